From an optimization exercise on the open Yosys and OpenROAD flow, aimed at small area; shortcuts taken in it are not production practice.
The RTL was checked by simulation tests, not by an equivalence proof against the original design.
The runs stand in the order in which they began. Some may have run side by side, so a run need not build on the results above it, and the first need not be the original design.
Some runs may be left out. An edit can pass the tests and still lose a function that they never use.
No activity file was given, so power comes from the tool's default toggle rates.

==> design/flow/design.v <==
`timescale 1ns/1ps
module scfd #(
    parameter MAX_FRAME = 128,
    parameter T_SETTLE  = 16
) (
    input  wire       clk,
    input  wire       rst,
    input  wire       rx_valid,
    input  wire [7:0] rx_data,
    output wire       tx_valid,
    output wire [7:0] tx_data,
    input  wire       tx_ready,
    output wire       bus_cs,
    output wire       bus_valid,
    output wire       bus_we,
    output wire [7:0] bus_wdata,
    input  wire       bus_ready,
    input  wire [7:0] bus_rdata,
    input  wire       bus_fail
);
    localparam [7:0] HEADER = 8'h7E;
    localparam [7:0] TAIL   = 8'h7F;
    localparam [6:0] CLAMP  = MAX_FRAME - 10;    
    localparam integer L    = MAX_FRAME - 7;     
    localparam [3:0] S_IDLE = 4'd0;
    localparam [3:0] S_ROT  = 4'd1;    
    localparam [3:0] S_B0   = 4'd2;    
    localparam [3:0] S_B1   = 4'd3;    
    localparam [3:0] S_B2   = 4'd4;    
    localparam [3:0] S_B3   = 4'd5;    
    localparam [3:0] S_SET  = 4'd6;    
    localparam [3:0] S_T0   = 4'd8;    
    localparam [3:0] S_T1   = 4'd9;    
    localparam [3:0] S_T2   = 4'd10;   
    localparam [3:0] S_T3   = 4'd11;   
    localparam [3:0] S_T4   = 4'd12;   
    localparam [1:0] K_NACK = 2'd0;
    localparam [1:0] K_WR   = 2'd1;
    localparam [1:0] K_RD   = 2'd2;
    localparam [1:0] K_VF   = 2'd3;
    reg        coll;        
    reg  [6:0] ac;          
    reg  [7:0] acc;         
    reg        wsel;        
    reg        cv;          
    reg  [2:0] c3;          
    reg  [7:0] p0, p1, p3;
    reg        p2z;         
    reg  [3:0] st;
    wire [6:0] idx       = ac + 7'd1;                  
    wire       ovf       = (ac == 7'd127);
    wire       app       = rx_valid && coll && !ovf;   
    wire       completes = app && (rx_data == TAIL) && (ac >= 7'd2);
    wire       hand_off  = completes && (acc == 8'd0) && (st == S_IDLE);
    wire       c_is7     = cv && (c3 == 3'd6);
    wire       c_is2     = cv && (c3 == 3'd1);
    wire       in_data   = (idx >= 7'd6) || (c_is2 && idx >= 7'd4) ||
                           (c_is7 && idx >= 7'd3);
    wire       col_shift = app && !completes && in_data;
    always @(posedge clk) begin
        if (rst) begin
            coll <= 1'b0;
        end else if (rx_valid) begin
            if (!coll) begin
                coll <= (rx_data == HEADER);
            end else if (ovf || completes) begin
                coll <= 1'b0;
            end
        end
    end
    always @(posedge clk) begin
        if (rx_valid) begin
            if (!coll) begin
                ac  <= 7'd0;
                acc <= rx_data;
            end else begin
                ac  <= idx;
                acc <= acc ^ rx_data;
            end
        end
    end
    always @(posedge clk) begin
        if (app) begin
            if (idx == 7'd1) begin
                cv <= (rx_data[7:4] == 4'd0) && (rx_data[3:0] != 4'd0) &&
                      (rx_data[3:0] <= 4'd8);
                c3 <= rx_data[2:0] - 3'd1;
            end
            if (idx == 7'd2) p0  <= rx_data;
            if (idx == 7'd3) p1  <= rx_data;
            if (idx == 7'd4) p2z <= (rx_data == 8'd0);
            if (idx == 7'd5) p3  <= rx_data;
        end
    end
    always @(posedge clk) begin
        if (rst)
            wsel <= 1'b0;
        else if (hand_off)
            wsel <= ~wsel;
    end
    wire [6:0]  plen    = ac - 7'd2;    
    wire        blk_ok  = (plen >= 7'd4) && p2z && ({1'b0, p3[6:0]} == {1'b0, plen - 7'd4}) && !p3[7];
    wire        pid_ok  = (p0[7:2] == 6'd0);
    wire [6:0]  ra_size = (p2z && p3 <= {1'b0, CLAMP}) ? p3[6:0] : CLAMP;
    wire [6:0]  cl_size = (p0 == 8'd0 && p1 <= {1'b0, CLAMP}) ? p1[6:0] : CLAMP;
    reg  [1:0]  d_kind;
    reg         d_ones, d_rd1;
    reg  [15:0] d_addr;
    reg  [6:0]  d_cnt;
    always @(*) begin
        d_kind = K_NACK;
        d_ones = 1'b0;
        d_rd1  = 1'b0;
        d_addr = {p0, p1};
        d_cnt  = 7'd0;
        if (cv) begin
            case (c3)
                3'd0: if (plen == 7'd2) begin d_kind = K_RD; d_cnt = 7'd1; d_rd1 = 1'b1; end
                3'd1: if (plen == 7'd3) begin d_kind = K_WR; d_cnt = 7'd1; end
                3'd2: if (plen == 7'd4) begin d_kind = K_RD; d_cnt = ra_size; end
                3'd3: if (blk_ok)       begin d_kind = K_WR; d_cnt = p3[6:0]; end
                3'd4: if (plen == 7'd2) begin
                    d_kind = K_WR; d_cnt = cl_size; d_ones = 1'b1; d_addr = 16'h0000;
                end
                3'd5: if (blk_ok)       begin d_kind = K_VF; d_cnt = p3[6:0]; end
                3'd6: if (plen == 7'd65 && pid_ok) begin
                    d_kind = K_WR; d_cnt = 7'd64; d_addr = {8'h01, p0[1:0], 6'd0};
                end
                default: if (plen == 7'd1 && pid_ok) begin
                    d_kind = K_RD; d_cnt = 7'd64; d_addr = {8'h01, p0[1:0], 6'd0};
                end
            endcase
        end
    end
    reg  [1:0]  kind;
    reg         ones, rd1;
    reg  [15:0] addr;
    reg  [6:0]  cnt;
    reg  [6:0]  tmr;
    reg         bad, mism;
    reg  [7:0]  csum;
    reg  [8*L-1:0] qa, qb;
    wire [7:0]  tail_a = qa[8*L-1 -: 8];
    wire [7:0]  tail_b = qb[8*L-1 -: 8];
    wire [7:0]  tail   = wsel ? tail_a : tail_b;    
    wire xfer     = bus_ready && (st == S_B0 || st == S_B1 || st == S_B2 || st == S_B3);
    wire dx       = bus_ready && (st == S_B3);       
    wire tx_acc   = tx_ready && tx_valid;
    wire has_pay  = bad || (kind == K_NACK) || (kind == K_RD && cnt != 7'd0);
    wire err_pay  = bad || (kind == K_NACK);
    wire last_rd  = (tmr + 7'd1 == cnt);
    wire d_rot    = (st == S_ROT && tmr != 7'd0) ||
                    (dx && kind != K_RD) ||
                    (st == S_T2 && tx_ready && !err_pay);
    wire d_rdin   = dx && kind == K_RD;
    wire d_shift  = d_rot || d_rdin;
    wire [7:0] d_in = d_rdin ? bus_rdata : tail;
    always @(posedge clk) begin
        if (wsel ? col_shift : d_shift)
            qb <= {qb[8*L-9:0], wsel ? rx_data : d_in};
        if (wsel ? d_shift : col_shift)
            qa <= {qa[8*L-9:0], wsel ? d_in : rx_data};
    end
    always @(posedge clk) begin
        if (rst) begin
            st <= S_IDLE;
        end else begin
            case (st)
                S_IDLE: if (hand_off) begin
                    st <= (d_kind == K_RD && d_cnt != 7'd0) ? S_B0 : S_ROT;
                end
                S_ROT: if (tmr == 7'd0) begin
                    st <= (kind == K_RD || cnt == 7'd0) ? S_T0 : S_B0;
                end
                S_B0: if (bus_ready) st <= S_B1;
                S_B1: if (bus_ready) st <= S_B2;
                S_B2: if (bus_ready) st <= S_B3;
                S_B3: if (bus_ready) begin
                    if (kind == K_WR)
                        st <= S_SET;
                    else if (last_rd)
                        st <= S_ROT;
                end
                S_SET: if (tmr == T_SETTLE - 1) st <= (cnt == 7'd0 || bad) ? S_T0 : S_B0;
                S_T0: if (tx_ready) st <= S_T1;
                S_T1: if (tx_ready) st <= has_pay ? S_T2 : S_T3;
                S_T2: if (tx_ready && (err_pay || last_rd)) st <= S_T3;
                S_T3: if (tx_ready) st <= S_T4;
                S_T4: if (tx_ready) st <= S_IDLE;
                default: st <= S_IDLE;
            endcase
        end
    end
    always @(posedge clk) begin
        case (st)
            S_IDLE: if (hand_off) begin
                kind <= d_kind;
                ones <= d_ones;
                rd1  <= d_rd1;
                addr <= d_addr;
                cnt  <= d_cnt;
                bad  <= 1'b0;
                mism <= 1'b0;
                tmr  <= (d_kind == K_RD) ? 7'd0 : (L - 1) - d_cnt;
            end
            S_ROT: if (tmr != 7'd0) tmr <= tmr - 7'd1;
            S_B3: if (bus_ready) begin
                bad <= bus_fail;
                if (kind == K_WR) begin
                    cnt  <= cnt - 7'd1;
                    addr <= addr + 16'd1;
                    tmr  <= 7'd0;
                end else begin
                    if (bus_rdata != tail) mism <= 1'b1;
                    if (last_rd) begin
                        tmr <= (kind == K_RD && !bus_fail) ? L - cnt : 7'd0;
                        if (kind == K_VF) cnt <= 7'd0;
                    end else begin
                        tmr <= tmr + 7'd1;
                    end
                end
            end
            S_SET: tmr <= tmr + 7'd1;
            S_T2: if (tx_ready) tmr <= tmr + 7'd1;
            default: ;
        endcase
    end
    assign bus_cs    = (st == S_B0 || st == S_B1 || st == S_B2 || st == S_B3);
    assign bus_valid = bus_cs;
    assign bus_we    = (st != S_B3) || (kind == K_WR);
    assign bus_wdata = (st == S_B0) ? {6'd0, 1'b1, kind != K_WR} :
                       (st == S_B1) ? addr[15:8] :
                       (st == S_B2) ? addr[7:0] :
                       ones ? 8'hFF : tail;
    reg [7:0] code_byte;
    always @(*) begin
        if (bad || kind == K_NACK) code_byte = 8'h11;
        else if (kind == K_WR)     code_byte = 8'h10;
        else if (kind == K_RD)     code_byte = rd1 ? 8'h12 : 8'h13;
        else                       code_byte = mism ? 8'h15 : 8'h14;
    end
    assign tx_valid = st[3];
    assign tx_data  = (st == S_T0) ? HEADER :
                      (st == S_T1) ? code_byte :
                      (st == S_T2) ? (err_pay ? (bad ? 8'h04 : 8'h01) : tail) :
                      (st == S_T3) ? csum : TAIL;
    always @(posedge clk) begin
        if (tx_ready) begin
            if (st == S_T0)
                csum <= HEADER;
            else if (st == S_T1 || st == S_T2)
                csum <= csum ^ tx_data;
        end
    end
endmodule
==> design/flow/run.sh <==
#!/bin/bash
# synth_recipe.tcl (not shown) runs the flow's synth.tcl, then flattens the netlist and writes it again
# the make line also repeats each setting of config.mk as NAME=value (left out here)
make -C /OpenROAD-flow-scripts/flow DESIGN_CONFIG=/design/flow/config.mk WORK_HOME=/design/flow/orfs CLKGATE_MAP_FILE= SYNTH_SCRIPT=/design/flow/synth_recipe.tcl finish
==> design/flow/config.mk <==
export PLATFORM = sky130hd
export DESIGN_NAME = scfd
export DESIGN_NICKNAME = scfd
export VERILOG_FILES = /design/flow/design.v
export SDC_FILE = /design/flow/constraint.sdc
export NUM_CORES = 4
export LEC_CHECK = 0
export CAP_MARGIN = 20
export CORE_MARGIN = 2
export CORE_UTILIZATION = 40
export PLACE_DENSITY = 0.6
export SLEW_MARGIN = 20
==> design/flow/constraint.sdc <==
create_clock -name core_clock -period 10.0 [get_ports {clk}]
set_input_delay 2.0000 -clock core_clock [delete_from_list [all_inputs] [get_ports {clk}]]
set_output_delay 2.0000 -clock core_clock [all_outputs]
set_load 0.01 [all_outputs]
==> results of run 1 <==
## final cells by class
| class | count | area [µm²] | share of cell area [%] |
|---|---|---|---|
| repair buffers | 62 | 693 | 0.925 |
| inverters | 36 | 135 | 0.180 |
| clock buffers | 240 | 5030 | 6.71 |
| diodes | 1 | 2.50 | 0.00334 |
| clock inverters | 111 | 960 | 1.28 |
| flip-flops and latches | 2030 | 60900 | 81.3 |
| multi-input cells | 690 | 4480 | 5.98 |
| well taps | 2175 | 2720 | 3.63 |
## state kept, by name (all words and copies together) (netlist names), 8 cells and up
register and count:
addr 16, acc 8, p0 8, p3 8
p1 8, csum 8, qa 968, qb 968
## cell usage in the layout (no fill, tap or decap), types with 7 or more instances in the layout
cell / netlist / layout
a31oi_1: 11 / 11
nor2b_1: 7 / 7
or3_1: 9 / 9
clkdlybuf4s50_1: 0 / 41
xor2_1: 24 / 24
nand2_1: 98 / 98
clkinv_2: 0 / 33
buf_4: 2 / 11
clkbuf_16: 0 / 194
ha_1: 27 / 26
nand4_1: 11 / 11
mux2i_1: 25 / 25
nand2b_1: 10 / 10
and3_1: 9 / 9
clkinv_1: 0 / 45
o221ai_1: 7 / 7
inv_1: 36 / 36
o22ai_1: 20 / 20
nand3_1: 43 / 43
or2_2: 7 / 7
bufinv_16: 0 / 10
o21ai_0: 72 / 71
nor3_1: 31 / 30
xnor2_1: 49 / 49
nor2_1: 57 / 57
buf_12: 0 / 10
nor4_1: 12 / 12
and2_1: 17 / 17
edfxtp_1: 2024 / 2024
a21oi_1: 45 / 44
clkbuf_1: 43 / 46
## synthesized netlist by cell type (all sizes together) (9+ instances only)
cell type,n
xnor2,49
nor2,57
and3,9
ha,27
and2,17
xor2,24
a21oi,45
nor3,31
nand2b,10
edfxtp,2024
a31oi,11
o22ai,20
nand4,11
nand3,43
or3,10
nor4,12
clkbuf,43
inv,36
o21ai,72
nand2,98
mux2i,25
## per-stage QoR
stage	cell area, µm²	util, %	std cells	hold WS, ns	worst slack, ns
after floorplan	65700	-	2806	0.400	-8.93
after global placement	68900	42.3	4993	0.400	4.27
after detailed placement	68900	42.3	4993	0.405	4.23
after CTS	74900	46.0	5344	0.401	3.94
after global routing	74900	46.0	5345	0.408	3.63
final	74900	46.0	5345	0.402	3.96
## layer usage
layer  routed length [µm]  vias up
met3                 8000      177
met5                  198        -
met4                 2000       16
li1                     -    11600
met2                32400      702
met1                50900    13000
## cell families (layout without fill, tap and decap cells)
kind of cell    Yosys count  count (layout)  synth area share (%)
mux                      26              26                 0.398
simple gates            334             334                  2.53
buf+inv                  86             449                 0.516
fa+ha+maj                27              27                 0.514
other cells               0               1                     0
xor+xnor                 76              76                  1.08
compound gates          227             227                  2.25
flops                  2030            2030                  92.7
## critical path: cells and delay by family (launching register included)
family	cells	cell delay, ns
flops	1	0.31
buf+inv	4	1.40
simple gates	3	1.53
## worst max-delay path by stage
| stage | from | end | slack [ns] | cells after the start |
|---|---|---|---|---|
| after floorplan | rx_data[2] | qb[0]$_DFFE_PP_ | -8.93 | 5 |
| after global placement | rx_data[1] | qb[762]$_DFFE_PP_ | 4.27 | 8 |
| after detailed placement | rx_data[0] | qb[650]$_DFFE_PP_ | 4.23 | 8 |
| after CTS | st[0]$_SDFFE_PP0P_ | bus_we | 3.94 | 7 |
| after global routing | st[0]$_SDFFE_PP0P_ | bus_we | 3.63 | 7 |
| final | st[0]$_SDFFE_PP0P_ | bus_we | 3.96 | 7 |
==> flow_summary_export.csv, run 1 <==
group,metric,value,unit
die,num_rows,148,
place,place_hpwl,48900,µm
worst_setup_path,reg2reg_depth,19,
synth,synth_seq_cells,2030,
global_routing,grt_usage,10.9,%
synth,synthesis.area,65700,µm²
hold_path,hold_class,"register to register",
global_routing,gr-usage-met2,11.6,%
sta,finalSetupTns,0,ns
worst_setup_path,rr_startpoint,"ac[1]$_SDFFCE_PN0P_",
route,wl,93500,µm
synth,synth_top_area_share,92.5,%
finish,nFillCells,13400,
route,detail-route-antenna-nets,0,
global_routing,antenna_found_initial,8,
run,drv_cap,0,
sta,hold_viol,0,
global_routing,overflow,0,
global_routing,gr-max-usage-layer,"met1",
synth,async_flop_share,0,%
worst_setup_path,critical_path_class,"register to output port",
worst_setup_path,crit_chain,"buf_4 -> inv_1 -> nor2_1 -> nand2_1 -> nor2_1 -> inv_1 -> clkdlybuf4s50_1",
die,die_height,409,µm
route,route.vias.total,25500,
clocking,htreeDepth,4,
worst_setup_path,cp_max_fo,32,
place,place.gp.congestion,0.889,
finish,drive_above_1_share,9.53,%
clocking,tritoncts,"done",
status,status,"finished clean",
sta,worst_slew_pin_slew,1.03,ns
worst_setup_path,rrSetupSlack,4.65,ns
clocking,postCtsHoldBufs,0,
die,core,163000,µm²
die,die_w,409,µm
synth,synth_cells,2806,
worst_setup_path,timing.rr.end,"tmr[6]$_DFFE_PP_",
clocking,path_clk_slew,0.06,ns
clocking,clock_sinks,2030,
sta,rsz0062_at_grt,"false",
sta,fmax,166,MHz
sta,fin_crit,6.04,ns
worst_setup_path,required,8.00,ns
synth,postSynthAreaPerCell,23.4,µm²
worst_setup_path,critPathMaxStageDelay,0.64,ns
worst_setup_path,end_kind,"output port",
sta,min_period_over_period,60.4,%
synth,synth.largest_area_cell,"edfxtp_1",
clocking,clock_path_buffers,3,
synth,synth_edf_count,2024,
synth,synth_seq_area_share,92.7,%
sta,relSlewSlack,31.4,%
finish,nNetsFinal,3061,
clocking,cts-root-buf,"clkbuf_16",
synth,yosysWarnings,1,
clocking,postCtsSetupBuffers,0,
clocking,cts-resized-gates,0,
synth,synth_cell_types,68,
synth,synth_nets,2855,
global_routing,grt_pass1_vias,23800,
place,port_buffers,41,
sta,setup_viol,0,
die,die_area,167000,µm²
synth,synth_ff_type,"edfxtp_1",
hold_path,min_from,"qa[723]$_DFFE_PP_",
route,vias_per_cell,4.77,
worst_setup_path,cp_slowest_cell,"clkdlybuf4s50_1",
clocking,clock_latency,0.81,ns
route,drtPass1Iterations,6,
global_routing,grt_max_degree,210,
hold_path,holdPathStages,0,
global_routing,grt_pass1_wl,142000,µm
route,drtIter0Drc,3026,
worst_setup_path,cp_data_arrival_time,4.04,ns
clocking,cts_made_buffers,192,
route,wire_per_inst,17.5,µm
global_routing,met3_usage,4.11,%
synth,synth_area_leaders,"edfxtp_1 93%, xnor2_1 0.65%, nand2_1 0.56%, o21ai_0 0.55%, ha_1 0.51%",
die,top_level_ports,42,
route,drc,0,
hold_path,whs_endpoint,"qa[731]$_DFFE_PP_",
finish,area_delta_synth_final,14.1,%
sta,finClkSkew,0.0473,ns
sta,maxSlewViolCount,0,
die,start_util,40.3,%
global_routing,met1_usage,19.0,%
worst_setup_path,cp-start-kind,"register",
Power of run 1 is not shown: the default activity estimate is doubtful for this run.
==> run 2, diff against run 1 <==
--- a/design/flow/config.mk
+++ b/design/flow/config.mk
@@ -7,6 +7,9 @@
 export LEC_CHECK = 0
 export CAP_MARGIN = 20
 export CORE_MARGIN = 2
-export CORE_UTILIZATION = 40
-export PLACE_DENSITY = 0.6
+export CORE_UTILIZATION = 75
+export CTS_BUF_LIST = sky130_fd_sc_hd__clkbuf_4 sky130_fd_sc_hd__clkbuf_8
+export CTS_CLUSTER_DIAMETER = 60
+export CTS_CLUSTER_SIZE = 20
+export PLACE_DENSITY = 0.85
 export SLEW_MARGIN = 20
==> flow_summary_export.csv, run 2 <==
group,metric,value,unit
status,status,"finished clean",
finish,nFillCells,3928,
place,place_area,67600,µm²
worst_setup_path,end_kind,"output port",
synth,synth_seq_cells,2030,
synth,yosys-top-cells-count,"2024 x edfxtp_1, 98 x nand2_1, 72 x o21ai_0",
clocking,clock_path_buffers,3,
route,vias_per_cell,6.20,
finish,drive_above_1_share,6.71,%
worst_setup_path,critPathMaxStageDelay,0.98,ns
clocking,postCtsSetupBuffers,0,
synth,synth_nets,2855,
clocking,cts-root-buf,"clkbuf_8",
synth,synth_cell_types,68,
finish,layout_common_cells,"2024 x edfxtp_1, 121 x clkbuf_8, 98 x nand2_1",
synth,synth_ff_type,"edfxtp_1",
die,core,86800,µm²
finish,area.sequential,60900,µm²
sta,fmax,154,MHz
route,drtIter0Drc,3215,
sta,rsz0062_at_grt,"false",
worst_setup_path,critical_path_class,"register to output port",
clocking,postCtsHoldBufs,0,
sta,worst_slew_pin_slew,1.12,ns
route,route.vias.total,25700,
finish,fin_area,69700,µm²
sta,relSlewSlack,25.6,%
clocking,cts-resized-gates,0,
route,wire_per_inst,24.4,µm
die,die_w,300,µm
place,place_hpwl,59800,µm
die,die_height,300,µm
synth,synthesis.area,65700,µm²
synth,synth_cells,2806,
place,port_buffers,41,
clocking,tritoncts,"done",
sta,fin_crit,6.49,ns
global_routing,grt_pass1_wl,149000,µm
worst_setup_path,cp.buffers_inverters,3,
synth,synth.largest_area_cell,"edfxtp_1",
die,top_level_ports,42,
clocking,path_clk_slew,0.12,ns
worst_setup_path,crit_chain,"inv_1 -> nor2_1 -> nand2_1 -> nor2_1 -> inv_1 -> clkdlybuf4s50_1",
finish,area_delta_synth_final,6.05,%
worst_setup_path,required,8.00,ns
sta,finalSetupTns,0,ns
sta,maxSlewViolCount,0,
route,wl,101000,µm
die,num_rows,108,
synth,async_flop_share,0,%
synth,postSynthAreaPerCell,23.4,µm²
worst_setup_path,crit_family,"simple AND/OR/NAND/NOR gates",
global_routing,grt_max_degree,211,
clocking,htreeDepth,3,
synth,synth_seq_area_share,92.7,%
synth,synth.most_common_cell,"edfxtp_1",
global_routing,antenna_found_initial,4,
finish,multi_input_area,4480,µm²
finish,nNetsFinal,2986,
route,drtPass1Iterations,6,
die,die_area,90000,µm²
run,drv_cap,0,
place,place.gp.congestion,0.908,
synth,synth_area_leaders,"edfxtp_1 93%, xnor2_1 0.65%, nand2_1 0.56%, o21ai_0 0.55%, ha_1 0.51%",
global_routing,grt_pass1_vias,24500,
global_routing,overflow,0,
global_routing,grt_usage,22.5,%
sta,finClkSkew,0.0443,ns
route,drc,0,
synth,synth_edf_count,2024,
worst_setup_path,cp-start-kind,"register",
synth,yosysWarnings,1,
clocking,clock_sinks,2030,
finish,reg.largest.list,"qa (968), qb (968), addr (16)",
worst_setup_path,cp_max_fo,32,
finish,final_common_cell,"edfxtp_1",
route,detail-route-antenna-nets,0,
clocking,cts_made_buffers,117,
die,start_util,75.7,%
hold_path,hold_class,"register to register",
synth,synth_top_area_share,92.5,%
sta,min_period_over_period,64.9,%
clocking,clock_latency,0.80,ns
sta,hold_viol,0,
worst_setup_path,cp_data_arrival_time,4.49,ns
sta,setup_viol,0,
worst_setup_path,cp_slowest_cell,"dfxtp_1",
-- run 2: changes by cell type in the layout (fill, tap and decap cells not counted), sizes merged --
cell | before | now
bufinv | 10 | 2
clkbuf | 240 | 136
clkinv | 86 | 14
diode | 1 | 5
inv | 45 | 42
-- run 2: final timing paths --
path,to,slack [ns],startpoint,depth (start not counted)
min reg2reg,qb[773]$_DFFE_PP_,0.41,qb[765]$_DFFE_PP_,0
max,bus_we,3.51,st[0]$_SDFFE_PP0P_,6
max reg2reg,qb[110]$_DFFE_PP_,3.68,st[0]$_SDFFE_PP0P_,10
min,qb[773]$_DFFE_PP_,0.41,qb[765]$_DFFE_PP_,0
-- run 2: per-layer routing --
metal,share of wire [%],track usage (%),up-vias,wire length [µm]
li1,-,-,11300,-
met1,43,36.0,13200,43900
met2,45,32.7,1075,45900
met3,9.7,5.64,138,9820
met4,1.6,5.35,2,1610
met5,0.043,0,-,44
-- run 2: layout make-up --
cell class,count,area share (%)
multi-input combinational,690,6.44
clock inverter,28,0.359
clock buffer,136,2.55
antenna,5,0.0180
tap,1155,2.07
inverter,36,0.194
sequential,2030,87.4
timing repair buffer,62,0.934
-- run 2: cells by family (layout without fill, tap and decap cells) --
family          Yosys count  count (layout)  synth area share [%]
buf+inv                  86             262                 0.516
fa+ha+maj                27              27                 0.514
compound gates          227             227                  2.25
flops                  2030            2030                  92.7
xor+xnor                 76              76                  1.08
other cells               0               5                     0
simple gates            334             334                  2.53
mux                      26              26                 0.398
-- run 2: metrics by stage --
step           instances  worst slack, ns  util (%)  hold slack (ns)
4_1_cts             4137             3.58      80.3            0.393
2_1_floorplan       2806            -8.93         -            0.400
3_5_place_dp        3973             3.61      77.9            0.405
3_3_place_gp        3973             3.90      77.9            0.401
6_report            4142             3.51      80.3            0.411
5_1_grt             4139             3.05      80.3            0.393
-- run 2: worst reg2reg max path, stage by stage, from the launching register on --
cell,delay (ns)
dfxtp_1,0.98
inv_1,0.43
nor2_1,0.42
nand2_1,0.62
inv_1,0.83
nand2_1,0.17
o221ai_1,0.23
nor2_1,0.15
a21oi_4,0.57
buf_4,0.63
buf_4,0.87
Power of run 2 is not shown: the default activity estimate is doubtful for this run.
==> run 3, diff against run 2 <==
--- a/design/flow/design.v
+++ b/design/flow/design.v
@@ -21,23 +21,34 @@
     localparam [7:0] HEADER = 8'h7E;
     localparam [7:0] TAIL   = 8'h7F;
     localparam [6:0] CLAMP  = MAX_FRAME - 10;    
-    localparam integer L    = MAX_FRAME - 7;     
-    localparam [3:0] S_IDLE = 4'd0;
-    localparam [3:0] S_ROT  = 4'd1;    
-    localparam [3:0] S_B0   = 4'd2;    
-    localparam [3:0] S_B1   = 4'd3;    
-    localparam [3:0] S_B2   = 4'd4;    
-    localparam [3:0] S_B3   = 4'd5;    
-    localparam [3:0] S_SET  = 4'd6;    
-    localparam [3:0] S_T0   = 4'd8;    
-    localparam [3:0] S_T1   = 4'd9;    
-    localparam [3:0] S_T2   = 4'd10;   
-    localparam [3:0] S_T3   = 4'd11;   
-    localparam [3:0] S_T4   = 4'd12;   
+    localparam integer L    = 120;               
+    localparam integer NP   = L / 8;             
+    localparam integer NS   = 8;                 
+    localparam [6:0] LAST   = L - 1;             
+    localparam [3:0] S_IDLE  = 4'd0;
+    localparam [3:0] S_WAIT  = 4'd1;    
+    localparam [3:0] S_FETCH = 4'd2;    
+    localparam [3:0] S_SET   = 4'd3;    
+    localparam [3:0] S_B0    = 4'd4;    
+    localparam [3:0] S_B1    = 4'd5;    
+    localparam [3:0] S_B2    = 4'd6;    
+    localparam [3:0] S_B3    = 4'd7;    
+    localparam [3:0] S_T0    = 4'd8;    
+    localparam [3:0] S_T1    = 4'd9;    
+    localparam [3:0] S_T2    = 4'd10;   
+    localparam [3:0] S_T3    = 4'd11;   
+    localparam [3:0] S_T4    = 4'd12;   
+    localparam [3:0] S_TF    = 4'd13;   
+    localparam [3:0] S_CMP   = 4'd14;   
+    localparam [3:0] S_RW    = 4'd15;   
     localparam [1:0] K_NACK = 2'd0;
     localparam [1:0] K_WR   = 2'd1;
     localparam [1:0] K_RD   = 2'd2;
     localparam [1:0] K_VF   = 2'd3;
+    function [6:0] inc;    
+        input [6:0] p;
+        inc = (p == LAST) ? 7'd0 : p + 7'd1;
+    endfunction
     reg        coll;        
     reg  [6:0] ac;          
     reg  [7:0] acc;         
@@ -52,11 +63,13 @@
     wire       app       = rx_valid && coll && !ovf;   
     wire       completes = app && (rx_data == TAIL) && (ac >= 7'd2);
     wire       hand_off  = completes && (acc == 8'd0) && (st == S_IDLE);
+    wire       header    = rx_valid && !coll && (rx_data == HEADER);
+    wire       abandon   = (completes && !hand_off) || (rx_valid && coll && ovf);
     wire       c_is7     = cv && (c3 == 3'd6);
     wire       c_is2     = cv && (c3 == 3'd1);
     wire       in_data   = (idx >= 7'd6) || (c_is2 && idx >= 7'd4) ||
                            (c_is7 && idx >= 7'd3);
-    wire       col_shift = app && !completes && in_data;
+    wire       data_in   = app && !completes && in_data;
     always @(posedge clk) begin
         if (rst) begin
             coll <= 1'b0;
@@ -98,8 +111,54 @@
         else if (hand_off)
             wsel <= ~wsel;
     end
+    reg          pv;              
+    reg  [7:0]   pr;
+    reg  [8*NS-1:0] sr;           
+    reg  [3:0]   occ;             
+    reg  [3:0]   fl;              
+    reg  [6:0]   pc;              
+    reg  [6:0]   fpc;             
+    reg          fw;              
+    reg          ffw;             
+    wire         s_in   = data_in && pv;
+    wire         swr    = (occ != 4'd0) && (pc[2:0] == 3'd0);
+    wire [7:0]   s_out  = sr[8*(occ-4'd1) +: 8];
+    wire         s_disp = (fl != 4'd0);              
+    wire         s_first_c = swr && !s_disp && !fw;   
+    wire [3:0]   occ_w  = occ - {3'd0, swr};
+    wire [3:0]   fl_w   = fl - {3'd0, swr && s_disp};
+    always @(posedge clk) begin
+        if (rst || header || completes || (rx_valid && coll && ovf))
+            pv <= 1'b0;
+        else if (data_in)
+            pv <= 1'b1;
+        if (data_in)
+            pr <= rx_data;
+        if (s_in)
+            sr <= {sr[8*NS-9:0], pr};
+    end
+    always @(posedge clk) begin
+        if (rst) begin
+            occ <= 4'd0;
+            fl  <= 4'd0;
+        end else begin
+            fl  <= hand_off ? occ_w : fl_w;
+            occ <= abandon ? fl_w : occ_w + {3'd0, s_in};
+        end
+    end
+    always @(posedge clk) begin
+        if (rst)
+            pc <= 7'd0;
+        else
+            pc <= swr ? pc : inc(pc);
+        fpc <= s_first_c ? inc(pc) : inc(fpc);
+        if (header)
+            fw <= 1'b0;
+        else if (s_first_c)
+            fw <= 1'b1;
+    end
     wire [6:0]  plen    = ac - 7'd2;    
-    wire        blk_ok  = (plen >= 7'd4) && p2z && ({1'b0, p3[6:0]} == {1'b0, plen - 7'd4}) && !p3[7];
+    wire        blk_ok  = (plen >= 7'd4) && p2z && !p3[7] && (p3[6:0] == plen - 7'd4);
     wire        pid_ok  = (p0[7:2] == 6'd0);
     wire [6:0]  ra_size = (p2z && p3 <= {1'b0, CLAMP}) ? p3[6:0] : CLAMP;
     wire [6:0]  cl_size = (p0 == 8'd0 && p1 <= {1'b0, CLAMP}) ? p1[6:0] : CLAMP;
@@ -139,52 +198,89 @@
     reg  [6:0]  tmr;
     reg         bad, mism;
     reg  [7:0]  csum;
-    reg  [8*L-1:0] qa, qb;
-    wire [7:0]  tail_a = qa[8*L-1 -: 8];
-    wire [7:0]  tail_b = qb[8*L-1 -: 8];
-    wire [7:0]  tail   = wsel ? tail_a : tail_b;    
-    wire xfer     = bus_ready && (st == S_B0 || st == S_B1 || st == S_B2 || st == S_B3);
-    wire dx       = bus_ready && (st == S_B3);       
-    wire tx_acc   = tx_ready && tx_valid;
-    wire has_pay  = bad || (kind == K_NACK) || (kind == K_RD && cnt != 7'd0);
-    wire err_pay  = bad || (kind == K_NACK);
-    wire last_rd  = (tmr + 7'd1 == cnt);
-    wire d_rot    = (st == S_ROT && tmr != 7'd0) ||
-                    (dx && kind != K_RD) ||
-                    (st == S_T2 && tx_ready && !err_pay);
-    wire d_rdin   = dx && kind == K_RD;
-    wire d_shift  = d_rot || d_rdin;
-    wire [7:0] d_in = d_rdin ? bus_rdata : tail;
-    always @(posedge clk) begin
-        if (wsel ? col_shift : d_shift)
-            qb <= {qb[8*L-9:0], wsel ? rx_data : d_in};
-        if (wsel ? d_shift : col_shift)
-            qa <= {qa[8*L-9:0], wsel ? d_in : rx_data};
+    reg  [7:0]  h;
+    reg  [6:0]  dp;           
+    reg  [8*L-1:0] ra, rb;
+    wire [7:0]  tail = wsel ? ra[8*L-1 -: 8] : rb[8*L-1 -: 8];   
+    wire rd_at   = (dp == LAST);                   
+    wire wr_at   = (dp[2:0] == 3'd0);              
+    wire hwr     = (st == S_RW) && wr_at;          
+    wire done_x  = (tmr == cnt);                   
+    wire has_pay = bad || (kind == K_NACK) || (kind == K_RD && cnt != 7'd0);
+    wire err_pay = bad || (kind == K_NACK);
+    wire d_stall = ((st == S_FETCH || st == S_TF || st == S_CMP) && rd_at) || hwr;
+    wire [7:0]  dp_sum = {1'b0, dp} + {1'b0, cnt};
+    wire [6:0]  dp_cnt = (dp_sum >= L) ? dp_sum - L : dp_sum[6:0];
+    always @(posedge clk) begin
+        if (hand_off) begin
+            dp  <= s_first_c ? inc(pc) : inc(fpc);
+            ffw <= !fw && !s_first_c;
+        end else if (swr && s_disp && ffw) begin
+            dp  <= inc(pc);
+            ffw <= 1'b0;
+        end else if (hwr && done_x) begin
+            dp  <= dp_cnt;
+        end else if (!d_stall) begin
+            dp  <= inc(dp);
+        end
     end
+    wire        a_s  = swr && (s_disp == wsel);      
+    wire        b_s  = swr && (s_disp != wsel);
+    wire        a_h  = hwr && wsel;                  
+    wire        b_h  = hwr && !wsel;
+    wire [3:0]  a_pt = a_h ? dp[6:3] : pc[6:3];
+    wire [3:0]  b_pt = b_h ? dp[6:3] : pc[6:3];
+    wire [7:0]  a_d  = a_h ? h : s_out;
+    wire [7:0]  b_d  = b_h ? h : s_out;
+    genvar gp;
+    generate
+        for (gp = 0; gp < L; gp = gp + 1) begin : g_ring
+            if (gp % 8 == 1) begin : g_port
+                always @(posedge clk) begin
+                    ra[8*gp +: 8] <= ((a_s || a_h) && a_pt == gp / 8) ? a_d : ra[8*(gp-1) +: 8];
+                    rb[8*gp +: 8] <= ((b_s || b_h) && b_pt == gp / 8) ? b_d : rb[8*(gp-1) +: 8];
+                end
+            end else begin : g_plain
+                always @(posedge clk) begin
+                    ra[8*gp +: 8] <= ra[8*((gp+L-1)%L) +: 8];
+                    rb[8*gp +: 8] <= rb[8*((gp+L-1)%L) +: 8];
+                end
+            end
+        end
+    endgenerate
     always @(posedge clk) begin
         if (rst) begin
             st <= S_IDLE;
         end else begin
             case (st)
-                S_IDLE: if (hand_off) begin
-                    st <= (d_kind == K_RD && d_cnt != 7'd0) ? S_B0 : S_ROT;
-                end
-                S_ROT: if (tmr == 7'd0) begin
-                    st <= (kind == K_RD || cnt == 7'd0) ? S_T0 : S_B0;
+                S_IDLE: if (hand_off) st <= S_WAIT;
+                S_WAIT: if (fl == 4'd0) begin
+                    if (cnt == 7'd0)
+                        st <= S_T0;
+                    else if (kind == K_WR && !ones)
+                        st <= S_FETCH;
+                    else
+                        st <= S_B0;
                 end
+                S_FETCH: if (rd_at) st <= S_B0;
                 S_B0: if (bus_ready) st <= S_B1;
                 S_B1: if (bus_ready) st <= S_B2;
                 S_B2: if (bus_ready) st <= S_B3;
                 S_B3: if (bus_ready) begin
-                    if (kind == K_WR)
-                        st <= S_SET;
-                    else if (last_rd)
-                        st <= S_ROT;
+                    case (kind)
+                        K_WR:    st <= S_SET;
+                        K_RD:    st <= S_RW;
+                        default: st <= S_CMP;
+                    endcase
                 end
-                S_SET: if (tmr == T_SETTLE - 1) st <= (cnt == 7'd0 || bad) ? S_T0 : S_B0;
+                S_SET: if (tmr == T_SETTLE - 1)
+                    st <= (cnt == 7'd0 || bad) ? S_T0 : ones ? S_B0 : S_FETCH;
+                S_CMP: if (rd_at) st <= done_x ? S_T0 : S_B3;
+                S_RW:  if (wr_at) st <= done_x ? S_T0 : S_B3;
                 S_T0: if (tx_ready) st <= S_T1;
-                S_T1: if (tx_ready) st <= has_pay ? S_T2 : S_T3;
-                S_T2: if (tx_ready && (err_pay || last_rd)) st <= S_T3;
+                S_T1: if (tx_ready) st <= !has_pay ? S_T3 : err_pay ? S_T2 : S_TF;
+                S_TF: if (rd_at) st <= S_T2;
+                S_T2: if (tx_ready) st <= (err_pay || tmr + 7'd1 == cnt) ? S_T3 : S_TF;
                 S_T3: if (tx_ready) st <= S_T4;
                 S_T4: if (tx_ready) st <= S_IDLE;
                 default: st <= S_IDLE;
@@ -201,37 +297,35 @@
                 cnt  <= d_cnt;
                 bad  <= 1'b0;
                 mism <= 1'b0;
-                tmr  <= (d_kind == K_RD) ? 7'd0 : (L - 1) - d_cnt;
+                tmr  <= 7'd0;
             end
-            S_ROT: if (tmr != 7'd0) tmr <= tmr - 7'd1;
+            S_FETCH: if (rd_at) h <= tail;
+            S_TF:    if (rd_at) h <= tail;
             S_B3: if (bus_ready) begin
                 bad <= bus_fail;
+                h   <= bus_rdata;
                 if (kind == K_WR) begin
                     cnt  <= cnt - 7'd1;
                     addr <= addr + 16'd1;
                     tmr  <= 7'd0;
                 end else begin
-                    if (bus_rdata != tail) mism <= 1'b1;
-                    if (last_rd) begin
-                        tmr <= (kind == K_RD && !bus_fail) ? L - cnt : 7'd0;
-                        if (kind == K_VF) cnt <= 7'd0;
-                    end else begin
-                        tmr <= tmr + 7'd1;
-                    end
+                    tmr  <= tmr + 7'd1;
                 end
             end
+            S_CMP: if (rd_at && h != tail) mism <= 1'b1;
+            S_RW:  if (wr_at && done_x) tmr <= 7'd0;
             S_SET: tmr <= tmr + 7'd1;
-            S_T2: if (tx_ready) tmr <= tmr + 7'd1;
+            S_T2:  if (tx_ready) tmr <= tmr + 7'd1;
             default: ;
         endcase
     end
-    assign bus_cs    = (st == S_B0 || st == S_B1 || st == S_B2 || st == S_B3);
-    assign bus_valid = bus_cs;
+    assign bus_valid = (st[3:2] == 2'b01);
+    assign bus_cs    = bus_valid || ((st == S_CMP || st == S_RW) && !done_x);
     assign bus_we    = (st != S_B3) || (kind == K_WR);
     assign bus_wdata = (st == S_B0) ? {6'd0, 1'b1, kind != K_WR} :
                        (st == S_B1) ? addr[15:8] :
                        (st == S_B2) ? addr[7:0] :
-                       ones ? 8'hFF : tail;
+                       ones ? 8'hFF : h;
     reg [7:0] code_byte;
     always @(*) begin
         if (bad || kind == K_NACK) code_byte = 8'h11;
@@ -239,10 +333,10 @@
         else if (kind == K_RD)     code_byte = rd1 ? 8'h12 : 8'h13;
         else                       code_byte = mism ? 8'h15 : 8'h14;
     end
-    assign tx_valid = st[3];
+    assign tx_valid = (st == S_T0 || st == S_T1 || st == S_T2 || st == S_T3 || st == S_T4);
     assign tx_data  = (st == S_T0) ? HEADER :
                       (st == S_T1) ? code_byte :
-                      (st == S_T2) ? (err_pay ? (bad ? 8'h04 : 8'h01) : tail) :
+                      (st == S_T2) ? (err_pay ? (bad ? 8'h04 : 8'h01) : h) :
                       (st == S_T3) ? csum : TAIL;
     always @(posedge clk) begin
         if (tx_ready) begin
--- a/design/flow/config.mk
+++ b/design/flow/config.mk
@@ -9,7 +9,7 @@
 export CORE_MARGIN = 2
 export CORE_UTILIZATION = 75
 export CTS_BUF_LIST = sky130_fd_sc_hd__clkbuf_4 sky130_fd_sc_hd__clkbuf_8
-export CTS_CLUSTER_DIAMETER = 60
-export CTS_CLUSTER_SIZE = 20
+export CTS_CLUSTER_DIAMETER = 50
+export CTS_CLUSTER_SIZE = 16
 export PLACE_DENSITY = 0.85
 export SLEW_MARGIN = 20
==> flow_summary_export.csv, run 3 <==
group,metric,value,unit
clocking,clock_sinks,2126,
synth,synth_seq_cells,2126,
worst_setup_path,cp-start-kind,"register",
route,route.vias.total,26500,
sta,finalSetupTns,0,ns
synth,synth.most_common_cell,"dfxtp_1",
clocking,path_clk_slew,0.10,ns
worst_setup_path,crit_path_frequent_cell,"nor2_1",
power,switchingPower,3.95,mW
sta,rsz0062_at_grt,"false",
worst_setup_path,critPathMaxStageDelay,0.77,ns
synth,synth_cells,3481,
synth,postSynthAreaPerCell,15.6,µm²
die,top_level_ports,42,
clocking,clock_path_buffers,3,
sta,fin_crit,5.69,ns
worst_setup_path,cp_slowest_cell,"dfxtp_1",
finish,final_common_cell,"dfxtp_1",
route,detail-route-antenna-nets,0,
clocking,cts-resized-gates,0,
worst_setup_path,rrSetupSlack,5.58,ns
synth,synth_ff_type,"dfxtp_1",
synth,synth_cell_types,93,
sta,setup_viol,0,
worst_setup_path,reg2reg_depth,6,
route,drtIter0Drc,2458,
global_routing,antenna_found_initial,6,
route,drc,0,
route,wl,118000,µm
power,swShare,26.1,%
synth,yosysWarnings,1,
synth,synth_top_area_share,71.9,%
worst_setup_path,required,8.00,ns
sta,relSlewSlack,25.8,%
power,irDropWorstVdd,223,µV
power,p_clk_share,28.5,%
sta,min_period_over_period,56.9,%
power,p_per_area,260,nW/µm²
worst_setup_path,cp_data_arrival_time,3.69,ns
power,p_leak,23.0,nW
worst_setup_path,rr_startpoint,"st[2]$_SDFFE_PP0P_",
clocking,cts-root-buf,"clkbuf_8",
power,p_seq_share,62.3,%
sta,maxSlewViolCount,0,
die,die_height,273,µm
route,vias_per_cell,5.77,
global_routing,grt_pass1_wl,179000,µm
clocking,htreeDepth,4,
die,core,71600,µm²
die,num_rows,98,
synth,synthesis.area,54300,µm²
die,start_util,75.9,%
worst_setup_path,critPathLaunch,"st[2]$_SDFFE_PP0P_",
synth,async_flop_share,0,%
synth,yosys-top-cells-count,"1950 x dfxtp_1, 176 x edfxtp_1, 165 x mux2_1",
sta,worst_slew_pin_slew,1.10,ns
run,drv_cap,0,
clocking,postCtsSetupBuffers,0,
clocking,postCtsHoldBufs,0,
finish,nNetsFinal,3657,
synth,synth_edf_count,176,
clocking,cts_made_buffers,159,
sta,fmax,176,MHz
hold_path,hold_class,"register to register",
sta,hold_viol,0,
die,die_w,273,µm
finish,fin_cells,4588,
route,wire_per_inst,25.8,µm
global_routing,overflow,0,
clocking,clock_latency,0.87,ns
worst_setup_path,crit_chain,"nand2b_1 -> nor2_1 -> nor2_1 -> a211oi_1 -> a21oi_1 -> clkdlybuf4s50_1",
finish,area_delta_synth_final,7.35,%
place,dp.cells,4383,
sta,finClkSkew,0.0755,ns
synth,synth_nets,3544,
finish,reg.largest.list,"ra (960), rb (960), sr (64)",
worst_setup_path,cp_max_fo,21,
worst_setup_path,end_kind,"output port",
clocking,tritoncts,"done",
place,place_hpwl,71500,µm
global_routing,grt_pass1_vias,28500,
die,die_area,74600,µm²
worst_setup_path,critical_path_class,"register to output port",
worst_setup_path,crit_path_end,"bus_wdata[0]",
finish,drive_above_1_share,10.1,%
power,pwr-share-comb,9.2,%
global_routing,grt_usage,32.5,%
synth,synth_area_leaders,"dfxtp_1 72%, edfxtp_1 9.7%, mux2_1 3.4%, mux2_2 2.0%, ha_1 0.92%",
finish,layout_common_cells,"1950 x dfxtp_1, 176 x edfxtp_1, 165 x mux2_1",
place,place.gp.congestion,0.857,
place,port_buffers,41,
synth,synth_seq_area_share,81.6,%
power,p_int,11.2,mW
global_routing,grt_max_degree,66,
route,drtPass1Iterations,6,
synth,synth.largest_area_cell,"dfxtp_1",
status,status,"finished clean",
worst_setup_path,timing.rr.end,"rb[10]$_DFF_P_",
-- run 3: cell types whose count changed after synthesis, sizes merged, moves of 16 or more --
cell,change
dfxtp,+1944
edfxtp,-1848
mux2,+259
nor2,+80
buf,+24
clkbuf,+24
o21ai,-22
a211oi,+20
mux4,+16
-- run 3: metal layers --
metal	routed length [µm]	vias to the layer above	track usage [%]	part of all wire (%)
met5	11	-	0	0.0093
met1	46100	13100	40.3	39
li1	-	11900	-	-
met3	7260	350	6.54	6.1
met2	59900	1127	55.8	51
met4	5130	2	14.0	4.3
-- run 3: cells by family (layout without fill, tap and decap cells) --
family / count (synthesis) / after routing / share of synthesized area (%)
AOI/OAI and AO/OA: 303 / 303 / 3.91
xor gates and xnor gates: 93 / 93 / 1.61
adders and majority gates: 41 / 41 / 0.958
buffers and inverters: 146 / 300 / 1.08
DFF: 2126 / 2126 / 81.6
muxes: 291 / 291 / 6.33
other: 0 / 3 / 0
and+or+nand+nor: 481 / 481 / 4.52
-- run 3: worst max-delay path, delay by kind of cell (launching register included) --
kind	cells	cell delay (ns)
AO/OA/AOI/OAI	2	0.31
flip-flops	1	0.77
buffers and inverters	1	0.49
AND/OR/NAND/NOR	3	1.32
-- run 3: how the worst min path moves through the flow --
stage	depth (start not counted)	from	end	slack, ns
CTS	0	ra[940]$_DFF_P_	ra[948]$_DFF_P_	0.29
detailed placement	0	ra[947]$_DFF_P_	ra[955]$_DFF_P_	0.31
global placement	0	rb[908]$_DFF_P_	rb[916]$_DFF_P_	0.31
finish	0	ra[686]$_DFF_P_	ra[694]$_DFF_P_	0.29
floorplan	0	ra[92]$_DFF_P_	ra[100]$_DFF_P_	0.31
global route	0	rb[59]$_DFF_P_	rb[67]$_DFF_P_	0.31
-- run 3: power by group through the flow --
| stage | logic [mW] | registers [mW] | clock network [mW] |
|---|---|---|---|
| finish | 1.39 | 9.45 | 4.32 |
| global route | 1.45 | 9.49 | 4.66 |
| CTS | 1.35 | 9.45 | 4.35 |
| detailed placement | 1.31 | 9.61 | 0 |
| global placement | 1.24 | 9.56 | 0 |
| floorplan | 0.820 | 9.45 | 0 |
-- run 3: layout make-up --
class | count | area, µm²
fillers | 3073 | 13300
diodes | 3 | 7.51
well taps | 950 | 1190
clock buffers | 173 | 2310
repair buffers | 50 | 478
multi-input cells | 1209 | 9430
inverters | 48 | 180
clock inverters | 29 | 393
flip-flops and latches | 2126 | 44300
-- run 3: through the flow --
stage	hold slack [ns]	setup WS (ns)	util [%]	instance area [µm²]	power, mW
after detailed placement	0.312	4.23	77.6	55600	10.9
after CTS	0.293	4.36	81.4	58300	15.1
final	0.294	4.31	81.4	58300	15.2
after global routing	0.312	4.06	81.4	58300	15.6
after floorplan	0.310	3.55	-	54300	10.3
after global placement	0.310	4.45	77.6	55600	10.8
==> run 4, diff against run 3 <==
==> design/flow/config.mk (replaced) <==
export PLATFORM = sky130hd
export DESIGN_NAME = scfd
export DESIGN_NICKNAME = scfd
export VERILOG_FILES = /design/flow/design.v
export SDC_FILE = /design/flow/constraint.sdc
export NUM_CORES = 4
export LEC_CHECK = 0
export ABC_AREA = 1
export CAP_MARGIN = 20
export CORE_MARGIN = 2
export CORE_UTILIZATION = 85
export CTS_BUF_LIST = sky130_fd_sc_hd__clkbuf_8
export CTS_CLUSTER_DIAMETER = 40
export CTS_CLUSTER_SIZE = 20
export PLACE_DENSITY = 0.92
export SLEW_MARGIN = 20
==> flow_summary_export.csv, run 4 <==
group,metric,value,unit
synth,synth_cell_types,51,
place,place_hpwl,87500,µm
synth,synth_seq_area_share,82.4,%
synth,synth_cells,4093,
synth,synth_edf_count,176,
clocking,cts_made_buffers,145,
place,place_area,55100,µm²
clocking,clock_path_buffers,3,
synth,synth_top_area_share,72.6,%
synth,synth_ff_type,"dfxtp_1",
die,start_util,85.6,%
synth,synth_seq_cells,2126,
synth,postSynthAreaPerCell,13.1,µm²
synth,yosysWarnings,1,
clocking,htreeDepth,4,
synth,yosys-top-cells-count,"1950 x dfxtp_1, 571 x nand2_1, 298 x nor2_1",
place,dp.cells,4920,
global_routing,overflow,76,
clocking,clock_sinks,2126,
place,port_buffers,41,
clocking,postCtsHoldBufs,0,
die,die_w,256,µm
global_routing,grt_usage,61.4,%
synth,synthesis.area,53800,µm²
synth,synth_nets,4156,
die,num_rows,92,
status,status,"did not finish",
die,top_level_ports,42,
synth,synth.most_common_cell,"dfxtp_1",
place,place.gp.congestion,0.929,
clocking,cts-resized-gates,0,
synth,synth.largest_area_cell,"dfxtp_1",
synth,synth_area_leaders,"dfxtp_1 73%, edfxtp_1 9.8%, nand2_1 4.0%, nor2_1 2.1%, o21ai_0 2.0%",
place,place_ws,4.56,ns
synth,async_flop_share,0,%
clocking,postCtsSetupBuffers,0,
status,haltStage,"global routing (5_1_grt)",
status,firstError,"[ERROR GRT-0232] Routing congestion too high. Check the congestion heatmap in the GUI.",
global_routing,grt_max_degree,66,
clocking,cts-root-buf,"clkbuf_8",
die,die_height,256,µm
[run 4: power by group through the flow]
stage	registers, mW	clock network, mW	logic, mW
4_1_cts	9.59	4.62	1.65
3_5_place_dp	9.73	0	1.52
2_1_floorplan	9.54	0	0.793
3_3_place_gp	9.61	0	1.35
[run 4: worst max path at each step]
| stage | start | to | slack (ns) | depth (start not counted) |
|---|---|---|---|---|
| 3_3_place_gp | rx_valid | occ[3]$_SDFF_PP0_ | 4.73 | 10 |
| 2_1_floorplan | rx_data[0] | occ[2]$_SDFF_PP0_ | 3.74 | 11 |
| 4_1_cts | st[3]$_SDFFE_PP0P_ | bus_we | 4.53 | 7 |
| 3_5_place_dp | rx_valid | occ[0]$_SDFF_PP0_ | 4.56 | 10 |
[run 4: kinds of logic after synthesis]
| group | share of synthesized area, % |
|---|---|
| compound gates | 4.72 |
| xor+xnor | 1.03 |
| fa+ha+maj | 0.968 |
| buf+inv | 2.08 |
| flops | 82.4 |
| mux | 0.251 |
| simple gates | 8.54 |
[run 4: through the flow]
step                total power [mW]  hold WS [ns]  util (%)
detailed placement              11.2         0.312      87.6
floorplan                       10.3         0.310         -
global placement                11.0         0.310      87.6
CTS                             15.9         0.282      92.4
[run 4: metal layers]
layer / GRT usage (%) / overflow
met1: 61.3 / 1
met2: 83.2 / 35
met3: 42.7 / 2
met4: 54.9 / 38
met5: 18.6 / 0
==> run 5, diff against run 4 <==
--- a/design/flow/design.v
+++ b/design/flow/design.v
@@ -117,14 +117,10 @@
     reg  [3:0]   occ;             
     reg  [3:0]   fl;              
     reg  [6:0]   pc;              
-    reg  [6:0]   fpc;             
-    reg          fw;              
-    reg          ffw;             
     wire         s_in   = data_in && pv;
     wire         swr    = (occ != 4'd0) && (pc[2:0] == 3'd0);
     wire [7:0]   s_out  = sr[8*(occ-4'd1) +: 8];
     wire         s_disp = (fl != 4'd0);              
-    wire         s_first_c = swr && !s_disp && !fw;   
     wire [3:0]   occ_w  = occ - {3'd0, swr};
     wire [3:0]   fl_w   = fl - {3'd0, swr && s_disp};
     always @(posedge clk) begin
@@ -146,16 +142,12 @@
             occ <= abandon ? fl_w : occ_w + {3'd0, s_in};
         end
     end
+    wire [6:0]   pc_n   = swr ? pc : inc(pc);
     always @(posedge clk) begin
         if (rst)
             pc <= 7'd0;
         else
-            pc <= swr ? pc : inc(pc);
-        fpc <= s_first_c ? inc(pc) : inc(fpc);
-        if (header)
-            fw <= 1'b0;
-        else if (s_first_c)
-            fw <= 1'b1;
+            pc <= pc_n;
     end
     wire [6:0]  plen    = ac - 7'd2;    
     wire        blk_ok  = (plen >= 7'd4) && p2z && !p3[7] && (p3[6:0] == plen - 7'd4);
@@ -209,20 +201,15 @@
     wire has_pay = bad || (kind == K_NACK) || (kind == K_RD && cnt != 7'd0);
     wire err_pay = bad || (kind == K_NACK);
     wire d_stall = ((st == S_FETCH || st == S_TF || st == S_CMP) && rd_at) || hwr;
-    wire [7:0]  dp_sum = {1'b0, dp} + {1'b0, cnt};
-    wire [6:0]  dp_cnt = (dp_sum >= L) ? dp_sum - L : dp_sum[6:0];
-    always @(posedge clk) begin
-        if (hand_off) begin
-            dp  <= s_first_c ? inc(pc) : inc(fpc);
-            ffw <= !fw && !s_first_c;
-        end else if (swr && s_disp && ffw) begin
-            dp  <= inc(pc);
-            ffw <= 1'b0;
-        end else if (hwr && done_x) begin
-            dp  <= dp_cnt;
-        end else if (!d_stall) begin
-            dp  <= inc(dp);
-        end
+    wire [6:0]  ad_a   = hand_off ? pc_n : dp;
+    wire [6:0]  ad_b   = hand_off ? d_cnt - {3'd0, occ_w} : cnt;
+    wire [7:0]  dp_sum = {1'b0, ad_a} + {1'b0, ad_b};
+    wire [6:0]  dp_add = (dp_sum >= L) ? dp_sum - L : dp_sum[6:0];
+    always @(posedge clk) begin
+        if (hand_off || (hwr && done_x))
+            dp <= dp_add;
+        else if (!d_stall)
+            dp <= inc(dp);
     end
     wire        a_s  = swr && (s_disp == wsel);      
     wire        b_s  = swr && (s_disp != wsel);
@@ -235,11 +222,18 @@
     genvar gp;
     generate
         for (gp = 0; gp < L; gp = gp + 1) begin : g_ring
-            if (gp % 8 == 1) begin : g_port
+            if (gp % 8 == 1 && gp / 8 == NP - 1) begin : g_port
                 always @(posedge clk) begin
                     ra[8*gp +: 8] <= ((a_s || a_h) && a_pt == gp / 8) ? a_d : ra[8*(gp-1) +: 8];
                     rb[8*gp +: 8] <= ((b_s || b_h) && b_pt == gp / 8) ? b_d : rb[8*(gp-1) +: 8];
                 end
+            end else if (gp % 8 == 1) begin : g_iport
+                wire [7:0] ad = ((gp / 8) % 2) ? ~a_d : a_d;
+                wire [7:0] bd = ((gp / 8) % 2) ? ~b_d : b_d;
+                always @(posedge clk) begin
+                    ra[8*gp +: 8] <= ~(((a_s || a_h) && a_pt == gp / 8) ? ad : ra[8*(gp-1) +: 8]);
+                    rb[8*gp +: 8] <= ~(((b_s || b_h) && b_pt == gp / 8) ? bd : rb[8*(gp-1) +: 8]);
+                end
             end else begin : g_plain
                 always @(posedge clk) begin
                     ra[8*gp +: 8] <= ra[8*((gp+L-1)%L) +: 8];
@@ -280,7 +274,7 @@
                 S_T0: if (tx_ready) st <= S_T1;
                 S_T1: if (tx_ready) st <= !has_pay ? S_T3 : err_pay ? S_T2 : S_TF;
                 S_TF: if (rd_at) st <= S_T2;
-                S_T2: if (tx_ready) st <= (err_pay || tmr + 7'd1 == cnt) ? S_T3 : S_TF;
+                S_T2: if (tx_ready) st <= (err_pay || cnt == 7'd1) ? S_T3 : S_TF;
                 S_T3: if (tx_ready) st <= S_T4;
                 S_T4: if (tx_ready) st <= S_IDLE;
                 default: st <= S_IDLE;
@@ -313,9 +307,8 @@
                 end
             end
             S_CMP: if (rd_at && h != tail) mism <= 1'b1;
-            S_RW:  if (wr_at && done_x) tmr <= 7'd0;
             S_SET: tmr <= tmr + 7'd1;
-            S_T2:  if (tx_ready) tmr <= tmr + 7'd1;
+            S_T2:  if (tx_ready) cnt <= cnt - 7'd1;
             default: ;
         endcase
     end
--- a/design/flow/config.mk
+++ b/design/flow/config.mk
@@ -8,9 +8,9 @@
 export ABC_AREA = 1
 export CAP_MARGIN = 20
 export CORE_MARGIN = 2
-export CORE_UTILIZATION = 85
+export CORE_UTILIZATION = 75
 export CTS_BUF_LIST = sky130_fd_sc_hd__clkbuf_8
 export CTS_CLUSTER_DIAMETER = 40
-export CTS_CLUSTER_SIZE = 20
-export PLACE_DENSITY = 0.92
+export CTS_CLUSTER_SIZE = 14
+export PLACE_DENSITY = 0.85
 export SLEW_MARGIN = 20
==> flow_summary_export.csv, run 5 <==
group,metric,value,unit
clocking,tritoncts,"done",
worst_setup_path,cp_slowest_cell,"edfxtp_1",
place,port_buffers,41,
global_routing,grt_max_degree,66,
synth,synth_cell_types,54,
synth,synth.most_common_cell,"dfxtp_1",
sta,finClkSkew,0.0530,ns
status,status,"finished clean",
hold_path,hold_class,"register to register",
route,route.vias.total,27800,
synth,synth_ff_type,"dfxtp_1",
finish,final_core_util,82.4,%
clocking,cts_made_buffers,182,
route,vias_per_cell,5.42,
clocking,path_clk_slew,0.09,ns
clocking,clock_latency,0.87,ns
finish,reg.largest.list,"ra (960), rb (960), sr (64)",
hold_path,whs_endpoint,"rb[885]$_DFF_P_",
global_routing,gr-usage-met2,52.0,%
sta,setup_viol,0,
worst_setup_path,end_kind,"register",
route,drtIter0Drc,2800,
worst_setup_path,rrSetupSlack,3.72,ns
worst_setup_path,cp_max_fo,9,
sta,worst_slew_pin_slew,1.09,ns
place,place.gp.congestion,0.932,
synth,synthesis.area,53000,µm²
power,p_per_area,266,nW/µm²
global_routing,antenna_found_initial,2,
die,core,70000,µm²
global_routing,grt_pass1_vias,29000,
power,irDropWorstVdd,244,µV
sta,min_period_over_period,62.8,%
route,drc,0,
global_routing,grt_usage,31.1,%
finish,final_common_cell,"dfxtp_1",
global_routing,gr-max-usage-layer,"met2",
sta,hold_slack,0.288,ns
worst_setup_path,reg2reg_depth,33,
finish,area_delta_synth_final,8.79,%
synth,synth_top_area_share,73.3,%
route,drtPass1Iterations,6,
finish,drive_above_1_share,7.67,%
worst_setup_path,rr_startpoint,"ac[1]$_SDFFCE_PN0P_",
die,die_area,72900,µm²
global_routing,met3_usage,5.49,%
clocking,clock_sinks,2117,
synth,synth.largest_area_cell,"dfxtp_1",
finish,layout_common_cells,"1942 x dfxtp_1, 520 x nand2_1, 312 x o21ai_0",
place,place_ws,3.29,ns
synth,async_flop_share,0,%
synth,yosysWarnings,1,
synth,yosys-top-cells-count,"1942 x dfxtp_1, 520 x nand2_1, 312 x o21ai_0",
route,detail-route-antenna-nets,0,
sta,rsz0062_at_grt,"false",
synth,synth_cells,3930,
clocking,clock_path_buffers,3,
sta,maxSlewViolCount,0,
route,wl,112000,µm
run,drv_cap,0,
clocking,cts-root-buf,"clkbuf_8",
finish,nFillCells,3277,
worst_setup_path,timing.rr.end,"dp[4]$_DFFE_PP_",
worst_setup_path,critPathMaxStageDelay,0.49,ns
synth,synth_edf_count,175,
sta,layout_setup_ws,3.72,ns
route,wire_per_inst,21.8,µm
worst_setup_path,crit_path_frequent_cell,"nand2_1",
synth,synth_area_leaders,"dfxtp_1 73%, edfxtp_1 9.9%, nand2_1 3.7%, o21ai_0 2.9%, nor2_1 1.6%",
place,place_hpwl,68200,µm
die,start_util,75.7,%
global_routing,overflow,0,
global_routing,met1_usage,40.1,%
sta,hold_viol,0,
die,top_level_ports,42,
finish,nNetsFinal,4194,
synth,synth_nets,3998,
worst_setup_path,cp-start-kind,"register",
die,num_rows,97,
hold_path,min_from,"rb[877]$_DFF_P_",
power,p_leak,23.1,nW
worst_setup_path,required,10.61,ns
sta,finalSetupTns,0,ns
worst_setup_path,cp_data_arrival_time,6.89,ns
sta,fin_crit,6.28,ns
die,die_height,270,µm
sta,fmax,159,MHz
die,die_w,270,µm
global_routing,grt_pass1_wl,170000,µm
clocking,cts-resized-gates,0,
worst_setup_path,critical_path_class,"register to register",
synth,synth_seq_cells,2117,
clocking,htreeDepth,4,
sta,relSlewSlack,27.6,%
clocking,postCtsHoldBufs,0,
hold_path,holdPathStages,0,
clocking,postCtsSetupBuffers,0,
synth,synth_seq_area_share,83.2,%
synth,postSynthAreaPerCell,13.5,µm²
run 5: cell families after synthesis:
kind of cell / Yosys count / synth area share, %
AO/OA/AOI/OAI: 524 / 5.37
adder cells (fa/ha/maj): 46 / 1.11
buffers and inverters: 268 / 2.01
XOR/XNOR: 53 / 0.875
flip-flops: 2117 / 83.2
AND/OR/NAND/NOR: 922 / 7.43
run 5: worst max path at each step:
stage                              startpoint                end  cells after the start
final                     ac[1]$_SDFFCE_PN0P_    dp[4]$_DFFE_PP_                     33
after global routing      ac[1]$_SDFFCE_PN0P_    dp[4]$_DFFE_PP_                     33
after CTS                 ac[1]$_SDFFCE_PN0P_    dp[4]$_DFFE_PP_                     33
after detailed placement             rx_valid  occ[2]$_SDFF_PP0_                     14
after global placement               rx_valid    dp[4]$_DFFE_PP_                     22
after floorplan                    rx_data[0]  occ[2]$_SDFF_PP0_                     13
run 5: through the flow:
stage	cells	cell area (µm²)	power [mW]
2_1_floorplan	3930	53000	10.2
3_3_place_gp	4881	54600	10.8
5_1_grt	5129	57700	15.8
3_5_place_dp	4881	54600	10.9
6_report	5129	57700	15.4
4_1_cts	5126	57700	15.4
run 5: metal layers:
metal | part of all wire (%) | wire length (µm) | vias up
met5 | 0 | 0 | -
met4 | 4.3 | 4800 | 0
met3 | 6.0 | 6720 | 297
met2 | 49 | 55000 | 1072
met1 | 40 | 45200 | 13400
li1 | - | - | 13000
run 5: critical path, delay by kind of cell, from the launching register on:
family | cells | cell delay [ns]
AO/OA/AOI/OAI | 8 | 1.00
XOR/XNOR | 2 | 0.65
adder cells (fa/ha/maj) | 5 | 1.55
buffers and inverters | 3 | 0.33
flip-flops | 1 | 0.49
AND/OR/NAND/NOR | 15 | 2.01
run 5: layout make-up:
type	instances	area, µm²	area share (%)
multi-input cells	1545	7860	13.6
inverters	214	806	1.40
diodes	2	5.00	0.00867
repair buffers	66	602	1.04
clock buffers	188	2590	4.48
clock inverters	57	541	0.937
flip-flops and latches	2117	44100	76.5
well taps	940	1180	2.04
run 5: where the power goes:
group / internal (mW) / switching (mW)
Combinational: 0.294 / 0.938
Clock: 1.88 / 2.70
Sequential: 9.27 / 0.277
Total: 11.5 / 3.91
==> run 6, diff against run 5 <==
==> design/flow/flow/run.sh (new file) <==
#!/bin/bash
# Standard layout, except that the port buffers are the smallest buffer
# (sky130_fd_sc_hd__buf_1) instead of the one buffer_ports picks by default.
set -euo pipefail
export BUFFER_PORTS_ARGS="-buffer_cell sky130_fd_sc_hd__buf_1"
bash standard.sh > standard_flow.log 2>&1
==> design/flow/standard.sh (new file) <==
#!/bin/bash
# synth_recipe.tcl (not shown) runs the flow's synth.tcl, then flattens the netlist and writes it again
# the make line also repeats each setting of config.mk as NAME=value (left out here)
make -C /OpenROAD-flow-scripts/flow DESIGN_CONFIG=/design/flow/config.mk WORK_HOME=/design/flow/orfs CLKGATE_MAP_FILE= SYNTH_SCRIPT=/design/flow/synth_recipe.tcl "${@:-finish}"
removed: design/flow/run.sh
==> flow_summary_export.csv, run 6 <==
group,metric,value,unit
finish,final_common_cell,"dfxtp_1",
worst_setup_path,cp_slowest_cell,"dfxtp_1",
place,port_buffers,41,
route,detail-route-antenna-nets,0,
power,swShare,25.6,%
worst_setup_path,required,10.62,ns
synth,synth_compound_area_share,5.37,%
clocking,clock_path_buffers,3,
finish,layout_common_cells,"1942 x dfxtp_1, 520 x nand2_1, 312 x o21ai_0",
place,place_area,54300,µm²
clocking,cts-root-buf,"clkbuf_8",
synth,synth_ff_type,"dfxtp_1",
global_routing,grt_pass1_wl,169000,µm
finish,fin_cells,5125,
sta,layout_setup_ws,3.38,ns
clocking,path_clk_slew,0.09,ns
global_routing,grt_pass1_vias,28900,
clocking,cts_made_buffers,181,
synth,synth_cells,3930,
worst_setup_path,cp-start-kind,"register",
clocking,tritoncts,"done",
route,drtPass1Iterations,8,
synth,synth_top_area_share,73.3,%
finish,nNetsFinal,4190,
power,p_seq_share,62.4,%
power,p_int,11.4,mW
sta,fmax,151,MHz
synth,yosys-top-cells-count,"1942 x dfxtp_1, 520 x nand2_1, 312 x o21ai_0",
place,dp.cells,4879,
die,core,70000,µm²
die,die_height,270,µm
route,drtIter0Drc,2576,
power,p_leak,23.0,nW
global_routing,grt_max_degree,66,
synth,synth_seq_area_share,83.2,%
die,num_rows,97,
place,place.gp.congestion,0.923,
synth,synth_comb_area_leader,"simple AND/OR/NAND/NOR gates",
power,pwr-share-comb,8.0,%
die,die_area,72900,µm²
clocking,postCtsSetupBuffers,0,
power,p_clk_share,29.6,%
power,irDropWorstVdd,250,µV
synth,synth_seq_cells,2117,
clocking,clock_latency,0.89,ns
die,top_level_ports,42,
worst_setup_path,end_kind,"register",
power,p_per_area,267,nW/µm²
synth,synth_area_leaders,"dfxtp_1 73%, edfxtp_1 9.9%, nand2_1 3.7%, o21ai_0 2.9%, nor2_1 1.6%",
die,start_util,75.7,%
finish,area_delta_synth_final,8.16,%
clocking,cts-resized-gates,0,
finish,nFillCells,3392,
finish,drive_above_1_share,7.70,%
synth,synth.largest_area_cell,"dfxtp_1",
status,status,"finished clean",
worst_setup_path,cp_max_fo,35,
sta,relSlewSlack,24.5,%
worst_setup_path,crit_path_frequent_cell,"inv_1",
worst_setup_path,cp_data_arrival_time,7.23,ns
finish,final_core_util,81.9,%
worst_setup_path,critPathMaxStageDelay,1.06,ns
sta,rsz0062_at_grt,"false",
route,vias_per_cell,5.41,
worst_setup_path,crit_chain,"inv_1 -> ha_1 -> nand2_1 -> nand3_1 -> inv_1 -> ha_1 -> ha_1 -> inv_1 -> fa_1 -> nand3b_1 -> and2_0 -> inv_1 -> a21oi_1 -> o21ai_0 -> o21ai_0 -> ha_1 -> inv_1 -> o21ai_0 -> xor2_1 -> nand4_1 -> nand2_1 -> o21ai_0 -> nand2_1 -> nand2_1",
synth,yosysWarnings,1,
sta,finalSetupTns,0,ns
global_routing,overflow,0,
synth,synthesis.area,53000,µm²
synth,async_flop_share,0,%
run,drv_cap,0,
finish,fin_area,57400,µm²
worst_setup_path,reg2reg_depth,24,
sta,min_period_over_period,66.2,%
sta,hold_viol,0,
die,die_w,270,µm
hold_path,hold_class,"register to register",
sta,setup_viol,0,
sta,worst_slew_pin_slew,1.13,ns
synth,synth_adder_area_share,1.11,%
synth,postSynthAreaPerCell,13.5,µm²
synth,synth_edf_count,175,
synth,synthSimpleGateAreaFrac,7.43,%
sta,fin_crit,6.62,ns
route,route.vias.total,27700,
clocking,clock_sinks,2117,
route,drc,0,
route,wire_per_inst,21.6,µm
power,switchingPower,3.93,mW
sta,maxSlewViolCount,0,
clocking,postCtsHoldBufs,0,
synth,synth_mux_area_share,0,%
global_routing,antenna_found_initial,1,
place,place_ws,3.09,ns
synth,synth_cell_types,54,
worst_setup_path,critical_path_class,"register to register",
finish,reg.largest.list,"ra (960), rb (960), sr (64)",
sta,finClkSkew,0.0536,ns
synth,synth-xor-area-share,0.875,%
synth,synth.most_common_cell,"dfxtp_1",
synth,synth_nets,3998,
clocking,htreeDepth,4,
place,place_hpwl,67100,µm
route,wl,111000,µm
global_routing,grt_usage,30.8,%
hold_path,holdPathStages,0,
[run 6: changes by cell type in the layout (fill, tap and decap cells not counted), moves of 4 or more]
| cell | change |
|---|---|
| clkinv_2 | +5 |
| inv_12 | +5 |
| clkdlybuf4s50_1 | -41 |
| inv_8 | -6 |
| buf_1 | +41 |
| inv_4 | +4 |
[run 6: cells by family (layout without fill, tap and decap cells)]
logic type               count (synthesis)  after routing
AO/OA/AOI/OAI                          524            524
XOR/XNOR                                53             53
adder cells (fa/ha/maj)                 46             46
buffers and inverters                  268            522
flip-flops                            2117           2117
other                                    0              1
AND/OR/NAND/NOR                        922            922
[run 6: worst paths after layout]
| check | from | endpoint | slack [ns] |
|---|---|---|---|
| setup / recovery | occ[0]$_SDFF_PP0_ | dp[4]$_DFFE_PP_ | 3.38 |
| hold / removal | rb[329]$_DFF_P_ | rb[337]$_DFF_P_ | 0.30 |
| setup reg to reg | occ[0]$_SDFF_PP0_ | dp[4]$_DFFE_PP_ | 3.38 |
| hold reg to reg | rb[329]$_DFF_P_ | rb[337]$_DFF_P_ | 0.30 |
[run 6: critical path, delay by kind of cell (launching register included)]
kind,cells,cell delay (ns)
AOI/OAI and AO/OA,5,0.69
and+or+nand+nor,8,1.35
adders and majority gates,5,1.65
DFF,1,1.06
xor gates and xnor gates,1,0.34
buffers and inverters,5,1.27
[run 6: layer usage]
metal / up-vias / wire [µm] / GRT usage, %
li1: 13000 / - / -
met2: 1053 / 54800 / 52.4
met1: 13400 / 44800 / 39.2
met3: 300 / 6860 / 5.76
met4: 0 / 4460 / 12.8
met5: - / 0 / 0
[run 6: stage by stage]
| stage | power [mW] | hold WS [ns] |
|---|---|---|
| after floorplan | 10.2 | 0.310 |
| after global placement | 10.8 | 0.310 |
| after detailed placement | 10.9 | 0.312 |
| after CTS | 15.3 | 0.300 |
| after global routing | 15.8 | 0.293 |
| final | 15.3 | 0.297 |
[run 6: cell type report]
cell class	count	area [µm²]	share of cell area (%)
inverter	214	806	1.40
clock buffer	186	2560	4.46
clock inverter	59	514	0.896
sequential	2117	44100	76.9
tap	940	1180	2.05
multi-input combinational	1545	7860	13.7
timing repair buffer	63	319	0.556
antenna	1	2.50	0.00436
[run 6: power by group through the flow]
stage	clock network [mW]	registers, mW	logic, mW
floorplan	0	9.57	0.597
global placement	0	9.65	1.12
detailed placement	0	9.72	1.15
CTS	4.58	9.56	1.19
global route	4.87	9.61	1.29
finish	4.53	9.56	1.22
==> run 7, diff against run 6 <==
--- a/design/flow/config.mk
+++ b/design/flow/config.mk
@@ -10,7 +10,7 @@
 export CORE_MARGIN = 2
 export CORE_UTILIZATION = 75
 export CTS_BUF_LIST = sky130_fd_sc_hd__clkbuf_8
-export CTS_CLUSTER_DIAMETER = 40
-export CTS_CLUSTER_SIZE = 14
+export CTS_CLUSTER_DIAMETER = 35
+export CTS_CLUSTER_SIZE = 16
 export PLACE_DENSITY = 0.85
 export SLEW_MARGIN = 20
==> flow_summary_export.csv, run 7 <==
group,metric,value,unit
synth,synth_cell_types,54,
clocking,postCtsSetupBuffers,0,
die,num_rows,97,
sta,fin_crit,6.57,ns
synth,async_flop_share,0,%
die,core,70000,µm²
synth,yosysWarnings,1,
synth,synth_edf_count,175,
clocking,htreeDepth,4,
global_routing,grt_max_degree,66,
place,place_hpwl,67100,µm
worst_setup_path,critical_path_class,"register to register",
synth,synth_seq_area_share,83.2,%
clocking,tritoncts,"done",
sta,setup_viol,0,
synth,synth_top_area_share,73.3,%
clocking,clock_sinks,2117,
worst_setup_path,critPathMaxStageDelay,1.02,ns
clocking,clock_latency,0.85,ns
clocking,clock_path_buffers,3,
finish,layout_common_cells,"1942 x dfxtp_1, 520 x nand2_1, 312 x o21ai_0",
global_routing,overflow,0,
synth,yosys-top-cells-count,"1942 x dfxtp_1, 520 x nand2_1, 312 x o21ai_0",
worst_setup_path,cp-start-kind,"register",
synth,synth_ff_type,"dfxtp_1",
clocking,cts-resized-gates,0,
synth,synth_cells,3930,
route,vias_per_cell,5.45,
clocking,cts_made_buffers,181,
synth,postSynthAreaPerCell,13.5,µm²
sta,maxSlewViolCount,0,
finish,area_delta_synth_final,9.47,%
sta,finClkSkew,0.0474,ns
power,p_int,11.8,mW
place,place.gp.congestion,0.923,
worst_setup_path,cp_slowest_cell,"dfxtp_1",
worst_setup_path,end_kind,"register",
finish,drive_above_1_share,8.92,%
finish,reg.largest.list,"ra (960), rb (960), sr (64)",
status,status,"finished clean",
route,wire_per_inst,22.2,µm
die,top_level_ports,42,
route,wl,115000,µm
worst_setup_path,required,10.61,ns
sta,worst_slew_pin_slew,1.16,ns
clocking,path_clk_slew,0.10,ns
clocking,cts-root-buf,"clkbuf_8",
die,die_area,72900,µm²
global_routing,grt_pass1_wl,174000,µm
power,pwr-share-comb,7.7,%
sta,relSlewSlack,22.4,%
clocking,postCtsHoldBufs,0,
synth,synth_nets,3998,
global_routing,grt_usage,31.9,%
die,start_util,75.7,%
power,switchingPower,4.10,mW
place,place_ws,3.09,ns
power,p_seq_share,60.1,%
synth,synth.largest_area_cell,"dfxtp_1",
sta,hold_viol,0,
route,drc,0,
sta,fmax,152,MHz
die,die_height,270,µm
run,drv_cap,0,
route,drtPass1Iterations,9,
sta,finalSetupTns,0,ns
die,die_w,270,µm
global_routing,antenna_found_initial,3,
route,route.vias.total,28200,
sta,layout_setup_ws,3.43,ns
power,irDropWorstVdd,255,µV
hold_path,hold_class,"register to register",
synth,synth.most_common_cell,"dfxtp_1",
power,p_leak,23.3,nW
synth,synthesis.area,53000,µm²
global_routing,grt_pass1_vias,29300,
worst_setup_path,cp_max_fo,35,
route,detail-route-antenna-nets,0,
place,port_buffers,41,
sta,min_period_over_period,65.7,%
power,p_clk_share,32.2,%
synth,synth_area_leaders,"dfxtp_1 73%, edfxtp_1 9.9%, nand2_1 3.7%, o21ai_0 2.9%, nor2_1 1.6%",
synth,synth_seq_cells,2117,
finish,nNetsFinal,4190,
sta,rsz0062_at_grt,"false",
power,swShare,25.7,%
worst_setup_path,cp_data_arrival_time,7.17,ns
finish,final_common_cell,"dfxtp_1",
power,p_per_area,274,nW/µm²
route,drtIter0Drc,2767,
run 7: cell counts after synthesis:
Identical to the previous run, type by type.
run 7: kinds of logic after synthesis:
kind of cell,count (synthesis),synth area share (%)
flops,2117,83.2
fa+ha+maj,46,1.11
xor+xnor,53,0.875
simple gates,922,7.43
compound gates,524,5.37
buf+inv,268,2.01
run 7: final cells by class:
cell class              instances  area (µm²)
flip-flops and latches       2117       44100
fillers                      3205       12000
multi-input cells            1545        7860
clock buffers                 199        2740
well taps                     940        1180
clock inverters               101        1030
inverters                     214         806
repair buffers                 63         319
diodes                          1        2.50
run 7: stage by stage:
step	hold WS (ns)	instances	total power [mW]	utilization (%)	area, µm²
floorplan	0.310	3930	10.2	-	53000
global placement	0.310	4879	10.8	77.5	54300
detailed placement	0.312	4879	10.9	77.5	54300
CTS	0.291	5179	15.9	82.9	58100
global route	0.305	5180	16.4	82.9	58100
finish	0.302	5180	15.9	82.9	58100
run 7: metal layers:
metal | track usage (%) | routed length (µm)
met5 | 0 | 24
met4 | 13.7 | 4710
met3 | 6.13 | 7370
met2 | 54.9 | 57700
met1 | 39.5 | 45400
run 7: path summary, 6_finish.rpt:
check        slack [ns]              start               to  cells after the start
max                3.43  occ[0]$_SDFF_PP0_  dp[4]$_DFFE_PP_                     25
min reg2reg        0.30    rb[920]$_DFF_P_  rb[928]$_DFF_P_                      0
max reg2reg        3.43  occ[0]$_SDFF_PP0_  dp[4]$_DFFE_PP_                     25
min                0.30    rb[920]$_DFF_P_  rb[928]$_DFF_P_                      0
run 7: worst max-delay path, delay by kind of cell (launching register included):
kind,cells,cell delay [ns]
adders and majority gates,4,1.42
buffers and inverters,5,1.26
AOI/OAI and AO/OA,5,0.69
DFF,1,1.02
xor gates and xnor gates,2,0.58
and+or+nand+nor,9,1.38
run 7: power by group through the flow:
stage	combinational [mW]	sequential (mW)	clock, mW
detailed placement	1.15	9.72	0
global placement	1.12	9.65	0
floorplan	0.597	9.57	0
finish	1.22	9.57	5.13
global route	1.28	9.62	5.48
CTS	1.19	9.57	5.18
==> run 8, diff against run 7 <==
--- a/design/flow/config.mk
+++ b/design/flow/config.mk
@@ -10,7 +10,7 @@
 export CORE_MARGIN = 2
 export CORE_UTILIZATION = 75
 export CTS_BUF_LIST = sky130_fd_sc_hd__clkbuf_8
-export CTS_CLUSTER_DIAMETER = 35
-export CTS_CLUSTER_SIZE = 16
+export CTS_CLUSTER_DIAMETER = 30
+export CTS_CLUSTER_SIZE = 18
 export PLACE_DENSITY = 0.85
 export SLEW_MARGIN = 20
==> flow_summary_export.csv, run 8 <==
group,metric,value,unit
synth,postSynthAreaPerCell,13.5,µm²
clocking,postCtsSetupBuffers,0,
finish,nNetsFinal,4218,
worst_setup_path,end_kind,"register",
place,port_buffers,41,
route,detail-route-antenna-nets,0,
synth,synth_seq_cells,2117,
synth,synth_cell_types,54,
synth,synth.most_common_cell,"dfxtp_1",
global_routing,grt_usage,33.0,%
power,power,17.0,mW
sta,finalSetupTns,0,ns
finish,drive_above_1_share,10.9,%
clocking,htreeDepth,4,
clocking,cts_made_buffers,209,
worst_setup_path,cp-start-kind,"register",
place,place_hpwl,67100,µm
sta,maxSlewViolCount,0,
route,wl,119000,µm
synth,synthesis.area,53000,µm²
worst_setup_path,critPathMaxStageDelay,0.50,ns
finish,nFillCells,2945,
sta,hold_slack,0.302,ns
synth,synth_top_area_share,73.3,%
clocking,path_clk_slew,0.09,ns
synth,yosys-top-cells-count,"1942 x dfxtp_1, 520 x nand2_1, 312 x o21ai_0",
synth,synth_area_leaders,"dfxtp_1 73%, edfxtp_1 9.9%, nand2_1 3.7%, o21ai_0 2.9%, nor2_1 1.6%",
global_routing,overflow,0,
synth,synth_seq_area_share,83.2,%
worst_setup_path,critical_path_class,"register to register",
power,p_per_area,287,nW/µm²
power,p_leak,23.9,nW
worst_setup_path,required,10.64,ns
route,drc,0,
clocking,cts-resized-gates,0,
sta,finClkSkew,0.0432,ns
sta,rsz0062_at_grt,"false",
sta,fin_crit,6.35,ns
sta,layout_setup_ws,3.65,ns
sta,relSlewSlack,25.1,%
route,drtPass1Iterations,8,
synth,synth_nets,3998,
clocking,clock_sinks,2117,
die,die_w,270,µm
route,drtIter0Drc,2860,
global_routing,grt_max_degree,66,
finish,reg.largest.list,"ra (960), rb (960), sr (64)",
worst_setup_path,cp_max_fo,9,
global_routing,grt_pass1_vias,30200,
finish,area_delta_synth_final,12.0,%
clocking,clock_path_buffers,3,
sta,fmax,158,MHz
worst_setup_path,crit_path_frequent_cell,"nand2_1",
sta,min_period_over_period,63.5,%
die,die_height,270,µm
global_routing,grt_pass1_wl,181000,µm
die,top_level_ports,42,
place,place_ws,3.09,ns
run,drv_cap,0,
synth,synth_edf_count,175,
sta,hold_viol,0,
place,place.gp.congestion,0.923,
clocking,tritoncts,"done",
route,vias_per_cell,5.45,
route,wire_per_inst,22.6,µm
die,start_util,75.7,%
power,irDropWorstVdd,285,µV
die,die_area,72900,µm²
worst_setup_path,cp_slowest_cell,"edfxtp_1",
synth,synth_ff_type,"dfxtp_1",
global_routing,antenna_found_initial,4,
sta,setup_viol,0,
synth,synth_cells,3930,
finish,final_common_cell,"dfxtp_1",
worst_setup_path,cp_data_arrival_time,6.99,ns
synth,synth.largest_area_cell,"dfxtp_1",
die,core,70000,µm²
synth,yosysWarnings,1,
die,num_rows,97,
route,route.vias.total,28700,
synth,async_flop_share,0,%
clocking,postCtsHoldBufs,0,
clocking,clock_latency,0.89,ns
hold_path,hold_class,"register to register",
finish,layout_common_cells,"1941 x dfxtp_1, 520 x nand2_1, 312 x o21ai_0",
sta,worst_slew_pin_slew,1.12,ns
status,status,"finished clean",
clocking,cts-root-buf,"clkbuf_8",
## run 8: cell type report
type / instances / area, µm² / share of cell area, %
multi-input cells: 1545 / 7860 / 13.2
well taps: 940 / 1180 / 1.98
diodes: 2 / 5.00 / 0.00843
flip-flops and latches: 2117 / 44100 / 74.3
inverters: 214 / 806 / 1.36
repair buffers: 63 / 319 / 0.537
clock buffers: 222 / 3060 / 5.14
clock inverters: 171 / 2030 / 3.42
## run 8: final timing paths
check                                          from         endpoint  slack, ns  cells past startpoint
worst max-delay path            ac[1]$_SDFFCE_PN0P_  dp[4]$_DFFE_PP_       3.65                     33
worst min-delay path                ra[693]$_DFF_P_  ra[701]$_DFF_P_       0.30                      0
worst max register to register  ac[1]$_SDFFCE_PN0P_  dp[4]$_DFFE_PP_       3.65                     33
worst min register to register      ra[693]$_DFF_P_  ra[701]$_DFF_P_       0.30                      0
## run 8: per-stage QoR
step / cells / instance area [µm²] / utilization (%)
6_report: 5274 / 59400 / 84.8
4_1_cts: 5272 / 59400 / 84.8
3_3_place_gp: 4879 / 54300 / 77.5
3_5_place_dp: 4879 / 54300 / 77.5
2_1_floorplan: 3930 / 53000 / -
5_1_grt: 5274 / 59400 / 84.8
## run 8: worst max-delay path, delay by kind of cell (launching register included)
kind            cells  cell delay (ns)
simple gates       15             1.98
fa+ha+maj           5             1.59
compound gates      8             1.01
xor+xnor            2             0.66
flops               1             0.50
buf+inv             3             0.36
## run 8: cell families after synthesis
logic type,Yosys count,synth area share [%]
AO/OA/AOI/OAI,524,5.37
XOR/XNOR,53,0.875
adder cells (fa/ha/maj),46,1.11
buffers and inverters,268,2.01
flip-flops,2117,83.2
AND/OR/NAND/NOR,922,7.43
## run 8: where the power goes
| part | internal, mW | switching [mW] |
|---|---|---|
| registers | 9.27 | 0.300 |
| clock network | 2.89 | 3.32 |
| logic | 0.288 | 0.951 |
## run 8: metal layers
layer / part of all wire (%) / vias up / global-route usage (%) / wire length (µm)
li1: - / 13200 / - / -
met1: 39 / 13900 / 40.8 / 46800
met2: 50 / 1279 / 56.1 / 59200
met3: 6.7 / 325 / 7.01 / 8000
met4: 4.2 / 2 / 14.5 / 4980
met5: 0.011 / - / 0 / 13
==> run 9, diff against run 8 <==
--- a/design/flow/design.v
+++ b/design/flow/design.v
@@ -25,6 +25,7 @@
     localparam integer NP   = L / 8;             
     localparam integer NS   = 8;                 
     localparam [6:0] LAST   = L - 1;             
+    localparam integer NR   = 4;                 
     localparam [3:0] S_IDLE  = 4'd0;
     localparam [3:0] S_WAIT  = 4'd1;    
     localparam [3:0] S_FETCH = 4'd2;    
@@ -193,8 +194,18 @@
     reg  [7:0]  h;
     reg  [6:0]  dp;           
     reg  [8*L-1:0] ra, rb;
-    wire [7:0]  tail = wsel ? ra[8*L-1 -: 8] : rb[8*L-1 -: 8];   
-    wire rd_at   = (dp == LAST);                   
+    reg  [7:0]  tail;
+    reg         rd_at;                             
+    integer     r;
+    always @(*) begin
+        tail  = 8'd0;
+        rd_at = 1'b0;
+        for (r = 0; r < NR; r = r + 1)
+            if (dp == (r + 1) * (L / NR) - 1) begin
+                rd_at = 1'b1;
+                tail  = wsel ? ra[8*((r+1)*(L/NR)-1) +: 8] : rb[8*((r+1)*(L/NR)-1) +: 8];
+            end
+    end
     wire wr_at   = (dp[2:0] == 3'd0);              
     wire hwr     = (st == S_RW) && wr_at;          
     wire done_x  = (tmr == cnt);                   
--- a/design/flow/config.mk
+++ b/design/flow/config.mk
@@ -10,7 +10,7 @@
 export CORE_MARGIN = 2
 export CORE_UTILIZATION = 75
 export CTS_BUF_LIST = sky130_fd_sc_hd__clkbuf_8
-export CTS_CLUSTER_DIAMETER = 30
-export CTS_CLUSTER_SIZE = 18
+export CTS_CLUSTER_DIAMETER = 40
+export CTS_CLUSTER_SIZE = 14
 export PLACE_DENSITY = 0.85
 export SLEW_MARGIN = 20
==> flow_summary_export.csv, run 9 <==
group,metric,value,unit
place,place_hpwl,72700,µm
sta,setup_viol,0,
sta,finalSetupTns,0,ns
hold_path,hold_class,"register to register",
route,detail-route-antenna-nets,0,
sta,relSlewSlack,30.6,%
clocking,postCtsSetupBuffers,0,
global_routing,grt_usage,32.4,%
sta,fin_crit,5.93,ns
finish,final_core_util,81.6,%
synth,postSynthAreaPerCell,13.3,µm²
clocking,tritoncts,"done",
route,drc,0,
global_routing,grt_pass1_wl,177000,µm
clocking,path_clk_slew,0.08,ns
finish,drive_above_1_share,7.92,%
synth,synthesis.area,53800,µm²
clocking,cts-root-buf,"clkbuf_8",
route,route.vias.total,28500,
synth,synth_cell_types,63,
synth,synth_nets,4106,
clocking,postCtsHoldBufs,0,
sta,maxSlewViolCount,0,
clocking,clock_sinks,2117,
route,vias_per_cell,5.45,
worst_setup_path,cp.buffers_inverters,5,
place,dp.cells,4990,
finish,fin_cells,5232,
route,wl,117000,µm
sta,min_period_over_period,59.3,%
worst_setup_path,crit_family,"simple AND/OR/NAND/NOR gates",
worst_setup_path,required,10.57,ns
finish,fin_area,58100,µm²
power,p_per_area,267,nW/µm²
die,die_area,73900,µm²
run,drv_cap,0,
synth,synth_seq_cells,2117,
synth,synth_seq_area_share,82.0,%
synth,yosysWarnings,1,
sta,rsz0062_at_grt,"false",
route,drtIter0Drc,2514,
synth,synth_area_leaders,"dfxtp_1 72%, edfxtp_1 9.8%, nand2_1 4.3%, o21ai_0 2.4%, nor2_1 1.5%",
sta,hold_slack,0.313,ns
worst_setup_path,critPathMaxStageDelay,0.51,ns
route,drtPass1Iterations,8,
clocking,cts-resized-gates,0,
power,p_leak,23.3,nW
synth,synth_top_area_share,72.3,%
clocking,clock_path_buffers,3,
global_routing,antenna_found_initial,8,
power,irDropWorstVdd,218,µV
route,wire_per_inst,22.5,µm
die,num_rows,98,
finish,nFillCells,3354,
place,place.gp.congestion,0.924,
place,place_area,55000,µm²
worst_setup_path,cp-start-kind,"register",
synth,yosys-top-cells-count,"1942 x dfxtp_1, 621 x nand2_1, 258 x o21ai_0",
sta,hold_viol,0,
finish,layout_common_cells,"1942 x dfxtp_1, 621 x nand2_1, 258 x o21ai_0",
worst_setup_path,critical_path_class,"register to register",
status,status,"finished clean",
worst_setup_path,end_kind,"register",
die,start_util,75.5,%
synth,synth_ff_type,"dfxtp_1",
synth,synth.most_common_cell,"dfxtp_1",
sta,fmax,169,MHz
finish,area_delta_synth_final,8.04,%
worst_setup_path,cp_max_fo,8,
synth,synth_cells,4037,
clocking,cts_made_buffers,184,
die,top_level_ports,42,
clocking,htreeDepth,4,
die,die_w,272,µm
worst_setup_path,cp_data_arrival_time,6.51,ns
sta,finClkSkew,0.0688,ns
synth,async_flop_share,0,%
clocking,clock_latency,0.87,ns
worst_setup_path,cp_slowest_cell,"edfxtp_1",
die,die_height,272,µm
synth,synth_edf_count,175,
finish,final_common_cell,"dfxtp_1",
finish,reg.largest.list,"ra (960), rb (960), sr (64)",
die,core,71200,µm²
finish,nNetsFinal,4295,
sta,worst_slew_pin_slew,1.03,ns
place,port_buffers,41,
global_routing,overflow,0,
synth,synth.largest_area_cell,"dfxtp_1",
global_routing,grt_max_degree,66,
worst_setup_path,crit_path_frequent_cell,"nand2_1",
global_routing,grt_pass1_vias,29800,
[run 9: worst paths after layout]
kind                                           from  slack, ns         endpoint  cells past startpoint
worst max register to register  ac[1]$_SDFFCE_PN0P_       4.07  dp[5]$_DFFE_PP_                     34
worst min register to register      rb[468]$_DFF_P_       0.31  rb[476]$_DFF_P_                      0
worst min-delay path                rb[468]$_DFF_P_       0.31  rb[476]$_DFF_P_                      0
worst max-delay path            ac[1]$_SDFFCE_PN0P_       4.07  dp[5]$_DFFE_PP_                     34
[run 9: routing by layer]
metal / routed length, µm / track usage, % / part of all wire [%] / vias up
li1: - / - / - / 13400
met1: 47000 / 40.9 / 40 / 13800
met2: 58500 / 55.5 / 50 / 1086
met3: 7030 / 5.58 / 6.0 / 298
met4: 4930 / 13.9 / 4.2 / 8
met5: 48 / 0 / 0.041 / -
[run 9: layout make-up]
type / instances / area (µm²) / share of cell area, %
Clock buffer: 190 / 2620 / 4.50
Antenna cell: 2 / 5.00 / 0.00861
Tap cell: 950 / 1190 / 2.05
Sequential cell: 2117 / 44100 / 75.9
Multi-Input combinational cell: 1640 / 8500 / 14.6
Clock inverter: 50 / 522 / 0.898
Inverter: 218 / 826 / 1.42
Timing Repair Buffer: 65 / 334 / 0.575
[run 9: power by group]
group	total [mW]	switching, mW	internal [mW]	leakage (nW)
Sequential	9.69	0.321	9.37	17.5
Clock	4.60	2.75	1.84	1.65
Combinational	1.24	0.971	0.274	4.12
Total	15.5	4.05	11.5	23.3
[run 9: logic make-up (layout without fill, tap and decap cells)]
logic type | after synthesis | in the layout | share of synthesized area, %
flops | 2117 | 2117 | 82.0
simple gates | 1023 | 1023 | 8.35
compound gates | 509 | 509 | 5.31
buf+inv | 280 | 523 | 2.18
xor+xnor | 54 | 54 | 0.879
fa+ha+maj | 47 | 47 | 1.12
mux | 7 | 7 | 0.130
other cells | 0 | 2 | 0
[run 9: worst reg2reg max path: cells and delay by family (launching register included)]
kind | cells | cell delay (ns)
compound gates | 6 | 0.82
xor+xnor | 1 | 0.31
fa+ha+maj | 5 | 1.49
buf+inv | 5 | 0.54
flops | 1 | 0.51
simple gates | 17 | 1.96
[run 9: stage by stage]
step	worst slack, ns	total power [mW]
2_1_floorplan	3.36	10.3
3_3_place_gp	3.43	10.9
3_5_place_dp	3.36	11.0
4_1_cts	4.07	15.5
5_1_grt	3.40	16.0
6_report	4.07	15.5
==> run 10, diff against run 9 <==
--- a/design/flow/design.v
+++ b/design/flow/design.v
@@ -25,7 +25,6 @@
     localparam integer NP   = L / 8;             
     localparam integer NS   = 8;                 
     localparam [6:0] LAST   = L - 1;             
-    localparam integer NR   = 4;                 
     localparam [3:0] S_IDLE  = 4'd0;
     localparam [3:0] S_WAIT  = 4'd1;    
     localparam [3:0] S_FETCH = 4'd2;    
@@ -194,18 +193,9 @@
     reg  [7:0]  h;
     reg  [6:0]  dp;           
     reg  [8*L-1:0] ra, rb;
-    reg  [7:0]  tail;
-    reg         rd_at;                             
-    integer     r;
-    always @(*) begin
-        tail  = 8'd0;
-        rd_at = 1'b0;
-        for (r = 0; r < NR; r = r + 1)
-            if (dp == (r + 1) * (L / NR) - 1) begin
-                rd_at = 1'b1;
-                tail  = wsel ? ra[8*((r+1)*(L/NR)-1) +: 8] : rb[8*((r+1)*(L/NR)-1) +: 8];
-            end
-    end
+    wire        rd_at = (dp[4:0] == 5'd31) || (dp == LAST);
+    wire [6:0]  rpos  = (dp[6:5] == 2'd3) ? LAST : {dp[6:5], 5'd31};
+    wire [7:0]  tail  = wsel ? ra[8*rpos +: 8] : rb[8*rpos +: 8];
     wire wr_at   = (dp[2:0] == 3'd0);              
     wire hwr     = (st == S_RW) && wr_at;          
     wire done_x  = (tmr == cnt);                   
==> flow_summary_export.csv, run 10 <==
group,metric,value,unit
route,wl,120000,µm
synth,synth_compound_area_share,5.42,%
finish,nNetsFinal,4296,
sta,rsz0062_at_grt,"false",
power,irDropWorstVdd,237,µV
finish,reg.largest.list,"ra (960), rb (960), sr (64)",
clocking,htreeDepth,4,
route,wl_met3,7630,µm
synth,synth_seq_cells,2117,
die,num_rows,97,
synth,synthSimpleGateAreaFrac,7.98,%
sta,fmax,161,MHz
die,die_w,271,µm
synth,synth_top_area_share,72.6,%
global_routing,antenna_found_initial,7,
finish,layout_common_cells,"1942 x dfxtp_1, 540 x nand2_1, 296 x o21ai_0",
route,wl_met1,47100,µm
sta,hold_viol,0,
route,drtPass1Iterations,6,
synth,synth.most_common_cell,"dfxtp_1",
run,drv_cap,0,
clocking,cts_made_buffers,182,
sta,finClkSkew,0.0591,ns
synth,synth-xor-area-share,0.752,%
sta,maxSlewViolCount,0,
finish,fin_area,57900,µm²
global_routing,overflow,0,
route,drtIter0Drc,2679,
worst_setup_path,cp_slowest_cell,"edfxtp_1",
synth,synth_cell_types,59,
finish,area_delta_synth_final,7.99,%
worst_setup_path,required,10.57,ns
synth,synth_area_leaders,"dfxtp_1 73%, edfxtp_1 9.8%, nand2_1 3.8%, o21ai_0 2.8%, nor2_1 1.6%",
global_routing,grt_pass1_wl,180000,µm
sta,setup_viol,0,
die,top_level_ports,42,
route,detail-route-antenna-nets,0,
die,core,70400,µm²
power,p_per_area,271,nW/µm²
route,drc,0,
synth,synth_adder_area_share,1.10,%
clocking,path_clk_slew,0.09,ns
global_routing,grt_pass1_vias,30000,
route,wl_met2,59500,µm
synth,synth_mux_area_share,0.149,%
power,p_leak,23.4,nW
synth,async_flop_share,0,%
power,power,15.7,mW
finish,drive_above_1_share,7.36,%
worst_setup_path,cp_data_arrival_time,6.78,ns
clocking,cts-resized-gates,0,
die,die_height,271,µm
synth,synthesis.area,53600,µm²
synth,synth_ff_type,"dfxtp_1",
clocking,postCtsHoldBufs,0,
clocking,clock_latency,0.87,ns
route,route.vias.total,28900,
sta,fin_crit,6.21,ns
finish,final_common_cell,"dfxtp_1",
place,place_area,54800,µm²
clocking,postCtsSetupBuffers,0,
sta,finalSetupTns,0,ns
global_routing,grt_usage,33.0,%
worst_setup_path,cp_max_fo,8,
synth,postSynthAreaPerCell,13.3,µm²
sta,min_period_over_period,62.1,%
place,dp.cells,4984,
route,wire_per_inst,23.1,µm
worst_setup_path,end_kind,"register",
clocking,clock_path_buffers,3,
route,top_layer,"met5",
route,vias_per_cell,5.53,
clocking,tritoncts,"done",
synth,synth_seq_area_share,82.4,%
global_routing,grt_max_degree,66,
synth,synth_comb_area_leader,"simple AND/OR/NAND/NOR gates",
hold_path,hold_class,"register to register",
worst_setup_path,critPathMaxStageDelay,0.48,ns
die,die_area,73600,µm²
synth,yosysWarnings,1,
sta,relSlewSlack,34.5,%
clocking,clock_sinks,2117,
synth,synth_nets,4110,
synth,synth.largest_area_cell,"dfxtp_1",
status,status,"finished clean",
finish,fin_cells,5224,
worst_setup_path,critical_path_class,"register to register",
synth,synth_edf_count,175,
place,place_hpwl,72900,µm
worst_setup_path,cp-start-kind,"register",
sta,worst_slew_pin_slew,0.979,ns
synth,yosys-top-cells-count,"1942 x dfxtp_1, 540 x nand2_1, 296 x o21ai_0",
synth,synth_cells,4042,
place,place.gp.congestion,0.941,
die,start_util,76.1,%
clocking,cts-root-buf,"clkbuf_8",
place,port_buffers,41,
worst_setup_path,rrSetupSlack,3.79,ns
==> run 10: worst paths after layout <==
check	from	end	depth (start not counted)
worst min-delay path	ra[426]$_DFF_P_	ra[434]$_DFF_P_	0
worst min register to register	ra[426]$_DFF_P_	ra[434]$_DFF_P_	0
worst max register to register	ac[1]$_SDFFCE_PN0P_	dp[5]$_DFFE_PP_	33
worst max-delay path	ac[1]$_SDFFCE_PN0P_	dp[5]$_DFFE_PP_	33
==> run 10: report_power, final <==
group          internal (mW)  switching, mW
sequential              9.45          0.343
clock                   1.77           2.75
combinational          0.286           1.06
==> run 10: routing by layer <==
| layer | vias up | track usage, % |
|---|---|---|
| li1 | 13400 | - |
| met4 | 4 | 17.0 |
| met5 | - | 0 |
| met2 | 1172 | 55.5 |
| met1 | 13900 | 40.8 |
| met3 | 370 | 6.64 |
==> run 10: kinds of logic after synthesis <==
logic type / after synthesis
fa+ha+maj: 46
xor+xnor: 46
mux: 8
compound gates: 526
buf+inv: 301
simple gates: 998
flops: 2117
==> run 10: layout make-up <==
| class | count | area (µm²) |
|---|---|---|
| Inverter | 232 | 873 |
| Timing Repair Buffer | 71 | 379 |
| Fill cell | 3333 | 12500 |
| Clock inverter | 53 | 474 |
| Multi-Input combinational cell | 1624 | 8270 |
| Tap cell | 940 | 1180 |
| Antenna cell | 2 | 5.00 |
| Sequential cell | 2117 | 44100 |
| Clock buffer | 185 | 2550 |
==> run 10: critical path, delay by kind of cell, from the launching register on <==
family	cells	cell delay, ns
compound gates	9	1.21
xor+xnor	1	0.29
fa+ha+maj	5	1.49
buf+inv	3	0.41
flops	1	0.48
simple gates	15	2.06
==> run 10: through the flow <==
stage                     setup slack (ns)  hold slack, ns  util (%)
after floorplan                       3.62           0.310         -
after global placement                3.63           0.310      77.9
after detailed placement              3.45           0.312      77.9
after CTS                             3.75           0.302      82.2
after global routing                  3.12           0.319      82.2
final                                 3.79           0.310      82.2
==> run 11, diff against run 10 <==
==> design/flow/flow/run.sh (replaced) <==
#!/bin/bash
set -euo pipefail
export BUFFER_PORTS_ARGS="-buffer_cell sky130_fd_sc_hd__buf_1"
export CTS_ARGS="-sink_clustering_enable -repair_clock_nets -sink_clustering_size 14 -sink_clustering_max_diameter 40 -buf_list sky130_fd_sc_hd__clkbuf_8 -dont_use_dummy_load"
bash standard.sh > standard_flow.log 2>&1
==> flow_summary_export.csv, run 11 <==
group,metric,value,unit
die,start_util,76.1,%
finish,multi_input_area,8270,µm²
sta,relSlewSlack,28.6,%
clocking,cts_made_buffers,182,
sta,fin_crit,6.25,ns
place,place_hpwl,72900,µm
synth,synthesis.area,53600,µm²
synth,yosysWarnings,1,
finish,final_core_util,81.5,%
finish,final_common_cell,"dfxtp_1",
global_routing,gr-max-usage-layer,"met2",
worst_setup_path,rrSetupSlack,3.75,ns
synth,synth_ff_type,"dfxtp_1",
sta,finalSetupTns,0,ns
finish,nNetsFinal,4296,
route,vias_per_cell,5.57,
sta,maxSlewViolCount,0,
power,switchingPower,3.94,mW
worst_setup_path,cp_max_fo,8,
synth,synth-xor-area-share,0.752,%
worst_setup_path,required,10.49,ns
sta,hold_viol,0,
power,p_leak,23.1,nW
finish,layout_common_cells,"1942 x dfxtp_1, 540 x nand2_1, 296 x o21ai_0",
power,p_seq_share,64.0,%
clocking,cts-root-buf,"clkbuf_8",
global_routing,overflow,0,
global_routing,met3_usage,5.88,%
worst_setup_path,end_kind,"register",
synth,synth_seq_cells,2117,
worst_setup_path,rr_startpoint,"ac[1]$_SDFFCE_PN0P_",
power,p_clk_share,27.1,%
hold_path,min_from,"rb[96]$_DFF_P_",
global_routing,grt_pass1_vias,29700,
synth,synthSimpleGateAreaFrac,7.98,%
run,drv_cap,0,
die,die_area,73600,µm²
sta,setup_viol,0,
die,core,70400,µm²
route,wire_per_inst,23.2,µm
sta,worst_slew_pin_slew,1.07,ns
synth,postSynthAreaPerCell,13.3,µm²
worst_setup_path,critical_path_class,"register to register",
place,port_buffers,41,
power,p_int,11.4,mW
worst_setup_path,cp_slowest_cell,"edfxtp_1",
clocking,clock_path_buffers,3,
route,wl,120000,µm
synth,synth_seq_area_share,82.4,%
synth,synth_area_leaders,"dfxtp_1 73%, edfxtp_1 9.8%, nand2_1 3.8%, o21ai_0 2.8%, nor2_1 1.6%",
clocking,clock_latency,0.87,ns
worst_setup_path,cp-start-kind,"register",
worst_setup_path,timing.rr.end,"dp[5]$_DFFE_PP_",
finish,area_delta_synth_final,7.04,%
sta,finClkSkew,0.146,ns
sta,rsz0062_at_grt,"false",
synth,synth_cells,4042,
clocking,postCtsSetupBuffers,0,
clocking,clock_sinks,2117,
place,place.gp.congestion,0.941,
clocking,cts-resized-gates,0,
hold_path,hold_class,"register to register",
global_routing,antenna_found_initial,2,
route,route.vias.total,28800,
die,die_height,271,µm
global_routing,gr-usage-met2,55.0,%
synth,synth.most_common_cell,"dfxtp_1",
route,drc,0,
synth,synth_compound_area_share,5.42,%
worst_setup_path,cp_data_arrival_time,6.74,ns
worst_setup_path,crit_family,"simple AND/OR/NAND/NOR gates",
route,drtIter0Drc,2941,
synth,synth_nets,4110,
synth,synth_comb_area_leader,"simple AND/OR/NAND/NOR gates",
synth,synth_cell_types,59,
finish,reg.largest.list,"ra (960), rb (960), sr (64)",
hold_path,holdPathStages,0,
worst_setup_path,cp.buffers_inverters,3,
worst_setup_path,reg2reg_depth,33,
global_routing,grt_pass1_wl,179000,µm
synth,synth_adder_area_share,1.10,%
sta,hold_slack,0.272,ns
power,irDropWorstVdd,206,µV
synth,synth_mux_area_share,0.149,%
power,swShare,25.8,%
worst_setup_path,critPathMaxStageDelay,0.47,ns
die,num_rows,97,
finish,nFillCells,3369,
synth,synth_top_area_share,72.6,%
die,die_w,271,µm
route,detail-route-antenna-nets,0,
clocking,tritoncts,"done",
hold_path,whs_endpoint,"rb[104]$_DFF_P_",
route,drtPass1Iterations,6,
finish,drive_above_1_share,6.55,%
synth,synth.largest_area_cell,"dfxtp_1",
status,status,"finished clean",
die,top_level_ports,42,
sta,fmax,160,MHz
power,p_per_area,267,nW/µm²
synth,synth_edf_count,175,
global_routing,grt_usage,32.9,%
power,pwr-share-comb,8.8,%
synth,yosys-top-cells-count,"1942 x dfxtp_1, 540 x nand2_1, 296 x o21ai_0",
clocking,path_clk_slew,0.09,ns
global_routing,met1_usage,41.5,%
global_routing,grt_max_degree,66,
sta,min_period_over_period,62.5,%
clocking,htreeDepth,4,
clocking,postCtsHoldBufs,0,
finish,area.sequential,44100,µm²
synth,async_flop_share,0,%
## run 11: stage by stage
step | power, mW | instances | worst slack [ns] | instance area [µm²]
after detailed placement | 11.2 | 4984 | 3.45 | 54800
after floorplan | 10.4 | 4042 | 3.62 | 53600
after global placement | 11.1 | 4984 | 3.63 | 54800
after global routing | 15.7 | 5167 | 3.07 | 57300
final | 15.3 | 5170 | 3.75 | 57300
after CTS | 15.3 | 5166 | 3.72 | 57300
## run 11: per-layer routing
layer,part of all wire (%),vias up
met5,0,-
met4,5.2,0
met3,6.5,388
met2,49,1185
met1,39,13900
li1,-,13300
## run 11: area by class of cell
class                           count  share of cell area [%]
Antenna cell                        4                  0.0175
Multi-Input combinational cell   1624                    14.4
Clock buffer                      182                    4.37
Sequential cell                  2117                    77.0
Timing Repair Buffer               71                   0.661
Tap cell                          940                    2.05
Inverter                          232                    1.52
## run 11: kinds of logic after synthesis
family / after synthesis
flip-flops: 2117
AND/OR/NAND/NOR: 998
AO/OA/AOI/OAI: 526
buffers and inverters: 301
XOR/XNOR: 46
adder cells (fa/ha/maj): 46
multiplexers: 8
## run 11: how the worst max path moves through the flow
stage / start / endpoint / slack [ns] / cells past startpoint
6_report: ac[1]$_SDFFCE_PN0P_ / dp[5]$_DFFE_PP_ / 3.75 / 33
5_1_grt: ac[1]$_SDFFCE_PN0P_ / dp[5]$_DFFE_PP_ / 3.07 / 34
4_1_cts: ac[1]$_SDFFCE_PN0P_ / dp[5]$_DFFE_PP_ / 3.72 / 33
3_5_place_dp: rx_valid / dp[5]$_DFFE_PP_ / 3.45 / 20
3_3_place_gp: rx_valid / dp[5]$_DFFE_PP_ / 3.63 / 20
2_1_floorplan: rx_data[0] / occ[2]$_SDFF_PP0_ / 3.62 / 12
## run 11: power by group through the flow
| stage | sequential [mW] | clock (mW) | combinational [mW] |
|---|---|---|---|
| global placement | 9.85 | 0 | 1.21 |
| floorplan | 9.76 | 0 | 0.608 |
| global route | 9.85 | 4.49 | 1.39 |
| finish | 9.80 | 4.15 | 1.35 |
| detailed placement | 9.94 | 0 | 1.25 |
| CTS | 9.80 | 4.20 | 1.30 |
==> run 12, diff against run 11 <==
==> design/flow/flow/run.sh (replaced) <==
#!/bin/bash
set -euo pipefail
export BUFFER_PORTS_ARGS="-buffer_cell sky130_fd_sc_hd__buf_1"
export CTS_ARGS="-sink_clustering_enable -repair_clock_nets -sink_clustering_size 9 -sink_clustering_max_diameter 30 -buf_list \"sky130_fd_sc_hd__clkbuf_4 sky130_fd_sc_hd__clkbuf_8\" -sink_clustering_buffer sky130_fd_sc_hd__clkbuf_4 -dont_use_dummy_load"
bash standard.sh > standard_flow.log 2>&1
==> flow_summary_export.csv, run 12 <==
group,metric,value,unit
status,status,"finished clean",
worst_setup_path,cp-start-kind,"register",
power,p_leak,23.3,nW
synth,synth_seq_cells,2117,
finish,nNetsFinal,4416,
worst_setup_path,cp_data_arrival_time,6.75,ns
clocking,postCtsHoldBufs,0,
synth,yosysWarnings,1,
die,top_level_ports,42,
run,drv_cap,0,
finish,area_delta_synth_final,7.15,%
finish,final_common_cell,"dfxtp_1",
clocking,tritoncts,"done",
worst_setup_path,end_kind,"register",
synth,synthesis.area,53600,µm²
synth,synth_area_leaders,"dfxtp_1 73%, edfxtp_1 9.8%, nand2_1 3.8%, o21ai_0 2.8%, nor2_1 1.6%",
worst_setup_path,required,10.59,ns
clocking,clock_path_buffers,4,
global_routing,gr-max-usage-layer,"met2",
clocking,cts-root-buf,"clkbuf_8",
global_routing,met1_usage,40.7,%
clocking,cts-resized-gates,0,
worst_setup_path,crit_path_end,"dp[5]$_DFFE_PP_",
synth,synth_cells,4042,
hold_path,hold_class,"register to register",
synth,synth_top_area_share,72.6,%
sta,hold_slack,0.271,ns
global_routing,antenna_found_initial,5,
global_routing,gr-usage-met2,54.4,%
synth,synth_nets,4110,
sta,fin_crit,6.16,ns
synth,synth.largest_area_cell,"dfxtp_1",
global_routing,grt_usage,32.6,%
hold_path,min_from,"ra[416]$_DFF_P_",
die,die_height,271,µm
clocking,htreeDepth,5,
route,drtPass1Iterations,6,
global_routing,grt_max_degree,66,
global_routing,overflow,0,
worst_setup_path,cp_slowest_cell,"edfxtp_1",
route,drtIter0Drc,2523,
route,wire_per_inst,22.4,µm
synth,postSynthAreaPerCell,13.3,µm²
die,die_area,73600,µm²
synth,synth_edf_count,175,
power,irDropWorstVdd,199,µV
place,place_hpwl,72900,µm
clocking,clock_sinks,2117,
place,port_buffers,41,
sta,hold_viol,0,
global_routing,grt_pass1_wl,179000,µm
sta,finalSetupTns,0,ns
worst_setup_path,reg2reg_depth,33,
synth,synth_cell_types,59,
clocking,postCtsSetupBuffers,0,
worst_setup_path,critical_path_class,"register to register",
sta,fmax,162,MHz
worst_setup_path,critPathMaxStageDelay,0.47,ns
place,place_area,54800,µm²
finish,drive_above_1_share,9.13,%
synth,async_flop_share,0,%
sta,finClkSkew,0.0906,ns
worst_setup_path,critPathLaunch,"ac[1]$_SDFFCE_PN0P_",
route,drc,0,
global_routing,met3_usage,6.19,%
die,core,70400,µm²
sta,setup_viol,0,
worst_setup_path,timing.rr.end,"dp[5]$_DFFE_PP_",
global_routing,grt_pass1_vias,30600,
clocking,path_clk_slew,0.09,ns
synth,synth_seq_area_share,82.4,%
sta,relSlewSlack,30.8,%
die,start_util,76.1,%
finish,reg.largest.list,"ra (960), rb (960), sr (64)",
sta,maxSlewViolCount,0,
sta,worst_slew_pin_slew,1.03,ns
synth,synth.most_common_cell,"dfxtp_1",
route,wl,119000,µm
route,route.vias.total,29400,
finish,fin_area,57400,µm²
die,num_rows,97,
place,place.gp.congestion,0.941,
synth,synth_ff_type,"dfxtp_1",
clocking,cts_made_buffers,302,
route,detail-route-antenna-nets,0,
finish,multi_input_area,8270,µm²
finish,layout_common_cells,"1942 x dfxtp_1, 540 x nand2_1, 296 x o21ai_0",
finish,area.sequential,44100,µm²
route,vias_per_cell,5.55,
sta,rsz0062_at_grt,"false",
clocking,clock_latency,0.87,ns
sta,min_period_over_period,61.6,%
die,die_w,271,µm
worst_setup_path,rr_startpoint,"ac[1]$_SDFFCE_PN0P_",
synth,yosys-top-cells-count,"1942 x dfxtp_1, 540 x nand2_1, 296 x o21ai_0",
worst_setup_path,cp_max_fo,8,
finish,nFillCells,3480,
worst_setup_path,rrSetupSlack,3.84,ns
power,p_per_area,268,nW/µm²
==> run 12: cell counts after synthesis <==
No cell type changed its count.
==> run 12: worst min path at each step <==
stage	endpoint	slack (ns)	cells past startpoint
2_1_floorplan	ra[100]$_DFF_P_	0.31	0
5_1_grt	ra[424]$_DFF_P_	0.28	0
4_1_cts	ra[424]$_DFF_P_	0.27	0
3_3_place_gp	ra[196]$_DFF_P_	0.31	0
3_5_place_dp	ra[80]$_DFF_P_	0.31	0
6_report	ra[424]$_DFF_P_	0.27	0
==> run 12: routing by layer <==
layer	vias to the layer above	wire length (µm)
met5	-	13
met4	2	6000
met3	389	7210
met2	1224	58200
met1	14100	47200
li1	13700	-
==> run 12: layout make-up <==
class | instances | share of cell area [%]
flip-flops and latches | 2117 | 76.9
inverters | 232 | 1.52
diodes | 1 | 0.00436
repair buffers | 71 | 0.660
well taps | 940 | 2.05
clock buffers | 302 | 4.48
multi-input cells | 1624 | 14.4
==> run 12: kinds of logic after synthesis <==
group	synth area share [%]
AOI/OAI and AO/OA	5.42
and+or+nand+nor	7.98
adders and majority gates	1.10
DFF	82.4
muxes	0.149
buffers and inverters	2.21
xor gates and xnor gates	0.752
==> run 12: critical path, delay by kind of cell, from the launching register on <==
kind	cells	cell delay, ns
xor gates and xnor gates	1	0.29
DFF	1	0.47
adders and majority gates	5	1.49
AOI/OAI and AO/OA	9	1.20
and+or+nand+nor	15	2.04
buffers and inverters	3	0.40
==> run 12: power breakdown <==
group	leakage, nW	total (mW)	internal (mW)	switching (mW)
sequential	17.5	9.79	9.45	0.337
combinational	4.26	1.33	0.286	1.04
clock	1.52	4.24	1.61	2.62
==> run 12: through the flow <==
step	setup slack [ns]	instances	total power, mW	util (%)
CTS	3.78	5286	15.4	81.5
detailed placement	3.45	4984	11.2	77.9
floorplan	3.62	4042	10.4	-
global route	3.16	5287	15.8	81.5
global placement	3.63	4984	11.1	77.9
finish	3.84	5287	15.4	81.5
==> run 13, diff against run 12 <==
==> design/flow/flow/run.sh (replaced) <==
#!/bin/bash
set -euo pipefail
export BUFFER_PORTS_ARGS="-buffer_cell sky130_fd_sc_hd__buf_1"
export CTS_ARGS="-sink_clustering_enable -repair_clock_nets -sink_clustering_size 16 -sink_clustering_max_diameter 40 -buf_list sky130_fd_sc_hd__clkbuf_8 -dont_use_dummy_load"
bash standard.sh > standard_flow.log 2>&1
==> flow_summary_export.csv, run 13 <==
group,metric,value,unit
route,detail-route-antenna-nets,0,
synth,synth_top_area_share,72.6,%
clocking,htreeDepth,4,
worst_setup_path,critPathMaxStageDelay,0.47,ns
global_routing,grt_pass1_wl,175000,µm
die,top_level_ports,42,
place,place.gp.congestion,0.941,
power,irDropWorstVdd,251,µV
synth,synth_seq_area_share,82.4,%
clocking,postCtsHoldBufs,0,
sta,fmax,161,MHz
global_routing,grt_usage,32.1,%
worst_setup_path,cp.buffers_inverters,3,
sta,setup_viol,0,
power,swShare,25.6,%
worst_setup_path,rrSetupSlack,3.77,ns
power,p_int,11.2,mW
synth,synth.most_common_cell,"dfxtp_1",
worst_setup_path,cp_max_fo,8,
clocking,postCtsSetupBuffers,0,
route,drtIter0Drc,2554,
worst_setup_path,crit_family,"simple AND/OR/NAND/NOR gates",
route,wire_per_inst,22.7,µm
sta,worst_slew_pin_slew,1.01,ns
power,switchingPower,3.87,mW
finish,final_common_cell,"dfxtp_1",
sta,rsz0062_at_grt,"false",
clocking,clock_latency,0.88,ns
synth,synth_area_leaders,"dfxtp_1 73%, edfxtp_1 9.8%, nand2_1 3.8%, o21ai_0 2.8%, nor2_1 1.6%",
finish,layout_common_cells,"1942 x dfxtp_1, 540 x nand2_1, 296 x o21ai_0",
synth,synth_adder_area_share,1.10,%
synth,postSynthAreaPerCell,13.3,µm²
place,place_area,54800,µm²
global_routing,grt_pass1_vias,29500,
worst_setup_path,cp-start-kind,"register",
global_routing,gr-max-usage-layer,"met2",
global_routing,grt_max_degree,66,
worst_setup_path,end_kind,"register",
synth,synth_cell_types,59,
sta,finalSetupTns,0,ns
global_routing,gr-usage-met2,53.8,%
global_routing,antenna_found_initial,6,
global_routing,overflow,0,
synth,synth_edf_count,175,
synth,synth_comb_area_leader,"simple AND/OR/NAND/NOR gates",
sta,maxSlewViolCount,0,
power,p_leak,23.0,nW
power,p_seq_share,64.8,%
synth,synthesis.area,53600,µm²
worst_setup_path,cp_data_arrival_time,6.72,ns
clocking,clock_sinks,2117,
sta,min_period_over_period,62.3,%
run,drv_cap,0,
die,core,70400,µm²
synth,synth_mux_area_share,0.149,%
sta,hold_viol,0,
synth,synth_seq_cells,2117,
synth,synth_cells,4042,
global_routing,met1_usage,40.5,%
finish,nNetsFinal,4283,
clocking,tritoncts,"done",
finish,reg.largest.list,"ra (960), rb (960), sr (64)",
clocking,cts-resized-gates,0,
worst_setup_path,required,10.49,ns
synth,async_flop_share,0,%
sta,relSlewSlack,32.5,%
synth,synthSimpleGateAreaFrac,7.98,%
sta,finClkSkew,0.159,ns
synth,synth_nets,4110,
route,drtPass1Iterations,5,
power,pwr-share-comb,8.8,%
global_routing,met3_usage,6.24,%
sta,layout_setup_ws,3.77,ns
sta,hold_slack,0.274,ns
route,route.vias.total,28500,
worst_setup_path,cp_slowest_cell,"edfxtp_1",
power,p_per_area,264,nW/µm²
power,p_clk_share,26.4,%
route,vias_per_cell,5.54,
route,drc,0,
finish,final_core_util,81.2,%
die,die_area,73600,µm²
clocking,path_clk_slew,0.09,ns
finish,area_delta_synth_final,6.69,%
place,place_ws,3.45,ns
synth,yosysWarnings,1,
synth,synth-xor-area-share,0.752,%
synth,yosys-top-cells-count,"1942 x dfxtp_1, 540 x nand2_1, 296 x o21ai_0",
clocking,cts-root-buf,"clkbuf_8",
die,die_w,271,µm
hold_path,hold_class,"register to register",
die,num_rows,97,
synth,synth.largest_area_cell,"dfxtp_1",
place,port_buffers,41,
status,status,"finished clean",
die,start_util,76.1,%
synth,synth_compound_area_share,5.42,%
worst_setup_path,critical_path_class,"register to register",
die,die_height,271,µm
clocking,clock_path_buffers,3,
finish,drive_above_1_share,6.27,%
synth,synth_ff_type,"dfxtp_1",
clocking,cts_made_buffers,169,
finish,fin_area,57200,µm²
sta,fin_crit,6.23,ns
route,wl,117000,µm
place,place_hpwl,72900,µm
[run 13: cell count changes in the layout (fill, tap and decap cells not counted)]
cell	before	now
clkbuf_4	253	0
clkbuf_8	49	169
[run 13: area by class of cell]
| class | count | area [µm²] |
|---|---|---|
| Inverter | 232 | 873 |
| Timing Repair Buffer | 71 | 379 |
| Antenna cell | 1 | 2.50 |
| Sequential cell | 2117 | 44100 |
| Clock buffer | 169 | 2330 |
| Fill cell | 3431 | 13200 |
| Multi-Input combinational cell | 1624 | 8270 |
| Tap cell | 940 | 1180 |
[run 13: per-stage QoR]
stage | std cells | power (mW)
6_report | 5154 | 15.1
3_3_place_gp | 4984 | 11.1
4_1_cts | 5153 | 15.1
3_5_place_dp | 4984 | 11.2
5_1_grt | 5154 | 15.6
2_1_floorplan | 4042 | 10.4
[run 13: worst paths after layout]
kind                endpoint           startpoint  depth (start not counted)
max reg2reg  dp[5]$_DFFE_PP_  ac[1]$_SDFFCE_PN0P_                         33
max          dp[5]$_DFFE_PP_  ac[1]$_SDFFCE_PN0P_                         33
min reg2reg  ra[758]$_DFF_P_      ra[750]$_DFF_P_                          0
min          ra[758]$_DFF_P_      ra[750]$_DFF_P_                          0
[run 13: layer usage]
metal  wire [µm]  vias up
met5          22        -
met4        5620        4
met3        7250      326
met2       57500     1097
met1       46600    13800
li1            -    13300
[run 13: logic make-up after synthesis]
| family | count (synthesis) |
|---|---|
| AND/OR/NAND/NOR | 998 |
| XOR/XNOR | 46 |
| buffers and inverters | 301 |
| multiplexers | 8 |
| adder cells (fa/ha/maj) | 46 |
| AO/OA/AOI/OAI | 526 |
| flip-flops | 2117 |
[run 13: power groups by stage]
stage / Clock, mW / Combinational [mW] / Sequential, mW
2_1_floorplan: 0 / 0.608 / 9.76
3_3_place_gp: 0 / 1.21 / 9.85
3_5_place_dp: 0 / 1.25 / 9.94
4_1_cts: 4.04 / 1.30 / 9.79
5_1_grt: 4.32 / 1.39 / 9.84
6_report: 3.99 / 1.34 / 9.79
[run 13: worst reg2reg max path, delay by kind of cell, from the launching register on]
family	cells	cell delay (ns)
fa+ha+maj	5	1.49
xor+xnor	1	0.31
buf+inv	3	0.41
simple gates	15	2.06
compound gates	9	1.22
flops	1	0.47
==> run 14, diff against run 13 <==
--- a/design/flow/config.mk
+++ b/design/flow/config.mk
@@ -8,9 +8,9 @@
 export ABC_AREA = 1
 export CAP_MARGIN = 20
 export CORE_MARGIN = 2
-export CORE_UTILIZATION = 75
+export CORE_UTILIZATION = 80
 export CTS_BUF_LIST = sky130_fd_sc_hd__clkbuf_8
 export CTS_CLUSTER_DIAMETER = 40
-export CTS_CLUSTER_SIZE = 14
-export PLACE_DENSITY = 0.85
+export CTS_CLUSTER_SIZE = 16
+export PLACE_DENSITY = 0.88
 export SLEW_MARGIN = 20
==> flow_summary_export.csv, run 14 <==
group,metric,value,unit
status,status,"finished clean",
clocking,htreeDepth,4,
die,top_level_ports,42,
power,p_seq_share,64.9,%
finish,layout_common_cells,"1942 x dfxtp_1, 540 x nand2_1, 296 x o21ai_0",
finish,final_common_cell,"dfxtp_1",
worst_setup_path,timing.rr.end,"dp[4]$_DFFE_PP_",
place,port_buffers,41,
worst_setup_path,cp-start-kind,"register",
sta,worst_slew_pin_slew,1.06,ns
die,num_rows,94,
power,p_leak,23.0,nW
synth,synth_area_leaders,"dfxtp_1 73%, edfxtp_1 9.8%, nand2_1 3.8%, o21ai_0 2.8%, nor2_1 1.6%",
clocking,clock_latency,0.84,ns
worst_setup_path,required,10.48,ns
synth,postSynthAreaPerCell,13.3,µm²
global_routing,grt_max_degree,66,
sta,maxSlewViolCount,0,
power,irDropWorstVdd,253,µV
synth,synth_ff_type,"dfxtp_1",
global_routing,overflow,0,
power,p_clk_share,26.1,%
power,p_int,11.2,mW
die,die_area,69100,µm²
synth,synth_seq_area_share,82.4,%
finish,nNetsFinal,4275,
power,pwr-share-comb,9.0,%
place,place.gp.congestion,0.959,
sta,rsz0062_at_grt,"false",
sta,finalSetupTns,0,ns
global_routing,grt_pass1_vias,31600,
synth,async_flop_share,0,%
place,place_ws,3.39,ns
global_routing,grt_pass1_wl,188000,µm
hold_path,holdPathStages,0,
sta,setup_viol,0,
power,switchingPower,3.94,mW
die,die_w,263,µm
synth,synth_nets,4110,
sta,relSlewSlack,29.6,%
clocking,cts-root-buf,"clkbuf_8",
worst_setup_path,reg2reg_depth,26,
route,drtPass1Iterations,9,
worst_setup_path,cp_slowest_cell,"dfxtp_1",
synth,synthesis.area,53600,µm²
worst_setup_path,critPathMaxStageDelay,0.97,ns
finish,nFillCells,2547,
route,drc,0,
hold_path,hold_class,"register to register",
route,wire_per_inst,24.8,µm
clocking,path_clk_slew,0.09,ns
clocking,tritoncts,"done",
synth,synth.largest_area_cell,"dfxtp_1",
global_routing,grt_usage,36.7,%
finish,reg.largest.list,"ra (960), rb (960), sr (64)",
synth,synth_cell_types,59,
clocking,cts-resized-gates,0,
sta,fin_crit,6.84,ns
clocking,cts_made_buffers,164,
run,drv_cap,0,
worst_setup_path,rr_startpoint,"occ[0]$_SDFF_PP0_",
sta,layout_setup_ws,3.16,ns
sta,hold_slack,0.256,ns
hold_path,min_from,"rb[919]$_DFF_P_",
power,swShare,26.0,%
global_routing,antenna_found_initial,5,
sta,finClkSkew,0.101,ns
worst_setup_path,rrSetupSlack,3.16,ns
sta,fmax,146,MHz
synth,synth_seq_cells,2117,
synth,yosysWarnings,1,
finish,drive_above_1_share,6.16,%
synth,synth.most_common_cell,"dfxtp_1",
synth,synth_top_area_share,72.6,%
clocking,postCtsSetupBuffers,0,
die,start_util,81.2,%
die,core,66000,µm²
route,detail-route-antenna-nets,0,
sta,hold_viol,0,
worst_setup_path,end_kind,"register",
synth,synth_edf_count,175,
synth,synth_cells,4042,
worst_setup_path,critical_path_class,"register to register",
route,wl,126000,µm
clocking,clock_sinks,2117,
hold_path,whs_endpoint,"rb[927]$_DFF_P_",
power,p_per_area,266,nW/µm²
route,vias_per_cell,5.90,
route,route.vias.total,29900,
worst_setup_path,cp_data_arrival_time,7.32,ns
synth,yosys-top-cells-count,"1942 x dfxtp_1, 540 x nand2_1, 296 x o21ai_0",
finish,area_delta_synth_final,6.38,%
route,drtIter0Drc,3449,
sta,min_period_over_period,68.4,%
clocking,postCtsHoldBufs,0,
die,die_height,263,µm
clocking,clock_path_buffers,3,
worst_setup_path,cp_max_fo,35,
place,place_hpwl,77500,µm
-- run 14: layout make-up --
cell class	instances	area (µm²)	area share, %
well taps	864	1080	1.90
flip-flops and latches	2117	44100	77.4
clock buffers	164	2260	3.96
diodes	3	7.51	0.0132
inverters	232	873	1.53
multi-input cells	1624	8280	14.5
repair buffers	68	357	0.626
-- run 14: how the worst max path moves through the flow --
stage | start | end | slack, ns | cells past startpoint
2_1_floorplan | rx_data[0] | occ[2]$_SDFF_PP0_ | 3.62 | 12
3_3_place_gp | occ[0]$_SDFF_PP0_ | dp[4]$_DFFE_PP_ | 3.61 | 26
3_5_place_dp | occ[0]$_SDFF_PP0_ | dp[5]$_DFFE_PP_ | 3.39 | 26
4_1_cts | occ[0]$_SDFF_PP0_ | dp[4]$_DFFE_PP_ | 3.24 | 26
5_1_grt | occ[0]$_SDFF_PP0_ | dp[3]$_DFFE_PP_ | 2.39 | 26
6_report | occ[0]$_SDFF_PP0_ | dp[4]$_DFFE_PP_ | 3.16 | 26
-- run 14: worst max-delay path, delay by kind of cell, from the launching register on --
family	cells	cell delay, ns
simple gates	11	1.76
buf+inv	2	1.01
fa+ha+maj	5	1.57
compound gates	8	1.20
flops	1	0.97
-- run 14: cell families after synthesis --
logic type               Yosys count  synth area share [%]
adder cells (fa/ha/maj)           46                  1.10
flip-flops                      2117                  82.4
AND/OR/NAND/NOR                  998                  7.98
multiplexers                       8                 0.149
AO/OA/AOI/OAI                    526                  5.42
buffers and inverters            301                  2.21
XOR/XNOR                          46                 0.752
-- run 14: power groups by stage --
stage | Clock, mW | Combinational (mW) | Sequential, mW
3_5_place_dp | 0 | 1.27 | 9.97
2_1_floorplan | 0 | 0.608 | 9.76
3_3_place_gp | 0 | 1.22 | 9.86
5_1_grt | 4.23 | 1.41 | 9.87
4_1_cts | 3.97 | 1.31 | 9.82
6_report | 3.95 | 1.36 | 9.83
-- run 14: stage by stage --
step | instances | utilization (%) | instance area [µm²] | total power [mW]
4_1_cts | 5069 | 86.3 | 57000 | 15.1
3_5_place_dp | 4905 | 82.9 | 54700 | 11.2
3_3_place_gp | 4905 | 82.9 | 54700 | 11.1
2_1_floorplan | 4042 | - | 53600 | 10.4
6_report | 5072 | 86.4 | 57000 | 15.2
5_1_grt | 5070 | 86.4 | 57000 | 15.5
-- run 14: per-layer routing --
metal | part of all wire (%) | vias up | global-route usage (%) | routed length (µm)
met2 | 48 | 1751 | 61.5 | 61000
met3 | 7.9 | 589 | 7.39 | 9880
li1 | - | 13300 | - | -
met5 | 0.0087 | - | 0 | 11
met4 | 6.6 | 2 | 21.7 | 8260
met1 | 37 | 14300 | 44.4 | 46700
==> run 15, diff against run 14 <==
--- a/design/flow/design.v
+++ b/design/flow/design.v
@@ -113,16 +113,33 @@
     end
     reg          pv;              
     reg  [7:0]   pr;
-    reg  [8*NS-1:0] sr;           
-    reg  [3:0]   occ;             
-    reg  [3:0]   fl;              
+    reg  [8*NS-1:0] dl;           
+    reg  [NS-1:0] sv, sf;
     reg  [6:0]   pc;              
     wire         s_in   = data_in && pv;
-    wire         swr    = (occ != 4'd0) && (pc[2:0] == 3'd0);
-    wire [7:0]   s_out  = sr[8*(occ-4'd1) +: 8];
-    wire         s_disp = (fl != 4'd0);              
-    wire [3:0]   occ_w  = occ - {3'd0, swr};
-    wire [3:0]   fl_w   = fl - {3'd0, swr && s_disp};
+    wire         swr    = (sv != {NS{1'b0}}) && (pc[2:0] == 3'd0);
+    wire [NS-1:0] s_old;
+    genvar gq;
+    generate
+        for (gq = 0; gq < NS; gq = gq + 1) begin : g_old
+            if (gq == NS - 1) begin : g_top
+                assign s_old[gq] = sv[gq];
+            end else begin : g_low
+                assign s_old[gq] = sv[gq] && (sv[NS-1:gq+1] == {(NS-1-gq){1'b0}});
+            end
+        end
+    endgenerate
+    reg  [7:0]   s_out;
+    integer      q;
+    always @(*) begin
+        s_out = 8'd0;
+        for (q = 0; q < NS; q = q + 1)
+            s_out = s_out | (dl[8*q +: 8] & {8{s_old[q]}});
+    end
+    wire         s_disp = |(sf & s_old);              
+    wire [NS-1:0] sv_w  = swr ? (sv & ~s_old) : sv;    
+    wire [NS-1:0] sf_w  = sf & sv_w;
+    wire         flush_end = swr && s_disp && (sf_w == {NS{1'b0}});
     always @(posedge clk) begin
         if (rst || header || completes || (rx_valid && coll && ovf))
             pv <= 1'b0;
@@ -130,16 +147,15 @@
             pv <= 1'b1;
         if (data_in)
             pr <= rx_data;
-        if (s_in)
-            sr <= {sr[8*NS-9:0], pr};
+        dl <= {dl[8*NS-9:0], pr};
     end
     always @(posedge clk) begin
         if (rst) begin
-            occ <= 4'd0;
-            fl  <= 4'd0;
+            sv <= {NS{1'b0}};
+            sf <= {NS{1'b0}};
         end else begin
-            fl  <= hand_off ? occ_w : fl_w;
-            occ <= abandon ? fl_w : occ_w + {3'd0, s_in};
+            sv <= {(abandon ? sf_w[NS-2:0] : sv_w[NS-2:0]), s_in};
+            sf <= {(hand_off ? sv_w[NS-2:0] : sf_w[NS-2:0]), 1'b0};
         end
     end
     wire [6:0]   pc_n   = swr ? pc : inc(pc);
@@ -202,12 +218,13 @@
     wire has_pay = bad || (kind == K_NACK) || (kind == K_RD && cnt != 7'd0);
     wire err_pay = bad || (kind == K_NACK);
     wire d_stall = ((st == S_FETCH || st == S_TF || st == S_CMP) && rd_at) || hwr;
-    wire [6:0]  ad_a   = hand_off ? pc_n : dp;
-    wire [6:0]  ad_b   = hand_off ? d_cnt - {3'd0, occ_w} : cnt;
+    wire        hand_n = hand_off && (sv_w == {NS{1'b0}});    
+    wire [6:0]  ad_a   = (hand_n || flush_end) ? pc_n : dp;
+    wire [6:0]  ad_b   = hand_off ? d_cnt : cnt;
     wire [7:0]  dp_sum = {1'b0, ad_a} + {1'b0, ad_b};
     wire [6:0]  dp_add = (dp_sum >= L) ? dp_sum - L : dp_sum[6:0];
     always @(posedge clk) begin
-        if (hand_off || (hwr && done_x))
+        if (hand_n || flush_end || (hwr && done_x))
             dp <= dp_add;
         else if (!d_stall)
             dp <= inc(dp);
@@ -249,7 +266,7 @@
         end else begin
             case (st)
                 S_IDLE: if (hand_off) st <= S_WAIT;
-                S_WAIT: if (fl == 4'd0) begin
+                S_WAIT: if (sf == {NS{1'b0}}) begin
                     if (cnt == 7'd0)
                         st <= S_T0;
                     else if (kind == K_WR && !ones)
--- a/design/flow/config.mk
+++ b/design/flow/config.mk
@@ -8,9 +8,9 @@
 export ABC_AREA = 1
 export CAP_MARGIN = 20
 export CORE_MARGIN = 2
-export CORE_UTILIZATION = 80
+export CORE_UTILIZATION = 75
 export CTS_BUF_LIST = sky130_fd_sc_hd__clkbuf_8
 export CTS_CLUSTER_DIAMETER = 40
-export CTS_CLUSTER_SIZE = 16
-export PLACE_DENSITY = 0.88
+export CTS_CLUSTER_SIZE = 14
+export PLACE_DENSITY = 0.85
 export SLEW_MARGIN = 20
==> flow_summary_export.csv, run 15 <==
group,metric,value,unit
status,status,"finished clean",
finish,nNetsFinal,4326,
route,route.vias.total,28400,
clocking,cts-root-buf,"clkbuf_8",
synth,synth_seq_cells,2124,
place,dp.cells,5036,
sta,finalSetupTns,0,ns
clocking,clock_sinks,2124,
route,drc,0,
sta,worst_slew_pin_slew,1.01,ns
sta,maxSlewViolCount,0,
synth,synth_edf_count,111,
route,wl,115000,µm
finish,final_common_cell,"dfxtp_1",
place,place_hpwl,74300,µm
sta,fin_crit,5.97,ns
synth,postSynthAreaPerCell,12.9,µm²
worst_setup_path,cp-start-kind,"input port",
route,wire_per_inst,22.1,µm
finish,reg.largest.list,"ra (960), rb (960), dl (64)",
route,drtIter0Drc,2639,
finish,final_core_util,80.6,%
sta,min_period_over_period,59.7,%
worst_setup_path,end_kind,"register",
sta,rsz0062_at_grt,"false",
clocking,path_clk_slew,0.09,ns
sta,hold_viol,0,
route,detail-route-antenna-nets,0,
worst_setup_path,cp_data_arrival_time,6.49,ns
synth,yosysWarnings,1,
clocking,tritoncts,"done",
finish,area_delta_synth_final,6.57,%
synth,synth_seq_area_share,82.4,%
finish,drive_above_1_share,5.86,%
clocking,cts_made_buffers,172,
die,start_util,75.7,%
die,die_area,72800,µm²
clocking,clock_path_buffers,3,
finish,nFillCells,3615,
clocking,cts-resized-gates,0,
route,vias_per_cell,5.44,
global_routing,grt_pass1_wl,172000,µm
die,top_level_ports,42,
clocking,clock_latency,0.86,ns
global_routing,antenna_found_initial,5,
clocking,postCtsHoldBufs,0,
synth,synth_cell_types,54,
synth,async_flop_share,0,%
clocking,postCtsSetupBuffers,0,
run,drv_cap,0,
sta,fmax,168,MHz
global_routing,grt_max_degree,43,
global_routing,met1_usage,40.4,%
finish,layout_common_cells,"2013 x dfxtp_1, 438 x nand2_1, 419 x nor2_1",
synth,synth_nets,4152,
sta,relSlewSlack,32.3,%
die,die_w,270,µm
synth,synthesis.area,53000,µm²
global_routing,gr-max-usage-layer,"met2",
finish,fin_cells,5212,
clocking,htreeDepth,4,
sta,setup_viol,0,
synth,synth_top_area_share,76.1,%
place,port_buffers,41,
global_routing,grt_usage,31.9,%
die,core,70000,µm²
synth,synth_cells,4096,
route,drtPass1Iterations,6,
hold_path,hold_class,"register to register",
global_routing,grt_pass1_vias,29300,
synth,synth.largest_area_cell,"dfxtp_1",
worst_setup_path,critical_path_class,"input port to register",
synth,yosys-top-cells-count,"2013 x dfxtp_1, 438 x nand2_1, 419 x nor2_1",
global_routing,met3_usage,5.38,%
global_routing,overflow,0,
place,place.gp.congestion,0.921,
sta,finClkSkew,0.153,ns
global_routing,gr-usage-met2,53.4,%
worst_setup_path,cp_max_fo,18,
synth,synth.most_common_cell,"dfxtp_1",
die,die_height,270,µm
synth,synth_ff_type,"dfxtp_1",
synth,synth_area_leaders,"dfxtp_1 76%, edfxtp_1 6.3%, nand2_1 3.1%, nor2_1 3.0%, a21oi_1 2.6%",
worst_setup_path,required,10.52,ns
die,num_rows,97,
## run 15: changes by cell type after synthesis, moves of 12 or more
cell and change:
o21ai_0 -194, nor2_1 +192, a21oi_1 +169, nand2_1 -102, dfxtp_1 +71, edfxtp_1 -64, nand4_1 +25, inv_1 +16
buf_2 -13, o22ai_1 -13, nand2_2 +12, nor3_1 +12
## run 15: routing by layer
metal	wire length, µm	up-vias	share of wire (%)
met1	46700	13700	41
met3	6510	317	5.7
li1	-	13300	-
met5	17	-	0.015
met4	5700	4	5.0
met2	56200	1001	49
## run 15: cell type report
cell class	instances	area [µm²]	area share (%)
multi-input cells	1659	8020	14.2
repair buffers	63	319	0.565
clock buffers	172	2370	4.19
well taps	940	1180	2.08
inverters	250	938	1.66
diodes	4	10.0	0.0177
flip-flops and latches	2124	43600	77.3
## run 15: final timing paths
| kind | slack (ns) | start | to | cells past startpoint |
|---|---|---|---|---|
| min reg2reg | 0.27 | ra[272]$_DFF_P_ | ra[280]$_DFF_P_ | 0 |
| min | 0.27 | ra[272]$_DFF_P_ | ra[280]$_DFF_P_ | 0 |
| max | 4.03 | rx_valid | dp[5]$_DFFE_PP_ | 25 |
| max reg2reg | 4.91 | ac[1]$_SDFFCE_PN0P_ | dp[5]$_DFFE_PP_ | 27 |
## run 15: critical path: stages
cell and delay (ns):
buf_1 0.67, nand2_1 0.16, inv_1 0.09, nand2_1 0.09, nor3_1 0.21, nand3_1 0.18
nor2_1 0.24, nand3_1 0.31, nand2_1 0.42, inv_1 0.11, nand2_1 0.07, nand2_1 0.07
ha_1 0.35, a21oi_1 0.17, nand2_1 0.10, a21oi_1 0.16, o21bai_1 0.11, xor2_1 0.35
nand3_1 0.16, nand2_1 0.18, inv_1 0.08, nand2_1 0.06, nand2_1 0.05, nand2_1 0.05
nand2_1 0.05
## run 15: metrics by stage
stage | worst slack, ns | hold WS [ns] | instance area [µm²]
2_1_floorplan | 4.80 | 0.310 | 53000
3_3_place_gp | 3.32 | 0.310 | 54100
3_5_place_dp | 3.29 | 0.312 | 54100
4_1_cts | 4.12 | 0.262 | 56500
5_1_grt | 3.48 | 0.280 | 56500
6_report | 4.03 | 0.265 | 56500
## run 15: logic make-up (layout without fill, tap and decap cells)
logic type | Yosys count | in the layout | synth area share (%)
flip-flops | 2124 | 2124 | 82.4
AND/OR/NAND/NOR | 1124 | 1124 | 9.00
AO/OA/AOI/OAI | 458 | 458 | 4.61
buffers and inverters | 313 | 485 | 2.52
XOR/XNOR | 43 | 43 | 0.711
adder cells (fa/ha/maj) | 34 | 34 | 0.817
other | 0 | 4 | 0
Power of run 15 is not shown: the default activity estimate is doubtful for this run.
==> run 16, diff against run 15 <==
==> design/flow/flow/run.sh (replaced) <==
#!/bin/bash
set -euo pipefail
export BUFFER_PORTS_ARGS="-buffer_cell sky130_fd_sc_hd__buf_1"
export CTS_ARGS="-sink_clustering_enable -repair_clock_nets -sink_clustering_size 15 -sink_clustering_max_diameter 45 -buf_list sky130_fd_sc_hd__clkbuf_8 -dont_use_dummy_load"
bash standard.sh > standard_flow.log 2>&1
==> flow_summary_export.csv, run 16 <==
group,metric,value,unit
sta,finClkSkew,0.154,ns
global_routing,gr-max-usage-layer,"met2",
synth,synth_seq_area_share,82.4,%
route,route.vias.total,28400,
synth,postSynthAreaPerCell,12.9,µm²
synth,async_flop_share,0,%
synth,synth.largest_area_cell,"dfxtp_1",
global_routing,met3_usage,5.12,%
die,top_level_ports,42,
route,detail-route-antenna-nets,0,
finish,reg.largest.list,"ra (960), rb (960), dl (64)",
synth,synthesis.area,53000,µm²
route,drtIter0Drc,2502,
worst_setup_path,cp-start-kind,"input port",
place,place_hpwl,74300,µm
die,num_rows,97,
worst_setup_path,crit_path_frequent_cell,"nand2_1",
finish,area_delta_synth_final,6.55,%
finish,layout_common_cells,"2013 x dfxtp_1, 438 x nand2_1, 419 x nor2_1",
sta,finalSetupTns,0,ns
synth,synth_cells,4096,
sta,rsz0062_at_grt,"false",
clocking,postCtsSetupBuffers,0,
clocking,postCtsHoldBufs,0,
worst_setup_path,cp_data_arrival_time,6.53,ns
sta,min_period_over_period,60.3,%
sta,fmax,166,MHz
global_routing,met1_usage,40.6,%
global_routing,gr-usage-met2,55.2,%
sta,setup_viol,0,
worst_setup_path,cp_slowest_cell,"buf_1",
sta,relSlewSlack,31.4,%
place,place.gp.congestion,0.921,
die,core,70000,µm²
clocking,clock_sinks,2124,
finish,drive_above_1_share,5.84,%
finish,final_common_cell,"dfxtp_1",
synth,synth_cell_types,54,
worst_setup_path,critical_path_class,"input port to register",
worst_setup_path,critPathMaxStageDelay,0.67,ns
worst_setup_path,required,10.50,ns
clocking,path_clk_slew,0.09,ns
global_routing,grt_max_degree,43,
status,status,"finished clean",
global_routing,grt_pass1_wl,174000,µm
clocking,cts-resized-gates,0,
sta,maxSlewViolCount,0,
worst_setup_path,end_kind,"register",
global_routing,grt_usage,32.3,%
clocking,cts-root-buf,"clkbuf_8",
route,wire_per_inst,22.4,µm
die,die_area,72800,µm²
sta,hold_viol,0,
clocking,clock_latency,0.84,ns
synth,synth_edf_count,111,
clocking,cts_made_buffers,171,
clocking,tritoncts,"done",
synth,synth_area_leaders,"dfxtp_1 76%, edfxtp_1 6.3%, nand2_1 3.1%, nor2_1 3.0%, a21oi_1 2.6%",
place,port_buffers,41,
global_routing,antenna_found_initial,6,
sta,worst_slew_pin_slew,1.03,ns
synth,yosys-top-cells-count,"2013 x dfxtp_1, 438 x nand2_1, 419 x nor2_1",
run,drv_cap,0,
route,vias_per_cell,5.46,
die,die_height,270,µm
synth,yosysWarnings,1,
synth,synth_top_area_share,76.1,%
worst_setup_path,cp_max_fo,18,
global_routing,grt_pass1_vias,29400,
die,die_w,270,µm
route,drtPass1Iterations,6,
synth,synth_seq_cells,2124,
synth,synth_ff_type,"dfxtp_1",
clocking,htreeDepth,4,
sta,fin_crit,6.03,ns
synth,synth_nets,4152,
synth,synth.most_common_cell,"dfxtp_1",
hold_path,hold_class,"register to register",
die,start_util,75.7,%
finish,nNetsFinal,4325,
route,wl,117000,µm
clocking,clock_path_buffers,3,
route,drc,0,
global_routing,overflow,0,
==> run 16: metrics by stage <==
stage	hold WS (ns)	setup WS [ns]	instance area, µm²	util (%)	instances
floorplan	0.310	4.80	53000	-	4096
global placement	0.310	3.32	54100	77.2	5036
detailed placement	0.312	3.29	54100	77.2	5036
CTS	0.252	4.09	56400	80.6	5207
global route	0.257	3.47	56400	80.6	5208
finish	0.244	3.97	56500	80.6	5211
==> run 16: metal layers <==
layer	vias up	part of all wire [%]
li1	13300	-
met1	13800	40
met2	1019	50
met3	288	5.5
met4	2	4.4
met5	-	0.011
==> run 16: worst paths after layout <==
kind              cells after the start                 from  slack, ns              end
hold / removal                        0       dl[22]$_DFF_P_       0.24   dl[30]$_DFF_P_
hold reg to reg                       0       dl[22]$_DFF_P_       0.24   dl[30]$_DFF_P_
setup / recovery                     25             rx_valid       3.97  dp[3]$_DFFE_PP_
setup reg to reg                     27  ac[1]$_SDFFCE_PN0P_       4.89  dp[3]$_DFFE_PP_
==> run 16: area by class of cell <==
cell class              instances  area, µm²
inverters                     250        938
multi-input cells            1659       8020
repair buffers                 63        319
flip-flops and latches       2124      43600
diodes                          4       10.0
well taps                     940       1180
fillers                      3560      13600
clock buffers                 171       2350
==> run 16: logic make-up (layout without fill, tap and decap cells) <==
kind of cell / after synthesis / in the layout / synth area share [%]
flip-flops: 2124 / 2124 / 82.4
AND/OR/NAND/NOR: 1124 / 1124 / 9.00
AO/OA/AOI/OAI: 458 / 458 / 4.61
buffers and inverters: 313 / 484 / 2.52
XOR/XNOR: 43 / 43 / 0.711
adder cells (fa/ha/maj): 34 / 34 / 0.817
other: 0 / 4 / 0
==> run 16: critical path, delay by kind of cell <==
kind	cells	cell delay, ns
AO/OA/AOI/OAI	3	0.45
XOR/XNOR	1	0.35
adder cells (fa/ha/maj)	1	0.35
buffers and inverters	4	0.95
AND/OR/NAND/NOR	16	2.42
Power of run 16 is not shown: the default activity estimate is doubtful for this run.
==> run 17, diff against run 16 <==
==> design/flow/flow/run.sh (replaced) <==
#!/bin/bash
set -euo pipefail
export BUFFER_PORTS_ARGS="-buffer_cell sky130_fd_sc_hd__buf_1"
export CTS_ARGS="-sink_clustering_enable -repair_clock_nets -sink_clustering_size 16 -sink_clustering_max_diameter 50 -buf_list sky130_fd_sc_hd__clkbuf_8 -dont_use_dummy_load"
bash standard.sh > standard_flow.log 2>&1
==> flow_summary_export.csv, run 17 <==
group,metric,value,unit
finish,nNetsFinal,4312,
global_routing,antenna_found_initial,6,
synth,synth_area_leaders,"dfxtp_1 76%, edfxtp_1 6.3%, nand2_1 3.1%, nor2_1 3.0%, a21oi_1 2.6%",
synth,synth_mux_area_share,0,%
route,drtPass1Iterations,7,
clocking,clock_latency,0.85,ns
worst_setup_path,critPathMaxStageDelay,0.69,ns
route,vias_per_cell,5.44,
die,top_level_ports,42,
die,die_w,270,µm
clocking,cts-resized-gates,0,
synth,synth-xor-area-share,0.711,%
worst_setup_path,cp-start-kind,"input port",
synth,synth_seq_area_share,82.4,%
hold_path,hold_class,"register to register",
global_routing,grt_usage,31.4,%
clocking,clock_path_buffers,3,
synth,synth_ff_type,"dfxtp_1",
finish,reg.largest.list,"ra (960), rb (960), dl (64)",
sta,relSlewSlack,28.2,%
die,num_rows,97,
sta,rsz0062_at_grt,"false",
clocking,tritoncts,"done",
synth,synth_cell_types,54,
synth,synth.most_common_cell,"dfxtp_1",
route,wire_per_inst,21.9,µm
finish,final_common_cell,"dfxtp_1",
synth,synthesis.area,53000,µm²
sta,setup_viol,0,
clocking,clock_sinks,2124,
synth,synth_edf_count,111,
synth,synth_compound_area_share,4.61,%
die,die_height,270,µm
route,drtIter0Drc,2526,
clocking,postCtsSetupBuffers,0,
sta,finalSetupTns,0,ns
synth,synth_top_area_share,76.1,%
place,dp.cells,5036,
finish,area_delta_synth_final,6.20,%
synth,yosysWarnings,1,
worst_setup_path,cp_slowest_cell,"buf_1",
synth,synthSimpleGateAreaFrac,9.00,%
finish,drive_above_1_share,5.55,%
clocking,path_clk_slew,0.10,ns
sta,worst_slew_pin_slew,1.08,ns
sta,hold_slack,0.270,ns
run,drv_cap,0,
synth,synth.largest_area_cell,"dfxtp_1",
synth,synth_seq_cells,2124,
sta,fmax,166,MHz
place,place_hpwl,74300,µm
route,route.vias.total,28300,
sta,maxSlewViolCount,0,
route,detail-route-antenna-nets,0,
status,status,"finished clean",
synth,synth_nets,4152,
worst_setup_path,end_kind,"register",
global_routing,grt_pass1_wl,170000,µm
worst_setup_path,crit_path_frequent_cell,"nand2_1",
die,die_area,72800,µm²
global_routing,grt_max_degree,43,
die,start_util,75.7,%
finish,fin_cells,5197,
sta,fin_crit,6.01,ns
clocking,postCtsHoldBufs,0,
sta,layout_setup_ws,3.99,ns
sta,hold_viol,0,
sta,min_period_over_period,60.1,%
global_routing,grt_pass1_vias,28900,
finish,nFillCells,3678,
worst_setup_path,critical_path_class,"input port to register",
place,port_buffers,41,
synth,synth_comb_area_leader,"simple AND/OR/NAND/NOR gates",
die,core,70000,µm²
route,wl,114000,µm
synth,synth_cells,4096,
worst_setup_path,required,10.51,ns
clocking,htreeDepth,4,
synth,yosys-top-cells-count,"2013 x dfxtp_1, 438 x nand2_1, 419 x nor2_1",
clocking,cts-root-buf,"clkbuf_8",
synth,async_flop_share,0,%
worst_setup_path,cp_data_arrival_time,6.52,ns
sta,finClkSkew,0.123,ns
worst_setup_path,cp_max_fo,18,
synth,postSynthAreaPerCell,12.9,µm²
synth,synth_adder_area_share,0.817,%
place,place_ws,3.29,ns
global_routing,overflow,0,
finish,layout_common_cells,"2013 x dfxtp_1, 438 x nand2_1, 419 x nor2_1",
place,place.gp.congestion,0.921,
worst_setup_path,rrSetupSlack,4.86,ns
route,drc,0,
clocking,cts_made_buffers,158,
-- run 17: cell types whose count changed in the layout (fill, tap and decap cells not counted), sizes merged --
cell | before | now
diode | 4 | 3
clkbuf | 171 | 158
-- run 17: stage by stage --
stage                     util [%]  area, µm²
after detailed placement      77.2      54100
after CTS                     80.3      56300
after global placement        77.2      54100
final                         80.4      56300
after floorplan                  -      53000
after global routing          80.3      56300
-- run 17: cell type report --
type | instances | area (µm²) | area share [%]
Multi-Input combinational cell | 1659 | 8020 | 14.3
Sequential cell | 2124 | 43600 | 77.5
Inverter | 250 | 938 | 1.67
Antenna cell | 3 | 7.51 | 0.0133
Timing Repair Buffer | 63 | 319 | 0.567
Tap cell | 940 | 1180 | 2.09
Clock buffer | 158 | 2170 | 3.86
-- run 17: worst max-delay path, delay by kind of cell --
family                   cells  cell delay [ns]
adder cells (fa/ha/maj)      1             0.35
XOR/XNOR                     1             0.36
buffers and inverters        4             0.97
AND/OR/NAND/NOR             16             2.38
AO/OA/AOI/OAI                3             0.44
-- run 17: logic make-up (layout without fill, tap and decap cells) --
logic type / after synthesis / in the layout
other cells: 0 / 3
compound gates: 458 / 458
buf+inv: 313 / 471
xor+xnor: 43 / 43
flops: 2124 / 2124
fa+ha+maj: 34 / 34
simple gates: 1124 / 1124
-- run 17: final timing paths --
path | from | to | cells after the start
max reg2reg | ac[1]$_SDFFCE_PN0P_ | dp[3]$_DFFE_PP_ | 27
min reg2reg | rb[567]$_DFF_P_ | rb[575]$_DFF_P_ | 0
min | rb[567]$_DFF_P_ | rb[575]$_DFF_P_ | 0
max | rx_valid | dp[3]$_DFFE_PP_ | 25
-- run 17: layer usage --
metal  up-vias  wire (µm)  GRT usage, %
met1     13800      46400          40.0
met2       926      55900          53.4
met4         0       5320          13.8
li1      13300          -             -
met3       284       6350          5.40
met5         -          0             0
Power of run 17 is not shown: the default activity estimate is doubtful for this run.
==> run 18, diff against run 17 <==
==> design/flow/flow/run.sh (replaced) <==
#!/bin/bash
set -euo pipefail
export BUFFER_PORTS_ARGS="-buffer_cell sky130_fd_sc_hd__buf_1"
export CTS_ARGS="-sink_clustering_enable -repair_clock_nets -sink_clustering_size 18 -sink_clustering_max_diameter 50 -buf_list sky130_fd_sc_hd__clkbuf_8 -dont_use_dummy_load"
bash standard.sh > standard_flow.log 2>&1
==> flow_summary_export.csv, run 18 <==
group,metric,value,unit
route,wl,114000,µm
clocking,path_clk_slew,0.10,ns
sta,setup_viol,0,
route,drtPass1Iterations,8,
global_routing,overflow,0,
sta,fmax,167,MHz
worst_setup_path,required,10.51,ns
hold_path,hold_class,"register to register",
route,route.vias.total,28000,
synth,synth_nets,4152,
clocking,tritoncts,"done",
clocking,clock_sinks,2124,
finish,final_common_cell,"dfxtp_1",
sta,hold_viol,0,
sta,worst_slew_pin_slew,1.06,ns
synth,async_flop_share,0,%
place,place.gp.congestion,0.921,
sta,finClkSkew,0.153,ns
place,place_ws,3.29,ns
synth,synth_cells,4096,
status,status,"finished clean",
die,num_rows,97,
synth,yosysWarnings,1,
clocking,cts_made_buffers,146,
finish,nFillCells,3668,
finish,reg.largest.list,"ra (960), rb (960), dl (64)",
finish,multi_input_area,8020,µm²
synth,synth_area_leaders,"dfxtp_1 76%, edfxtp_1 6.3%, nand2_1 3.1%, nor2_1 3.0%, a21oi_1 2.6%",
run,drv_cap,0,
synth,yosys-top-cells-count,"2013 x dfxtp_1, 438 x nand2_1, 419 x nor2_1",
place,dp.cells,5036,
worst_setup_path,cp-start-kind,"input port",
sta,finalSetupTns,0,ns
die,die_height,270,µm
die,die_w,270,µm
finish,fin_cells,5185,
synth,synth_cell_types,54,
global_routing,grt_pass1_wl,170000,µm
worst_setup_path,cp_data_arrival_time,6.52,ns
synth,synth_ff_type,"dfxtp_1",
synth,synth_top_area_share,76.1,%
place,place_hpwl,74300,µm
clocking,htreeDepth,4,
worst_setup_path,rrSetupSlack,4.86,ns
sta,layout_setup_ws,4.00,ns
route,drc,0,
finish,layout_common_cells,"2013 x dfxtp_1, 438 x nand2_1, 419 x nor2_1",
global_routing,grt_max_degree,43,
worst_setup_path,critical_path_class,"input port to register",
synth,postSynthAreaPerCell,12.9,µm²
global_routing,grt_pass1_vias,28800,
sta,maxSlewViolCount,0,
sta,fin_crit,6.01,ns
synth,synth.largest_area_cell,"dfxtp_1",
clocking,postCtsSetupBuffers,0,
die,start_util,75.7,%
sta,rsz0062_at_grt,"false",
worst_setup_path,cp_max_fo,18,
clocking,cts-resized-gates,0,
finish,area.sequential,43600,µm²
die,die_area,72800,µm²
clocking,clock_latency,0.84,ns
synth,synth.most_common_cell,"dfxtp_1",
synth,synth_edf_count,111,
worst_setup_path,critPathMaxStageDelay,0.68,ns
die,core,70000,µm²
route,detail-route-antenna-nets,0,
worst_setup_path,end_kind,"register",
synth,synthesis.area,53000,µm²
synth,synth_seq_cells,2124,
clocking,clock_path_buffers,3,
worst_setup_path,crit_path_frequent_cell,"nand2_1",
synth,synth_seq_area_share,82.4,%
die,top_level_ports,42,
finish,drive_above_1_share,5.28,%
finish,nNetsFinal,4300,
global_routing,antenna_found_initial,7,
clocking,cts-root-buf,"clkbuf_8",
place,port_buffers,41,
clocking,postCtsHoldBufs,0,
route,wire_per_inst,22.0,µm
route,drtIter0Drc,2544,
sta,min_period_over_period,60.1,%
finish,area_delta_synth_final,5.89,%
global_routing,grt_usage,31.5,%
worst_setup_path,cp_slowest_cell,"buf_1",
route,vias_per_cell,5.41,
sta,relSlewSlack,28.9,%
-- run 18: cell counts after synthesis --
Identical to the previous run, type by type.
-- run 18: cell families (layout without fill, tap and decap cells) --
logic type / count (synthesis) / count (layout) / synth area share (%)
XOR/XNOR: 43 / 43 / 0.711
AO/OA/AOI/OAI: 458 / 458 / 4.61
buffers and inverters: 313 / 459 / 2.52
flip-flops: 2124 / 2124 / 82.4
other: 0 / 3 / 0
adder cells (fa/ha/maj): 34 / 34 / 0.817
AND/OR/NAND/NOR: 1124 / 1124 / 9.00
-- run 18: routing by layer --
metal / vias to the layer above / part of all wire (%) / track usage [%]
li1: 13300 / - / -
met1: 13500 / 40 / 40.2
met2: 1017 / 49 / 53.2
met3: 288 / 5.7 / 5.04
met4: 2 / 4.7 / 14.7
met5: - / 0.0088 / 0
-- run 18: path summary, 6_finish.rpt --
| kind | cells past startpoint | startpoint | to |
|---|---|---|---|
| min reg2reg | 0 | ra[469]$_DFF_P_ | ra[477]$_DFF_P_ |
| max | 25 | rx_valid | dp[3]$_DFFE_PP_ |
| min | 0 | ra[469]$_DFF_P_ | ra[477]$_DFF_P_ |
| max reg2reg | 27 | ac[1]$_SDFFCE_PN0P_ | dp[3]$_DFFE_PP_ |
-- run 18: critical path: cells and delay by family --
| kind | cells | cell delay (ns) |
|---|---|---|
| AO/OA/AOI/OAI | 3 | 0.44 |
| buffers and inverters | 4 | 0.96 |
| adder cells (fa/ha/maj) | 1 | 0.35 |
| AND/OR/NAND/NOR | 16 | 2.39 |
| XOR/XNOR | 1 | 0.35 |
-- run 18: per-stage QoR --
stage	util (%)	cell area (µm²)	hold WS (ns)
global placement	77.2	54100	0.310
global route	80.1	56100	0.292
floorplan	-	53000	0.310
CTS	80.1	56100	0.282
finish	80.1	56100	0.277
detailed placement	77.2	54100	0.312
-- run 18: layout make-up --
class	instances	share of cell area (%)
multi-input cells	1659	14.3
repair buffers	63	0.569
clock buffers	146	3.58
flip-flops and latches	2124	77.8
inverters	250	1.67
diodes	3	0.0134
well taps	940	2.10
Power of run 18 is not shown: the default activity estimate is doubtful for this run.
==> run 19, diff against run 18 <==
==> design/flow/flow/run.sh (replaced) <==
#!/bin/bash
# The standard layout (bash standard.sh, the standard flow's own ORFS flow), with two
# changes:
#  - the port buffers are the smallest buffer (sky130_fd_sc_hd__buf_1)
#    instead of the one buffer_ports picks by default;
#  - clock tree synthesis adds no dummy loads. Its other arguments are the
#    ones cts.tcl builds from config.mk (clkbuf_8, clusters of up to 18
#    sinks within 50 um).
# The whole output of the standard flow goes to standard_flow.log here; ORFS
# keeps each step's log under orfs/logs/.
set -euo pipefail
export BUFFER_PORTS_ARGS="-buffer_cell sky130_fd_sc_hd__buf_1"
export CTS_ARGS="-sink_clustering_enable -repair_clock_nets -sink_clustering_size 18 -sink_clustering_max_diameter 50 -buf_list sky130_fd_sc_hd__clkbuf_8 -dont_use_dummy_load"
bash standard.sh > standard_flow.log 2>&1
--- a/design/flow/config.mk
+++ b/design/flow/config.mk
@@ -10,7 +10,7 @@
 export CORE_MARGIN = 2
 export CORE_UTILIZATION = 75
 export CTS_BUF_LIST = sky130_fd_sc_hd__clkbuf_8
-export CTS_CLUSTER_DIAMETER = 40
-export CTS_CLUSTER_SIZE = 14
+export CTS_CLUSTER_DIAMETER = 50
+export CTS_CLUSTER_SIZE = 18
 export PLACE_DENSITY = 0.85
 export SLEW_MARGIN = 20
==> flow_summary_export.csv, run 19 <==
group,metric,value,unit
global_routing,antenna_found_initial,7,
worst_setup_path,required,10.51,ns
hold_path,hold_class,"register to register",
clocking,postCtsSetupBuffers,0,
finish,reg.largest.list,"ra (960), rb (960), dl (64)",
worst_setup_path,crit_path_frequent_cell,"nand2_1",
synth,synth_cells,4096,
die,die_area,72800,µm²
worst_setup_path,end_kind,"register",
route,drtIter0Drc,2544,
synth,async_flop_share,0,%
place,place.gp.congestion,0.921,
sta,setup_viol,0,
run,drv_cap,0,
clocking,postCtsHoldBufs,0,
synth,postSynthAreaPerCell,12.9,µm²
sta,rsz0062_at_grt,"false",
sta,maxSlewViolCount,0,
worst_setup_path,crit_family,"simple AND/OR/NAND/NOR gates",
clocking,htreeDepth,4,
synth,yosys-top-cells-count,"2013 x dfxtp_1, 438 x nand2_1, 419 x nor2_1",
worst_setup_path,critPathMaxStageDelay,0.68,ns
finish,drive_above_1_share,5.28,%
die,top_level_ports,42,
status,status,"finished clean",
route,route.vias.total,28000,
die,core,70000,µm²
sta,worst_slew_pin_slew,1.06,ns
synth,synth_seq_cells,2124,
synth,synth_area_leaders,"dfxtp_1 76%, edfxtp_1 6.3%, nand2_1 3.1%, nor2_1 3.0%, a21oi_1 2.6%",
clocking,cts-resized-gates,0,
clocking,cts_made_buffers,146,
clocking,cts-root-buf,"clkbuf_8",
finish,nNetsFinal,4300,
sta,finalSetupTns,0,ns
worst_setup_path,critical_path_class,"input port to register",
sta,min_period_over_period,60.1,%
route,vias_per_cell,5.41,
synth,synth.largest_area_cell,"dfxtp_1",
clocking,clock_sinks,2124,
global_routing,grt_pass1_vias,28800,
worst_setup_path,cp_max_fo,18,
finish,area_delta_synth_final,5.89,%
die,start_util,75.7,%
global_routing,grt_max_degree,43,
synth,synth_top_area_share,76.1,%
clocking,clock_path_buffers,3,
synth,synth.most_common_cell,"dfxtp_1",
synth,synth_nets,4152,
clocking,tritoncts,"done",
worst_setup_path,cp.buffers_inverters,4,
die,die_height,270,µm
synth,synth_seq_area_share,82.4,%
synth,synth_ff_type,"dfxtp_1",
clocking,path_clk_slew,0.10,ns
global_routing,grt_pass1_wl,170000,µm
worst_setup_path,cp_slowest_cell,"buf_1",
global_routing,grt_usage,31.5,%
die,die_w,270,µm
global_routing,overflow,0,
route,drc,0,
synth,synthesis.area,53000,µm²
route,detail-route-antenna-nets,0,
clocking,clock_latency,0.84,ns
sta,finClkSkew,0.153,ns
sta,relSlewSlack,28.9,%
die,num_rows,97,
synth,synth_cell_types,54,
place,port_buffers,41,
synth,yosysWarnings,1,
route,wl,114000,µm
route,wire_per_inst,22.0,µm
finish,layout_common_cells,"2013 x dfxtp_1, 438 x nand2_1, 419 x nor2_1",
sta,hold_viol,0,
sta,fin_crit,6.01,ns
worst_setup_path,cp-start-kind,"input port",
sta,fmax,167,MHz
worst_setup_path,cp_data_arrival_time,6.52,ns
synth,synth_edf_count,111,
route,drtPass1Iterations,8,
place,place_hpwl,74300,µm
finish,final_common_cell,"dfxtp_1",
run 19: cell counts in the layout (fill, tap and decap cells not counted):
Identical to the previous run, type by type.
run 19: cells by family (layout without fill, tap and decap cells):
group                      after synthesis  in the layout  synth area share [%]
and+or+nand+nor                       1124           1124                  9.00
DFF                                   2124           2124                  82.4
buffers and inverters                  313            459                  2.52
adders and majority gates               34             34                 0.817
xor gates and xnor gates                43             43                 0.711
other                                    0              3                     0
AOI/OAI and AO/OA                      458            458                  4.61
run 19: final cells by class:
type,instances,area [µm²]
inverter,250,938
sequential,2124,43600
fill,3668,13900
antenna,3,7.51
multi-input combinational,1659,8020
clock buffer,146,2010
timing repair buffer,63,319
tap,940,1180
run 19: metal layers:
layer  vias to the layer above  global-route usage, %  routed length, µm
li1                      13300                      -                  -
met1                     13500                   40.2              46100
met2                      1017                   53.2              55900
met3                       288                   5.04               6520
met4                         2                   14.7               5410
met5                         -                      0                 10
run 19: through the flow:
step | instances | hold slack, ns | instance area [µm²] | setup WS (ns) | utilization [%]
after global routing | 5183 | 0.292 | 56100 | 3.48 | 80.1
after CTS | 5182 | 0.282 | 56100 | 4.10 | 80.1
after floorplan | 4096 | 0.310 | 53000 | 4.80 | -
final | 5185 | 0.277 | 56100 | 4.00 | 80.1
after global placement | 5036 | 0.310 | 54100 | 3.32 | 77.2
after detailed placement | 5036 | 0.312 | 54100 | 3.29 | 77.2
run 19: worst paths after layout:
path	from	end	slack, ns	depth (start not counted)
max	rx_valid	dp[3]$_DFFE_PP_	4.00	25
min	ra[469]$_DFF_P_	ra[477]$_DFF_P_	0.28	0
max reg2reg	ac[1]$_SDFFCE_PN0P_	dp[3]$_DFFE_PP_	4.86	27
min reg2reg	ra[469]$_DFF_P_	ra[477]$_DFF_P_	0.28	0
run 19: worst register-to-register path, delay by kind of cell (launching register included):
kind            cells  cell delay [ns]
simple gates       16             2.02
fa+ha+maj           3             0.95
compound gates      4             0.57
xor+xnor            2             0.51
flops               1             0.49
buf+inv             2             0.32
Power of run 19 is not shown: the default activity estimate is doubtful for this run.
==> run 20, diff against run 19 <==
--- a/design/flow/design.v
+++ b/design/flow/design.v
@@ -25,6 +25,7 @@
     localparam integer NP   = L / 8;             
     localparam integer NS   = 8;                 
     localparam [6:0] LAST   = L - 1;             
+    localparam [6:0] XPOS   = 7'd8;              
     localparam [3:0] S_IDLE  = 4'd0;
     localparam [3:0] S_WAIT  = 4'd1;    
     localparam [3:0] S_FETCH = 4'd2;    
@@ -39,7 +40,7 @@
     localparam [3:0] S_T3    = 4'd11;   
     localparam [3:0] S_T4    = 4'd12;   
     localparam [3:0] S_TF    = 4'd13;   
-    localparam [3:0] S_CMP   = 4'd14;   
+    localparam [3:0] S_GAP   = 4'd14;   
     localparam [3:0] S_RW    = 4'd15;   
     localparam [1:0] K_NACK = 2'd0;
     localparam [1:0] K_WR   = 2'd1;
@@ -52,7 +53,6 @@
     reg        coll;        
     reg  [6:0] ac;          
     reg  [7:0] acc;         
-    reg        wsel;        
     reg        cv;          
     reg  [2:0] c3;          
     reg  [7:0] p0, p1, p3;
@@ -105,12 +105,6 @@
             if (idx == 7'd5) p3  <= rx_data;
         end
     end
-    always @(posedge clk) begin
-        if (rst)
-            wsel <= 1'b0;
-        else if (hand_off)
-            wsel <= ~wsel;
-    end
     reg          pv;              
     reg  [7:0]   pr;
     reg  [8*NS-1:0] dl;           
@@ -159,9 +153,12 @@
         end
     end
     wire [6:0]   pc_n   = swr ? pc : inc(pc);
+    wire         x_start;         
     always @(posedge clk) begin
         if (rst)
             pc <= 7'd0;
+        else if (x_start)
+            pc <= XPOS;
         else
             pc <= pc_n;
     end
@@ -208,55 +205,63 @@
     reg  [7:0]  csum;
     reg  [7:0]  h;
     reg  [6:0]  dp;           
-    reg  [8*L-1:0] ra, rb;
+    reg  [8*L-1:0] rc, rd;
     wire        rd_at = (dp[4:0] == 5'd31) || (dp == LAST);
     wire [6:0]  rpos  = (dp[6:5] == 2'd3) ? LAST : {dp[6:5], 5'd31};
-    wire [7:0]  tail  = wsel ? ra[8*rpos +: 8] : rb[8*rpos +: 8];
-    wire wr_at   = (dp[2:0] == 3'd0);              
-    wire hwr     = (st == S_RW) && wr_at;          
-    wire done_x  = (tmr == cnt);                   
+    wire [7:0]  tail  = rd[8*rpos +: 8];
+    wire wr_at   = (dp[4:0] == 5'd0);              
+    reg         pf;                                
     wire has_pay = bad || (kind == K_NACK) || (kind == K_RD && cnt != 7'd0);
     wire err_pay = bad || (kind == K_NACK);
-    wire d_stall = ((st == S_FETCH || st == S_TF || st == S_CMP) && rd_at) || hwr;
+    wire at_x    = (kind == K_RD) ? wr_at : rd_at;
+    wire x3      = (st == S_B3) && bus_ready;                
+    wire xd      = (x3 && kind != K_WR && at_x) ||           
+                   ((st == S_RW) && at_x);                   
+    wire [7:0] xb = (st == S_RW) ? h : bus_rdata;            
+    wire xr      = xd && (kind == K_RD);                     
+    wire last_x  = (tmr + 7'd1 == cnt);                      
+    wire done_x  = (tmr == cnt);                             
+    wire pf_need = (cnt != 7'd0) && !ones && !bad && !pf;    
+    wire t2_next = (st == S_T2) && tx_ready && !err_pay && (cnt != 7'd1) && rd_at;
+    wire d_stall = ((st == S_FETCH || st == S_TF) && rd_at) ||
+                   xd || t2_next ||
+                   ((st == S_SET) && pf_need && rd_at);
     wire        hand_n = hand_off && (sv_w == {NS{1'b0}});    
+    assign      x_start = hand_n || flush_end;
+    wire        xfer   = (st == S_WAIT) && (sf == {NS{1'b0}});   
     wire [6:0]  ad_a   = (hand_n || flush_end) ? pc_n : dp;
     wire [6:0]  ad_b   = hand_off ? d_cnt : cnt;
     wire [7:0]  dp_sum = {1'b0, ad_a} + {1'b0, ad_b};
     wire [6:0]  dp_add = (dp_sum >= L) ? dp_sum - L : dp_sum[6:0];
     always @(posedge clk) begin
-        if (hand_n || flush_end || (hwr && done_x))
+        if (hand_n || flush_end || (xr && (st == S_RW ? done_x : last_x)))
             dp <= dp_add;
         else if (!d_stall)
             dp <= inc(dp);
     end
-    wire        a_s  = swr && (s_disp == wsel);      
-    wire        b_s  = swr && (s_disp != wsel);
-    wire        a_h  = hwr && wsel;                  
-    wire        b_h  = hwr && !wsel;
-    wire [3:0]  a_pt = a_h ? dp[6:3] : pc[6:3];
-    wire [3:0]  b_pt = b_h ? dp[6:3] : pc[6:3];
-    wire [7:0]  a_d  = a_h ? h : s_out;
-    wire [7:0]  b_d  = b_h ? h : s_out;
     genvar gp;
     generate
         for (gp = 0; gp < L; gp = gp + 1) begin : g_ring
-            if (gp % 8 == 1 && gp / 8 == NP - 1) begin : g_port
-                always @(posedge clk) begin
-                    ra[8*gp +: 8] <= ((a_s || a_h) && a_pt == gp / 8) ? a_d : ra[8*(gp-1) +: 8];
-                    rb[8*gp +: 8] <= ((b_s || b_h) && b_pt == gp / 8) ? b_d : rb[8*(gp-1) +: 8];
-                end
-            end else if (gp % 8 == 1) begin : g_iport
-                wire [7:0] ad = ((gp / 8) % 2) ? ~a_d : a_d;
-                wire [7:0] bd = ((gp / 8) % 2) ? ~b_d : b_d;
-                always @(posedge clk) begin
-                    ra[8*gp +: 8] <= ~(((a_s || a_h) && a_pt == gp / 8) ? ad : ra[8*(gp-1) +: 8]);
-                    rb[8*gp +: 8] <= ~(((b_s || b_h) && b_pt == gp / 8) ? bd : rb[8*(gp-1) +: 8]);
-                end
-            end else begin : g_plain
-                always @(posedge clk) begin
-                    ra[8*gp +: 8] <= ra[8*((gp+L-1)%L) +: 8];
-                    rb[8*gp +: 8] <= rb[8*((gp+L-1)%L) +: 8];
-                end
+            if (gp % 8 == 1 && gp / 8 == NP - 1) begin : g_cport
+                always @(posedge clk)
+                    rc[8*gp +: 8] <= (swr && pc[6:3] == gp / 8) ? s_out : rc[8*(gp-1) +: 8];
+            end else if (gp % 8 == 1) begin : g_ciport
+                wire [7:0] cd = ((gp / 8) % 2) ? ~s_out : s_out;
+                always @(posedge clk)
+                    rc[8*gp +: 8] <= ~((swr && pc[6:3] == gp / 8) ? cd : rc[8*(gp-1) +: 8]);
+            end else begin : g_cplain
+                always @(posedge clk)
+                    rc[8*gp +: 8] <= rc[8*((gp+L-1)%L) +: 8];
+            end
+            if (gp % 32 == 1) begin : g_dport
+                always @(posedge clk)
+                    rd[8*gp +: 8] <= (xr && dp[6:5] == gp / 32) ? xb : rd[8*(gp-1) +: 8];
+            end else if (gp == XPOS + 1) begin : g_dcopy
+                always @(posedge clk)
+                    rd[8*gp +: 8] <= xfer ? ~rc[8*XPOS +: 8] : rd[8*(gp-1) +: 8];
+            end else begin : g_dplain
+                always @(posedge clk)
+                    rd[8*gp +: 8] <= rd[8*((gp+L-1)%L) +: 8];
             end
         end
     endgenerate
@@ -266,7 +271,7 @@
         end else begin
             case (st)
                 S_IDLE: if (hand_off) st <= S_WAIT;
-                S_WAIT: if (sf == {NS{1'b0}}) begin
+                S_WAIT: if (xfer && tmr == LAST) begin
                     if (cnt == 7'd0)
                         st <= S_T0;
                     else if (kind == K_WR && !ones)
@@ -278,21 +283,23 @@
                 S_B0: if (bus_ready) st <= S_B1;
                 S_B1: if (bus_ready) st <= S_B2;
                 S_B2: if (bus_ready) st <= S_B3;
-                S_B3: if (bus_ready) begin
-                    case (kind)
-                        K_WR:    st <= S_SET;
-                        K_RD:    st <= S_RW;
-                        default: st <= S_CMP;
-                    endcase
+                S_B3: if (x3) begin
+                    if (kind == K_WR)
+                        st <= S_SET;
+                    else if (!at_x)
+                        st <= S_RW;
+                    else if (last_x)
+                        st <= S_GAP;
                 end
+                S_RW: if (at_x) st <= done_x ? S_T0 : S_B3;
                 S_SET: if (tmr == T_SETTLE - 1)
-                    st <= (cnt == 7'd0 || bad) ? S_T0 : ones ? S_B0 : S_FETCH;
-                S_CMP: if (rd_at) st <= done_x ? S_T0 : S_B3;
-                S_RW:  if (wr_at) st <= done_x ? S_T0 : S_B3;
+                    st <= (cnt == 7'd0 || bad) ? S_T0 :
+                          (ones || pf || rd_at) ? S_B0 : S_FETCH;
+                S_GAP: st <= S_T0;
                 S_T0: if (tx_ready) st <= S_T1;
                 S_T1: if (tx_ready) st <= !has_pay ? S_T3 : err_pay ? S_T2 : S_TF;
                 S_TF: if (rd_at) st <= S_T2;
-                S_T2: if (tx_ready) st <= (err_pay || cnt == 7'd1) ? S_T3 : S_TF;
+                S_T2: if (tx_ready && !t2_next) st <= (err_pay || cnt == 7'd1) ? S_T3 : S_TF;
                 S_T3: if (tx_ready) st <= S_T4;
                 S_T4: if (tx_ready) st <= S_IDLE;
                 default: st <= S_IDLE;
@@ -302,6 +309,7 @@
     always @(posedge clk) begin
         case (st)
             S_IDLE: if (hand_off) begin
+                pf   <= 1'b0;
                 kind <= d_kind;
                 ones <= d_ones;
                 rd1  <= d_rd1;
@@ -311,10 +319,12 @@
                 mism <= 1'b0;
                 tmr  <= 7'd0;
             end
+            S_WAIT:  if (xfer) tmr <= (tmr == LAST) ? 7'd0 : tmr + 7'd1;
             S_FETCH: if (rd_at) h <= tail;
             S_TF:    if (rd_at) h <= tail;
-            S_B3: if (bus_ready) begin
+            S_B3: if (x3) begin
                 bad <= bus_fail;
+                pf  <= 1'b0;
                 h   <= bus_rdata;
                 if (kind == K_WR) begin
                     cnt  <= cnt - 7'd1;
@@ -324,14 +334,27 @@
                     tmr  <= tmr + 7'd1;
                 end
             end
-            S_CMP: if (rd_at && h != tail) mism <= 1'b1;
-            S_SET: tmr <= tmr + 7'd1;
-            S_T2:  if (tx_ready) cnt <= cnt - 7'd1;
+            default: ;
+        endcase
+        if (xd && kind == K_VF && xb != tail)
+            mism <= 1'b1;
+        case (st)
+            S_SET: begin
+                tmr <= tmr + 7'd1;
+                if (pf_need && rd_at) begin
+                    h  <= tail;
+                    pf <= 1'b1;
+                end
+            end
+            S_T2:  if (tx_ready) begin
+                cnt <= cnt - 7'd1;
+                if (t2_next) h <= tail;
+            end
             default: ;
         endcase
     end
     assign bus_valid = (st[3:2] == 2'b01);
-    assign bus_cs    = bus_valid || ((st == S_CMP || st == S_RW) && !done_x);
+    assign bus_cs    = bus_valid || ((st == S_RW) && !done_x);
     assign bus_we    = (st != S_B3) || (kind == K_WR);
     assign bus_wdata = (st == S_B0) ? {6'd0, 1'b1, kind != K_WR} :
                        (st == S_B1) ? addr[15:8] :
==> flow_summary_export.csv, run 20 <==
group,metric,value,unit
sta,finClkSkew,0.123,ns
synth,synth_ff_type,"dfxtp_1",
hold_path,whs_endpoint,"rd[867]$_DFF_P_",
finish,drive_above_1_share,6.35,%
power,p_seq_share,67.4,%
place,port_buffers,41,
route,vias_per_cell,5.29,
power,p_clk_share,28.7,%
global_routing,overflow,0,
hold_path,holdPathStages,0,
route,wire_per_inst,20.4,µm
synth,async_flop_share,0,%
synth,synth_top_area_share,78.2,%
status,status,"finished clean",
place,dp.cells,4678,
synth,yosysWarnings,1,
sta,finalSetupTns,0,ns
sta,hold_viol,0,
run,drv_cap,0,
die,top_level_ports,42,
finish,layout_common_cells,"2029 x dfxtp_1, 431 x nand2_1, 224 x inv_1",
global_routing,grt_usage,28.2,%
hold_path,hold_class,"register to register",
clocking,clock_sinks,2124,
die,die_w,267,µm
synth,synth_nets,3795,
hold_path,min_from,"rd[859]$_DFF_P_",
sta,setup_viol,0,
worst_setup_path,timing.rr.end,"dp[3]$_DFFE_PP_",
sta,worst_slew_pin_slew,1.03,ns
sta,fmax,178,MHz
worst_setup_path,cp-start-kind,"input port",
worst_setup_path,reg2reg_depth,31,
synth,synth_seq_cells,2124,
clocking,cts-root-buf,"clkbuf_8",
synth,synth.most_common_cell,"dfxtp_1",
finish,reg.largest.list,"rc (960), rd (960), dl (64)",
synth,synth.largest_area_cell,"dfxtp_1",
die,core,68600,µm²
sta,maxSlewViolCount,0,
die,start_util,75.8,%
sta,min_period_over_period,56.1,%
global_routing,grt_pass1_vias,26400,
worst_setup_path,rr_startpoint,"ac[1]$_SDFFCE_PN0P_",
sta,relSlewSlack,31.1,%
clocking,cts_made_buffers,143,
clocking,clock_path_buffers,3,
worst_setup_path,critical_path_class,"input port to register",
synth,synth_cell_types,65,
place,place_hpwl,63400,µm
clocking,postCtsHoldBufs,0,
route,wl,98500,µm
worst_setup_path,rrSetupSlack,5.21,ns
power,switchingPower,2.73,mW
place,place.gp.congestion,0.917,
power,p_leak,22.7,nW
finish,final_common_cell,"dfxtp_1",
synth,synth_area_leaders,"dfxtp_1 78%, edfxtp_1 5.5%, nand2_1 3.1%, inv_1 1.6%, o21ai_0 1.4%",
clocking,tritoncts,"done",
global_routing,grt_pass1_wl,151000,µm
die,num_rows,96,
power,p_int,9.99,mW
clocking,cts-resized-gates,0,
die,die_area,71400,µm²
die,die_height,267,µm
synth,postSynthAreaPerCell,13.9,µm²
route,drc,0,
worst_setup_path,required,10.48,ns
worst_setup_path,cp_data_arrival_time,6.09,ns
global_routing,grt_max_degree,26,
worst_setup_path,critPathMaxStageDelay,0.70,ns
finish,area_delta_synth_final,6.18,%
worst_setup_path,end_kind,"register",
finish,fin_cells,4825,
power,irDropWorstVdd,186,µV
finish,nNetsFinal,3952,
route,drtPass1Iterations,7,
power,p_per_area,231,nW/µm²
worst_setup_path,cp_slowest_cell,"buf_1",
clocking,clock_latency,0.82,ns
global_routing,antenna_found_initial,5,
power,swShare,21.5,%
power,power,12.7,mW
worst_setup_path,crit_chain,"buf_1 -> nand3_1 -> nor3_1 -> nand2_1 -> nor2_1 -> nand3_2 -> nand2_4 -> nand2_1 -> o21ai_1 -> ha_1 -> a21oi_1 -> nand2_1 -> a21oi_1 -> o21bai_1 -> and2_1 -> nor2_1 -> nand2_1 -> nor2_1 -> nand2_1 -> nand3_1 -> nand2_1 -> nand2_1 -> nand2_1",
route,detail-route-antenna-nets,0,
synth,yosys-top-cells-count,"2029 x dfxtp_1, 431 x nand2_1, 224 x inv_1",
route,route.vias.total,25500,
worst_setup_path,cp_max_fo,20,
clocking,postCtsSetupBuffers,0,
sta,fin_crit,5.61,ns
synth,synth_cells,3737,
synth,synthesis.area,52000,µm²
power,pwr-share-comb,3.9,%
synth,synth_edf_count,95,
route,drtIter0Drc,2149,
clocking,htreeDepth,4,
worst_setup_path,crit_path_frequent_cell,"nand2_1",
sta,rsz0062_at_grt,"false",
synth,synth_seq_area_share,83.7,%
clocking,path_clk_slew,0.11,ns
[run 20: cell count changes after synthesis, sizes merged, moves of 16 or more]
| cell | change |
|---|---|
| nand2 | -26 |
| o21ai | +40 |
| o21a | +23 |
| buf | -17 |
| mux2i | +57 |
| dfxtp | +16 |
| edfxtp | -16 |
| nor2 | -229 |
| a221oi | +16 |
| a21oi | -208 |
| nand3 | -56 |
[run 20: stage by stage]
step	instance area (µm²)	hold slack, ns	util, %	worst slack [ns]
global route	55200	0.235	80.4	3.95
finish	55200	0.237	80.4	4.39
global placement	53200	0.310	77.5	3.66
CTS	55100	0.238	80.4	4.46
detailed placement	53200	0.312	77.5	3.65
floorplan	52000	0.310	-	4.96
[run 20: how the worst max path moves through the flow]
stage | startpoint | end | slack, ns
after floorplan | rx_data[7] | dp[3]$_DFFE_PP_ | 4.96
after global placement | rx_valid | dp[4]$_DFFE_PP_ | 3.66
after detailed placement | rx_valid | dp[4]$_DFFE_PP_ | 3.65
after CTS | rx_valid | dp[3]$_DFFE_PP_ | 4.46
after global routing | rx_valid | dp[3]$_DFFE_PP_ | 3.95
final | rx_valid | dp[3]$_DFFE_PP_ | 4.39
[run 20: worst max-delay path, delay by kind of cell]
family	cells	cell delay, ns
compound gates	4	0.47
buf+inv	1	0.70
fa+ha+maj	1	0.29
simple gates	17	2.61
[run 20: power groups by stage]
| stage | combinational (mW) | sequential [mW] | clock [mW] |
|---|---|---|---|
| floorplan | 0.340 | 8.75 | 0 |
| CTS | 0.486 | 8.57 | 3.69 |
| detailed placement | 0.470 | 8.77 | 0 |
| global placement | 0.450 | 8.77 | 0 |
| finish | 0.498 | 8.57 | 3.65 |
| global route | 0.546 | 8.58 | 3.98 |
[run 20: layout make-up]
class                   instances  area [µm²]
repair buffers                 59         282
clock buffers                 143        1970
diodes                          2        5.00
fillers                      3385       13400
multi-input cells            1332        7400
flip-flops and latches       2124       43500
inverters                     234         878
well taps                     931        1160
[run 20: layer usage]
metal  share of wire (%)  global-route usage (%)  vias to the layer above
met5                   0                       0                        -
met4                 3.3                    10.2                        0
met3                 4.5                    4.77                      228
met2                  50                    49.1                      804
met1                  42                    35.6                    12300
li1                    -                       -                    12200
[run 20: kinds of logic (layout without fill, tap and decap cells)]
kind of cell	count (synthesis)	in the layout	share of synthesized area [%]
compound gates	359	359	4.16
xor+xnor	49	49	0.855
fa+ha+maj	36	36	0.881
buf+inv	281	436	2.14
flops	2124	2124	83.7
mux	69	69	1.36
other cells	0	2	0
simple gates	819	819	6.95
==> run 21, diff against run 20 <==
==> design/flow/flow/run.sh (replaced) <==
#!/bin/bash
# The standard layout (bash standard.sh, the standard flow's own ORFS flow), with two
# changes:
#  - the port buffers are the smallest buffer (sky130_fd_sc_hd__buf_1)
#    instead of the one buffer_ports picks by default;
#  - clock tree synthesis adds no dummy loads. Its other arguments are the
#    ones cts.tcl builds from config.mk (clkbuf_8, clusters of up to 16
#    sinks within 50 um).
# The whole output of the standard flow goes to standard_flow.log here; ORFS
# keeps each step's log under orfs/logs/.
set -euo pipefail
export BUFFER_PORTS_ARGS="-buffer_cell sky130_fd_sc_hd__buf_1"
export CTS_ARGS="-sink_clustering_enable -repair_clock_nets -sink_clustering_size 16 -sink_clustering_max_diameter 50 -buf_list sky130_fd_sc_hd__clkbuf_8 -dont_use_dummy_load"
bash standard.sh > standard_flow.log 2>&1
==> flow_summary_export.csv, run 21 <==
group,metric,value,unit
worst_setup_path,cp_max_fo,20,
power,irDropWorstVdd,159,µV
clocking,postCtsHoldBufs,0,
route,wire_per_inst,19.8,µm
finish,fin_area,55400,µm²
sta,fin_crit,5.62,ns
finish,multi_input_area,7390,µm²
clocking,clock_latency,0.79,ns
status,status,"finished clean",
sta,hold_slack,0.285,ns
clocking,cts_made_buffers,158,
die,start_util,75.8,%
worst_setup_path,critPathMaxStageDelay,0.70,ns
worst_setup_path,critical_path_class,"input port to register",
clocking,cts-root-buf,"clkbuf_8",
sta,finClkSkew,0.0786,ns
sta,worst_slew_pin_slew,1.16,ns
sta,setup_viol,0,
sta,min_period_over_period,56.2,%
worst_setup_path,cp_data_arrival_time,6.12,ns
global_routing,grt_pass1_wl,148000,µm
route,route.vias.total,25400,
sta,layout_setup_ws,4.38,ns
sta,hold_viol,0,
clocking,tritoncts,"done",
synth,synth_nets,3795,
route,detail-route-antenna-nets,0,
sta,rsz0062_at_grt,"false",
die,die_height,267,µm
finish,nFillCells,3391,
die,core,68600,µm²
worst_setup_path,crit_family,"simple AND/OR/NAND/NOR gates",
finish,layout_common_cells,"2029 x dfxtp_1, 431 x nand2_1, 224 x inv_1",
route,wl_met3,4610,µm
finish,fin_cells,4839,
synth,synth_edf_count,95,
synth,synth_cells,3737,
global_routing,grt_pass1_vias,26400,
finish,final_common_cell,"dfxtp_1",
run,drv_cap,0,
worst_setup_path,crit_chain,"buf_1 -> nand3_1 -> nor3_1 -> nand2_1 -> nor2_1 -> nand3_2 -> nand2_4 -> nand2_1 -> o21ai_1 -> ha_1 -> a21oi_1 -> nand2_1 -> a21oi_1 -> o21bai_1 -> and2_1 -> nor2_1 -> nand2_1 -> nor2_1 -> nand2_1 -> nand3_1 -> nand2_1 -> nand2_1 -> nand2_1",
finish,nNetsFinal,3966,
synth,synth_seq_cells,2124,
hold_path,hold_class,"register to register",
place,dp.cells,4678,
die,die_area,71400,µm²
synth,async_flop_share,0,%
die,top_level_ports,42,
worst_setup_path,end_kind,"register",
synth,synth.most_common_cell,"dfxtp_1",
die,die_w,267,µm
worst_setup_path,cp_slowest_cell,"buf_1",
route,vias_per_cell,5.26,
synth,postSynthAreaPerCell,13.9,µm²
place,place_hpwl,63400,µm
place,place_ws,3.65,ns
clocking,clock_path_buffers,3,
synth,synth.largest_area_cell,"dfxtp_1",
synth,synth_ff_type,"dfxtp_1",
sta,maxSlewViolCount,0,
worst_setup_path,required,10.50,ns
die,num_rows,96,
worst_setup_path,cp-start-kind,"input port",
place,place_area,53200,µm²
finish,final_core_util,80.7,%
finish,area.sequential,43500,µm²
clocking,path_clk_slew,0.09,ns
finish,reg.largest.list,"rc (960), rd (960), dl (64)",
sta,fmax,178,MHz
synth,yosys-top-cells-count,"2029 x dfxtp_1, 431 x nand2_1, 224 x inv_1",
route,drtPass1Iterations,6,
synth,yosysWarnings,1,
finish,area_delta_synth_final,6.55,%
synth,synth_top_area_share,78.2,%
route,wl_met2,48000,µm
power,p_per_area,232,nW/µm²
worst_setup_path,cp.buffers_inverters,1,
place,port_buffers,41,
synth,synthesis.area,52000,µm²
place,place.gp.congestion,0.917,
worst_setup_path,crit_path_frequent_cell,"nand2_1",
route,drtIter0Drc,1972,
power,p_leak,22.8,nW
route,wl,96000,µm
global_routing,antenna_found_initial,4,
global_routing,grt_usage,27.4,%
synth,synth_cell_types,65,
finish,drive_above_1_share,6.63,%
clocking,clock_sinks,2124,
global_routing,overflow,0,
sta,relSlewSlack,22.1,%
global_routing,grt_max_degree,26,
clocking,postCtsSetupBuffers,0,
route,top_layer,"met5",
route,wl_met1,40400,µm
power,power,12.8,mW
route,drc,0,
synth,synth_seq_area_share,83.7,%
clocking,cts-resized-gates,0,
synth,synth_area_leaders,"dfxtp_1 78%, edfxtp_1 5.5%, nand2_1 3.1%, inv_1 1.6%, o21ai_0 1.4%",
clocking,htreeDepth,4,
sta,finalSetupTns,0,ns
[run 21: power breakdown]
group	switching, mW	total (mW)	leakage, nW	internal, mW
sequential	0.0309	8.57	17.3	8.54
combinational	0.341	0.495	4.28	0.155
clock	2.37	3.78	1.14	1.42
total	2.74	12.8	22.8	10.1
[run 21: layout make-up]
cell class                 instances  area share (%)
antenna                            2         0.00904
clock buffer                     158            3.93
inverter                         234            1.59
multi-input combinational       1332            13.4
sequential                      2124            78.5
tap                              931            2.10
timing repair buffer              58           0.499
[run 21: path summary, 6_finish.rpt]
kind	cells past startpoint	slack [ns]	startpoint	to
setup reg to reg	31	5.24	ac[1]$_SDFFCE_PN0P_	dp[3]$_DFFE_PP_
hold reg to reg	0	0.29	rd[859]$_DFF_P_	rd[867]$_DFF_P_
setup / recovery	23	4.38	rx_valid	dp[3]$_DFFE_PP_
hold / removal	0	0.29	rd[859]$_DFF_P_	rd[867]$_DFF_P_
[run 21: routing by layer]
metal	vias to the layer above	GRT usage, %
met1	12200	34.6
li1	12200	-
met2	787	47.7
met3	233	4.92
met4	2	9.90
met5	-	0
[run 21: cell families after synthesis]
logic type,after synthesis,synth area share (%)
adders and majority gates,36,0.881
and+or+nand+nor,819,6.95
xor gates and xnor gates,49,0.855
AOI/OAI and AO/OA,359,4.16
DFF,2124,83.7
muxes,69,1.36
buffers and inverters,281,2.14
==> run 22, diff against run 21 <==
--- a/design/flow/design.v
+++ b/design/flow/design.v
@@ -40,7 +40,7 @@
     localparam [3:0] S_T3    = 4'd11;   
     localparam [3:0] S_T4    = 4'd12;   
     localparam [3:0] S_TF    = 4'd13;   
-    localparam [3:0] S_GAP   = 4'd14;   
+    localparam [3:0] S_REW   = 4'd14;   
     localparam [3:0] S_RW    = 4'd15;   
     localparam [1:0] K_NACK = 2'd0;
     localparam [1:0] K_WR   = 2'd1;
@@ -223,19 +223,16 @@
     wire done_x  = (tmr == cnt);                             
     wire pf_need = (cnt != 7'd0) && !ones && !bad && !pf;    
     wire t2_next = (st == S_T2) && tx_ready && !err_pay && (cnt != 7'd1) && rd_at;
-    wire d_stall = ((st == S_FETCH || st == S_TF) && rd_at) ||
-                   xd || t2_next ||
-                   ((st == S_SET) && pf_need && rd_at);
     wire        hand_n = hand_off && (sv_w == {NS{1'b0}});    
     assign      x_start = hand_n || flush_end;
     wire        xfer   = (st == S_WAIT) && (sf == {NS{1'b0}});   
-    wire [6:0]  ad_a   = (hand_n || flush_end) ? pc_n : dp;
-    wire [6:0]  ad_b   = hand_off ? d_cnt : cnt;
-    wire [7:0]  dp_sum = {1'b0, ad_a} + {1'b0, ad_b};
-    wire [6:0]  dp_add = (dp_sum >= L) ? dp_sum - L : dp_sum[6:0];
+    wire d_stall = ((st == S_FETCH || st == S_TF) && rd_at) ||
+                   xd || t2_next ||
+                   ((st == S_SET) && pf_need && rd_at) ||
+                   (xfer && tmr >= cnt) || (st == S_REW);
     always @(posedge clk) begin
-        if (hand_n || flush_end || (xr && (st == S_RW ? done_x : last_x)))
-            dp <= dp_add;
+        if (x_start)
+            dp <= pc_n;
         else if (!d_stall)
             dp <= inc(dp);
     end
@@ -289,13 +286,13 @@
                     else if (!at_x)
                         st <= S_RW;
                     else if (last_x)
-                        st <= S_GAP;
+                        st <= S_REW;
                 end
-                S_RW: if (at_x) st <= done_x ? S_T0 : S_B3;
+                S_RW: if (at_x) st <= done_x ? S_REW : S_B3;
                 S_SET: if (tmr == T_SETTLE - 1)
                     st <= (cnt == 7'd0 || bad) ? S_T0 :
                           (ones || pf || rd_at) ? S_B0 : S_FETCH;
-                S_GAP: st <= S_T0;
+                S_REW: if (tmr == LAST) st <= S_T0;
                 S_T0: if (tx_ready) st <= S_T1;
                 S_T1: if (tx_ready) st <= !has_pay ? S_T3 : err_pay ? S_T2 : S_TF;
                 S_TF: if (rd_at) st <= S_T2;
@@ -320,6 +317,7 @@
                 tmr  <= 7'd0;
             end
             S_WAIT:  if (xfer) tmr <= (tmr == LAST) ? 7'd0 : tmr + 7'd1;
+            S_REW:   tmr <= (tmr == LAST) ? 7'd0 : tmr + 7'd1;
             S_FETCH: if (rd_at) h <= tail;
             S_TF:    if (rd_at) h <= tail;
             S_B3: if (x3) begin
--- a/design/flow/config.mk
+++ b/design/flow/config.mk
@@ -5,7 +5,7 @@
 export SDC_FILE = /design/flow/constraint.sdc
 export NUM_CORES = 4
 export LEC_CHECK = 0
-export ABC_AREA = 1
+export ABC_AREA = 0
 export CAP_MARGIN = 20
 export CORE_MARGIN = 2
 export CORE_UTILIZATION = 75
==> flow_summary_export.csv, run 22 <==
group,metric,value,unit
sta,layout_setup_ws,4.72,ns
sta,finClkSkew,0.0877,ns
worst_setup_path,cp.buffers_inverters,2,
sta,hold_slack,0.253,ns
synth,synth_seq_area_share,84.7,%
clocking,cts-resized-gates,0,
finish,nFillCells,2923,
clocking,tritoncts,"done",
worst_setup_path,crit_chain,"inv_1 -> ha_1 -> nor2_1 -> nand2_1 -> o221ai_1 -> buf_1",
worst_setup_path,crit_family,"simple AND/OR/NAND/NOR gates",
power,p_leak,21.1,nW
sta,maxSlewViolCount,0,
synth,synth_cell_types,85,
clocking,htreeDepth,4,
synth,synth_nets,3454,
clocking,path_clk_slew,0.11,ns
worst_setup_path,timing.rr.end,"mism$_SDFFE_PP1P_",
finish,nNetsFinal,3585,
clocking,cts_made_buffers,155,
die,start_util,76.1,%
global_routing,grt_usage,32.0,%
route,detail-route-antenna-nets,0,
route,wire_per_inst,24.9,µm
die,die_area,70500,µm²
synth,async_flop_share,0,%
worst_setup_path,critical_path_class,"register to output port",
die,die_w,266,µm
clocking,clock_sinks,2124,
worst_setup_path,end_kind,"output port",
global_routing,overflow,0,
hold_path,hold_class,"register to register",
global_routing,grt_pass1_wl,166000,µm
synth,synthesis.area,51300,µm²
status,status,"finished clean",
power,p_int,10.0,mW
worst_setup_path,critPathMaxStageDelay,0.88,ns
sta,fmax,190,MHz
die,core,67400,µm²
global_routing,grt_max_degree,41,
clocking,postCtsHoldBufs,0,
synth,yosys-top-cells-count,"2029 x dfxtp_1, 199 x nand2_1, 129 x nor2_1",
hold_path,whs_endpoint,"rc[43]$_DFF_P_",
route,wl,110000,µm
synth,postSynthAreaPerCell,15.1,µm²
global_routing,grt_pass1_vias,26800,
hold_path,min_from,"rc[35]$_DFF_P_",
finish,reg.largest.list,"rc (960), rd (960), dl (64)",
worst_setup_path,cp-start-kind,"register",
synth,synth_cells,3399,
sta,finalSetupTns,0,ns
place,place_ws,4.33,ns
clocking,postCtsSetupBuffers,0,
synth,synth_area_leaders,"dfxtp_1 79%, edfxtp_1 5.6%, nand2_1 1.5%, mux2i_1 1.4%, o21ai_0 1.2%",
die,num_rows,95,
global_routing,antenna_found_initial,8,
power,switchingPower,2.63,mW
worst_setup_path,required,8.00,ns
finish,final_common_cell,"dfxtp_1",
worst_setup_path,cp_max_fo,15,
die,top_level_ports,42,
worst_setup_path,cp_data_arrival_time,3.28,ns
synth,synth_edf_count,95,
power,p_seq_share,68.2,%
power,irDropWorstVdd,247,µV
worst_setup_path,rr_startpoint,"st[3]$_SDFFE_PP0P_",
clocking,clock_path_buffers,3,
finish,drive_above_1_share,6.26,%
hold_path,holdPathStages,0,
place,place_hpwl,66900,µm
clocking,clock_latency,0.82,ns
power,p_per_area,232,nW/µm²
route,drtIter0Drc,2431,
synth,yosysWarnings,1,
power,swShare,20.8,%
sta,min_period_over_period,52.8,%
power,p_clk_share,30.4,%
finish,area_delta_synth_final,6.31,%
route,vias_per_cell,5.73,
die,die_height,266,µm
route,drc,0,
sta,relSlewSlack,20.5,%
worst_setup_path,cp_slowest_cell,"nor2_1",
sta,fin_crit,5.28,ns
route,route.vias.total,25300,
synth,synth.most_common_cell,"dfxtp_1",
clocking,cts-root-buf,"clkbuf_8",
worst_setup_path,rrSetupSlack,6.03,ns
place,port_buffers,41,
synth,synth_seq_cells,2124,
synth,synth_top_area_share,79.2,%
synth,synth.largest_area_cell,"dfxtp_1",
route,drtPass1Iterations,7,
sta,worst_slew_pin_slew,1.19,ns
synth,synth_ff_type,"dfxtp_1",
place,place.gp.congestion,0.871,
sta,rsz0062_at_grt,"false",
sta,hold_viol,0,
worst_setup_path,reg2reg_depth,6,
finish,layout_common_cells,"2029 x dfxtp_1, 199 x nand2_1, 155 x clkbuf_8",
run,drv_cap,0,
sta,setup_viol,0,
power,pwr-share-comb,1.4,%
## run 22: power by group through the flow
stage          clock network (mW)  logic [mW]  registers (mW)
5_1_grt                      4.17       0.179            8.64
2_1_floorplan                   0       0.116            8.78
4_1_cts                      3.88       0.161            8.63
3_5_place_dp                    0       0.150            8.82
6_report                     3.85       0.173            8.63
3_3_place_gp                    0       0.128            8.81
## run 22: worst register-to-register path, delay by kind of cell (launching register included)
family	cells	cell delay [ns]
and+or+nand+nor	3	1.38
muxes	1	1.16
DFF	1	0.81
AOI/OAI and AO/OA	1	0.31
xor gates and xnor gates	1	0.23
## run 22: per-stage QoR
step | power [mW] | instances | util [%] | cell area [µm²]
2_1_floorplan | 8.89 | 3399 | - | 51300
3_5_place_dp | 8.97 | 4245 | 77.7 | 52400
5_1_grt | 13.0 | 4402 | 80.9 | 54500
4_1_cts | 12.7 | 4400 | 80.8 | 54500
3_3_place_gp | 8.94 | 4245 | 77.7 | 52400
6_report | 12.7 | 4410 | 80.9 | 54500
## run 22: logic make-up (layout without fill, tap and decap cells)
| group | after synthesis | in the layout | share of synthesized area, % |
|---|---|---|---|
| xor+xnor | 68 | 68 | 1.19 |
| other cells | 0 | 9 | 0 |
| simple gates | 555 | 555 | 5.16 |
| compound gates | 415 | 415 | 5.39 |
| buf+inv | 125 | 254 | 0.983 |
| mux | 79 | 79 | 1.74 |
| flops | 2124 | 2124 | 84.7 |
| fa+ha+maj | 33 | 33 | 0.805 |
## run 22: cell type report
class | count | area [µm²] | share of cell area, %
Sequential cell | 2124 | 43500 | 79.7
Tap cell | 873 | 1090 | 2.00
Inverter | 40 | 150 | 0.275
Clock buffer | 155 | 2130 | 3.91
Timing Repair Buffer | 59 | 290 | 0.532
Multi-Input combinational cell | 1150 | 7380 | 13.5
Antenna cell | 9 | 22.5 | 0.0413
## run 22: routing by layer
layer	up-vias	global-route usage, %	share of wire, %
li1	11500	-	-
met5	-	0	0.037
met1	12200	39.4	39
met3	380	6.06	5.8
met4	6	15.3	4.9
met2	1160	54.6	50
## run 22: worst max path at each step
stage / to / slack [ns] / from / cells past startpoint
after floorplan: dp[0]$_DFFE_PP_ / 6.01 / tx_ready / 5
after global placement: dp[5]$_DFFE_PP_ / 4.51 / rx_valid / 9
after detailed placement: dp[1]$_DFFE_PP_ / 4.33 / rx_valid / 9
after CTS: bus_wdata[2] / 4.80 / st[2]$_SDFFE_PP0P_ / 4
after global routing: bus_wdata[0] / 4.59 / st[2]$_SDFFE_PP0P_ / 6
final: tx_data[1] / 4.72 / kind[0]$_SDFFCE_PN0P_ / 6
==> run 23, diff against run 22 <==
--- a/design/flow/config.mk
+++ b/design/flow/config.mk
@@ -11,6 +11,6 @@
 export CORE_UTILIZATION = 75
 export CTS_BUF_LIST = sky130_fd_sc_hd__clkbuf_8
 export CTS_CLUSTER_DIAMETER = 50
-export CTS_CLUSTER_SIZE = 18
+export CTS_CLUSTER_SIZE = 16
 export PLACE_DENSITY = 0.85
 export SLEW_MARGIN = 20
==> flow_summary_export.csv, run 23 <==
group,metric,value,unit
die,core,67400,µm²
route,vias_per_cell,5.73,
finish,drive_above_1_share,6.26,%
route,wl,110000,µm
route,drc,0,
hold_path,hold_class,"register to register",
sta,hold_viol,0,
synth,synth_ff_type,"dfxtp_1",
synth,synth.most_common_cell,"dfxtp_1",
finish,area_delta_synth_final,6.31,%
clocking,cts-root-buf,"clkbuf_8",
worst_setup_path,crit_chain,"inv_1 -> ha_1 -> nor2_1 -> nand2_1 -> o221ai_1 -> buf_1",
finish,area.sequential,43500,µm²
sta,finClkSkew,0.0877,ns
route,detail-route-antenna-nets,0,
synth,synthesis.area,51300,µm²
synth,synth_seq_cells,2124,
worst_setup_path,cp_data_arrival_time,3.28,ns
worst_setup_path,rrSetupSlack,6.03,ns
sta,min_period_over_period,52.8,%
synth,postSynthAreaPerCell,15.1,µm²
synth,yosys-top-cells-count,"2029 x dfxtp_1, 199 x nand2_1, 129 x nor2_1",
clocking,clock_sinks,2124,
clocking,cts-resized-gates,0,
worst_setup_path,required,8.00,ns
clocking,clock_latency,0.82,ns
global_routing,overflow,0,
global_routing,antenna_found_initial,8,
route,wire_per_inst,24.9,µm
sta,setup_viol,0,
worst_setup_path,crit_family,"simple AND/OR/NAND/NOR gates",
place,port_buffers,41,
worst_setup_path,end_kind,"output port",
finish,nNetsFinal,3585,
synth,async_flop_share,0,%
clocking,clock_path_buffers,3,
synth,synth_seq_area_share,84.7,%
sta,worst_slew_pin_slew,1.19,ns
sta,finalSetupTns,0,ns
synth,synth_edf_count,95,
worst_setup_path,cp_slowest_cell,"nor2_1",
die,die_w,266,µm
clocking,postCtsSetupBuffers,0,
worst_setup_path,cp.buffers_inverters,2,
synth,synth_area_leaders,"dfxtp_1 79%, edfxtp_1 5.6%, nand2_1 1.5%, mux2i_1 1.4%, o21ai_0 1.2%",
global_routing,grt_pass1_vias,26800,
worst_setup_path,critPathMaxStageDelay,0.88,ns
synth,synth_nets,3454,
finish,final_core_util,80.9,%
clocking,tritoncts,"done",
place,place.gp.congestion,0.871,
clocking,path_clk_slew,0.11,ns
sta,maxSlewViolCount,0,
clocking,htreeDepth,4,
die,die_height,266,µm
worst_setup_path,cp_max_fo,15,
global_routing,grt_max_degree,41,
sta,relSlewSlack,20.5,%
synth,yosysWarnings,1,
finish,final_common_cell,"dfxtp_1",
die,die_area,70500,µm²
sta,rsz0062_at_grt,"false",
synth,synth_cells,3399,
sta,fmax,190,MHz
route,route.vias.total,25300,
power,p_leak,21.1,nW
die,num_rows,95,
clocking,postCtsHoldBufs,0,
place,place_hpwl,66900,µm
synth,synth_cell_types,85,
power,irDropWorstVdd,247,µV
finish,layout_common_cells,"2029 x dfxtp_1, 199 x nand2_1, 155 x clkbuf_8",
finish,multi_input_area,7380,µm²
route,drtPass1Iterations,7,
global_routing,grt_pass1_wl,166000,µm
synth,synth_top_area_share,79.2,%
status,status,"finished clean",
run,drv_cap,0,
worst_setup_path,cp-start-kind,"register",
synth,synth.largest_area_cell,"dfxtp_1",
worst_setup_path,critical_path_class,"register to output port",
global_routing,grt_usage,32.0,%
clocking,cts_made_buffers,155,
finish,reg.largest.list,"rc (960), rd (960), dl (64)",
die,top_level_ports,42,
power,p_per_area,232,nW/µm²
die,start_util,76.1,%
finish,nFillCells,2923,
sta,fin_crit,5.28,ns
route,drtIter0Drc,2431,
-- run 23: cell counts after synthesis --
No cell type changed its count.
-- run 23: worst paths after layout --
path / start / end / depth (start not counted)
worst min-delay path: rc[35]$_DFF_P_ / rc[43]$_DFF_P_ / 0
worst min register to register: rc[35]$_DFF_P_ / rc[43]$_DFF_P_ / 0
worst max-delay path: kind[0]$_SDFFCE_PN0P_ / tx_data[1] / 6
worst max register to register: st[3]$_SDFFE_PP0P_ / mism$_SDFFE_PP1P_ / 6
-- run 23: logic make-up (layout without fill, tap and decap cells) --
group           Yosys count  count (layout)  share of synthesized area (%)
compound gates          415             415                           5.39
buf+inv                 125             254                          0.983
flops                  2124            2124                           84.7
fa+ha+maj                33              33                          0.805
mux                      79              79                           1.74
simple gates            555             555                           5.16
other cells               0               9                              0
xor+xnor                 68              68                           1.19
-- run 23: area by class of cell --
type	instances	share of cell area, %
antenna	9	0.0413
clock buffer	155	3.91
inverter	40	0.275
multi-input combinational	1150	13.5
sequential	2124	79.7
tap	873	2.00
timing repair buffer	59	0.532
-- run 23: stage by stage --
| step | cell area [µm²] | instances | setup slack [ns] | power, mW | hold slack (ns) |
|---|---|---|---|---|---|
| final | 54500 | 4410 | 4.72 | 12.7 | 0.253 |
| after floorplan | 51300 | 3399 | 6.01 | 8.89 | 0.310 |
| after global placement | 52400 | 4245 | 4.51 | 8.94 | 0.310 |
| after global routing | 54500 | 4402 | 4.59 | 13.0 | 0.239 |
| after detailed placement | 52400 | 4245 | 4.33 | 8.97 | 0.312 |
| after CTS | 54500 | 4400 | 4.80 | 12.7 | 0.247 |
-- run 23: per-layer routing --
layer / wire length [µm] / share of wire [%] / track usage [%]
met1: 43300 / 39 / 39.4
met2: 54800 / 50 / 54.6
met3: 6420 / 5.8 / 6.06
met4: 5340 / 4.9 / 15.3
met5: 41 / 0.037 / 0
-- run 23: power breakdown --
part	switching, mW	leakage (nW)	total [mW]	internal (mW)
Clock	2.45	1.11	3.85	1.39
Sequential	0.0676	17.4	8.63	8.56
Combinational	0.109	2.67	0.173	0.0641
Total	2.63	21.1	12.7	10.0
==> run 24, diff against run 23 <==
--- a/design/flow/design.v
+++ b/design/flow/design.v
@@ -202,7 +202,6 @@
     reg  [6:0]  cnt;
     reg  [6:0]  tmr;
     reg         bad, mism;
-    reg  [7:0]  csum;
     reg  [7:0]  h;
     reg  [6:0]  dp;           
     reg  [8*L-1:0] rc, rd;
@@ -344,8 +343,11 @@
                     pf <= 1'b1;
                 end
             end
+            S_T0:  if (tx_ready) addr[7:0] <= HEADER;
+            S_T1:  if (tx_ready) addr[7:0] <= addr[7:0] ^ tx_data;
             S_T2:  if (tx_ready) begin
-                cnt <= cnt - 7'd1;
+                cnt       <= cnt - 7'd1;
+                addr[7:0] <= addr[7:0] ^ tx_data;
                 if (t2_next) h <= tail;
             end
             default: ;
@@ -369,13 +371,5 @@
     assign tx_data  = (st == S_T0) ? HEADER :
                       (st == S_T1) ? code_byte :
                       (st == S_T2) ? (err_pay ? (bad ? 8'h04 : 8'h01) : h) :
-                      (st == S_T3) ? csum : TAIL;
-    always @(posedge clk) begin
-        if (tx_ready) begin
-            if (st == S_T0)
-                csum <= HEADER;
-            else if (st == S_T1 || st == S_T2)
-                csum <= csum ^ tx_data;
-        end
-    end
+                      (st == S_T3) ? addr[7:0] : TAIL;
 endmodule
==> flow_summary_export.csv, run 24 <==
group,metric,value,unit
power,p_clk_share,28.5,%
worst_setup_path,end_kind,"output port",
finish,final_common_cell,"dfxtp_1",
finish,reg.largest.list,"rc (960), rd (960), dl (64)",
die,core,67400,µm²
power,pwr-share-comb,3.8,%
synth,synth_ff_type,"dfxtp_1",
synth,postSynthAreaPerCell,15.2,µm²
power,swShare,22.4,%
die,start_util,75.9,%
power,power,13.4,mW
synth,synth_area_leaders,"dfxtp_1 80%, edfxtp_1 4.6%, mux2i_1 2.4%, nand2_1 1.3%, o21ai_0 1.0%",
synth,yosys-top-cells-count,"2037 x dfxtp_1, 176 x nand2_1, 124 x mux2i_1",
place,port_buffers,41,
global_routing,grt_pass1_wl,164000,µm
clocking,path_clk_slew,0.06,ns
die,num_rows,95,
place,place.gp.congestion,0.880,
power,p_seq_share,67.6,%
worst_setup_path,critPathMaxStageDelay,0.98,ns
route,wl,109000,µm
route,drtIter0Drc,2494,
worst_setup_path,cp.buffers_inverters,1,
synth,synth_seq_area_share,84.3,%
synth,synth.most_common_cell,"dfxtp_1",
place,place_hpwl,67800,µm
sta,setup_viol,0,
synth,synth_cells,3376,
hold_path,hold_class,"register to register",
worst_setup_path,required,8.00,ns
synth,synth_edf_count,79,
worst_setup_path,worst-path-stages,3,
worst_setup_path,cp_max_fo,27,
clocking,postCtsSetupBuffers,0,
synth,synth_nets,3433,
power,p_leak,21.6,nW
clocking,postCtsHoldBufs,0,
global_routing,grt_pass1_vias,26500,
finish,layout_common_cells,"2037 x dfxtp_1, 176 x nand2_1, 156 x clkbuf_8",
synth,synth.largest_area_cell,"dfxtp_1",
sta,fin_crit,5.43,ns
sta,worst_slew_pin_slew,1.12,ns
sta,layout_setup_ws,4.57,ns
clocking,htreeDepth,4,
sta,maxSlewViolCount,0,
power,p_per_area,247,nW/µm²
sta,fmax,184,MHz
clocking,tritoncts,"done",
clocking,cts_made_buffers,156,
power,irDropWorstVdd,206,µV
synth,yosysWarnings,1,
global_routing,overflow,0,
route,detail-route-antenna-nets,0,
global_routing,grt_usage,31.7,%
synth,async_flop_share,0,%
finish,nNetsFinal,3559,
die,die_w,265,µm
die,die_height,265,µm
place,place_area,52200,µm²
route,vias_per_cell,5.69,
global_routing,grt_max_degree,39,
route,wire_per_inst,24.9,µm
clocking,clock_sinks,2116,
clocking,clock_path_buffers,3,
route,drtPass1Iterations,8,
global_routing,antenna_found_initial,3,
synth,synth_cell_types,82,
finish,drive_above_1_share,5.74,%
clocking,cts-resized-gates,0,
route,drc,0,
die,die_area,70300,µm²
finish,fin_area,54300,µm²
status,status,"finished clean",
clocking,cts-root-buf,"clkbuf_8",
worst_setup_path,critical_path_class,"register to output port",
worst_setup_path,reg2reg_depth,6,
sta,finalSetupTns,0,ns
sta,finClkSkew,0.107,ns
sta,min_period_over_period,54.3,%
hold_path,holdPathStages,0,
power,switchingPower,3.00,mW
worst_setup_path,crit_family,"flip-flops",
power,p_int,10.4,mW
sta,relSlewSlack,25.2,%
sta,rsz0062_at_grt,"false",
route,route.vias.total,24900,
synth,synth_top_area_share,79.7,%
sta,hold_viol,0,
worst_setup_path,cp_data_arrival_time,3.43,ns
finish,area_delta_synth_final,6.14,%
die,top_level_ports,42,
synth,synth_seq_cells,2116,
clocking,clock_latency,0.84,ns
place,place_ws,4.98,ns
worst_setup_path,cp-start-kind,"register",
worst_setup_path,cp_slowest_cell,"dfxtp_1",
run,drv_cap,0,
worst_setup_path,crit_chain,"nand4_1 -> o21ai_0 -> buf_1",
synth,synthesis.area,51200,µm²
run 24: final timing paths:
path | startpoint | endpoint | slack, ns
max | st[1]$_SDFFE_PP0P_ | bus_cs | 4.57
min | rd[318]$_DFF_P_ | rd[326]$_DFF_P_ | 0.28
max reg2reg | st[1]$_SDFFE_PP0P_ | mism$_SDFFE_PP1P_ | 5.56
min reg2reg | rd[318]$_DFF_P_ | rd[326]$_DFF_P_ | 0.28
run 24: cell type report:
class | count | area [µm²]
sequential | 2116 | 43200
fill | 3026 | 13100
multi-input combinational | 1121 | 7480
clock buffer | 156 | 2150
tap | 873 | 1090
timing repair buffer | 53 | 244
inverter | 54 | 203
antenna | 3 | 7.51
run 24: worst reg2reg max path, stage by stage, from the launching register on:
cell	delay, ns
dfxtp_1	0.98
nand4_1	0.91
mux2i_1	0.98
xnor2_1	0.41
nor4_1	0.56
nand2_1	0.24
a32o_1	0.31
run 24: power by group through the flow:
stage,clock network (mW),registers [mW],logic (mW)
4_1_cts,3.87,9.06,0.498
6_report,3.83,9.07,0.515
2_1_floorplan,0,9.09,0.367
3_5_place_dp,0,9.24,0.478
5_1_grt,4.16,9.09,0.543
3_3_place_gp,0,9.18,0.450
run 24: kinds of logic (layout without fill, tap and decap cells):
| logic type | after synthesis | in the layout | synth area share, % |
|---|---|---|---|
| simple gates | 536 | 536 | 5.28 |
| flops | 2116 | 2116 | 84.3 |
| fa+ha+maj | 35 | 35 | 0.856 |
| other cells | 0 | 3 | 0 |
| compound gates | 350 | 350 | 4.47 |
| buf+inv | 139 | 263 | 1.09 |
| mux | 133 | 133 | 2.80 |
| xor+xnor | 67 | 67 | 1.20 |
run 24: stage by stage:
step | utilization (%) | hold WS (ns) | std cells
final | 80.6 | 0.283 | 4376
after CTS | 80.6 | 0.268 | 4373
after floorplan | - | 0.310 | 3376
after detailed placement | 77.4 | 0.312 | 4217
after global routing | 80.6 | 0.264 | 4374
after global placement | 77.4 | 0.310 | 4216
run 24: layer usage:
| metal | track usage [%] | wire, µm |
|---|---|---|
| met1 | 38.5 | 42100 |
| met2 | 54.7 | 54900 |
| met3 | 5.81 | 6440 |
| met4 | 15.8 | 5640 |
| met5 | 0 | 0 |

port drivers added, routing unchanged:
No port has a modelled driver above. Below, the same layouts with a new extraction and two added sets of constraints. Step 1 (the two cells are an assumption about what drives the block):
set clk [get_ports {clk}]
set_driving_cell -lib_cell sky130_fd_sc_hd__clkbuf_16 $clk
set_driving_cell -lib_cell sky130_fd_sc_hd__buf_2 [delete_from_list [all_inputs] $clk]
Step 2 times the ports against the registers' clock, not the clock port: input delays grow and output delays shrink by t, the midpoint of the rising clock arrivals with the driver on. Slacks: ideal / step 1 / step 2; pairs: ideal / step 1.
run | t, ns | setup slack, ns | worst setup path after step 2 | slew at the worst register clock pin (ns) | cell pins on the clock port's net
run 1 | 0.864 | 3.958 / 3.879 / 4.204 | input to register | 0.07 / 0.07 | 1
run 2 | 0.843 | 3.507 / 3.444 / 3.602 | input to register | 0.12 / 0.12 | 1
run 3 | 0.884 | 4.307 / 4.249 / 4.215 | input to register | 0.11 / 0.11 | 1
run 5 | 0.901 | 3.723 / 3.723 / 3.465 | input to register | 0.11 / 0.11 | 1
run 6 | 0.922 | 3.382 / 3.382 / 3.272 | input to register | 0.10 / 0.10 | 1
run 7 | 0.891 | 3.432 / 3.432 / 3.222 | input to register | 0.11 / 0.11 | 1
run 8 | 0.931 | 3.652 / 3.652 / 3.372 | input to register | 0.11 / 0.11 | 1
run 9 | 0.904 | 4.065 / 4.065 / 3.310 | input to register | 0.10 / 0.10 | 1
run 10 | 0.911 | 3.788 / 3.788 / 3.460 | input to register | 0.10 / 0.10 | 1
run 11 | 0.865 | 3.754 / 3.754 / 3.408 | input to register | 0.10 / 0.10 | 1
run 12 | 0.913 | 3.835 / 3.835 / 3.465 | input to register | 0.12 / 0.12 | 1
run 13 | 0.867 | 3.770 / 3.770 / 3.387 | input to register | 0.11 / 0.11 | 1
run 14 | 0.865 | 3.160 / 3.160 / 3.160 | register to register | 0.10 / 0.10 | 1
run 15 | 0.849 | 4.032 / 4.077 / 3.228 | input to register | 0.10 / 0.10 | 1
run 16 | 0.836 | 3.971 / 4.016 / 3.180 | input to register | 0.10 / 0.10 | 1
run 17 | 0.853 | 3.986 / 4.022 / 3.169 | input to register | 0.10 / 0.10 | 1
run 18 | 0.833 | 3.995 / 4.039 / 3.206 | input to register | 0.11 / 0.11 | 1
run 19 | 0.833 | 3.995 / 4.039 / 3.206 | input to register | 0.11 / 0.11 | 1
run 20 | 0.826 | 4.391 / 4.431 / 3.606 | input to register | 0.12 / 0.12 | 1
run 21 | 0.828 | 4.383 / 4.418 / 3.591 | input to register | 0.11 / 0.11 | 1
run 22 | 0.844 | 4.723 / 4.659 / 4.680 | input to register | 0.11 / 0.11 | 1
run 23 | 0.844 | 4.723 / 4.659 / 4.680 | input to register | 0.11 / 0.11 | 1
run 24 | 0.855 | 4.569 / 4.503 / 4.888 | input to register | 0.11 / 0.11 | 1
After both steps setup and hold are still met in every run listed. For run 17, which loses most, drivers alone change the setup slack by +0.036 ns; drivers and shift together by -0.817 ns.
